This is an optimization exercise on Yosys and OpenROAD, whose aim is small area, a short achievable clock period and few clock cycles per item, not a production implementation. Only simulation tests tie the RTL to the original design; equivalence was not proved. The runs stand in the order in which they began. Some may have run side by side, so a run need not build on the results above it, and the first need not be the original design. Some runs may be left out. An edit can pass the tests and still lose a function that they never use.

`run.sh`:
```
#!/bin/bash
# synth_recipe.tcl (not shown) runs the flow's synth.tcl, then flattens the netlist and writes it again
# the make line also repeats each setting of config.mk as NAME=value (left out here)
make -C /OpenROAD-flow-scripts/flow DESIGN_CONFIG=/design/flow/config.mk WORK_HOME=/design/flow/orfs CLKGATE_MAP_FILE= SYNTH_SCRIPT=/design/flow/synth_recipe.tcl finish
```
`config.mk`:
```
export PLATFORM = sky130hd
export DESIGN_NAME = edhe_pixel
export DESIGN_NICKNAME = edhe_pixel
export VERILOG_FILES = /design/flow/design.v
export SDC_FILE = /design/flow/constraint.sdc
export NUM_CORES = 4
export LEC_CHECK = 0
export CAP_MARGIN = 20
export CORE_MARGIN = 2
export CORE_UTILIZATION = 40
export SLEW_MARGIN = 20
```
`constraint.sdc`:
```
create_clock -name core_clock -period 190.0 [get_ports {clk}]
set_input_delay 38.0000 -clock core_clock [delete_from_list [all_inputs] [get_ports {clk}]]
set_output_delay 38.0000 -clock core_clock [all_outputs]
set_load 0.01 [all_outputs]
```
`design.v`:
```
module edhe_pixel (
    input  wire        clk,
    input  wire        rst,
    input  wire        in_valid,
    output wire        in_ready,
    input  wire        in_first,    
    input  wire        in_w16,      
    input  wire        in_noise,    
    input  wire [15:0] in_tl,       
    input  wire [15:0] in_tr,       
    input  wire [15:0] in_bl,       
    input  wire [15:0] in_br,       
    input  wire [7:0]  in_wx,
    input  wire [7:0]  in_wy,
    input  wire [31:0] in_err,      
    input  wire [12:0] in_u,        
    output reg         out_valid,
    input  wire        out_ready,
    output reg  [15:0] out_q,       
    output reg  [31:0] out_a        
);
    wire [15:0] m     = in_w16 ? 16'd65535 : 16'd255;
    wire [23:0] m256  = {m, 8'd0};
    wire [8:0]  wx_n  = 9'd256 - {1'b0, in_wx};
    wire [8:0]  wy_n  = 9'd256 - {1'b0, in_wy};
    wire [24:0] top   = in_tl * wx_n + in_tr * in_wx;
    wire [24:0] bot   = in_bl * wx_n + in_br * in_wx;
    wire [32:0] v16   = top * wy_n + bot * in_wy;
    wire [32:0] v8raw = (v16 + 33'd128) >> 8;
    wire [23:0] v8    = (v8raw > {9'd0, m256}) ? m256 : v8raw[23:0];
    wire [31:0] v8_f;
    wire [31:0] a1;
    edhe_fix8   u_fix_v8 (.n({1'b0, v8}), .y(v8_f));
    edhe_fadd32 u_add_err (.a(v8_f), .b(in_err), .y(a1));
    reg  [23:0] avg;
    wire        active   = in_noise && (v8 != 24'd0);
    wire [23:0] avg_base = in_first ? 24'd0 : avg;
    wire [24:0] avg_sum  = {1'b0, avg_base} + {1'b0, v8};
    wire [23:0] avg_new  = avg_sum[24:1];
    wire [23:0] d8       = (avg_new >= v8) ? (avg_new - v8) : (v8 - avg_new);
    wire [23:0] wq       = m256 - d8;
    wire        u_neg  = in_u[12];
    wire [12:0] u_mag  = u_neg ? (~in_u + 13'd1) : in_u;
    wire [36:0] p_mag  = u_mag * wq;
    wire [36:0] q_mag  = in_w16 ? (p_mag / 37'd65535) : (p_mag / 37'd255);
    wire [24:0] n8     = u_neg ? (25'd0 - q_mag[24:0]) : q_mag[24:0];
    wire [31:0] n8_f;
    wire [31:0] a2;
    edhe_fix8   u_fix_n8 (.n(n8), .y(n8_f));
    edhe_fadd32 u_add_noise (.a(a1), .b(n8_f), .y(a2));
    wire [31:0] a = active ? a2 : a1;
    wire [15:0] q;
    edhe_quant  u_quant (.a(a), .m(m), .q(q));
    assign in_ready = !out_valid || out_ready;
    wire   accept   = in_valid && in_ready;
    always @(posedge clk) begin
        if (rst) begin
            out_valid <= 1'b0;
            avg       <= 24'd0;
        end else begin
            if (accept) begin
                out_valid <= 1'b1;
                avg       <= active ? avg_new : avg_base;
            end else if (out_ready) begin
                out_valid <= 1'b0;
            end
        end
    end
    always @(posedge clk) begin
        if (accept) begin
            out_q <= q;
            out_a <= a;
        end
    end
endmodule
module edhe_fadd32 (
    input  wire [31:0] a,
    input  wire [31:0] b,
    output reg  [31:0] y
);
    wire       sa = a[31];
    wire       sb = b[31];
    wire [7:0] ea = a[30:23];
    wire [7:0] eb = b[30:23];
    wire [22:0] fa = a[22:0];
    wire [22:0] fb = b[22:0];
    wire a_nan = (ea == 8'hFF) && (fa != 23'd0);
    wire b_nan = (eb == 8'hFF) && (fb != 23'd0);
    wire a_inf = (ea == 8'hFF) && (fa == 23'd0);
    wire b_inf = (eb == 8'hFF) && (fb == 23'd0);
    wire a_big = (a[30:0] >= b[30:0]);
    wire [31:0] bg   = a_big ? a : b;
    wire [31:0] sml = a_big ? b : a;
    wire [7:0]  xbig   = (bg[30:23] == 8'd0) ? 8'd1 : bg[30:23];
    wire [7:0]  xsmall = (sml[30:23] == 8'd0) ? 8'd1 : sml[30:23];
    wire [23:0] mbig   = {(bg[30:23] != 8'd0), bg[22:0]};
    wire [23:0] msmall = {(sml[30:23] != 8'd0), sml[22:0]};
    wire [7:0] d  = xbig - xsmall;
    wire [4:0] dd = (d > 8'd31) ? 5'd31 : d[4:0];
    wire [57:0] wide    = {msmall, 3'b000, 31'd0} >> dd;
    wire        sticky  = |wide[30:0];
    wire [26:0] aligned = {wide[57:32], wide[31] | sticky};
    wire [26:0] bigext  = {mbig, 3'b000};
    wire        same_sign = (sa == sb);
    wire [27:0] sum  = {1'b0, bigext} + {1'b0, aligned};
    wire [26:0] diff = bigext - aligned;
    reg [4:0] lz;
    integer i;
    always @* begin
        lz = 5'd27;
        for (i = 0; i < 27; i = i + 1)
            if (diff[i]) lz = 5'd26 - i[4:0];
    end
    reg [26:0] m;
    reg [8:0]  xe;
    reg [4:0]  sh;
    always @* begin
        sh = 5'd0;
        if (same_sign) begin
            if (sum[27]) begin
                m  = {sum[27:2], sum[1] | sum[0]};
                xe = {1'b0, xbig} + 9'd1;
            end else begin
                m  = sum[26:0];
                xe = {1'b0, xbig};
            end
        end else begin
            if ({3'b000, lz} > xbig - 8'd1) sh = xbig[4:0] - 5'd1;
            else                            sh = lz;
            m  = diff << sh;
            xe = {1'b0, xbig} - {4'd0, sh};
        end
    end
    wire        round_up = m[2] & (m[1] | m[0] | m[3]);
    wire [24:0] mr  = {1'b0, m[26:3]} + {24'd0, round_up};
    wire [32:0] mag = ({24'd0, xe} - 33'd1 << 23) + {8'd0, mr};
    wire rsign = bg[31];
    wire zero_diff = !same_sign && (diff == 27'd0);
    always @* begin
        if (a_nan || b_nan || (a_inf && b_inf && (sa != sb)))
            y = 32'h7FC00000;
        else if (a_inf)
            y = a;
        else if (b_inf)
            y = b;
        else if (zero_diff)
            y = 32'h00000000;
        else if (mag >= 33'h07F800000)
            y = {rsign, 31'h7F800000};
        else
            y = {rsign, mag[30:0]};
    end
endmodule
module edhe_fix8 (
    input  wire [24:0] n,       
    output reg  [31:0] y
);
    wire        s   = n[24];
    wire [23:0] mag = s ? (~n[23:0] + 24'd1) : n[23:0];
    reg [4:0] lz;
    integer i;
    always @* begin
        lz = 5'd24;
        for (i = 0; i < 24; i = i + 1)
            if (mag[i]) lz = 5'd23 - i[4:0];
    end
    wire [23:0] norm = mag << lz;
    wire [7:0]  e    = 8'd142 - {3'd0, lz};    
    always @* begin
        if (mag == 24'd0) y = 32'h00000000;
        else              y = {s, e, norm[22:0]};
    end
endmodule
module edhe_quant (
    input  wire [31:0] a,
    input  wire [15:0] m,
    output reg  [15:0] q
);
    wire [7:0]  e   = a[30:23];
    wire [23:0] sig = {1'b1, a[22:0]};
    wire        nan = (e == 8'hFF) && (a[22:0] != 23'd0);
    wire [7:0]  sh8  = 8'd149 - e;                    
    wire [4:0]  sh2  = sh8[4:0];
    wire [23:0] two  = sig >> sh2;
    wire [23:0] ival = two >> 1;
    wire [23:0] rnd  = (two + 24'd1) >> 1;
    always @* begin
        if (nan || a[31] || e < 8'd126)   q = 16'd0;      
        else if (e > 8'd142)              q = m;          
        else if (ival >= {8'd0, m})       q = m;
        else                              q = rnd[15:0];
    end
endmodule
```
==> metrics.yaml, run 1 <==
yosys:
  yosys.area_share.simple_pct: 25.11
  synth_comb_area_leader: "adder cells"
  synthCells: 13815
  ys_seq_area_share_pct: 1.888
  async_flop_share_pct: 0
  synth_edf_count: 48
  synth-adder-area-share_pct: 30.91
  avgSynthCellArea_um2: 7.447
  synthMuxAreaShare_pct: 3.330
  synth_xor_area_share_pct: 7.415
  synth_compound_area_share_pct: 23.28
  yosys_warnings: 4
  synth_flop_cell: "edfxtp_1"
  netlist_area_um2: 102900
  ys_ff_latch: 73
  synthDistinctLibCells: 166
sta:
  tightest_slew_ps: 1189
  fin_crit_ps: 178960
  skew_ps: 9.774
  setup_tns_ps: 0
  period_share_pct: 94.19
  finalMaxSlewViolations: 0
  rsz0062_at_grt: "no"
  setup_viol: 0
  max_freq_mhz: 5.588
  finalHoldViolCount: 0
  slew-limit-headroom_pct: 20.16
final_layout:
  num-nets-final: 15686
  drive_gt1_share_pct: 5.639
  multi_input_area_um2: 93090
  layout_common_cells: "1494 x inv_1, 1428 x nand2_1, 1180 x nor2_1"
  seq_area_um2: 1942
  layout_commonest_cell: "inv_1"
  nFillCells: 26578
  area_growth_pct: 5.891
  instances_no_fill: 17043
clocking:
  insertion_delay_ps: 380
  cts_root_buf: "clkbuf_16"
  htreeDepth: 3
  cts_tree: "done"
  cts_made_buffers: 9
  cts_buffer_depth: 2
  clk_pin_slew_ps: 70
  numClockSinks: 73
global_routing:
  grt_pass1_vias: 98696
  grt-busiest-layer: "met2"
  use_met2_pct: 43.88
  grt_pass1_wl_um: 588500
  grt_usage_pct: 28.01
  grt.met3_usage_pct: 3.684
  antenna_found_initial: 10
  gr-usage-met1_pct: 39.94
  overflow: 0
  grt_max_degree: 78
routing:
  routedWlPerCell_um: 22.25
  ant_nets: 0
  drt_iter0_drc: 11374
  vias: 103738
  drc_errors: 0
  drtPass1Iterations: 7
  routed_via_density: 6.087
  wl_um: 379200
floorplan:
  start_util_pct: 40.15
  die-area_um2: 261300
  core_area_um2: 256200
  pin_count: 182
  die_y_um: 511.1
  die_x_um: 511.1
  rows: 186
placement:
  dp.cells: 17018
  hpwl_um: 315700
  portBuffers: 181
  gp_congestion: 1.033
min_path:
  hold_depth: 2
  hold_start: "avg[19]$_SDFFE_PP0P_"
  min_to: "avg[19]$_SDFFE_PP0P_"
  hold_path_class: "reg -> reg"
setup_path:
  crit_cells: 593
  required_ps: 190090
  path_class: "in -> reg"
  crit_fanout: 47
  reg2reg_slack_ps: 65360
  cp-end-kind: "register"
  worstPathArrival_ps: 179050
  r2r.worst_path.cells: 529
  critPathLaunch: "in_wx[1]"
  crit_buf_inv: 46
  crit_family: "compound AO/OA/AOI/OAI gates"
  r2r_start: "avg[1]$_SDFFE_PP0P_"
  endpoint: "out_q[11]$_SDFFCE_PP0P_"
  cp-start-kind: "input pin"
  max_stage_delay_ps: 670
  timing.rr.end: "out_q[11]$_SDFFCE_PP0P_"
  cpMaxStageDelayCell: "xnor2_1"
  cpMostUsedCell: "a21oi_1"
status:
  outcome: "finished clean"
flow_run:
  cap_violations: 0
-- metrics by stage --
| step | setup WS, ps | util (%) | hold WS (ps) | instance area (um2) |
|---|---|---|---|---|
| 2_1_floorplan | 26540 | - | 469.3 | 102900 |
| 3_3_place_gp | 12170 | 42.31 | 482.9 | 108400 |
| 3_5_place_dp | 9707 | 42.32 | 493.3 | 108400 |
| 4_1_cts | 9733 | 42.44 | 509.3 | 108700 |
| 5_1_grt | 143.1 | 42.51 | 527.7 | 108900 |
| 6_report | 11040 | 42.51 | 504.0 | 108900 |
-- cell usage after synthesis, drive strengths merged (244+ instances only) --
master	instances	area [um2]
xor2	265	2336
fa	1050	21020
nand2	1432	5378
o21ai	588	2973
ha	853	10670
nand3	341	1739
clkbuf	436	1638
nor2	1197	4531
xnor2	594	5225
and2	696	4359
inv	1506	5653
a21o	244	1833
a21oi	852	4332
nor3	333	1793
-- logic make-up (layout without fill, tap and decap cells) --
kind of cell             after synthesis  after routing
AO/OA/AOI/OAI                       3394           3396
XOR/XNOR                             862            862
adder cells (fa/ha/maj)             1914           1914
buffers and inverters               2117           1956
flip-flops                            73             73
multiplexers                         311            311
other                                  0              3
AND/OR/NAND/NOR                     5144           5144
-- registers in the layout (all words and copies together), names as in the netlist --
| signal | cells |
|---|---|
| avg | 24 |
| out_q | 16 |
| out_valid | 1 |
| out_a | 32 |
-- repair_timing --
action,4_1_cts,5_1_grt
gates resized for setup,0,22
setup buffers,0,4
setup endpoints to repair,0,17
hold buffers,0,0
-- layout make-up --
cell class,count,share of cell area [%]
Antenna cell,3,0.006892
Timing Repair Buffer,421,3.324
Tap cell,3384,3.887
Sequential cell,73,1.783
Clock inverter,7,0.09189
Inverter,1519,5.243
Clock buffer,9,0.2067
Multi-Input combinational cell,11627,85.46
-- routing by layer --
layer	up-vias	wire length, um
met5	-	13
met4	2	12820
met3	696	32240
li1	47944	-
met2	4817	165800
met1	50279	168300
Testbench counts, summed over its fixed seeds: cycles 24,008, items 24,000.
Power of run 1 is not shown: the default activity estimate is doubtful for this run.
==> run 2, diff against run 1 <==
==> design.v (replaced) <==
module edhe_pixel (
    input  wire        clk,
    input  wire        rst,
    input  wire        in_valid,
    output wire        in_ready,
    input  wire        in_first,    
    input  wire        in_w16,      
    input  wire        in_noise,    
    input  wire [15:0] in_tl,       
    input  wire [15:0] in_tr,       
    input  wire [15:0] in_bl,       
    input  wire [15:0] in_br,       
    input  wire [7:0]  in_wx,
    input  wire [7:0]  in_wy,
    input  wire [31:0] in_err,      
    input  wire [12:0] in_u,        
    output reg         out_valid,
    input  wire        out_ready,
    output reg  [15:0] out_q,       
    output reg  [31:0] out_a        
);
    wire adv = !out_valid || out_ready;
    assign in_ready = adv;
    reg        v1;
    reg        r1_first, r1_w16, r1_noise;
    reg [15:0] r1_tl, r1_tr, r1_bl, r1_br;
    reg [7:0]  r1_wx, r1_wy;
    reg [31:0] r1_err;
    reg [12:0] r1_u;
    always @(posedge clk) begin
        if (adv) begin
            r1_first <= in_first; r1_w16 <= in_w16; r1_noise <= in_noise;
            r1_tl <= in_tl; r1_tr <= in_tr; r1_bl <= in_bl; r1_br <= in_br;
            r1_wx <= in_wx; r1_wy <= in_wy; r1_err <= in_err; r1_u <= in_u;
        end
    end
    wire [9*24-1:0] top_rows, bot_rows;
    wire [10*32-1:0] v_rows;
    genvar j;
    generate
        for (j = 0; j < 8; j = j + 1) begin : g_x
            assign top_rows[j*24 +: 24] = {8'd0, (r1_wx[j] ? r1_tr : r1_tl)} << j;
            assign bot_rows[j*24 +: 24] = {8'd0, (r1_wx[j] ? r1_br : r1_bl)} << j;
        end
    endgenerate
    assign top_rows[8*24 +: 24] = {8'd0, r1_tl};
    assign bot_rows[8*24 +: 24] = {8'd0, r1_bl};
    wire [23:0] top, bot;
    edhe_rowsum #(24, 9) u_top (.rows(top_rows), .sum(top));
    edhe_rowsum #(24, 9) u_bot (.rows(bot_rows), .sum(bot));
    generate
        for (j = 0; j < 8; j = j + 1) begin : g_y
            assign v_rows[j*32 +: 32] = {8'd0, (r1_wy[j] ? bot : top)} << j;
        end
    endgenerate
    assign v_rows[8*32 +: 32] = {8'd0, top};
    assign v_rows[9*32 +: 32] = 32'd128;
    wire [31:0] v16r;
    edhe_rowsum #(32, 10) u_v (.rows(v_rows), .sum(v16r));
    wire [23:0] v8raw = v16r[31:8];
    wire        clamp = !r1_w16 && ((|v8raw[23:16]) || ((&v8raw[15:8]) && (|v8raw[7:0])));
    wire [23:0] v8 = clamp ? 24'd65280 : v8raw;
    reg  [23:0] avg;
    wire        active   = r1_noise && (|v8);
    wire [23:0] base     = r1_first ? 24'd0 : avg;
    wire [23:0] avs;
    wire        avc;
    edhe_add #(24) u_avg (.a(base), .b(v8), .ci(1'b0), .s(avs), .co(avc));
    wire [23:0] avg_new  = {avc, avs[23:1]};
    wire [23:0] df;
    wire        dfc;
    edhe_add #(24) u_df (.a(base), .b(~v8), .ci(1'b1), .s(df), .co(dfc));
    wire        dneg = !dfc;                      
    wire [22:0] dh   = {df[23:1]} ^ {23{dneg}};   
    wire [22:0] d8;
    wire        d8c;
    edhe_add #(23) u_d8 (.a(dh), .b(23'd0), .ci(dneg), .s(d8), .co(d8c));
    wire [14:0] d8s;
    wire        d8sc;
    edhe_add #(15) u_d257 (.a(d8[14:0]), .b({8'd0, d8[14:8]}), .ci(1'b0), .s(d8s), .co(d8sc));
    wire [22:0] d8p = r1_w16 ? d8 : {d8s, d8[7:0]};
    always @(posedge clk) begin
        if (rst) avg <= 24'd0;
        else if (adv && v1) avg <= active ? avg_new : base;
    end
    reg        v2;
    reg        r2_w16, r2_active;
    reg [23:0] r2_v8;
    reg [22:0] r2_d8p;
    reg [31:0] r2_err;
    reg [12:0] r2_u;
    always @(posedge clk) begin
        if (adv) begin
            r2_w16 <= r1_w16; r2_active <= active; r2_v8 <= v8; r2_d8p <= d8p;
            r2_err <= r1_err; r2_u <= r1_u;
        end
    end
    wire [31:0] v8_f, a1;
    edhe_fix8   u_fix_v8 (.n(r2_v8), .sg(1'b0), .y(v8_f));
    edhe_fadd32 u_add_err (.a(v8_f), .b(r2_err), .y(a1));
    wire        un = r2_u[12];
    wire [11:0] ux = r2_u[11:0] ^ {12{un}};       
    wire [14*36-1:0] p_rows;
    generate
        for (j = 0; j < 12; j = j + 1) begin : g_p
            assign p_rows[j*36 +: 36] = {13'd0, (ux[j] ? r2_d8p : 23'd0)} << j;
        end
    endgenerate
    assign p_rows[12*36 +: 36] = {13'd0, (un ? r2_d8p : 23'd0)};
    assign p_rows[13*36 +: 36] = r2_w16 ? 36'd65534 : 36'd65278;
    wire [35:0] y;
    edhe_rowsum #(36, 14) u_p (.rows(p_rows), .sum(y));
    wire [19:0] yh = y[35:16];
    wire [19:0] sH;
    wire        sHc;
    edhe_add #(20) u_s (.a(yh), .b({4'd0, y[15:0]}), .ci(1'b0), .s(sH), .co(sHc));
    wire [15:0] b2s;
    wire        b2c;
    edhe_add #(16) u_b2 (.a(sH[15:0]), .b({12'd0, sH[19:16]}), .ci(1'b1), .s(b2s), .co(b2c));
    wire [19:0] qd;
    wire        qdc;
    edhe_add #(20) u_q (.a(yh), .b({16'd0, sH[19:16]}), .ci(b2c), .s(qd), .co(qdc));
    wire [20:0] mg;
    wire        mgc;
    edhe_add #(21) u_mg (.a({1'b0, ux, 8'd0}), .b(~{1'b0, qd}), .ci(1'b1), .s(mg), .co(mgc));
    wire [20:0] mag;
    wire        magc;
    edhe_add #(21) u_mg2 (.a(mg), .b({12'd0, un, 8'd0}), .ci(1'b0), .s(mag), .co(magc));
    reg        v3;
    reg        r3_w16, r3_active, r3_un;
    reg [31:0] r3_a1;
    reg [20:0] r3_mag;
    always @(posedge clk) begin
        if (adv) begin
            r3_w16 <= r2_w16; r3_active <= r2_active; r3_un <= un;
            r3_a1 <= a1; r3_mag <= mag;
        end
    end
    wire [31:0] n8_f, a2;
    edhe_fix8   u_fix_n8 (.n({3'd0, r3_mag}), .sg(r3_un), .y(n8_f));
    edhe_fadd32 u_add_noise (.a(r3_a1), .b(n8_f), .y(a2));
    wire [31:0] a = r3_active ? a2 : r3_a1;
    wire [15:0] q;
    edhe_quant  u_quant (.a(a), .w16(r3_w16), .q(q));
    always @(posedge clk) begin
        if (adv) begin
            out_q <= q;
            out_a <= a;
        end
    end
    always @(posedge clk) begin
        if (rst) begin
            v1 <= 1'b0; v2 <= 1'b0; v3 <= 1'b0; out_valid <= 1'b0;
        end else if (adv) begin
            v1 <= in_valid; v2 <= v1; v3 <= v2; out_valid <= v3;
        end
    end
endmodule
module edhe_fadd32 (
    input  wire [31:0] a,
    input  wire [31:0] b,
    output wire [31:0] y
);
    wire [7:0] ea = a[30:23];
    wire [7:0] eb = b[30:23];
    wire a_nan = (&ea) & (|a[22:0]);
    wire b_nan = (&eb) & (|b[22:0]);
    wire a_inf = (&ea) & ~(|a[22:0]);
    wire b_inf = (&eb) & ~(|b[22:0]);
    wire [30:0] cmp_s;
    wire        a_big;
    edhe_add #(31) u_cmp (.a(a[30:0]), .b(~b[30:0]), .ci(1'b1), .s(cmp_s), .co(a_big));
    wire [31:0] bg  = a_big ? a : b;
    wire [31:0] sml = a_big ? b : a;
    wire        bnz = |bg[30:23];
    wire        snz = |sml[30:23];
    wire [7:0]  xbig   = {bg[30:24], bg[23] | ~bnz};
    wire [7:0]  xsmall = {sml[30:24], sml[23] | ~snz};
    wire [23:0] mbig   = {bnz, bg[22:0]};
    wire [23:0] msmall = {snz, sml[22:0]};
    wire [7:0] d;
    wire       d_co;
    edhe_add #(8) u_d (.a(xbig), .b(~xsmall), .ci(1'b1), .s(d), .co(d_co));
    wire far = |d[7:5];
    wire [26:0] s0 = {msmall, 3'b000};
    wire [26:0] s1 = d[4] ? {16'd0, s0[26:17], |s0[16:0]} : s0;
    wire [26:0] s2 = d[3] ? {8'd0,  s1[26:9],  |s1[8:0]}  : s1;
    wire [26:0] s3 = d[2] ? {4'd0,  s2[26:5],  |s2[4:0]}  : s2;
    wire [26:0] s4 = d[1] ? {2'd0,  s3[26:3],  |s3[2:0]}  : s3;
    wire [26:0] s5 = d[0] ? {1'd0,  s4[26:2],  |s4[1:0]}  : s4;
    wire [26:0] aligned = far ? {26'd0, |msmall} : s5;
    wire        sub = a[31] ^ b[31];
    wire [27:0] r;
    wire        r_co;
    edhe_add #(28) u_sum (.a({1'b0, mbig, 3'b000}), .b({1'b0, aligned} ^ {28{sub}}), .ci(sub),
                          .s(r), .co(r_co));
    wire [4:0] bud   = xbig[4:0] - 5'd1;        
    wire       big   = |xbig[7:5];
    wire [26:0] n0 = r[26:0];
    wire u0  = big | (xbig[4:0] == 5'd0);        
    wire t16 = sub & ~|n0[26:11] & (u0 | bud[4]);
    wire u1  = u0 | (bud[4] & ~t16);
    wire [26:0] n1 = t16 ? {n0[10:0], 16'd0} : n0;
    wire t8  = sub & ~|n1[26:19] & (u1 | bud[3]);
    wire u2  = u1 | (bud[3] & ~t8);
    wire [26:0] n2 = t8 ? {n1[18:0], 8'd0} : n1;
    wire t4  = sub & ~|n2[26:23] & (u2 | bud[2]);
    wire u3  = u2 | (bud[2] & ~t4);
    wire [26:0] n3 = t4 ? {n2[22:0], 4'd0} : n2;
    wire t2  = sub & ~|n3[26:25] & (u3 | bud[1]);
    wire u4  = u3 | (bud[1] & ~t2);
    wire [26:0] n4 = t2 ? {n3[24:0], 2'd0} : n3;
    wire t1  = sub & ~n4[26] & (u4 | bud[0]);
    wire [26:0] n5 = t1 ? {n4[25:0], 1'b0} : n4;
    wire [4:0]  sh = {t16, t8, t4, t2, t1};
    wire        cy = r[27] & ~sub;
    wire [26:0] m  = cy ? {r[27:2], r[1] | r[0]} : n5;
    wire [8:0] e1;
    wire       e1_co;
    edhe_add #(9) u_e (.a({1'b0, xbig}), .b(~{4'd0, sh}), .ci(cy), .s(e1), .co(e1_co));
    wire        rup = m[2] & (m[1] | m[0] | m[3]);
    wire [23:0] mr;
    wire        mr_co;
    edhe_add #(24) u_rnd (.a(m[26:3]), .b(24'd0), .ci(rup), .s(mr), .co(mr_co));
    wire [8:0]  ex;
    wire        ex_co;
    edhe_add #(9) u_ex (.a(e1), .b({7'd0, mr_co, mr[23]}), .ci(1'b0), .s(ex), .co(ex_co));
    wire zero_diff = sub & ~|r[26:0];
    wire ovf = ex[8] | (&ex[7:0]);
    assign y = (a_nan | b_nan | (a_inf & b_inf & sub)) ? 32'h7FC00000 :
               a_inf     ? a :
               b_inf     ? b :
               zero_diff ? 32'h00000000 :
               ovf       ? {bg[31], 31'h7F800000} :
                           {bg[31], ex[7:0], mr[22:0]};
endmodule
module edhe_add #(parameter W = 8) (
    input  wire [W-1:0] a,
    input  wire [W-1:0] b,
    input  wire         ci,
    output wire [W-1:0] s,
    output wire         co
);
    wire [W:0] c;
    assign c[0] = ci;
    genvar i;
    generate
        for (i = 0; i < W; i = i + 1) begin : g
            assign s[i]   = a[i] ^ b[i] ^ c[i];
            assign c[i+1] = (a[i] & b[i]) | (c[i] & (a[i] ^ b[i]));
        end
    endgenerate
    assign co = c[W];
endmodule
module edhe_rowsum #(parameter W = 8, parameter N = 3) (
    input  wire [N*W-1:0] rows,
    output wire [W-1:0]   sum
);
    wire [W-1:0] s [0:N-1];
    wire [W-1:0] c [0:N-1];
    assign s[1] = rows[W-1:0];
    assign c[1] = rows[2*W-1:W];
    genvar k;
    generate
        for (k = 2; k < N; k = k + 1) begin : g
            wire [W-1:0] r = rows[(k+1)*W-1:k*W];
            assign s[k] = s[k-1] ^ c[k-1] ^ r;
            wire [W-1:0] m = (s[k-1] & c[k-1]) | (r & (s[k-1] ^ c[k-1]));
            assign c[k] = {m[W-2:0], 1'b0};
        end
    endgenerate
    wire co;
    edhe_add #(W) u_cpa (.a(s[N-1]), .b(c[N-1]), .ci(1'b0), .s(sum), .co(co));
endmodule
module edhe_fix8 (
    input  wire [23:0] n,
    input  wire        sg,
    output wire [31:0] y
);
    wire [23:0] x0 = n;
    wire z16 = ~|x0[23:8];
    wire [23:0] x1 = z16 ? {x0[7:0], 16'd0} : x0;
    wire z8  = ~|x1[23:16];
    wire [23:0] x2 = z8 ? {x1[15:0], 8'd0} : x1;
    wire z4  = ~|x2[23:20];
    wire [23:0] x3 = z4 ? {x2[19:0], 4'd0} : x2;
    wire z2  = ~|x3[23:22];
    wire [23:0] x4 = z2 ? {x3[21:0], 2'd0} : x3;
    wire z1  = ~x4[23];
    wire [23:0] x5 = z1 ? {x4[22:0], 1'b0} : x4;
    wire [4:0] lz = {z16, z8, z4, z2, z1};
    wire [7:0] e  = 8'd142 - {3'd0, lz};
    assign y = x5[23] ? {sg, e, x5[22:0]} : 32'h00000000;
endmodule
module edhe_quant (
    input  wire [31:0] a,
    input  wire        w16,
    output wire [15:0] q
);
    wire [7:0] e   = a[30:23];
    wire       nan = (&e) & (|a[22:0]);
    wire       lo  = ~e[7] & ~(&e[6:1]);                                 
    wire       hi  = e[7] & ((|e[6:4]) | (e[3:0] == 4'hF));              
    wire [4:0]  s  = 5'd14 - e[4:0];
    wire [16:0] x0 = {1'b1, a[22:7]};
    wire [16:0] x1 = s[4] ? {16'd0, x0[16]} : x0;
    wire [16:0] x2 = s[3] ? {8'd0, x1[16:8]} : x1;
    wire [16:0] x3 = s[2] ? {4'd0, x2[16:4]} : x2;
    wire [16:0] x4 = s[1] ? {2'd0, x3[16:2]} : x3;
    wire [16:0] two = s[0] ? {1'd0, x4[16:1]} : x4;
    wire ge = w16 ? (&two[16:1]) : ((|two[16:9]) | (&two[8:1]));
    wire [15:0] rnd;
    wire        rco;
    edhe_add #(16) u_inc (.a(two[16:1]), .b(16'd0), .ci(two[0]), .s(rnd), .co(rco));
    wire [15:0] m = {{8{w16}}, 8'hFF};
    assign q = (nan | a[31] | lo) ? 16'd0 : (hi | ge) ? m : rnd;
endmodule
==> metrics.yaml, run 2 <==
setup_path:
  cpMaxStageDelayCell: "clkdlybuf4s50_1"  # was xnor2_1
  worstPathArrival_ps: 39410  # was 179050 ps
  cpMostUsedCell: "clkdlybuf4s50_1"  # was a21oi_1
  path_class: "in -> out"  # was in -> reg
  cp-end-kind: "output port"  # was register
  cp-start-kind: "input pin"  # unchanged
  path_cells: "clkdlybuf4s50_1 -> nand2b_4 -> clkdlybuf4s50_1"
  crit_fanout: 5  # was 47
  required_ps: 152000  # was 190090 ps
  max_stage_delay_ps: 610  # was 670 ps
flow_run:
  cap_violations: 0  # unchanged
clocking:
  cts.repair.resized: 0  # unchanged
  cts_tree: "done"  # unchanged
  numClockSinks: 354  # was 73
  cts_made_buffers: 46  # was 9
  insertion_delay_ps: 630  # was 380 ps
  htreeDepth: 2  # was 3
  cts_buffer_depth: 3  # was 2
  hold_buffers: 0  # unchanged
  clk_pin_slew_ps: 60  # was 70 ps
  cts_root_buf: "clkbuf_16"  # unchanged
  postCtsSetupBuffers: 0  # unchanged
global_routing:
  grt-busiest-layer: "met2"  # unchanged
  antenna_found_initial: 7  # was 10
  grt_usage_pct: 21.33  # was 28.01%
  grt_pass1_vias: 43674  # was 98.70k
  overflow: 0  # unchanged
  grt_max_degree: 125  # was 78
  use_met2_pct: 34.85  # was 43.88%
  grt.met3_usage_pct: 1.925  # was 3.684%
  gr-usage-met1_pct: 29.94  # was 39.94%
  grt_pass1_wl_um: 249200  # was 588500 um
floorplan:
  rows: 138  # was 186
  die_x_um: 382.3  # was 511.1 um
  die-area_um2: 146200  # was 261300 um2
  start_util_pct: 40.38  # was 40.15%
  pin_count: 182  # unchanged
  die_y_um: 382.3  # was 511.1 um
  core_area_um2: 141800  # was 256200 um2
routing:
  vias: 42294  # was 103.7k
  drt_iter0_drc: 3397  # was 11.37k
  wl_um: 154700  # was 379200 um
  routed_via_density: 5.590  # was 6.087
  drc_errors: 0  # unchanged
  drtPass1Iterations: 6  # was 7
  ant_nets: 0  # unchanged
  routedWlPerCell_um: 20.45  # was 22.25 um
yosys:
  synthDistinctLibCells: 121  # was 166
  synthCells: 5736  # was 13.82k
  synth_flop_cell: "edfxtp_1"  # unchanged
  ys_seq_area_share_pct: 18.08  # was 1.888%
  netlist_top_cells_count: "824 x fa_1, 612 x mux2i_1, 576 x inv_1"  # was 1496 x inv_1, 1431 x nand2_1, 1186 x nor2_1
  synth_most_common_cell: "fa_1"  # was inv_1
  yosys_warnings: 4  # unchanged
  synth_top_area_share_pct: 28.81  # was 20.43%
  netlist_area_um2: 57250  # was 102900 um2
  synth_edf_count: 326  # was 48
  async_flop_share_pct: 0  # unchanged
  synth_area_leaders: "fa_1 29%, edfxtp_1 17%, mux2i_1 11%"  # was fa_1 20%, ha_1 10%, inv_1 5.5%
  yosysTopAreaCell: "fa_1"  # unchanged
  avgSynthCellArea_um2: 9.980  # was 7.447 um2
  ys_ff_latch: 354  # was 73
final_layout:
  num-nets-final: 7000  # was 15.69k
  multi_input_area_um2: 43160  # was 93090 um2
  post-route-util_pct: 43.77  # was 42.51%
  area_growth_pct: 8.373  # was 5.891%
  layout_commonest_cell: "fa_1"  # was inv_1
  layout_common_cells: "824 x fa_1, 612 x mux2i_1, 576 x inv_1"  # was 1494 x inv_1, 1428 x nand2_1, 1180 x nor2_1
  seq_area_um2: 10350  # was 1942 um2
  nFillCells: 13579  # was 26.58k
  drive_gt1_share_pct: 6.678  # was 5.639%
sta:
  period_share_pct: 40.74  # was 94.19%
  setup_viol: 0  # unchanged
  setup_tns_ps: 0  # unchanged
  slew-limit-headroom_pct: 24.10  # was 20.16%
  skew_ps: 26.49  # was 9.774 ps
  finalHoldViolCount: 0  # unchanged
  setup_ws_ps: 112590  # was 11040 ps
  finalMaxSlewViolations: 0  # unchanged
  hold_ws_ps: 411.2  # was 504.0 ps
  max_freq_mhz: 12.92  # was 5.588 MHz
  rsz0062_at_grt: "no"  # unchanged
  fin_crit_ps: 77420  # was 178960 ps
  tightest_slew_ps: 1130  # was 1189 ps
min_path:
  hold_path_class: "reg -> reg"  # unchanged
placement:
  hpwl_um: 122600  # was 315700 um
  gp_congestion: 0.9545  # was 1.033
  portBuffers: 181  # unchanged
  pre_cts_ws_ps: 112570  # was 9707 ps
status:
  outcome: "finished clean"  # unchanged
## run 2: cells by family after synthesis
kind of cell / after synthesis / synth area share [%]
AO/OA/AOI/OAI: 930 / 10.92
XOR/XNOR: 107 / 1.637
adder cells (fa/ha/maj): 1229 / 37.67
buffers and inverters: 1007 / 6.719
flip-flops: 354 / 18.08
multiplexers: 716 / 12.94
other: 1 / 0.006551
AND/OR/NAND/NOR: 1392 / 12.03
## run 2: path summary, 6_finish.rpt
path | to | startpoint | cells past startpoint | slack (ps)
hold / removal | r2_err[3]$_DFFE_PN_ | r1_err[3]$_DFFE_PN_ | 0 | 410
setup reg to reg | out_q[15]$_SDFFCE_PP0N_ | r3_mag[14]$_DFFE_PN_ | 153 | 150530
setup / recovery | in_ready | out_ready | 3 | 112590
hold reg to reg | r2_err[3]$_DFFE_PN_ | r1_err[3]$_DFFE_PN_ | 0 | 410
## run 2: stage by stage
step           cell area (um2)  cells
2_1_floorplan            57250   5737
3_3_place_gp             60550   7480
3_5_place_dp             60550   7480
4_1_cts                  62020   7564
5_1_grt                  62040   7565
6_report                 62040   7566
## run 2: area by class of cell
cell class              count  area share (%)
well taps                1890           3.812
clock buffers              55           1.993
diodes                      1        0.004033
repair buffers            265           3.963
inverters                 596           3.606
multi-input cells        4376           69.57
flip-flops and latches    354           16.68
clock inverters            29          0.3711
## run 2: critical path: cells and delay by family
kind | cells | cell delay (ps)
buffers and inverters | 2 | 1080
and+or+nand+nor | 1 | 310
## run 2: metal layers
layer  up-vias  part of all wire (%)
met2      1274                    46
li1      19486                     -
met3       243                   5.2
met1     21289                    45
met5         -                0.0084
met4         2                   3.4
Testbench counts for the RTL of run 2, summed over its fixed seeds: cycles 24,032, items 24,000.
Power of run 2 is left out: the tool's default activity adds up to more than one toggle a clock period on the data nets, which glitch-free logic cannot reach.
==> run 3: too many edits to list; what changed since run 2 <==
design.v: 317 -> 2180 lines; modules unchanged: 1
  edhe_pixel: edited, 158 -> 151 lines
  edhe_fadd32: edited, 78 -> 77 lines
  edhe_fa: new, 4 lines
  edhe_ha: new, 4 lines
  edhe_add: edited, 18 -> 17 lines
  edhe_ge: new, 18 lines
  edhe_gteq: new, 20 lines
  edhe_inc: new, 11 lines
  edhe_andpre: new, 17 lines
  edhe_lerp16: new, 326 lines
  edhe_lerp24: new, 566 lines, not shown
  edhe_nmul: new, 926 lines, shown in part
  edhe_quant: edited, 23 -> 23 lines
  removed: edhe_rowsum
==> module edhe_pixel as of run 3 <==
module edhe_pixel (
    input  wire        clk,
    input  wire        rst,
    input  wire        in_valid,
    output wire        in_ready,
    input  wire        in_first,    
    input  wire        in_w16,      
    input  wire        in_noise,    
    input  wire [15:0] in_tl,       
    input  wire [15:0] in_tr,       
    input  wire [15:0] in_bl,       
    input  wire [15:0] in_br,       
    input  wire [7:0]  in_wx,
    input  wire [7:0]  in_wy,
    input  wire [31:0] in_err,      
    input  wire [12:0] in_u,        
    output reg         out_valid,
    input  wire        out_ready,
    output reg  [15:0] out_q,       
    output reg  [31:0] out_a        
);
    reg  go;             
    reg  skv;            
    wire adv = go;
    assign in_ready = go;
    reg        v1;
    reg        r1_first, r1_w16, r1_noise;
    reg [15:0] r1_tl, r1_tr, r1_bl, r1_br;
    reg [7:0]  r1_wx, r1_wy;
    reg [31:0] r1_err;
    reg [12:0] r1_u;
    always @(posedge clk) begin
        if (adv) begin
            r1_first <= in_first; r1_w16 <= in_w16; r1_noise <= in_noise;
            r1_tl <= in_tl; r1_tr <= in_tr; r1_bl <= in_bl; r1_br <= in_br;
            r1_wx <= in_wx; r1_wy <= in_wy; r1_err <= in_err; r1_u <= in_u;
        end
    end
    wire [23:0] top, bot;
    wire [31:0] v16r;
    edhe_lerp16 u_top (.a(r1_tl), .b(r1_tr), .w(r1_wx), .sum(top));
    edhe_lerp16 u_bot (.a(r1_bl), .b(r1_br), .w(r1_wx), .sum(bot));
    edhe_lerp24 u_v   (.a(top), .b(bot), .w(r1_wy), .sum(v16r));
    wire [23:0] v8raw = v16r[31:8];
    wire        clamp = !r1_w16 && ((|v8raw[23:16]) || ((&v8raw[15:8]) && (|v8raw[7:0])));
    wire [23:0] v8 = clamp ? 24'd65280 : v8raw;
    reg  [23:0] avg;
    wire        active   = r1_noise && (|v8);
    wire [23:0] base     = r1_first ? 24'd0 : avg;
    wire [23:0] avs;
    wire        avc;
    edhe_add #(24) u_avg (.a(base), .b(v8), .ci(1'b0), .s(avs), .co(avc));
    wire [23:0] avg_new  = {avc, avs[23:1]};
    wire [23:0] df;
    wire        dfc;
    edhe_add #(24) u_df (.a(base), .b(~v8), .ci(1'b1), .s(df), .co(dfc));
    wire        dneg = !dfc;                      
    wire [22:0] dh   = {df[23:1]} ^ {23{dneg}};   
    always @(posedge clk) begin
        if (rst) avg <= 24'd0;
        else if (adv && v1) avg <= active ? avg_new : base;
    end
    reg        v2;
    reg        r2_w16, r2_active;
    reg [23:0] r2_v8;
    reg [22:0] r2_dh;
    reg        r2_dneg;
    reg [31:0] r2_err;
    reg [12:0] r2_u;
    always @(posedge clk) begin
        if (adv) begin
            r2_w16 <= r1_w16; r2_active <= active; r2_v8 <= v8; r2_dh <= dh; r2_dneg <= dneg;
            r2_err <= r1_err; r2_u <= r1_u;
        end
    end
    wire [31:0] v8_f, a1;
    edhe_fix8   u_fix_v8 (.n(r2_v8), .sg(1'b0), .y(v8_f));
    edhe_fadd32 u_add_err (.a(v8_f), .b(r2_err), .y(a1));
    wire [14:0] d8s;
    wire        d8sc;
    edhe_add #(15) u_d257 (.a(r2_dh[14:0]), .b({8'd0, r2_dh[14:8]}), .ci(1'b0), .s(d8s), .co(d8sc));
    wire [22:0] dhp = r2_w16 ? r2_dh : {d8s, r2_dh[7:0]};
    wire        un = r2_u[12];
    wire [11:0] ux = r2_u[11:0] ^ {12{un}};       
    wire [35:0] y;
    edhe_nmul u_p (.x(ux), .n(un), .d(dhp), .dn(r2_dneg), .dn8(r2_dneg & !r2_w16), .w16(r2_w16), .sum(y));
    wire [19:0] yh = y[35:16];
    wire [19:0] sH;
    wire        sHc;
    edhe_add #(20) u_s (.a(yh), .b({4'd0, y[15:0]}), .ci(1'b0), .s(sH), .co(sHc));
    wire [15:0] b2s;
    wire        b2c;
    edhe_add #(16) u_b2 (.a(sH[15:0]), .b({12'd0, sH[19:16]}), .ci(1'b1), .s(b2s), .co(b2c));
    wire [19:0] qd;
    wire        qdc;
    edhe_add #(20) u_q (.a(yh), .b({16'd0, sH[19:16]}), .ci(b2c), .s(qd), .co(qdc));
    wire [20:0] mg;
    wire        mgc;
    edhe_add #(21) u_mg (.a({1'b0, ux, 8'd0}), .b(~{1'b0, qd}), .ci(1'b1), .s(mg), .co(mgc));
    wire [20:0] mag;
    wire        magc;
    edhe_add #(21) u_mg2 (.a(mg), .b({12'd0, un, 8'd0}), .ci(1'b0), .s(mag), .co(magc));
    reg        v3;
    reg        r3_w16, r3_active, r3_un;
    reg [31:0] r3_a1;
    reg [20:0] r3_mag;
    always @(posedge clk) begin
        if (adv) begin
            r3_w16 <= r2_w16; r3_active <= r2_active; r3_un <= un;
            r3_a1 <= a1; r3_mag <= mag;
        end
    end
    wire [31:0] n8_f, a2;
    edhe_fix8   u_fix_n8 (.n({3'd0, r3_mag}), .sg(r3_un), .y(n8_f));
    edhe_fadd32 u_add_noise (.a(r3_a1), .b(n8_f), .y(a2));
    wire [31:0] a = r3_active ? a2 : r3_a1;
    reg [31:0] sk_a;
    reg        sk_w16;
    always @(posedge clk) begin
        if (go) begin
            sk_a   <= a;
            sk_w16 <= r3_w16;
        end
    end
    wire        take = out_valid && out_ready;
    wire        ins  = go && v3;                  
    wire [31:0] na   = skv ? sk_a : a;
    wire        nw16 = skv ? sk_w16 : r3_w16;
    wire [15:0] q;
    edhe_quant  u_quant (.a(na), .w16(nw16), .q(q));
    always @(posedge clk) begin
        if (!out_valid || out_ready) begin
            out_q <= q;
            out_a <= na;
        end
    end
    wire out_v_n = skv ? 1'b1 : (out_valid && !out_ready) || ins;
    wire skv_n   = skv ? (out_valid && !out_ready) : (out_valid && !out_ready && ins);
    always @(posedge clk) begin
        if (rst) begin
            v1 <= 1'b0; v2 <= 1'b0; v3 <= 1'b0; out_valid <= 1'b0; skv <= 1'b0; go <= 1'b1;
        end else begin
            if (go) begin
                v1 <= in_valid; v2 <= v1; v3 <= v2;
            end
            out_valid <= out_v_n;
            skv       <= skv_n;
            go        <= !skv_n;
        end
    end
endmodule
==> module edhe_fadd32, changes in run 3 <==
@@ -9,9 +9,8 @@
     wire b_nan = (&eb) & (|b[22:0]);
     wire a_inf = (&ea) & ~(|a[22:0]);
     wire b_inf = (&eb) & ~(|b[22:0]);
-    wire [30:0] cmp_s;
     wire        a_big;
-    edhe_add #(31) u_cmp (.a(a[30:0]), .b(~b[30:0]), .ci(1'b1), .s(cmp_s), .co(a_big));
+    edhe_ge #(31) u_cmp (.a(a[30:0]), .b(b[30:0]), .ge(a_big));
     wire [31:0] bg  = a_big ? a : b;
     wire [31:0] sml = a_big ? b : a;
     wire        bnz = |bg[30:23];
@@ -63,7 +62,7 @@
     wire        rup = m[2] & (m[1] | m[0] | m[3]);
     wire [23:0] mr;
     wire        mr_co;
-    edhe_add #(24) u_rnd (.a(m[26:3]), .b(24'd0), .ci(rup), .s(mr), .co(mr_co));
+    edhe_inc #(24) u_rnd (.a(m[26:3]), .ci(rup), .s(mr), .co(mr_co));
     wire [8:0]  ex;
     wire        ex_co;
     edhe_add #(9) u_ex (.a(e1), .b({7'd0, mr_co, mr[23]}), .ci(1'b0), .s(ex), .co(ex_co));
==> module edhe_fa as of run 3 <==
module edhe_fa (input wire a, input wire b, input wire c, output wire s, output wire co);
    assign s  = a ^ b ^ c;
    assign co = (a & b) | (c & (a ^ b));
endmodule
==> module edhe_ha as of run 3 <==
module edhe_ha (input wire a, input wire b, output wire s, output wire co);
    assign s  = a ^ b;
    assign co = a & b;
endmodule
==> module edhe_add as of run 3 <==
module edhe_add #(parameter W = 8) (
    input  wire [W-1:0] a,
    input  wire [W-1:0] b,
    input  wire         ci,
    output wire [W-1:0] s,
    output wire         co
);
    wire [W:0] c;
    assign c[0] = ci;
    genvar i;
    generate
        for (i = 0; i < W; i = i + 1) begin : g
            edhe_fa u_fa (.a(a[i]), .b(b[i]), .c(c[i]), .s(s[i]), .co(c[i+1]));
        end
    endgenerate
    assign co = c[W];
endmodule
==> module edhe_ge as of run 3 <==
module edhe_ge #(parameter W = 32) (
    input  wire [W-1:0] a,
    input  wire [W-1:0] b,
    output wire         ge
);
    generate
        if (W == 1) begin : g1
            assign ge = a[0] | ~b[0];
        end else begin : gn
            localparam H = W / 2;
            wire gt_hi, eq_hi;
            edhe_gteq #(W - H) u_hi (.a(a[W-1:H]), .b(b[W-1:H]), .gt(gt_hi), .eq(eq_hi));
            wire ge_lo;
            edhe_ge #(H) u_lo (.a(a[H-1:0]), .b(b[H-1:0]), .ge(ge_lo));
            assign ge = gt_hi | (eq_hi & ge_lo);
        end
    endgenerate
endmodule
==> module edhe_gteq as of run 3 <==
module edhe_gteq #(parameter W = 32) (
    input  wire [W-1:0] a,
    input  wire [W-1:0] b,
    output wire         gt,
    output wire         eq
);
    generate
        if (W == 1) begin : g1
            assign gt = a[0] & ~b[0];
            assign eq = ~(a[0] ^ b[0]);
        end else begin : gn
            localparam H = W / 2;
            wire gt_hi, eq_hi, gt_lo, eq_lo;
            edhe_gteq #(W - H) u_hi (.a(a[W-1:H]), .b(b[W-1:H]), .gt(gt_hi), .eq(eq_hi));
            edhe_gteq #(H)     u_lo (.a(a[H-1:0]), .b(b[H-1:0]), .gt(gt_lo), .eq(eq_lo));
            assign gt = gt_hi | (eq_hi & gt_lo);
            assign eq = eq_hi & eq_lo;
        end
    endgenerate
endmodule
==> module edhe_inc as of run 3 <==
module edhe_inc #(parameter W = 16) (
    input  wire [W-1:0] a,
    input  wire         ci,
    output wire [W-1:0] s,
    output wire         co
);
    wire [W:0] p;           
    edhe_andpre #(W + 1) u_p (.x({a, ci}), .y(p));
    assign s  = a ^ p[W-1:0];
    assign co = p[W];
endmodule
==> module edhe_andpre as of run 3 <==
module edhe_andpre #(parameter W = 16) (
    input  wire [W-1:0] x,
    output wire [W-1:0] y
);
    generate
        if (W == 1) begin : g1
            assign y = x;
        end else begin : gn
            localparam H = W / 2;
            wire [H-1:0]   lo;
            wire [W-H-1:0] hi;
            edhe_andpre #(H)     u_lo (.x(x[H-1:0]), .y(lo));
            edhe_andpre #(W - H) u_hi (.x(x[W-1:H]), .y(hi));
            assign y = {hi & {(W-H){lo[H-1]}}, lo};
        end
    endgenerate
endmodule
==> module edhe_lerp16 as of run 3 <==
module edhe_lerp16 (
    input wire [15:0] a,
    input wire [15:0] b,
    input wire [7:0] w,
    output wire [23:0] sum
);
    wire s1;
    wire k2;
    wire s3;
    wire k4;
    wire s5;
    wire k6;
    wire s7;
    wire k8;
    wire s9;
    wire k10;
    wire s11;
    wire k12;
    wire s13;
    wire k14;
    wire s15;
    wire k16;
    wire s17;
    wire k18;
    wire s19;
    wire k20;
    wire s21;
    wire k22;
    wire s23;
    wire k24;
    wire s25;
    wire k26;
    wire s27;
    wire k28;
    wire s29;
    wire k30;
    wire s31;
    wire k32;
    wire s33;
    wire k34;
    wire s35;
    wire k36;
    wire s37;
    wire k38;
    wire s39;
    wire k40;
    wire s41;
    wire k42;
    wire s43;
    wire k44;
    wire s45;
    wire k46;
    wire s47;
    wire k48;
    wire s49;
    wire k50;
    wire s51;
    wire k52;
    wire s53;
    wire k54;
    wire s55;
    wire k56;
    wire s57;
    wire k58;
    wire s59;
    wire k60;
    wire s61;
    wire k62;
    wire s63;
    wire k64;
    wire s65;
    wire k66;
    wire s67;
    wire k68;
    wire s69;
    wire k70;
    wire s71;
    wire k72;
    wire s73;
    wire k74;
    wire s75;
    wire k76;
    wire s77;
    wire k78;
    wire s79;
    wire k80;
    wire s81;
    wire k82;
    wire s83;
    wire k84;
    wire s85;
    wire k86;
    wire s87;
    wire k88;
    wire s89;
    wire k90;
    wire s91;
    wire k92;
    wire s93;
    wire k94;
    wire s95;
    wire k96;
    wire s97;
    wire k98;
    wire s99;
    wire k100;
    wire s101;
    wire k102;
    wire s103;
    wire k104;
    wire s105;
    wire k106;
    wire s107;
    wire k108;
    wire s109;
    wire k110;
    wire s111;
    wire k112;
    wire s113;
    wire k114;
    wire s115;
    wire k116;
    wire s117;
    wire k118;
    wire s119;
    wire k120;
    wire s121;
    wire k122;
    wire s123;
    wire k124;
    wire s125;
    wire k126;
    wire s127;
    wire k128;
    wire s129;
    wire k130;
    wire s131;
    wire k132;
    wire s133;
    wire k134;
    wire s135;
    wire k136;
    wire s137;
    wire k138;
    wire s139;
    wire k140;
    wire s141;
    wire k142;
    wire s143;
    wire k144;
    wire s145;
    wire k146;
    wire s147;
    wire k148;
    wire s149;
    wire k150;
    wire s151;
    wire k152;
    wire s153;
    wire k154;
    wire s155;
    wire k156;
    wire s157;
    wire k158;
    wire s159;
    wire k160;
    wire s161;
    wire k162;
    wire s163;
    wire k164;
    wire s165;
    wire k166;
    wire s167;
    wire k168;
    wire s169;
    wire k170;
    wire s171;
    wire k172;
    wire s173;
    wire k174;
    wire s175;
    wire k176;
    wire s177;
    wire k178;
    wire s179;
    wire k180;
    wire s181;
    wire k182;
    wire s183;
    wire k184;
    wire s185;
    wire k186;
    wire s187;
    wire k188;
    wire s189;
    wire k190;
    wire s191;
    wire k192;
    wire s193;
    wire k194;
    wire s195;
    wire k196;
    wire s197;
    wire k198;
    wire s199;
    wire k200;
    wire s201;
    wire k202;
    wire s203;
    wire k204;
    wire s205;
    wire k206;
    wire s207;
    wire k208;
    wire s209;
    wire k210;
    edhe_ha u_s1 (.a((w[0] ? b[5] : a[5])), .b((w[1] ? b[4] : a[4])), .s(s1), .co(k2));
    edhe_fa u_s3 (.a((w[0] ? b[6] : a[6])), .b((w[1] ? b[5] : a[5])), .c((w[2] ? b[4] : a[4])), .s(s3), .co(k4));
    edhe_ha u_s5 (.a((w[3] ? b[3] : a[3])), .b((w[4] ? b[2] : a[2])), .s(s5), .co(k6));
    edhe_fa u_s7 (.a((w[0] ? b[7] : a[7])), .b((w[1] ? b[6] : a[6])), .c((w[2] ? b[5] : a[5])), .s(s7), .co(k8));
    edhe_fa u_s9 (.a((w[3] ? b[4] : a[4])), .b((w[4] ? b[3] : a[3])), .c((w[5] ? b[2] : a[2])), .s(s9), .co(k10));
    edhe_ha u_s11 (.a((w[6] ? b[1] : a[1])), .b((w[7] ? b[0] : a[0])), .s(s11), .co(k12));
    edhe_fa u_s13 (.a((w[0] ? b[8] : a[8])), .b((w[1] ? b[7] : a[7])), .c((w[2] ? b[6] : a[6])), .s(s13), .co(k14));
    edhe_fa u_s15 (.a((w[3] ? b[5] : a[5])), .b((w[4] ? b[4] : a[4])), .c((w[5] ? b[3] : a[3])), .s(s15), .co(k16));
    edhe_fa u_s17 (.a((w[6] ? b[2] : a[2])), .b((w[7] ? b[1] : a[1])), .c(a[8]), .s(s17), .co(k18));
    edhe_fa u_s19 (.a((w[0] ? b[9] : a[9])), .b((w[1] ? b[8] : a[8])), .c((w[2] ? b[7] : a[7])), .s(s19), .co(k20));
    edhe_fa u_s21 (.a((w[3] ? b[6] : a[6])), .b((w[4] ? b[5] : a[5])), .c((w[5] ? b[4] : a[4])), .s(s21), .co(k22));
    edhe_fa u_s23 (.a((w[6] ? b[3] : a[3])), .b((w[7] ? b[2] : a[2])), .c(a[9]), .s(s23), .co(k24));
    edhe_fa u_s25 (.a((w[0] ? b[10] : a[10])), .b((w[1] ? b[9] : a[9])), .c((w[2] ? b[8] : a[8])), .s(s25), .co(k26));
    edhe_fa u_s27 (.a((w[3] ? b[7] : a[7])), .b((w[4] ? b[6] : a[6])), .c((w[5] ? b[5] : a[5])), .s(s27), .co(k28));
    edhe_fa u_s29 (.a((w[6] ? b[4] : a[4])), .b((w[7] ? b[3] : a[3])), .c(a[10]), .s(s29), .co(k30));
    edhe_fa u_s31 (.a((w[0] ? b[11] : a[11])), .b((w[1] ? b[10] : a[10])), .c((w[2] ? b[9] : a[9])), .s(s31), .co(k32));
    edhe_fa u_s33 (.a((w[3] ? b[8] : a[8])), .b((w[4] ? b[7] : a[7])), .c((w[5] ? b[6] : a[6])), .s(s33), .co(k34));
    edhe_fa u_s35 (.a((w[6] ? b[5] : a[5])), .b((w[7] ? b[4] : a[4])), .c(a[11]), .s(s35), .co(k36));
    edhe_fa u_s37 (.a((w[0] ? b[12] : a[12])), .b((w[1] ? b[11] : a[11])), .c((w[2] ? b[10] : a[10])), .s(s37), .co(k38));
    edhe_fa u_s39 (.a((w[3] ? b[9] : a[9])), .b((w[4] ? b[8] : a[8])), .c((w[5] ? b[7] : a[7])), .s(s39), .co(k40));
    edhe_fa u_s41 (.a((w[6] ? b[6] : a[6])), .b((w[7] ? b[5] : a[5])), .c(a[12]), .s(s41), .co(k42));
    edhe_fa u_s43 (.a((w[0] ? b[13] : a[13])), .b((w[1] ? b[12] : a[12])), .c((w[2] ? b[11] : a[11])), .s(s43), .co(k44));
    edhe_fa u_s45 (.a((w[3] ? b[10] : a[10])), .b((w[4] ? b[9] : a[9])), .c((w[5] ? b[8] : a[8])), .s(s45), .co(k46));
    edhe_fa u_s47 (.a((w[6] ? b[7] : a[7])), .b((w[7] ? b[6] : a[6])), .c(a[13]), .s(s47), .co(k48));
    edhe_fa u_s49 (.a((w[0] ? b[14] : a[14])), .b((w[1] ? b[13] : a[13])), .c((w[2] ? b[12] : a[12])), .s(s49), .co(k50));
    edhe_fa u_s51 (.a((w[3] ? b[11] : a[11])), .b((w[4] ? b[10] : a[10])), .c((w[5] ? b[9] : a[9])), .s(s51), .co(k52));
    edhe_fa u_s53 (.a((w[6] ? b[8] : a[8])), .b((w[7] ? b[7] : a[7])), .c(a[14]), .s(s53), .co(k54));
    edhe_fa u_s55 (.a((w[0] ? b[15] : a[15])), .b((w[1] ? b[14] : a[14])), .c((w[2] ? b[13] : a[13])), .s(s55), .co(k56));
    edhe_fa u_s57 (.a((w[3] ? b[12] : a[12])), .b((w[4] ? b[11] : a[11])), .c((w[5] ? b[10] : a[10])), .s(s57), .co(k58));
    edhe_fa u_s59 (.a((w[6] ? b[9] : a[9])), .b((w[7] ? b[8] : a[8])), .c(a[15]), .s(s59), .co(k60));
    edhe_fa u_s61 (.a((w[1] ? b[15] : a[15])), .b((w[2] ? b[14] : a[14])), .c((w[3] ? b[13] : a[13])), .s(s61), .co(k62));
    edhe_fa u_s63 (.a((w[4] ? b[12] : a[12])), .b((w[5] ? b[11] : a[11])), .c((w[6] ? b[10] : a[10])), .s(s63), .co(k64));
    edhe_fa u_s65 (.a((w[2] ? b[15] : a[15])), .b((w[3] ? b[14] : a[14])), .c((w[4] ? b[13] : a[13])), .s(s65), .co(k66));
    edhe_ha u_s67 (.a((w[0] ? b[3] : a[3])), .b((w[1] ? b[2] : a[2])), .s(s67), .co(k68));
    edhe_fa u_s69 (.a((w[0] ? b[4] : a[4])), .b((w[1] ? b[3] : a[3])), .c((w[2] ? b[2] : a[2])), .s(s69), .co(k70));
    edhe_ha u_s71 (.a((w[3] ? b[1] : a[1])), .b((w[4] ? b[0] : a[0])), .s(s71), .co(k72));
    edhe_fa u_s73 (.a(s1), .b((w[2] ? b[3] : a[3])), .c((w[3] ? b[2] : a[2])), .s(s73), .co(k74));
    edhe_fa u_s75 (.a((w[4] ? b[1] : a[1])), .b((w[5] ? b[0] : a[0])), .c(a[5]), .s(s75), .co(k76));
    edhe_fa u_s77 (.a(k2), .b(s3), .c(s5), .s(s77), .co(k78));
    edhe_fa u_s79 (.a((w[5] ? b[1] : a[1])), .b((w[6] ? b[0] : a[0])), .c(a[6]), .s(s79), .co(k80));
    edhe_fa u_s81 (.a(k4), .b(k6), .c(s7), .s(s81), .co(k82));
    edhe_fa u_s83 (.a(s9), .b(s11), .c(a[7]), .s(s83), .co(k84));
    edhe_fa u_s85 (.a(k8), .b(k10), .c(k12), .s(s85), .co(k86));
    edhe_fa u_s87 (.a(s13), .b(s15), .c(s17), .s(s87), .co(k88));
    edhe_fa u_s89 (.a(k14), .b(k16), .c(k18), .s(s89), .co(k90));
    edhe_fa u_s91 (.a(s19), .b(s21), .c(s23), .s(s91), .co(k92));
    edhe_fa u_s93 (.a(k20), .b(k22), .c(k24), .s(s93), .co(k94));
    edhe_fa u_s95 (.a(s25), .b(s27), .c(s29), .s(s95), .co(k96));
    edhe_fa u_s97 (.a(k26), .b(k28), .c(k30), .s(s97), .co(k98));
    edhe_fa u_s99 (.a(s31), .b(s33), .c(s35), .s(s99), .co(k100));
    edhe_fa u_s101 (.a(k32), .b(k34), .c(k36), .s(s101), .co(k102));
    edhe_fa u_s103 (.a(s37), .b(s39), .c(s41), .s(s103), .co(k104));
    edhe_fa u_s105 (.a(k38), .b(k40), .c(k42), .s(s105), .co(k106));
    edhe_fa u_s107 (.a(s43), .b(s45), .c(s47), .s(s107), .co(k108));
    edhe_fa u_s109 (.a(k44), .b(k46), .c(k48), .s(s109), .co(k110));
    edhe_fa u_s111 (.a(s49), .b(s51), .c(s53), .s(s111), .co(k112));
    edhe_fa u_s113 (.a(k50), .b(k52), .c(k54), .s(s113), .co(k114));
    edhe_fa u_s115 (.a(s55), .b(s57), .c(s59), .s(s115), .co(k116));
    edhe_fa u_s117 (.a(k56), .b(k58), .c(k60), .s(s117), .co(k118));
    edhe_fa u_s119 (.a(s61), .b(s63), .c((w[7] ? b[9] : a[9])), .s(s119), .co(k120));
    edhe_fa u_s121 (.a(k62), .b(k64), .c(s65), .s(s121), .co(k122));
    edhe_fa u_s123 (.a((w[5] ? b[12] : a[12])), .b((w[6] ? b[11] : a[11])), .c((w[7] ? b[10] : a[10])), .s(s123), .co(k124));
    edhe_fa u_s125 (.a(k66), .b((w[3] ? b[15] : a[15])), .c((w[4] ? b[14] : a[14])), .s(s125), .co(k126));
    edhe_fa u_s127 (.a((w[5] ? b[13] : a[13])), .b((w[6] ? b[12] : a[12])), .c((w[7] ? b[11] : a[11])), .s(s127), .co(k128));
    edhe_fa u_s129 (.a((w[4] ? b[15] : a[15])), .b((w[5] ? b[14] : a[14])), .c((w[6] ? b[13] : a[13])), .s(s129), .co(k130));
    edhe_ha u_s131 (.a((w[0] ? b[2] : a[2])), .b((w[1] ? b[1] : a[1])), .s(s131), .co(k132));
    edhe_fa u_s133 (.a(s67), .b((w[2] ? b[1] : a[1])), .c((w[3] ? b[0] : a[0])), .s(s133), .co(k134));
    edhe_fa u_s135 (.a(k68), .b(s69), .c(s71), .s(s135), .co(k136));
    edhe_fa u_s137 (.a(k70), .b(k72), .c(s73), .s(s137), .co(k138));
    edhe_fa u_s139 (.a(k74), .b(k76), .c(s77), .s(s139), .co(k140));
    edhe_fa u_s141 (.a(k78), .b(k80), .c(s81), .s(s141), .co(k142));
    edhe_fa u_s143 (.a(k82), .b(k84), .c(s85), .s(s143), .co(k144));
    edhe_fa u_s145 (.a(k86), .b(k88), .c(s89), .s(s145), .co(k146));
    edhe_fa u_s147 (.a(k90), .b(k92), .c(s93), .s(s147), .co(k148));
    edhe_fa u_s149 (.a(k94), .b(k96), .c(s97), .s(s149), .co(k150));
    edhe_fa u_s151 (.a(k98), .b(k100), .c(s101), .s(s151), .co(k152));
    edhe_fa u_s153 (.a(k102), .b(k104), .c(s105), .s(s153), .co(k154));
    edhe_fa u_s155 (.a(k106), .b(k108), .c(s109), .s(s155), .co(k156));
    edhe_fa u_s157 (.a(k110), .b(k112), .c(s113), .s(s157), .co(k158));
    edhe_fa u_s159 (.a(k114), .b(k116), .c(s117), .s(s159), .co(k160));
    edhe_fa u_s161 (.a(k118), .b(k120), .c(s121), .s(s161), .co(k162));
    edhe_fa u_s163 (.a(k122), .b(k124), .c(s125), .s(s163), .co(k164));
    edhe_fa u_s165 (.a(k126), .b(k128), .c(s129), .s(s165), .co(k166));
    edhe_fa u_s167 (.a(k130), .b((w[5] ? b[15] : a[15])), .c((w[6] ? b[14] : a[14])), .s(s167), .co(k168));
    edhe_ha u_s169 (.a((w[0] ? b[1] : a[1])), .b((w[1] ? b[0] : a[0])), .s(s169), .co(k170));
    edhe_fa u_s171 (.a(s131), .b((w[2] ? b[0] : a[0])), .c(a[2]), .s(s171), .co(k172));
    edhe_fa u_s173 (.a(k132), .b(s133), .c(a[3]), .s(s173), .co(k174));
    edhe_fa u_s175 (.a(k134), .b(s135), .c(a[4]), .s(s175), .co(k176));
    edhe_fa u_s177 (.a(k136), .b(s137), .c(s75), .s(s177), .co(k178));
    edhe_fa u_s179 (.a(k138), .b(s139), .c(s79), .s(s179), .co(k180));
    edhe_fa u_s181 (.a(k140), .b(s141), .c(s83), .s(s181), .co(k182));
    edhe_fa u_s183 (.a(k142), .b(s143), .c(s87), .s(s183), .co(k184));
    edhe_fa u_s185 (.a(k144), .b(s145), .c(s91), .s(s185), .co(k186));
    edhe_fa u_s187 (.a(k146), .b(s147), .c(s95), .s(s187), .co(k188));
    edhe_fa u_s189 (.a(k148), .b(s149), .c(s99), .s(s189), .co(k190));
    edhe_fa u_s191 (.a(k150), .b(s151), .c(s103), .s(s191), .co(k192));
    edhe_fa u_s193 (.a(k152), .b(s153), .c(s107), .s(s193), .co(k194));
    edhe_fa u_s195 (.a(k154), .b(s155), .c(s111), .s(s195), .co(k196));
    edhe_fa u_s197 (.a(k156), .b(s157), .c(s115), .s(s197), .co(k198));
    edhe_fa u_s199 (.a(k158), .b(s159), .c(s119), .s(s199), .co(k200));
    edhe_fa u_s201 (.a(k160), .b(s161), .c(s123), .s(s201), .co(k202));
    edhe_fa u_s203 (.a(k162), .b(s163), .c(s127), .s(s203), .co(k204));
    edhe_fa u_s205 (.a(k164), .b(s165), .c((w[7] ? b[12] : a[12])), .s(s205), .co(k206));
    edhe_fa u_s207 (.a(k166), .b(s167), .c((w[7] ? b[13] : a[13])), .s(s207), .co(k208));
    edhe_fa u_s209 (.a(k168), .b((w[6] ? b[15] : a[15])), .c((w[7] ? b[14] : a[14])), .s(s209), .co(k210));
    wire [23:0] ra = {1'b0, k210, k208, k206, k204, k202, k200, k198, k196, k194, k192, k190, k188, k186, k184, k182, k180, k178, k176, k174, k172, k170, s169, (w[0] ? b[0] : a[0])};
    wire [23:0] rb = {1'b0, (w[7] ? b[15] : a[15]), s209, s207, s205, s203, s201, s199, s197, s195, s193, s191, s189, s187, s185, s183, s181, s179, s177, s175, s173, s171, a[1], a[0]};
    wire co;
    edhe_add #(24) u_cpa (.a(ra), .b(rb), .ci(1'b0), .s(sum), .co(co));
endmodule
==> module edhe_nmul as of run 3, first 124 of 926 lines <==
module edhe_nmul (
    input wire [11:0] x,
    input wire n,
    input wire [22:0] d,
    input wire dn,
    input wire dn8,
    input wire w16,
    output wire [35:0] sum
);
    wire s1;
    wire k2;
    wire s3;
    wire k4;
    wire s5;
    wire k6;
    wire s7;
    wire k8;
    wire s9;
    wire k10;
    wire s11;
    wire k12;
    wire s13;
    wire k14;
    wire s15;
    wire k16;
    wire s17;
    wire k18;
    wire s19;
    wire k20;
    wire s21;
    wire k22;
    wire s23;
    wire k24;
    wire s25;
    wire k26;
    wire s27;
    wire k28;
    wire s29;
    wire k30;
    wire s31;
    wire k32;
    wire s33;
    wire k34;
    wire s35;
    wire k36;
    wire s37;
    wire k38;
    wire s39;
    wire k40;
    wire s41;
    wire k42;
    wire s43;
    wire k44;
    wire s45;
    wire k46;
    wire s47;
    wire k48;
    wire s49;
    wire k50;
    wire s51;
    wire k52;
    wire s53;
    wire k54;
    wire s55;
    wire k56;
    wire s57;
    wire k58;
    wire s59;
    wire k60;
    wire s61;
    wire k62;
    wire s63;
    wire k64;
    wire s65;
    wire k66;
    wire s67;
    wire k68;
    wire s69;
    wire k70;
    wire s71;
    wire k72;
    wire s73;
    wire k74;
    wire s75;
    wire k76;
    wire s77;
    wire k78;
    wire s79;
    wire k80;
    wire s81;
    wire k82;
    wire s83;
    wire k84;
    wire s85;
    wire k86;
    wire s87;
    wire k88;
    wire s89;
    wire k90;
    wire s91;
    wire k92;
    wire s93;
    wire k94;
    wire s95;
    wire k96;
    wire s97;
    wire k98;
    wire s99;
    wire k100;
    wire s101;
    wire k102;
    wire s103;
    wire k104;
    wire s105;
    wire k106;
    wire s107;
    wire k108;
    wire s109;
    wire k110;
    wire s111;
    wire k112;
    wire s113;
    wire k114;
    wire s115;
==> module edhe_quant, changes in run 3 <==
@@ -17,7 +17,7 @@
     wire ge = w16 ? (&two[16:1]) : ((|two[16:9]) | (&two[8:1]));
     wire [15:0] rnd;
     wire        rco;
-    edhe_add #(16) u_inc (.a(two[16:1]), .b(16'd0), .ci(two[0]), .s(rnd), .co(rco));
+    edhe_inc #(16) u_inc (.a(two[16:1]), .ci(two[0]), .s(rnd), .co(rco));
     wire [15:0] m = {{8{w16}}, 8'hFF};
     assign q = (nan | a[31] | lo) ? 16'd0 : (hi | ge) ? m : rnd;
 endmodule
==> metrics.yaml, run 3 <==
yosys:
  synthDistinctLibCells: 98  # was 121
  synth_flop_cell: "edfxtp_1"  # unchanged
  yosysTopAreaCell: "fa_1"  # unchanged
  synth_top_area_share_pct: 29.03  # was 28.81%
  synth_most_common_cell: "fa_1"  # unchanged
  synth_edf_count: 360  # was 326
  avgSynthCellArea_um2: 9.592  # was 9.980 um2
  yosys_warnings: 1  # was 4
  async_flop_share_pct: 0  # unchanged
  ys_seq_area_share_pct: 19.44  # was 18.08%
  synth_area_leaders: "fa_1 29%, edfxtp_1 18%, mux2i_1 6.5%"  # was fa_1 29%, edfxtp_1 17%, mux2i_1 11%
  netlist_top_cells_count: "851 x fa_1, 729 x inv_1, 560 x nand2_1"  # was 824 x fa_1, 612 x mux2i_1, 576 x inv_1
  netlist_area_um2: 58690  # was 57250 um2
  ys_ff_latch: 390  # was 354
  synthCells: 6119  # was 5736
global_routing:
  grt_usage_pct: 23.06  # was 21.33%
  grt_pass1_wl_um: 274600  # was 249200 um
  overflow: 0  # unchanged
  grt_pass1_vias: 47339  # was 43.67k
  grt_max_degree: 137  # was 125
  antenna_found_initial: 0  # was 7
clocking:
  cts_tree: "done"  # unchanged
  numClockSinks: 390  # was 354
  cts.repair.resized: 0  # unchanged
  clk_pin_slew_ps: 60  # about the same
  cts_buffer_depth: 3  # unchanged
  cts_made_buffers: 50  # was 46
  postCtsSetupBuffers: 0  # unchanged
  cts_root_buf: "clkbuf_16"  # unchanged
  htreeDepth: 2  # unchanged
  insertion_delay_ps: 680  # was 630 ps
  hold_buffers: 0  # unchanged
setup_path:
  crit_buf_inv: 1  # was 2
  cp-end-kind: "output port"  # unchanged
  cp-start-kind: "register"  # was input pin
  worstPathArrival_ps: 1790  # was 39410 ps
  required_ps: 152000  # about the same
  path_class: "reg -> out"  # was in -> out
  path_cells: "clkdlybuf4s50_1"  # was clkdlybuf4s50_1 -> nand2b_4 -> clkdlybuf4s50_1
  reg2reg_slack_ps: 154780  # was 150530 ps
  max_stage_delay_ps: 620  # was 610 ps
  crit_fanout: 9  # was 5
  crit_family: "buffers and inverters"  # unchanged
  cpMaxStageDelayCell: "clkdlybuf4s50_1"  # unchanged
placement:
  hpwl_um: 136200  # was 122600 um
  portBuffers: 181  # unchanged
  gp_congestion: 0.9455  # was 0.9545
floorplan:
  core_area_um2: 145700  # was 141800 um2
  start_util_pct: 40.27  # was 40.38%
  die_x_um: 387.1  # was 382.3 um
  rows: 140  # was 138
  pin_count: 182  # unchanged
  die_y_um: 387.1  # was 382.3 um
  die-area_um2: 149800  # was 146200 um2
routing:
  routed_via_density: 5.688  # was 5.590
  vias: 45917  # was 42.29k
  ant_nets: 0  # unchanged
  drtPass1Iterations: 6  # unchanged
  drt_iter0_drc: 3867  # was 3397
  drc_errors: 0  # unchanged
  wl_um: 174500  # was 154700 um
  routedWlPerCell_um: 21.62  # was 20.45 um
sta:
  rsz0062_at_grt: "no"  # unchanged
  finalHoldViolCount: 0  # unchanged
  max_freq_mhz: 25.13  # was 12.92 MHz
  fin_crit_ps: 39790  # was 77420 ps
  tightest_slew_ps: 1143  # was 1130 ps
  period_share_pct: 20.94  # was 40.74%
  setup_tns_ps: 0  # unchanged
  setup_viol: 0  # unchanged
  slew-limit-headroom_pct: 23.42  # was 24.10%
  finalMaxSlewViolations: 0  # unchanged
  skew_ps: 70.14  # was 26.49 ps
status:
  outcome: "finished clean"  # unchanged
final_layout:
  area_growth_pct: 9.314  # was 8.373%
  drive_gt1_share_pct: 8.643  # was 6.678%
  layout_common_cells: "851 x fa_1, 729 x inv_1, 559 x nand2_1"  # was 824 x fa_1, 612 x mux2i_1, 576 x inv_1
  num-nets-final: 7374  # was 7000
  nFillCells: 14141  # was 13.58k
  n_antenna_cell: 0  # was 1
  layout_commonest_cell: "fa_1"  # unchanged
flow_run:
  cap_violations: 0  # unchanged
min_path:
  hold_path_class: "reg -> reg"  # unchanged
## run 3: final cells by class
class,count,area (um2),share of cell area [%]
multi-input cells,4649,43280,67.45
flip-flops and latches,390,11420,17.79
inverters,744,2793,4.353
repair buffers,282,2582,4.025
well taps,1917,2399,3.738
clock buffers,55,1270,1.979
clock inverters,35,424.2,0.6611
## run 3: cell families (layout without fill, tap and decap cells)
group,after synthesis,count (layout),share of synthesized area [%]
simple gates,1664,1664,13.15
fa+ha+maj,1125,1125,34.87
buf+inv,1081,1116,6.990
compound gates,1067,1067,11.71
mux,647,647,11.68
flops,390,390,19.44
xor+xnor,144,144,2.162
other cells,1,2,0.006389
## run 3: worst register-to-register path, delay by kind of cell, from the launching register on
| kind | cells | cell delay [ps] |
|---|---|---|
| xor+xnor | 4 | 1600 |
| compound gates | 24 | 7140 |
| fa+ha+maj | 43 | 12930 |
| flops | 1 | 430 |
| mux | 2 | 720 |
| buf+inv | 14 | 3280 |
| simple gates | 27 | 8800 |
## run 3: path summary, 6_finish.rpt
check | endpoint | depth (start not counted) | startpoint
max | in_ready | 1 | go$_SDFF_PP1_
min | r2_u[4]$_DFFE_PP_ | 0 | r1_u[4]$_DFFE_PP_
max reg2reg | out_q[12]$_SDFFCE_PP0N_ | 114 | r3_mag[14]$_DFFE_PP_
min reg2reg | r2_u[4]$_DFFE_PP_ | 0 | r1_u[4]$_DFFE_PP_
## run 3: layer usage
metal | up-vias | wire length, um | part of all wire, % | GRT usage (%)
met5 | - | 0 | 0 | 0
li1 | 20972 | - | - | -
met3 | 285 | 10700 | 6.1 | 2.452
met2 | 1692 | 82060 | 47 | 38.24
met4 | 0 | 5250 | 3.0 | 7.116
met1 | 22968 | 76500 | 44 | 31.76
## run 3: stage by stage
step | hold slack (ps) | util, % | setup slack (ps) | instances | area, um2
after floorplan | 400.3 | - | 144810 | 6120 | 58700
after global placement | 402.8 | 42.85 | 150180 | 7982 | 62450
after detailed placement | 404.5 | 42.85 | 150130 | 7982 | 62450
after CTS | 419.5 | 44.01 | 150130 | 8072 | 64150
after global routing | 427.4 | 44.02 | 150110 | 8072 | 64160
final | 418.0 | 44.02 | 150210 | 8072 | 64160
Testbench counts for the RTL of run 3, summed over its fixed seeds: cycles 24,032, items 24,000.
Power of run 3 is left out for the same reason.
==> run 4, diff against run 3 <==
--- a/design.v
+++ b/design.v
@@ -20,9 +20,10 @@
     output reg  [31:0] out_a        
 );
     reg  go;             
+    reg  rdy;            
     reg  skv;            
     wire adv = go;
-    assign in_ready = go;
+    assign in_ready = rdy;
     reg        v1;
     reg        r1_first, r1_w16, r1_noise;
     reg [15:0] r1_tl, r1_tr, r1_bl, r1_br;
@@ -139,6 +140,7 @@
     always @(posedge clk) begin
         if (rst) begin
             v1 <= 1'b0; v2 <= 1'b0; v3 <= 1'b0; out_valid <= 1'b0; skv <= 1'b0; go <= 1'b1;
+            rdy <= 1'b1;
         end else begin
             if (go) begin
                 v1 <= in_valid; v2 <= v1; v3 <= v2;
@@ -146,6 +148,7 @@
             out_valid <= out_v_n;
             skv       <= skv_n;
             go        <= !skv_n;
+            rdy       <= !(out_valid && !out_ready && (skv || ins));
         end
     end
 endmodule
@@ -156,14 +159,17 @@
 );
     wire [7:0] ea = a[30:23];
     wire [7:0] eb = b[30:23];
-    wire a_nan = (&ea) & (|a[22:0]);
-    wire b_nan = (&eb) & (|b[22:0]);
-    wire a_inf = (&ea) & ~(|a[22:0]);
-    wire b_inf = (&eb) & ~(|b[22:0]);
+    wire a_max = &ea;
+    wire b_max = &eb;
+    wire a_fz  = ~|a[22:0];
+    wire b_fz  = ~|b[22:0];
+    wire sub   = a[31] ^ b[31];
+    wire nan   = (a_max & ~a_fz) | (b_max & ~b_fz) | (a_max & b_max & sub);
+    wire inf   = a_max | b_max;           
     wire        a_big;
     edhe_ge #(31) u_cmp (.a(a[30:0]), .b(b[30:0]), .ge(a_big));
     wire [31:0] bg  = a_big ? a : b;
-    wire [31:0] sml = a_big ? b : a;
+    wire [30:0] sml = a_big ? b[30:0] : a[30:0];
     wire        bnz = |bg[30:23];
     wire        snz = |sml[30:23];
     wire [7:0]  xbig   = {bg[30:24], bg[23] | ~bnz};
@@ -181,35 +187,32 @@
     wire [26:0] s4 = d[1] ? {2'd0,  s3[26:3],  |s3[2:0]}  : s3;
     wire [26:0] s5 = d[0] ? {1'd0,  s4[26:2],  |s4[1:0]}  : s4;
     wire [26:0] aligned = far ? {26'd0, |msmall} : s5;
-    wire        sub = a[31] ^ b[31];
     wire [27:0] r;
     wire        r_co;
     edhe_add #(28) u_sum (.a({1'b0, mbig, 3'b000}), .b({1'b0, aligned} ^ {28{sub}}), .ci(sub),
                           .s(r), .co(r_co));
-    wire [4:0] bud   = xbig[4:0] - 5'd1;        
-    wire       big   = |xbig[7:5];
-    wire [26:0] n0 = r[26:0];
-    wire u0  = big | (xbig[4:0] == 5'd0);        
-    wire t16 = sub & ~|n0[26:11] & (u0 | bud[4]);
+    wire [4:0] bud = xbig[4:0];
+    wire       u0  = |xbig[7:5];
+    wire [27:0] n0 = r;
+    wire t16 = ~|n0[27:12] & (u0 | bud[4]);
     wire u1  = u0 | (bud[4] & ~t16);
-    wire [26:0] n1 = t16 ? {n0[10:0], 16'd0} : n0;
-    wire t8  = sub & ~|n1[26:19] & (u1 | bud[3]);
+    wire [27:0] n1 = t16 ? {n0[11:0], 16'd0} : n0;
+    wire t8  = ~|n1[27:20] & (u1 | bud[3]);
     wire u2  = u1 | (bud[3] & ~t8);
-    wire [26:0] n2 = t8 ? {n1[18:0], 8'd0} : n1;
-    wire t4  = sub & ~|n2[26:23] & (u2 | bud[2]);
+    wire [27:0] n2 = t8 ? {n1[19:0], 8'd0} : n1;
+    wire t4  = ~|n2[27:24] & (u2 | bud[2]);
     wire u3  = u2 | (bud[2] & ~t4);
-    wire [26:0] n3 = t4 ? {n2[22:0], 4'd0} : n2;
-    wire t2  = sub & ~|n3[26:25] & (u3 | bud[1]);
+    wire [27:0] n3 = t4 ? {n2[23:0], 4'd0} : n2;
+    wire t2  = ~|n3[27:26] & (u3 | bud[1]);
     wire u4  = u3 | (bud[1] & ~t2);
-    wire [26:0] n4 = t2 ? {n3[24:0], 2'd0} : n3;
-    wire t1  = sub & ~n4[26] & (u4 | bud[0]);
-    wire [26:0] n5 = t1 ? {n4[25:0], 1'b0} : n4;
+    wire [27:0] n4 = t2 ? {n3[25:0], 2'd0} : n3;
+    wire t1  = ~n4[27] & (u4 | bud[0]);
+    wire [27:0] n5 = t1 ? {n4[26:0], 1'b0} : n4;
     wire [4:0]  sh = {t16, t8, t4, t2, t1};
-    wire        cy = r[27] & ~sub;
-    wire [26:0] m  = cy ? {r[27:2], r[1] | r[0]} : n5;
+    wire [26:0] m  = {n5[27:2], n5[1] | n5[0]};
     wire [8:0] e1;
     wire       e1_co;
-    edhe_add #(9) u_e (.a({1'b0, xbig}), .b(~{4'd0, sh}), .ci(cy), .s(e1), .co(e1_co));
+    edhe_add #(9) u_e (.a({1'b0, xbig}), .b(~{4'd0, sh}), .ci(1'b1), .s(e1), .co(e1_co));
     wire        rup = m[2] & (m[1] | m[0] | m[3]);
     wire [23:0] mr;
     wire        mr_co;
@@ -217,13 +220,11 @@
     wire [8:0]  ex;
     wire        ex_co;
     edhe_add #(9) u_ex (.a(e1), .b({7'd0, mr_co, mr[23]}), .ci(1'b0), .s(ex), .co(ex_co));
-    wire zero_diff = sub & ~|r[26:0];
-    wire ovf = ex[8] | (&ex[7:0]);
-    assign y = (a_nan | b_nan | (a_inf & b_inf & sub)) ? 32'h7FC00000 :
-               a_inf     ? a :
-               b_inf     ? b :
-               zero_diff ? 32'h00000000 :
+    wire zero_diff = sub & ~|r;
+    wire ovf = ex[8] | (&ex[7:0]) | inf;
+    assign y = nan       ? 32'h7FC00000 :
                ovf       ? {bg[31], 31'h7F800000} :
+               zero_diff ? 32'h00000000 :
                            {bg[31], ex[7:0], mr[22:0]};
 endmodule
 module edhe_fa (input wire a, input wire b, input wire c, output wire s, output wire co);
==> metrics.yaml, run 4 <==
status:
  outcome: "finished clean"  # unchanged
yosys:
  netlist_top_cells_count: "842 x fa_1, 710 x inv_1, 610 x nor2_1"  # was 851 x fa_1, 729 x inv_1, 560 x nand2_1
  synth_flop_cell: "edfxtp_1"  # unchanged
  synthCells: 6090  # was 6119
  synth_edf_count: 360  # unchanged
  yosys_warnings: 1  # unchanged
  synth_top_area_share_pct: 28.90  # was 29.03%
  synth_most_common_cell: "fa_1"  # unchanged
  ys_ff_latch: 391  # was 390
  synthDistinctLibCells: 121  # was 98
  netlist_area_um2: 58330  # was 58690 um2
  yosysTopAreaCell: "fa_1"  # unchanged
  ys_seq_area_share_pct: 19.60  # was 19.44%
  synth_area_leaders: "fa_1 29%, edfxtp_1 19%, ha_1 5.9%"  # was fa_1 29%, edfxtp_1 18%, mux2i_1 6.5%
  avgSynthCellArea_um2: 9.578  # was 9.592 um2
  async_flop_share_pct: 0  # unchanged
final_layout:
  nFillCells: 13926  # was 14.14k
  layout_commonest_cell: "fa_1"  # unchanged
  area_growth_pct: 9.035  # was 9.314%
  num-nets-final: 7346  # was 7374
  seq_area_um2: 11430  # was 11420 um2
  n_antenna_cell: 0  # unchanged
  drive_gt1_share_pct: 8.659  # was 8.643%
  layout_common_cells: "842 x fa_1, 710 x inv_1, 609 x nor2_1"  # was 851 x fa_1, 729 x inv_1, 559 x nand2_1
  multi_input_area_um2: 42960  # was 43280 um2
floorplan:
  die_y_um: 385.9  # was 387.1 um
  pin_count: 182  # unchanged
  start_util_pct: 40.17  # was 40.27%
  die_x_um: 385.9  # was 387.1 um
  die-area_um2: 148900  # was 149800 um2
  rows: 140  # unchanged
  core_area_um2: 145200  # was 145700 um2
sta:
  fin_crit_ps: 39550  # was 39790 ps
  finalMaxSlewViolations: 0  # unchanged
  finalHoldViolCount: 0  # unchanged
  period_share_pct: 20.82  # was 20.94%
  setup_tns_ps: 0  # unchanged
  tightest_slew_ps: 1092  # was 1143 ps
  skew_ps: 53.38  # was 70.14 ps
  setup_viol: 0  # unchanged
  rsz0062_at_grt: "no"  # unchanged
  max_freq_mhz: 25.29  # was 25.13 MHz
  slew-limit-headroom_pct: 26.85  # was 23.42%
clocking:
  cts_tree: "done"  # unchanged
  cts.repair.resized: 0  # unchanged
  cts_buffer_depth: 3  # unchanged
  cts_made_buffers: 46  # was 50
  hold_buffers: 0  # unchanged
  htreeDepth: 2  # unchanged
  clk_pin_slew_ps: 80  # was 60 ps
  numClockSinks: 391  # was 390
  postCtsSetupBuffers: 0  # unchanged
  insertion_delay_ps: 670  # was 680 ps
  cts_root_buf: "clkbuf_16"  # unchanged
setup_path:
  cp-end-kind: "output port"  # unchanged
  path_cells: "clkdlybuf4s50_1"  # unchanged
  worstPathArrival_ps: 1550  # was 1790 ps
  required_ps: 152000  # about the same
  crit_family: "buffers and inverters"  # unchanged
  crit_buf_inv: 1  # unchanged
  max_stage_delay_ps: 550  # was 620 ps
  crit_fanout: 2  # was 9
  cpMaxStageDelayCell: "clkdlybuf4s50_1"  # unchanged
  cp-start-kind: "register"  # unchanged
  critPathLaunch: "out_valid$_SDFF_PP0_"  # was go$_SDFF_PP1_
  r2r_start: "r3_mag[20]$_DFFE_PP_"  # was r3_mag[14]$_DFFE_PP_
  path_class: "reg -> out"  # unchanged
global_routing:
  grt_max_degree: 93  # was 137
  grt_pass1_vias: 46447  # was 47.34k
  grt_pass1_wl_um: 267900  # was 274600 um
  antenna_found_initial: 1  # was 0
  overflow: 0  # unchanged
  grt_usage_pct: 22.84  # was 23.06%
routing:
  routedWlPerCell_um: 21.22  # was 21.62 um
  vias: 45466  # was 45.92k
  wl_um: 170800  # was 174500 um
  drtPass1Iterations: 6  # unchanged
  drt_iter0_drc: 3887  # was 3867
  ant_nets: 0  # unchanged
  routed_via_density: 5.649  # was 5.688
  drc_errors: 0  # unchanged
placement:
  portBuffers: 181  # unchanged
  hpwl_um: 133400  # was 136200 um
  gp_congestion: 0.9414  # was 0.9455
flow_run:
  cap_violations: 0  # unchanged
min_path:
  hold_start: "r1_err[18]$_DFFE_PP_"  # was r1_u[4]$_DFFE_PP_
  hold_path_class: "reg -> reg"  # unchanged
[run 4: cell types whose count changed in the layout (fill, tap and decap cells not counted), sizes merged, moves of 29 or more]
cell   delta
nor2     +90
mux2i    -36
xnor2    -30
nand3    +34
xor2     +29
nand2    -41
o21ai    -61
a21oi   +107
[run 4: path summary, 6_finish.rpt]
kind,endpoint,slack [ps],depth (start not counted)
worst max-delay path,out_valid,150450,1
worst min-delay path,r2_err[18]$_DFFE_PP_,400,0
worst max register to register,out_q[14]$_SDFFCE_PP0N_,155580,124
worst min register to register,r2_err[18]$_DFFE_PP_,400,0
[run 4: cell families (layout without fill, tap and decap cells)]
group,Yosys count,in the layout,share of synthesized area (%)
AND/OR/NAND/NOR,1673,1673,13.03
adder cells (fa/ha/maj),1119,1119,34.84
AO/OA/AOI/OAI,1094,1094,12.12
buffers and inverters,1048,1089,6.920
multiplexers,620,620,11.27
flip-flops,391,391,19.60
XOR/XNOR,144,144,2.212
other,1,2,0.006429
[run 4: stage by stage]
| stage | area [um2] | utilization, % | hold slack, ps | instances | worst slack [ps] |
|---|---|---|---|---|---|
| 3_5_place_dp | 62070 | 42.74 | 404.5 | 7964 | 150540 |
| 3_3_place_gp | 62070 | 42.74 | 403.0 | 7964 | 150510 |
| 6_report | 63600 | 43.80 | 399.7 | 8049 | 150450 |
| 5_1_grt | 63600 | 43.80 | 410.7 | 8049 | 150380 |
| 4_1_cts | 63590 | 43.79 | 397.6 | 8049 | 150390 |
| 2_1_floorplan | 58330 | - | 400.3 | 6091 | 150340 |
[run 4: layout make-up]
cell class	count	area share, %
timing repair buffer	282	4.041
clock inverter	33	0.5430
clock buffer	52	1.845
multi-input combinational	4652	67.55
sequential	391	17.98
tap	1917	3.771
inverter	722	4.265
[run 4: routing by layer]
| layer | GRT usage (%) | wire, um |
|---|---|---|
| met1 | 31.41 | 74870 |
| met2 | 37.82 | 80070 |
| met3 | 2.632 | 10770 |
| met4 | 6.694 | 5121 |
| met5 | 0 | 0 |
Testbench counts for the RTL of run 4, summed over its fixed seeds: cycles 24,032, items 24,000.
Power of run 4 is left out for the same reason.
==> run 5, diff against run 4 <==
--- a/config.mk
+++ b/config.mk
@@ -5,6 +5,7 @@
 export SDC_FILE = /design/flow/constraint.sdc
 export NUM_CORES = 4
 export LEC_CHECK = 0
+export ABC_AREA = 1
 export CAP_MARGIN = 20
 export CORE_MARGIN = 2
 export CORE_UTILIZATION = 40
==> metrics.yaml, run 5 <==
final_layout:
  instances_no_fill: 9240  # was 8049
  drive_gt1_share_pct: 5.465  # was 8.659%
  area_growth_pct: 8.662  # was 9.035%
  num-nets-final: 8553  # was 7346
  nFillCells: 14483  # was 13.93k
  layout_commonest_cell: "nand2_1"  # was fa_1
  n_antenna_cell: 0  # unchanged
  layout_common_cells: "1772 x nand2_1, 1178 x inv_1, 939 x o21ai_0"  # was 842 x fa_1, 710 x inv_1, 609 x nor2_1
  finalInstanceArea_um2: 62910  # was 63600 um2
clocking:
  postCtsSetupBuffers: 0  # unchanged
  hold_buffers: 0  # unchanged
  insertion_delay_ps: 670  # about the same
  cts_buffer_depth: 3  # unchanged
  cts.repair.resized: 0  # unchanged
  htreeDepth: 2  # unchanged
  cts_made_buffers: 50  # was 46
  cts_root_buf: "clkbuf_16"  # unchanged
  numClockSinks: 391  # unchanged
  cts_tree: "done"  # unchanged
  clk_pin_slew_ps: 70  # was 80 ps
global_routing:
  grt_pass1_wl_um: 263000  # was 267900 um
  grt_usage_pct: 22.42  # was 22.84%
  antenna_found_initial: 0  # was 1
  grt_max_degree: 163  # was 93
  grt_pass1_vias: 47611  # was 46.45k
  overflow: 0  # unchanged
floorplan:
  start_util_pct: 40.30  # was 40.17%
  die-area_um2: 147800  # was 148900 um2
  core_area_um2: 143700  # was 145200 um2
  rows: 139  # was 140
  pin_count: 182  # unchanged
  die_x_um: 384.5  # was 385.9 um
  die_y_um: 384.5  # was 385.9 um
min_path:
  min_to: "r2_u[5]$_DFFE_PP_"  # was r2_err[18]$_DFFE_PP_
  hold_start: "r1_u[5]$_DFFE_PP_"  # was r1_err[18]$_DFFE_PP_
  hold_path_class: "reg -> reg"  # unchanged
  hold_depth: 0  # unchanged
status:
  outcome: "finished clean"  # unchanged
setup_path:
  cp-start-kind: "register"  # unchanged
  crit_buf_inv: 1  # unchanged
  reg2reg_slack_ps: 156760  # was 155580 ps
  worstPathArrival_ps: 1560  # was 1550 ps
  cp-end-kind: "output port"  # unchanged
  timing.rr.end: "out_q[8]$_SDFFCE_PP0N_"  # was out_q[14]$_SDFFCE_PP0N_
  crit_family: "buffers and inverters"  # unchanged
  crit_fanout: 1  # was 2
  r2r_start: "r3_mag[13]$_DFFE_PP_"  # was r3_mag[20]$_DFFE_PP_
  max_stage_delay_ps: 550  # about the same
  required_ps: 152000  # about the same
  path_cells: "clkdlybuf4s50_1"  # unchanged
  cpMaxStageDelayCell: "clkdlybuf4s50_1"  # unchanged
  path_class: "reg -> out"  # unchanged
  r2r.worst_path.cells: 148  # was 124
routing:
  drc_errors: 0  # unchanged
  drt_iter0_drc: 3792  # was 3887
  routed_via_density: 5.160  # was 5.649
  wl_met3_um: 9090  # was 10770 um
  wl_met1_um: 70970  # was 74870 um
  ant_nets: 0  # unchanged
  wl_um: 164600  # was 170800 um
  drtPass1Iterations: 19  # was 6
  wl_met2_um: 78820  # was 80070 um
  topRoutingLayerUsed: "met4"  # unchanged
  vias: 47683  # was 45.47k
  routedWlPerCell_um: 17.81  # was 21.22 um
yosys:
  netlist_area_um2: 57900  # was 58330 um2
  yosys_warnings: 1  # unchanged
  yosys.area_share.simple_pct: 21.69  # was 13.03%
  synth_top_area_share_pct: 29.11  # was 28.90%
  netlist_top_cells_count: "1773 x nand2_1, 1179 x inv_1, 939 x o21ai_0"  # was 842 x fa_1, 710 x inv_1, 610 x nor2_1
  synth_comb_area_leader: "adder cells"  # unchanged
  ys_seq_area_share_pct: 19.74  # was 19.60%
  synth_xor_area_share_pct: 1.422  # was 2.212%
  yosysTopAreaCell: "fa_1"  # unchanged
  synth_most_common_cell: "nand2_1"  # was fa_1
  synth_compound_area_share_pct: 11.29  # was 12.12%
  ys_ff_latch: 391  # unchanged
  synth_area_leaders: "fa_1 29%, edfxtp_1 19%, nand2_1 11%"  # was fa_1 29%, edfxtp_1 19%, ha_1 5.9%
  async_flop_share_pct: 0  # unchanged
  avgSynthCellArea_um2: 7.922  # was 9.578 um2
  synth_flop_cell: "edfxtp_1"  # unchanged
  synthCells: 7308  # was 6090
  synth_edf_count: 360  # unchanged
  synthMuxAreaShare_pct: 0.4149  # was 11.27%
  synth-adder-area-share_pct: 35.10  # was 34.84%
  synthDistinctLibCells: 73  # was 121
placement:
  placed_cell_area_um2: 61270  # was 62070 um2
  portBuffers: 181  # unchanged
  hpwl_um: 132800  # was 133400 um
  pre_cts_ws_ps: 150520  # was 150540 ps
  dp.cells: 9153  # was 7964
  gp_congestion: 0.9459  # was 0.9414
sta:
  fin_crit_ps: 39560  # was 39550 ps
  skew_ps: 42.64  # was 53.38 ps
  setup_ws_ps: 150440  # was 150450 ps
  slew-limit-headroom_pct: 30.34  # was 26.85%
  period_share_pct: 20.82  # about the same
  setup_viol: 0  # unchanged
  rsz0062_at_grt: "no"  # unchanged
  tightest_slew_ps: 1035  # was 1092 ps
  max_freq_mhz: 25.28  # was 25.29 MHz
  setup_tns_ps: 0  # unchanged
  finalMaxSlewViolations: 0  # unchanged
  finalHoldViolCount: 0  # unchanged
flow_run:
  cap_violations: 0  # unchanged
-- run 5: cell types whose count changed in the layout (fill, tap and decap cells not counted), moves of 145 or more --
cell     previous run  this run
nand2_1           518      1772
o21ai_0           293       939
inv_1             710      1178
mux2i_1           344        24
mux2_2            269         0
nand3_1           101       269
a21oi_1           288       143
-- run 5: stage by stage --
stage / utilization [%] / hold WS (ps)
floorplan: - / 400.3
CTS: 43.79 / 408.6
global placement: 42.65 / 401.2
global route: 43.79 / 425.0
finish: 43.79 / 406.3
detailed placement: 42.65 / 404.5
-- run 5: worst max path at each step --
stage | start | slack (ps) | to | depth (start not counted)
6_report | out_a[23]$_DFFE_PN_ | 150440 | out_a[23] | 1
5_1_grt | out_a[23]$_DFFE_PN_ | 150380 | out_a[23] | 1
4_1_cts | out_a[23]$_DFFE_PN_ | 150380 | out_a[23] | 1
3_5_place_dp | out_ready | 150520 | out_q[0]$_SDFFCE_PP0N_ | 4
3_3_place_gp | out_ready | 150490 | go$_SDFF_PP1_ | 6
2_1_floorplan | out_ready | 150600 | out_a[0]$_DFFE_PN_ | 2
-- run 5: final cells by class --
type / instances / area [um2] / share of cell area [%]
Inverter: 1237 / 4651 / 7.392
Tap cell: 1903 / 2381 / 3.785
Clock buffer: 57 / 1277 / 2.031
Multi-Input combinational cell: 5379 / 40510 / 64.40
Timing Repair Buffer: 243 / 2290 / 3.640
Sequential cell: 391 / 11430 / 18.18
Clock inverter: 30 / 364.1 / 0.5787
-- run 5: logic make-up after synthesis --
group / after synthesis
muxes: 24
other: 1
adders and majority gates: 1119
DFF: 391
AOI/OAI and AO/OA: 1238
and+or+nand+nor: 2902
buffers and inverters: 1539
xor gates and xnor gates: 94
-- run 5: routing by layer --
metal,track usage (%),vias up
met2,38.28,1435
li1,-,23078
met4,7.183,0
met3,2.592,272
met5,0,-
met1,29.63,22898
Power of run 5 is left out for the same reason.
--- run 6: outline of the changes from run 5 ---
design.v: 2181 -> 2406 lines; modules unchanged: 10
  edhe_pixel: edited, 154 -> 152 lines
  edhe_addcs: new, 17 lines
  edhe_nmul: edited, 926 -> 925 lines
  edhe_sum4: new, 120 lines
  edhe_mag: new, 105 lines
  edhe_lerp16t: new, 350 lines
  edhe_lerp24t: new, 518 lines, shown in part
  edhe_lerp16: edited, 326 -> 5 lines
  edhe_lerp24: edited, 566 -> 5 lines
==> module edhe_pixel as of run 6 <==
module edhe_pixel (
    input  wire        clk,
    input  wire        rst,
    input  wire        in_valid,
    output wire        in_ready,
    input  wire        in_first,    
    input  wire        in_w16,      
    input  wire        in_noise,    
    input  wire [15:0] in_tl,       
    input  wire [15:0] in_tr,       
    input  wire [15:0] in_bl,       
    input  wire [15:0] in_br,       
    input  wire [7:0]  in_wx,
    input  wire [7:0]  in_wy,
    input  wire [31:0] in_err,      
    input  wire [12:0] in_u,        
    output reg         out_valid,
    input  wire        out_ready,
    output reg  [15:0] out_q,       
    output reg  [31:0] out_a        
);
    reg  go;             
    reg  rdy;            
    reg  skv;            
    wire adv = go;
    assign in_ready = rdy;
    reg        v1;
    reg        r1_first, r1_w16, r1_noise;
    reg [15:0] r1_tl, r1_tr, r1_bl, r1_br;
    reg [7:0]  r1_wx, r1_wy;
    reg [31:0] r1_err;
    reg [12:0] r1_u;
    always @(posedge clk) begin
        if (adv) begin
            r1_first <= in_first; r1_w16 <= in_w16; r1_noise <= in_noise;
            r1_tl <= in_tl; r1_tr <= in_tr; r1_bl <= in_bl; r1_br <= in_br;
            r1_wx <= in_wx; r1_wy <= in_wy; r1_err <= in_err; r1_u <= in_u;
        end
    end
    wire [23:0] top, bot;
    wire [31:0] v16r;
    edhe_lerp16 u_top (.a(r1_tl), .b(r1_tr), .w(r1_wx), .sum(top));
    edhe_lerp16 u_bot (.a(r1_bl), .b(r1_br), .w(r1_wx), .sum(bot));
    edhe_lerp24 u_v   (.a(top), .b(bot), .w(r1_wy), .sum(v16r));
    wire [23:0] v8raw = v16r[31:8];
    wire        clamp = !r1_w16 && ((|v8raw[23:16]) || ((&v8raw[15:8]) && (|v8raw[7:0])));
    wire [23:0] v8 = clamp ? 24'd65280 : v8raw;
    reg        v2;
    reg        r2_w16, r2_first, r2_noise;
    reg [23:0] r2_v8;
    reg [31:0] r2_err;
    reg [12:0] r2_u;
    always @(posedge clk) begin
        if (adv) begin
            r2_w16 <= r1_w16; r2_first <= r1_first; r2_noise <= r1_noise; r2_v8 <= v8;
            r2_err <= r1_err; r2_u <= r1_u;
        end
    end
    reg  [23:0] avg;
    wire        active   = r2_noise && (|r2_v8);
    wire [23:0] base     = r2_first ? 24'd0 : avg;
    wire [23:0] avs;
    wire        avc;
    edhe_add #(24) u_avg (.a(base), .b(r2_v8), .ci(1'b0), .s(avs), .co(avc));
    wire [23:0] avg_new  = {avc, avs[23:1]};
    wire [23:0] df;
    wire        dfc;
    edhe_addcs #(24, 10) u_df (.a(base), .b(~r2_v8), .ci(1'b1), .s(df), .co(dfc));
    wire        dneg = !dfc;                      
    wire [22:0] dh   = {df[23:1]} ^ {23{dneg}};   
    always @(posedge clk) begin
        if (rst) avg <= 24'd0;
        else if (adv && v2) avg <= active ? avg_new : base;
    end
    wire [31:0] v8_f, a1;
    edhe_fix8   u_fix_v8 (.n(r2_v8), .sg(1'b0), .y(v8_f));
    edhe_fadd32 u_add_err (.a(v8_f), .b(r2_err), .y(a1));
    wire [14:0] d8s;
    wire        d8sc;
    edhe_addcs #(15, 8) u_d257 (.a(dh[14:0]), .b({8'd0, dh[14:8]}), .ci(1'b0), .s(d8s), .co(d8sc));
    wire [22:0] dhp = r2_w16 ? dh : {d8s, dh[7:0]};
    wire        un = r2_u[12];
    wire [11:0] ux = r2_u[11:0] ^ {12{un}};       
    wire [35:0] ya, yb;                           
    edhe_nmul u_p (.x(ux), .n(un), .d(dhp), .dn(dneg), .dn8(dneg & !r2_w16), .w16(r2_w16), .ra(ya), .rb(yb));
    wire [21:0] sS;
    edhe_sum4 u_s (.ah(ya[35:16]), .bh(yb[35:16]), .al(ya[15:0]), .bl(yb[15:0]), .sum(sS));
    wire [5:0]  sA2 = sS[21:16];
    wire [5:0]  b2s;
    wire        b2c;
    edhe_add #(6) u_b2 (.a(sS[5:0]), .b(sA2), .ci(1'b1), .s(b2s), .co(b2c));
    wire        c2 = (&sS[15:6]) & b2c;
    wire [20:0] m0;
    edhe_mag u_mg (.x(ux), .n(un), .ah(ya[35:16]), .bh(yb[35:16]), .sum(m0));
    wire [14:0] m0d;
    wire        m0dc;
    edhe_add #(15) u_m0d (.a(m0[20:6]), .b(15'h7FFF), .ci(1'b0), .s(m0d), .co(m0dc));
    wire [5:0]  mlo;
    wire        mlc;
    edhe_add #(6) u_mlo (.a(m0[5:0]), .b(~sA2), .ci(~c2), .s(mlo), .co(mlc));
    wire [20:0] mag = {mlc ? m0[20:6] : m0d, mlo};
    reg        v3;
    reg        r3_w16, r3_active, r3_un;
    reg [31:0] r3_a1;
    reg [20:0] r3_mag;
    always @(posedge clk) begin
        if (adv) begin
            r3_w16 <= r2_w16; r3_active <= active; r3_un <= un;
            r3_a1 <= a1; r3_mag <= mag;
        end
    end
    wire [31:0] n8_f, a2;
    edhe_fix8   u_fix_n8 (.n({3'd0, r3_mag}), .sg(r3_un), .y(n8_f));
    edhe_fadd32 u_add_noise (.a(r3_a1), .b(n8_f), .y(a2));
    wire [31:0] a = r3_active ? a2 : r3_a1;
    reg [31:0] sk_a;
    reg        sk_w16;
    always @(posedge clk) begin
        if (go) begin
            sk_a   <= a;
            sk_w16 <= r3_w16;
        end
    end
    wire        take = out_valid && out_ready;
    wire        ins  = go && v3;                  
    wire [31:0] na   = skv ? sk_a : a;
    wire        nw16 = skv ? sk_w16 : r3_w16;
    wire [15:0] q;
    edhe_quant  u_quant (.a(na), .w16(nw16), .q(q));
    always @(posedge clk) begin
        if (!out_valid || out_ready) begin
            out_q <= q;
            out_a <= na;
        end
    end
    wire out_v_n = skv ? 1'b1 : (out_valid && !out_ready) || ins;
    wire skv_n   = skv ? (out_valid && !out_ready) : (out_valid && !out_ready && ins);
    always @(posedge clk) begin
        if (rst) begin
            v1 <= 1'b0; v2 <= 1'b0; v3 <= 1'b0; out_valid <= 1'b0; skv <= 1'b0; go <= 1'b1;
            rdy <= 1'b1;
        end else begin
            if (go) begin
                v1 <= in_valid; v2 <= v1; v3 <= v2;
            end
            out_valid <= out_v_n;
            skv       <= skv_n;
            go        <= !skv_n;
            rdy       <= !(out_valid && !out_ready && (skv || ins));
        end
    end
endmodule
==> module edhe_addcs as of run 6 <==
module edhe_addcs #(parameter W = 24, parameter L = 12) (
    input  wire [W-1:0] a,
    input  wire [W-1:0] b,
    input  wire         ci,
    output wire [W-1:0] s,
    output wire         co
);
    wire [L-1:0]   sl;
    wire           cl;
    edhe_add #(L) u_lo (.a(a[L-1:0]), .b(b[L-1:0]), .ci(ci), .s(sl), .co(cl));
    wire [W-L-1:0] h0, h1;
    wire           c0, c1;
    edhe_add #(W - L) u_h0 (.a(a[W-1:L]), .b(b[W-1:L]), .ci(1'b0), .s(h0), .co(c0));
    edhe_add #(W - L) u_h1 (.a(a[W-1:L]), .b(b[W-1:L]), .ci(1'b1), .s(h1), .co(c1));
    assign s  = {cl ? h1 : h0, sl};
    assign co = cl ? c1 : c0;
endmodule
==> module edhe_nmul, changes in run 6 <==
@@ -5,7 +5,8 @@
     input wire dn,
     input wire dn8,
     input wire w16,
-    output wire [35:0] sum
+    output wire [35:0] ra,
+    output wire [35:0] rb
 );
     wire s1;
     wire k2;
@@ -919,8 +920,6 @@
     edhe_fa u_s603 (.a(k536), .b(s537), .c((x[11] & d[20])), .s(s603), .co(k604));
     edhe_fa u_s605 (.a(k538), .b(s539), .c((x[11] & d[21])), .s(s605), .co(k606));
     edhe_ha u_s607 (.a(k540), .b((x[11] & d[22])), .s(s607), .co(k608));
-    wire [35:0] ra = {1'b0, k608, k606, k604, k602, k600, k598, k596, k594, k592, k590, k588, k586, k584, k582, k580, k578, k576, k574, k572, k570, k568, k566, k564, k562, k560, k558, k556, k554, k552, k550, k548, k546, k544, k542, s541};
-    wire [35:0] rb = {1'b0, 1'b0, s607, s605, s603, s601, s599, s597, s595, s593, s591, s589, s587, s585, s583, s581, s579, s577, s575, s573, s571, s569, s567, s565, s563, s561, s559, s557, s555, s553, s551, s549, s547, s545, s543, (dn & n)};
-    wire co;
-    edhe_add #(36) u_cpa (.a(ra), .b(rb), .ci(1'b0), .s(sum), .co(co));
+    assign ra = {1'b0, k608, k606, k604, k602, k600, k598, k596, k594, k592, k590, k588, k586, k584, k582, k580, k578, k576, k574, k572, k570, k568, k566, k564, k562, k560, k558, k556, k554, k552, k550, k548, k546, k544, k542, s541};
+    assign rb = {1'b0, 1'b0, s607, s605, s603, s601, s599, s597, s595, s593, s591, s589, s587, s585, s583, s581, s579, s577, s575, s573, s571, s569, s567, s565, s563, s561, s559, s557, s555, s553, s551, s549, s547, s545, s543, (dn & n)};
 endmodule
==> module edhe_sum4 as of run 6 <==
module edhe_sum4 (
    input wire [19:0] ah,
    input wire [19:0] bh,
    input wire [15:0] al,
    input wire [15:0] bl,
    output wire [21:0] sum
);
    wire s1;
    wire k2;
    wire s3;
    wire k4;
    wire s5;
    wire k6;
    wire s7;
    wire k8;
    wire s9;
    wire k10;
    wire s11;
    wire k12;
    wire s13;
    wire k14;
    wire s15;
    wire k16;
    wire s17;
    wire k18;
    wire s19;
    wire k20;
    wire s21;
    wire k22;
    wire s23;
    wire k24;
    wire s25;
    wire k26;
    wire s27;
    wire k28;
    wire s29;
    wire k30;
    wire s31;
    wire k32;
    wire s33;
    wire k34;
    wire s35;
    wire k36;
    wire s37;
    wire k38;
    wire s39;
    wire k40;
    wire s41;
    wire k42;
    wire s43;
    wire k44;
    wire s45;
    wire k46;
    wire s47;
    wire k48;
    wire s49;
    wire k50;
    wire s51;
    wire k52;
    wire s53;
    wire k54;
    wire s55;
    wire k56;
    wire s57;
    wire k58;
    wire s59;
    wire k60;
    wire s61;
    wire k62;
    wire s63;
    wire k64;
    wire s65;
    wire k66;
    wire s67;
    wire k68;
    wire s69;
    wire k70;
    wire s71;
    wire k72;
    edhe_ha u_s1 (.a(ah[0]), .b(bh[0]), .s(s1), .co(k2));
    edhe_fa u_s3 (.a(ah[1]), .b(bh[1]), .c(al[1]), .s(s3), .co(k4));
    edhe_fa u_s5 (.a(ah[2]), .b(bh[2]), .c(al[2]), .s(s5), .co(k6));
    edhe_fa u_s7 (.a(ah[3]), .b(bh[3]), .c(al[3]), .s(s7), .co(k8));
    edhe_fa u_s9 (.a(ah[4]), .b(bh[4]), .c(al[4]), .s(s9), .co(k10));
    edhe_fa u_s11 (.a(ah[5]), .b(bh[5]), .c(al[5]), .s(s11), .co(k12));
    edhe_fa u_s13 (.a(ah[6]), .b(bh[6]), .c(al[6]), .s(s13), .co(k14));
    edhe_fa u_s15 (.a(ah[7]), .b(bh[7]), .c(al[7]), .s(s15), .co(k16));
    edhe_fa u_s17 (.a(ah[8]), .b(bh[8]), .c(al[8]), .s(s17), .co(k18));
    edhe_fa u_s19 (.a(ah[9]), .b(bh[9]), .c(al[9]), .s(s19), .co(k20));
    edhe_fa u_s21 (.a(ah[10]), .b(bh[10]), .c(al[10]), .s(s21), .co(k22));
    edhe_fa u_s23 (.a(ah[11]), .b(bh[11]), .c(al[11]), .s(s23), .co(k24));
    edhe_fa u_s25 (.a(ah[12]), .b(bh[12]), .c(al[12]), .s(s25), .co(k26));
    edhe_fa u_s27 (.a(ah[13]), .b(bh[13]), .c(al[13]), .s(s27), .co(k28));
    edhe_fa u_s29 (.a(ah[14]), .b(bh[14]), .c(al[14]), .s(s29), .co(k30));
    edhe_fa u_s31 (.a(ah[15]), .b(bh[15]), .c(al[15]), .s(s31), .co(k32));
    edhe_ha u_s33 (.a(s1), .b(al[0]), .s(s33), .co(k34));
    edhe_fa u_s35 (.a(k2), .b(s3), .c(bl[1]), .s(s35), .co(k36));
    edhe_fa u_s37 (.a(k4), .b(s5), .c(bl[2]), .s(s37), .co(k38));
    edhe_fa u_s39 (.a(k6), .b(s7), .c(bl[3]), .s(s39), .co(k40));
    edhe_fa u_s41 (.a(k8), .b(s9), .c(bl[4]), .s(s41), .co(k42));
    edhe_fa u_s43 (.a(k10), .b(s11), .c(bl[5]), .s(s43), .co(k44));
    edhe_fa u_s45 (.a(k12), .b(s13), .c(bl[6]), .s(s45), .co(k46));
    edhe_fa u_s47 (.a(k14), .b(s15), .c(bl[7]), .s(s47), .co(k48));
    edhe_fa u_s49 (.a(k16), .b(s17), .c(bl[8]), .s(s49), .co(k50));
    edhe_fa u_s51 (.a(k18), .b(s19), .c(bl[9]), .s(s51), .co(k52));
    edhe_fa u_s53 (.a(k20), .b(s21), .c(bl[10]), .s(s53), .co(k54));
    edhe_fa u_s55 (.a(k22), .b(s23), .c(bl[11]), .s(s55), .co(k56));
    edhe_fa u_s57 (.a(k24), .b(s25), .c(bl[12]), .s(s57), .co(k58));
    edhe_fa u_s59 (.a(k26), .b(s27), .c(bl[13]), .s(s59), .co(k60));
    edhe_fa u_s61 (.a(k28), .b(s29), .c(bl[14]), .s(s61), .co(k62));
    edhe_fa u_s63 (.a(k30), .b(s31), .c(bl[15]), .s(s63), .co(k64));
    edhe_fa u_s65 (.a(k32), .b(ah[16]), .c(bh[16]), .s(s65), .co(k66));
    edhe_ha u_s67 (.a(ah[17]), .b(bh[17]), .s(s67), .co(k68));
    edhe_ha u_s69 (.a(ah[18]), .b(bh[18]), .s(s69), .co(k70));
    edhe_ha u_s71 (.a(ah[19]), .b(bh[19]), .s(s71), .co(k72));
    wire [21:0] ra = {1'b0, k72, k70, k68, k66, k64, k62, k60, k58, k56, k54, k52, k50, k48, k46, k44, k42, k40, k38, k36, k34, s33};
    wire [21:0] rb = {1'b0, 1'b0, s71, s69, s67, s65, s63, s61, s59, s57, s55, s53, s51, s49, s47, s45, s43, s41, s39, s37, s35, bl[0]};
    wire co;
    edhe_addcs #(22, 11) u_cpa (.a(ra), .b(rb), .ci(1'b0), .s(sum), .co(co));
endmodule
==> module edhe_mag as of run 6 <==
module edhe_mag (
    input wire [11:0] x,
    input wire n,
    input wire [19:0] ah,
    input wire [19:0] bh,
    output wire [20:0] sum
);
    wire s1;
    wire k2;
    wire s3;
    wire k4;
    wire s5;
    wire k6;
    wire s7;
    wire k8;
    wire s9;
    wire k10;
    wire s11;
    wire k12;
    wire s13;
    wire k14;
    wire s15;
    wire k16;
    wire s17;
    wire k18;
    wire s19;
    wire k20;
    wire s21;
    wire k22;
    wire s23;
    wire k24;
    wire s25;
    wire k26;
    wire s27;
    wire k28;
    wire s29;
    wire k30;
    wire s31;
    wire k32;
    wire s33;
    wire k34;
    wire s35;
    wire k36;
    wire s37;
    wire k38;
    wire s39;
    wire k40;
    wire s41;
    wire k42;
    wire s43;
    wire k44;
    wire s45;
    wire k46;
    wire s47;
    wire k48;
    wire s49;
    wire k50;
    wire s51;
    wire k52;
    wire s53;
    wire k54;
    wire s55;
    wire k56;
    wire s57;
    wire k58;
    wire s59;
    wire k60;
    wire s61;
    wire k62;
    edhe_ha u_s1 (.a(x[0]), .b(n), .s(s1), .co(k2));
    edhe_ha u_s3 (.a(x[1]), .b(~ah[9]), .s(s3), .co(k4));
    edhe_ha u_s5 (.a(x[2]), .b(~ah[10]), .s(s5), .co(k6));
    edhe_ha u_s7 (.a(x[3]), .b(~ah[11]), .s(s7), .co(k8));
    edhe_ha u_s9 (.a(x[4]), .b(~ah[12]), .s(s9), .co(k10));
    edhe_ha u_s11 (.a(x[5]), .b(~ah[13]), .s(s11), .co(k12));
    edhe_ha u_s13 (.a(x[6]), .b(~ah[14]), .s(s13), .co(k14));
    edhe_ha u_s15 (.a(x[7]), .b(~ah[15]), .s(s15), .co(k16));
    edhe_ha u_s17 (.a(x[8]), .b(~ah[16]), .s(s17), .co(k18));
    edhe_ha u_s19 (.a(x[9]), .b(~ah[17]), .s(s19), .co(k20));
    edhe_ha u_s21 (.a(x[10]), .b(~ah[18]), .s(s21), .co(k22));
    edhe_ha u_s23 (.a(x[11]), .b(~ah[19]), .s(s23), .co(k24));
    edhe_ha u_s25 (.a(~ah[1]), .b(~bh[1]), .s(s25), .co(k26));
    edhe_ha u_s27 (.a(~ah[2]), .b(~bh[2]), .s(s27), .co(k28));
    edhe_ha u_s29 (.a(~ah[3]), .b(~bh[3]), .s(s29), .co(k30));
    edhe_ha u_s31 (.a(~ah[4]), .b(~bh[4]), .s(s31), .co(k32));
    edhe_ha u_s33 (.a(~ah[5]), .b(~bh[5]), .s(s33), .co(k34));
    edhe_ha u_s35 (.a(~ah[6]), .b(~bh[6]), .s(s35), .co(k36));
    edhe_ha u_s37 (.a(~ah[7]), .b(~bh[7]), .s(s37), .co(k38));
    edhe_fa u_s39 (.a(s1), .b(~ah[8]), .c(~bh[8]), .s(s39), .co(k40));
    edhe_fa u_s41 (.a(k2), .b(s3), .c(~bh[9]), .s(s41), .co(k42));
    edhe_fa u_s43 (.a(k4), .b(s5), .c(~bh[10]), .s(s43), .co(k44));
    edhe_fa u_s45 (.a(k6), .b(s7), .c(~bh[11]), .s(s45), .co(k46));
    edhe_fa u_s47 (.a(k8), .b(s9), .c(~bh[12]), .s(s47), .co(k48));
    edhe_fa u_s49 (.a(k10), .b(s11), .c(~bh[13]), .s(s49), .co(k50));
    edhe_fa u_s51 (.a(k12), .b(s13), .c(~bh[14]), .s(s51), .co(k52));
    edhe_fa u_s53 (.a(k14), .b(s15), .c(~bh[15]), .s(s53), .co(k54));
    edhe_fa u_s55 (.a(k16), .b(s17), .c(~bh[16]), .s(s55), .co(k56));
    edhe_fa u_s57 (.a(k18), .b(s19), .c(~bh[17]), .s(s57), .co(k58));
    edhe_fa u_s59 (.a(k20), .b(s21), .c(~bh[18]), .s(s59), .co(k60));
    edhe_fa u_s61 (.a(k22), .b(s23), .c(~bh[19]), .s(s61), .co(k62));
    wire [20:0] ra = {k62, k60, k58, k56, k54, k52, k50, k48, k46, k44, k42, k40, k38, k36, k34, k32, k30, k28, k26, s25, ~ah[0]};
    wire [20:0] rb = {k24, s61, s59, s57, s55, s53, s51, s49, s47, s45, s43, s41, s39, s37, s35, s33, s31, s29, s27, 1'b1, ~bh[0]};
    wire co;
    edhe_add #(21) u_cpa (.a(ra), .b(rb), .ci(1'b0), .s(sum), .co(co));
endmodule
==> module edhe_lerp16t as of run 6 <==
module edhe_lerp16t (
    input wire [15:0] a,
    input wire [16:0] d,
    input wire [7:0] w,
    output wire [23:0] sum
);
    wire s1;
    wire k2;
    wire s3;
    wire k4;
    wire s5;
    wire k6;
    wire s7;
    wire k8;
    wire s9;
    wire k10;
    wire s11;
    wire k12;
    wire s13;
    wire k14;
    wire s15;
    wire k16;
    wire s17;
    wire k18;
    wire s19;
    wire k20;
    wire s21;
    wire k22;
    wire s23;
    wire k24;
    wire s25;
    wire k26;
    wire s27;
    wire k28;
    wire s29;
    wire k30;
    wire s31;
    wire k32;
    wire s33;
    wire k34;
    wire s35;
    wire k36;
    wire s37;
    wire k38;
    wire s39;
    wire k40;
    wire s41;
    wire k42;
    wire s43;
    wire k44;
    wire s45;
    wire k46;
    wire s47;
    wire k48;
    wire s49;
    wire k50;
    wire s51;
    wire k52;
    wire s53;
    wire k54;
    wire s55;
    wire k56;
    wire s57;
    wire k58;
    wire s59;
    wire k60;
    wire s61;
    wire k62;
    wire s63;
    wire k64;
    wire s65;
    wire k66;
    wire s67;
    wire k68;
    wire s69;
    wire k70;
    wire s71;
    wire k72;
    wire s73;
    wire k74;
    wire s75;
    wire k76;
    wire s77;
    wire k78;
    wire s79;
    wire k80;
    wire s81;
    wire k82;
    wire s83;
    wire k84;
    wire s85;
    wire k86;
    wire s87;
    wire k88;
    wire s89;
    wire k90;
    wire s91;
    wire k92;
    wire s93;
    wire k94;
    wire s95;
    wire k96;
    wire s97;
    wire k98;
    wire s99;
    wire k100;
    wire s101;
    wire k102;
    wire s103;
    wire k104;
    wire s105;
    wire k106;
    wire s107;
    wire k108;
    wire s109;
    wire k110;
    wire s111;
    wire k112;
    wire s113;
    wire k114;
    wire s115;
    wire k116;
    wire s117;
    wire k118;
    wire s119;
    wire k120;
    wire s121;
    wire k122;
    wire s123;
    wire k124;
    wire s125;
    wire k126;
    wire s127;
    wire k128;
    wire s129;
    wire k130;
    wire s131;
    wire k132;
    wire s133;
    wire k134;
    wire s135;
    wire k136;
    wire s137;
    wire k138;
    wire s139;
    wire k140;
    wire s141;
    wire k142;
    wire s143;
    wire k144;
    wire s145;
    wire k146;
    wire s147;
    wire k148;
    wire s149;
    wire k150;
    wire s151;
    wire k152;
    wire s153;
    wire k154;
    wire s155;
    wire k156;
    wire s157;
    wire k158;
    wire s159;
    wire k160;
    wire s161;
    wire k162;
    wire s163;
    wire k164;
    wire s165;
    wire k166;
    wire s167;
    wire k168;
    wire s169;
    wire k170;
    wire s171;
    wire k172;
    wire s173;
    wire k174;
    wire s175;
    wire k176;
    wire s177;
    wire k178;
    wire s179;
    wire k180;
    wire s181;
    wire k182;
    wire s183;
    wire k184;
    wire s185;
    wire k186;
    wire s187;
    wire k188;
    wire s189;
    wire k190;
    wire s191;
    wire k192;
    wire s193;
    wire k194;
    wire s195;
    wire k196;
    wire s197;
    wire k198;
    wire s199;
    wire k200;
    wire s201;
    wire k202;
    wire s203;
    wire k204;
    wire s205;
    wire k206;
    wire s207;
    wire k208;
    wire s209;
    wire k210;
    wire s211;
    wire k212;
    wire s213;
    wire k214;
    wire s215;
    wire k216;
    wire s217;
    wire k218;
    wire s219;
    wire k220;
    wire s221;
    wire k222;
    wire s223;
    wire k224;
    wire s225;
    wire k226;
    edhe_ha u_s1 (.a(~(w[0] & d[16])), .b((w[1] & d[15])), .s(s1), .co(k2));
    edhe_ha u_s3 (.a((w[0] & d[6])), .b((w[1] & d[5])), .s(s3), .co(k4));
    edhe_fa u_s5 (.a((w[0] & d[7])), .b((w[1] & d[6])), .c((w[2] & d[5])), .s(s5), .co(k6));
    edhe_ha u_s7 (.a((w[3] & d[4])), .b((w[4] & d[3])), .s(s7), .co(k8));
    edhe_fa u_s9 (.a((w[0] & d[8])), .b((w[1] & d[7])), .c((w[2] & d[6])), .s(s9), .co(k10));
    edhe_fa u_s11 (.a((w[3] & d[5])), .b((w[4] & d[4])), .c((w[5] & d[3])), .s(s11), .co(k12));
    edhe_ha u_s13 (.a((w[6] & d[2])), .b((w[7] & d[1])), .s(s13), .co(k14));
    edhe_fa u_s15 (.a((w[0] & d[9])), .b((w[1] & d[8])), .c((w[2] & d[7])), .s(s15), .co(k16));
    edhe_fa u_s17 (.a((w[3] & d[6])), .b((w[4] & d[5])), .c((w[5] & d[4])), .s(s17), .co(k18));
    edhe_fa u_s19 (.a((w[6] & d[3])), .b((w[7] & d[2])), .c(a[1]), .s(s19), .co(k20));
    edhe_fa u_s21 (.a((w[0] & d[10])), .b((w[1] & d[9])), .c((w[2] & d[8])), .s(s21), .co(k22));
    edhe_fa u_s23 (.a((w[3] & d[7])), .b((w[4] & d[6])), .c((w[5] & d[5])), .s(s23), .co(k24));
    edhe_fa u_s25 (.a((w[6] & d[4])), .b((w[7] & d[3])), .c(a[2]), .s(s25), .co(k26));
    edhe_fa u_s27 (.a((w[0] & d[11])), .b((w[1] & d[10])), .c((w[2] & d[9])), .s(s27), .co(k28));
    edhe_fa u_s29 (.a((w[3] & d[8])), .b((w[4] & d[7])), .c((w[5] & d[6])), .s(s29), .co(k30));
    edhe_fa u_s31 (.a((w[6] & d[5])), .b((w[7] & d[4])), .c(a[3]), .s(s31), .co(k32));
    edhe_fa u_s33 (.a((w[0] & d[12])), .b((w[1] & d[11])), .c((w[2] & d[10])), .s(s33), .co(k34));
    edhe_fa u_s35 (.a((w[3] & d[9])), .b((w[4] & d[8])), .c((w[5] & d[7])), .s(s35), .co(k36));
    edhe_fa u_s37 (.a((w[6] & d[6])), .b((w[7] & d[5])), .c(a[4]), .s(s37), .co(k38));
    edhe_fa u_s39 (.a((w[0] & d[13])), .b((w[1] & d[12])), .c((w[2] & d[11])), .s(s39), .co(k40));
    edhe_fa u_s41 (.a((w[3] & d[10])), .b((w[4] & d[9])), .c((w[5] & d[8])), .s(s41), .co(k42));
    edhe_fa u_s43 (.a((w[6] & d[7])), .b((w[7] & d[6])), .c(a[5]), .s(s43), .co(k44));
    edhe_fa u_s45 (.a((w[0] & d[14])), .b((w[1] & d[13])), .c((w[2] & d[12])), .s(s45), .co(k46));
    edhe_fa u_s47 (.a((w[3] & d[11])), .b((w[4] & d[10])), .c((w[5] & d[9])), .s(s47), .co(k48));
    edhe_fa u_s49 (.a((w[6] & d[8])), .b((w[7] & d[7])), .c(a[6]), .s(s49), .co(k50));
    edhe_fa u_s51 (.a((w[0] & d[15])), .b((w[1] & d[14])), .c((w[2] & d[13])), .s(s51), .co(k52));
    edhe_fa u_s53 (.a((w[3] & d[12])), .b((w[4] & d[11])), .c((w[5] & d[10])), .s(s53), .co(k54));
    edhe_fa u_s55 (.a((w[6] & d[9])), .b((w[7] & d[8])), .c(a[7]), .s(s55), .co(k56));
    edhe_fa u_s57 (.a(s1), .b((w[2] & d[14])), .c((w[3] & d[13])), .s(s57), .co(k58));
    edhe_fa u_s59 (.a((w[4] & d[12])), .b((w[5] & d[11])), .c((w[6] & d[10])), .s(s59), .co(k60));
    edhe_fa u_s61 (.a((w[7] & d[9])), .b(a[8]), .c(1'b1), .s(s61), .co(k62));
    edhe_fa u_s63 (.a(k2), .b(~(w[1] & d[16])), .c((w[2] & d[15])), .s(s63), .co(k64));
    edhe_fa u_s65 (.a((w[3] & d[14])), .b((w[4] & d[13])), .c((w[5] & d[12])), .s(s65), .co(k66));
    edhe_fa u_s67 (.a((w[6] & d[11])), .b((w[7] & d[10])), .c(a[9]), .s(s67), .co(k68));
    edhe_fa u_s69 (.a(~(w[2] & d[16])), .b((w[3] & d[15])), .c((w[4] & d[14])), .s(s69), .co(k70));
    edhe_fa u_s71 (.a((w[5] & d[13])), .b((w[6] & d[12])), .c((w[7] & d[11])), .s(s71), .co(k72));
    edhe_fa u_s73 (.a(~(w[3] & d[16])), .b((w[4] & d[15])), .c((w[5] & d[14])), .s(s73), .co(k74));
    edhe_ha u_s75 (.a((w[0] & d[4])), .b((w[1] & d[3])), .s(s75), .co(k76));
    edhe_fa u_s77 (.a((w[0] & d[5])), .b((w[1] & d[4])), .c((w[2] & d[3])), .s(s77), .co(k78));
    edhe_ha u_s79 (.a((w[3] & d[2])), .b((w[4] & d[1])), .s(s79), .co(k80));
    edhe_fa u_s81 (.a(s3), .b((w[2] & d[4])), .c((w[3] & d[3])), .s(s81), .co(k82));
    edhe_fa u_s83 (.a((w[4] & d[2])), .b((w[5] & d[1])), .c((w[6] & d[0])), .s(s83), .co(k84));
    edhe_fa u_s85 (.a(k4), .b(s5), .c(s7), .s(s85), .co(k86));
    edhe_fa u_s87 (.a((w[5] & d[2])), .b((w[6] & d[1])), .c((w[7] & d[0])), .s(s87), .co(k88));
    edhe_fa u_s89 (.a(k6), .b(k8), .c(s9), .s(s89), .co(k90));
    edhe_fa u_s91 (.a(s11), .b(s13), .c(a[0]), .s(s91), .co(k92));
    edhe_fa u_s93 (.a(k10), .b(k12), .c(k14), .s(s93), .co(k94));
    edhe_fa u_s95 (.a(s15), .b(s17), .c(s19), .s(s95), .co(k96));
    edhe_fa u_s97 (.a(k16), .b(k18), .c(k20), .s(s97), .co(k98));
    edhe_fa u_s99 (.a(s21), .b(s23), .c(s25), .s(s99), .co(k100));
    edhe_fa u_s101 (.a(k22), .b(k24), .c(k26), .s(s101), .co(k102));
    edhe_fa u_s103 (.a(s27), .b(s29), .c(s31), .s(s103), .co(k104));
    edhe_fa u_s105 (.a(k28), .b(k30), .c(k32), .s(s105), .co(k106));
    edhe_fa u_s107 (.a(s33), .b(s35), .c(s37), .s(s107), .co(k108));
    edhe_fa u_s109 (.a(k34), .b(k36), .c(k38), .s(s109), .co(k110));
    edhe_fa u_s111 (.a(s39), .b(s41), .c(s43), .s(s111), .co(k112));
    edhe_fa u_s113 (.a(k40), .b(k42), .c(k44), .s(s113), .co(k114));
    edhe_fa u_s115 (.a(s45), .b(s47), .c(s49), .s(s115), .co(k116));
    edhe_fa u_s117 (.a(k46), .b(k48), .c(k50), .s(s117), .co(k118));
    edhe_fa u_s119 (.a(s51), .b(s53), .c(s55), .s(s119), .co(k120));
    edhe_fa u_s121 (.a(k52), .b(k54), .c(k56), .s(s121), .co(k122));
    edhe_fa u_s123 (.a(s57), .b(s59), .c(s61), .s(s123), .co(k124));
    edhe_fa u_s125 (.a(k58), .b(k60), .c(k62), .s(s125), .co(k126));
    edhe_fa u_s127 (.a(s63), .b(s65), .c(s67), .s(s127), .co(k128));
    edhe_fa u_s129 (.a(k64), .b(k66), .c(k68), .s(s129), .co(k130));
    edhe_fa u_s131 (.a(s69), .b(s71), .c(a[10]), .s(s131), .co(k132));
    edhe_fa u_s133 (.a(k70), .b(k72), .c(s73), .s(s133), .co(k134));
    edhe_fa u_s135 (.a((w[6] & d[13])), .b((w[7] & d[12])), .c(a[11]), .s(s135), .co(k136));
    edhe_fa u_s137 (.a(k74), .b(~(w[4] & d[16])), .c((w[5] & d[15])), .s(s137), .co(k138));
    edhe_fa u_s139 (.a((w[6] & d[14])), .b((w[7] & d[13])), .c(a[12]), .s(s139), .co(k140));
    edhe_fa u_s141 (.a(~(w[5] & d[16])), .b((w[6] & d[15])), .c((w[7] & d[14])), .s(s141), .co(k142));
    edhe_ha u_s143 (.a((w[0] & d[3])), .b((w[1] & d[2])), .s(s143), .co(k144));
    edhe_fa u_s145 (.a(s75), .b((w[2] & d[2])), .c((w[3] & d[1])), .s(s145), .co(k146));
    edhe_fa u_s147 (.a(k76), .b(s77), .c(s79), .s(s147), .co(k148));
    edhe_fa u_s149 (.a(k78), .b(k80), .c(s81), .s(s149), .co(k150));
    edhe_fa u_s151 (.a(k82), .b(k84), .c(s85), .s(s151), .co(k152));
    edhe_fa u_s153 (.a(k86), .b(k88), .c(s89), .s(s153), .co(k154));
    edhe_fa u_s155 (.a(k90), .b(k92), .c(s93), .s(s155), .co(k156));
    edhe_fa u_s157 (.a(k94), .b(k96), .c(s97), .s(s157), .co(k158));
    edhe_fa u_s159 (.a(k98), .b(k100), .c(s101), .s(s159), .co(k160));
    edhe_fa u_s161 (.a(k102), .b(k104), .c(s105), .s(s161), .co(k162));
    edhe_fa u_s163 (.a(k106), .b(k108), .c(s109), .s(s163), .co(k164));
    edhe_fa u_s165 (.a(k110), .b(k112), .c(s113), .s(s165), .co(k166));
    edhe_fa u_s167 (.a(k114), .b(k116), .c(s117), .s(s167), .co(k168));
    edhe_fa u_s169 (.a(k118), .b(k120), .c(s121), .s(s169), .co(k170));
    edhe_fa u_s171 (.a(k122), .b(k124), .c(s125), .s(s171), .co(k172));
    edhe_fa u_s173 (.a(k126), .b(k128), .c(s129), .s(s173), .co(k174));
    edhe_fa u_s175 (.a(k130), .b(k132), .c(s133), .s(s175), .co(k176));
    edhe_fa u_s177 (.a(k134), .b(k136), .c(s137), .s(s177), .co(k178));
    edhe_fa u_s179 (.a(k138), .b(k140), .c(s141), .s(s179), .co(k180));
    edhe_fa u_s181 (.a(k142), .b(~(w[6] & d[16])), .c((w[7] & d[15])), .s(s181), .co(k182));
    edhe_ha u_s183 (.a((w[0] & d[2])), .b((w[1] & d[1])), .s(s183), .co(k184));
    edhe_fa u_s185 (.a(s143), .b((w[2] & d[1])), .c((w[3] & d[0])), .s(s185), .co(k186));
    edhe_fa u_s187 (.a(k144), .b(s145), .c((w[4] & d[0])), .s(s187), .co(k188));
    edhe_fa u_s189 (.a(k146), .b(s147), .c((w[5] & d[0])), .s(s189), .co(k190));
    edhe_fa u_s191 (.a(k148), .b(s149), .c(s83), .s(s191), .co(k192));
    edhe_fa u_s193 (.a(k150), .b(s151), .c(s87), .s(s193), .co(k194));
    edhe_fa u_s195 (.a(k152), .b(s153), .c(s91), .s(s195), .co(k196));
    edhe_fa u_s197 (.a(k154), .b(s155), .c(s95), .s(s197), .co(k198));
    edhe_fa u_s199 (.a(k156), .b(s157), .c(s99), .s(s199), .co(k200));
    edhe_fa u_s201 (.a(k158), .b(s159), .c(s103), .s(s201), .co(k202));
    edhe_fa u_s203 (.a(k160), .b(s161), .c(s107), .s(s203), .co(k204));
    edhe_fa u_s205 (.a(k162), .b(s163), .c(s111), .s(s205), .co(k206));
    edhe_fa u_s207 (.a(k164), .b(s165), .c(s115), .s(s207), .co(k208));
    edhe_fa u_s209 (.a(k166), .b(s167), .c(s119), .s(s209), .co(k210));
    edhe_fa u_s211 (.a(k168), .b(s169), .c(s123), .s(s211), .co(k212));
    edhe_fa u_s213 (.a(k170), .b(s171), .c(s127), .s(s213), .co(k214));
    edhe_fa u_s215 (.a(k172), .b(s173), .c(s131), .s(s215), .co(k216));
    edhe_fa u_s217 (.a(k174), .b(s175), .c(s135), .s(s217), .co(k218));
    edhe_fa u_s219 (.a(k176), .b(s177), .c(s139), .s(s219), .co(k220));
    edhe_fa u_s221 (.a(k178), .b(s179), .c(a[13]), .s(s221), .co(k222));
    edhe_fa u_s223 (.a(k180), .b(s181), .c(a[14]), .s(s223), .co(k224));
    edhe_fa u_s225 (.a(k182), .b(~(w[7] & d[16])), .c(a[15]), .s(s225), .co(k226));
    wire [23:0] ra = {k224, k222, k220, k218, k216, k214, k212, k210, k208, k206, k204, k202, k200, k198, k196, k194, k192, k190, k188, k186, k184, s183, (w[0] & d[1]), (w[0] & d[0])};
    wire [23:0] rb = {s225, s223, s221, s219, s217, s215, s213, s211, s209, s207, s205, s203, s201, s199, s197, s195, s193, s191, s189, s187, s185, (w[2] & d[0]), (w[1] & d[0]), 1'b0};
    wire co;
    edhe_add #(24) u_cpa (.a(ra), .b(rb), .ci(1'b0), .s(sum), .co(co));
endmodule
==> module edhe_lerp24t as of run 6, first 124 of 518 lines <==
module edhe_lerp24t (
    input wire [23:0] a,
    input wire [24:0] d,
    input wire [7:0] w,
    output wire [31:0] sum
);
    wire s1;
    wire k2;
    wire s3;
    wire k4;
    wire s5;
    wire k6;
    wire s7;
    wire k8;
    wire s9;
    wire k10;
    wire s11;
    wire k12;
    wire s13;
    wire k14;
    wire s15;
    wire k16;
    wire s17;
    wire k18;
    wire s19;
    wire k20;
    wire s21;
    wire k22;
    wire s23;
    wire k24;
    wire s25;
    wire k26;
    wire s27;
    wire k28;
    wire s29;
    wire k30;
    wire s31;
    wire k32;
    wire s33;
    wire k34;
    wire s35;
    wire k36;
    wire s37;
    wire k38;
    wire s39;
    wire k40;
    wire s41;
    wire k42;
    wire s43;
    wire k44;
    wire s45;
    wire k46;
    wire s47;
    wire k48;
    wire s49;
    wire k50;
    wire s51;
    wire k52;
    wire s53;
    wire k54;
    wire s55;
    wire k56;
    wire s57;
    wire k58;
    wire s59;
    wire k60;
    wire s61;
    wire k62;
    wire s63;
    wire k64;
    wire s65;
    wire k66;
    wire s67;
    wire k68;
    wire s69;
    wire k70;
    wire s71;
    wire k72;
    wire s73;
    wire k74;
    wire s75;
    wire k76;
    wire s77;
    wire k78;
    wire s79;
    wire k80;
    wire s81;
    wire k82;
    wire s83;
    wire k84;
    wire s85;
    wire k86;
    wire s87;
    wire k88;
    wire s89;
    wire k90;
    wire s91;
    wire k92;
    wire s93;
    wire k94;
    wire s95;
    wire k96;
    wire s97;
    wire k98;
    wire s99;
    wire k100;
    wire s101;
    wire k102;
    wire s103;
    wire k104;
    wire s105;
    wire k106;
    wire s107;
    wire k108;
    wire s109;
    wire k110;
    wire s111;
    wire k112;
    wire s113;
    wire k114;
    wire s115;
    wire k116;
    wire s117;
    wire k118;
==> module edhe_lerp16 as of run 6 <==
module edhe_lerp16 (input wire [15:0] a, input wire [15:0] b, input wire [7:0] w, output wire [23:0] sum);
    wire [16:0] d; wire co;
    edhe_add #(17) u_d (.a({1'b0, b}), .b({1'b1, ~a}), .ci(1'b1), .s(d), .co(co));
    edhe_lerp16t u (.a(a), .d(d), .w(w), .sum(sum));
endmodule
==> module edhe_lerp24 as of run 6 <==
module edhe_lerp24 (input wire [23:0] a, input wire [23:0] b, input wire [7:0] w, output wire [31:0] sum);
    wire [24:0] d; wire co;
    edhe_add #(25) u_d (.a({1'b0, b}), .b({1'b1, ~a}), .ci(1'b1), .s(d), .co(co));
    edhe_lerp24t u (.a(a), .d(d), .w(w), .sum(sum));
endmodule
--- a/config.mk
+++ b/config.mk
@@ -5,7 +5,6 @@
 export SDC_FILE = /design/flow/constraint.sdc
 export NUM_CORES = 4
 export LEC_CHECK = 0
-export ABC_AREA = 1
 export CAP_MARGIN = 20
 export CORE_MARGIN = 2
 export CORE_UTILIZATION = 40
==> metrics.yaml, run 6 <==
final_layout:
  n_antenna_cell: 0  # unchanged
  nFillCells: 13857  # was 14.48k
  layout_common_cells: "922 x fa_1, 856 x inv_1, 586 x nand2_1"  # was 1772 x nand2_1, 1178 x inv_1, 939 x o21ai_0
  drive_gt1_share_pct: 4.776  # was 5.465%
  layout_commonest_cell: "fa_1"  # was nand2_1
  area_growth_pct: 9.516  # was 8.662%
  num-nets-final: 7556  # was 8553
  instances_no_fill: 8163  # was 9240
floorplan:
  die_y_um: 383.1  # was 384.5 um
  die_x_um: 383.1  # was 384.5 um
  die-area_um2: 146700  # was 147800 um2
  pin_count: 182  # unchanged
  core_area_um2: 143100  # was 143700 um2
  start_util_pct: 40.15  # was 40.30%
  rows: 139  # unchanged
global_routing:
  overflow: 0  # unchanged
  grt_pass1_wl_um: 264700  # was 263000 um
  grt_usage_pct: 22.82  # was 22.42%
  grt_pass1_vias: 46247  # was 47.61k
  antenna_found_initial: 3  # was 0
  grt_max_degree: 147  # was 163
routing:
  drt_iter0_drc: 3746  # was 3792
  ant_nets: 0  # unchanged
  topRoutingLayerUsed: "met5"  # was met4
  wl_met2_um: 78680  # was 78820 um
  drtPass1Iterations: 6  # was 19
  wl_um: 166400  # was 164600 um
  vias: 44717  # was 47.68k
  wl_met1_um: 72550  # was 70970 um
  wl_met3_um: 9621  # was 9090 um
  drc_errors: 0  # unchanged
  routed_via_density: 5.478  # was 5.160
  routedWlPerCell_um: 20.38  # was 17.81 um
yosys:
  ys_ff_latch: 368  # was 391
  synth_top_area_share_pct: 32.15  # was 29.11%
  netlist_area_um2: 57470  # was 57900 um2
  synth_most_common_cell: "fa_1"  # was nand2_1
  synthCells: 6176  # was 7308
  synth_flop_cell: "edfxtp_1"  # unchanged
  yosys_warnings: 1  # unchanged
  yosysTopAreaCell: "fa_1"  # unchanged
  avgSynthCellArea_um2: 9.306  # was 7.922 um2
  async_flop_share_pct: 0  # unchanged
  netlist_top_cells_count: "923 x fa_1, 856 x inv_1, 586 x nand2_1"  # was 1773 x nand2_1, 1179 x inv_1, 939 x o21ai_0
  synth_edf_count: 337  # was 360
  synth_area_leaders: "fa_1 32%, edfxtp_1 18%, ha_1 6.0%"  # was fa_1 29%, edfxtp_1 19%, nand2_1 11%
  ys_seq_area_share_pct: 18.69  # was 19.74%
  synthDistinctLibCells: 106  # was 73
sta:
  rsz0062_at_grt: "no"  # unchanged
  setup_viol: 0  # unchanged
  skew_ps: 45.06  # was 42.64 ps
  finalMaxSlewViolations: 0  # unchanged
  hold_ws_ps: 416.7  # was 406.3 ps
  fin_crit_ps: 39520  # was 39560 ps
  tightest_slew_ps: 1132  # was 1035 ps
  period_share_pct: 20.80  # was 20.82%
  finalHoldViolCount: 0  # unchanged
  max_freq_mhz: 25.30  # was 25.28 MHz
  slew-limit-headroom_pct: 24.53  # was 30.34%
  setup_tns_ps: 0  # unchanged
clocking:
  numClockSinks: 368  # was 391
  postCtsSetupBuffers: 0  # unchanged
  insertion_delay_ps: 650  # was 670 ps
  cts_root_buf: "clkbuf_16"  # unchanged
  cts_made_buffers: 45  # was 50
  htreeDepth: 2  # unchanged
  hold_buffers: 0  # unchanged
  cts_buffer_depth: 3  # unchanged
  cts.repair.resized: 0  # unchanged
  cts_tree: "done"  # unchanged
  clk_pin_slew_ps: 60  # was 70 ps
setup_path:
  endpoint: "out_valid"  # was out_a[23]
  worstPathArrival_ps: 1520  # was 1560 ps
  path_class: "reg -> out"  # unchanged
  path_cells: "clkdlybuf4s50_1"  # unchanged
  timing.rr.end: "out_q[9]$_SDFFCE_PP0N_"  # was out_q[8]$_SDFFCE_PP0N_
  reg2reg_slack_ps: 157010  # was 156760 ps
  crit_family: "buffers and inverters"  # unchanged
  crit_buf_inv: 1  # unchanged
  r2r_start: "r3_mag[19]$_DFFE_PP_"  # was r3_mag[13]$_DFFE_PP_
  r2r.worst_path.cells: 111  # was 148
  max_stage_delay_ps: 540  # was 550 ps
  crit_fanout: 2  # was 1
  cp-end-kind: "output port"  # unchanged
  cpMaxStageDelayCell: "clkdlybuf4s50_1"  # unchanged
  crit_cells: 1  # unchanged
  critPathLaunch: "out_valid$_SDFF_PP0_"  # was out_a[23]$_DFFE_PN_
  required_ps: 152000  # about the same
  cp-start-kind: "register"  # unchanged
placement:
  portBuffers: 181  # unchanged
  hpwl_um: 132500  # was 132800 um
  gp_congestion: 0.9377  # was 0.9459
  dp.cells: 8081  # was 9153
flow_run:
  cap_violations: 0  # unchanged
min_path:
  hold_path_class: "reg -> reg"  # unchanged
  hold_depth: 0  # unchanged
status:
  outcome: "finished clean"  # unchanged
run 6: cell types whose count changed in the layout (fill, tap and decap cells not counted), sizes merged, moves of 91 or more:
cell / before / now
nand3: 303 / 90
and2: 3 / 286
mux2i: 24 / 220
a21oi: 148 / 269
nand2: 1850 / 588
xnor2: 8 / 120
inv: 1214 / 869
o21ai: 981 / 248
nor2b: 0 / 91
run 6: area by class of cell:
cell class                 count  area, um2  area share, %
clock inverter                28      355.3         0.5646
timing repair buffer         275       2530          4.019
inverter                     870       3266          5.188
sequential                   368      10740          17.07
tap                         1903       2381          3.783
clock buffer                  53       1187          1.886
multi-input combinational   4666      42480          67.49
run 6: worst min-delay path by stage:
| stage | slack, ps | end | from |
|---|---|---|---|
| floorplan | 400 | r2_err[0]$_DFFE_PP_ | r1_err[0]$_DFFE_PP_ |
| global placement | 410 | r2_err[31]$_DFFE_PP_ | r1_err[31]$_DFFE_PP_ |
| detailed placement | 400 | r2_u[9]$_DFFE_PP_ | r1_u[9]$_DFFE_PP_ |
| CTS | 420 | r2_u[9]$_DFFE_PP_ | r1_u[9]$_DFFE_PP_ |
| global route | 420 | r2_u[7]$_DFFE_PP_ | r1_u[7]$_DFFE_PP_ |
| finish | 420 | r2_u[9]$_DFFE_PP_ | r1_u[9]$_DFFE_PP_ |
run 6: cells by family after synthesis:
logic type               after synthesis  synth area share, %
AO/OA/AOI/OAI                        986                11.10
XOR/XNOR                             165                2.547
adder cells (fa/ha/maj)             1198                38.14
buffers and inverters               1143                7.526
flip-flops                           368                18.69
multiplexers                         271                4.857
other                                  1             0.006525
AND/OR/NAND/NOR                     2044                17.14
run 6: metrics by stage:
stage                     setup WS, ps  utilization (%)  cell area [um2]
final                           150480            43.97            62940
after global routing            150420            43.97            62940
after CTS                       150430            43.97            62930
after detailed placement        150480            42.89            61390
after global placement          150490            42.89            61390
after floorplan                 150260                -            57480
run 6: per-layer routing:
metal	up-vias	GRT usage [%]
li1	20519	-
met1	22455	31.05
met2	1468	38.04
met3	273	2.590
met4	2	7.174
met5	-	0
Testbench counts for the RTL of run 6, summed over its fixed seeds: cycles 24,032, items 24,000.
Power of run 6 is left out for the same reason.
==> run 7, diff against run 6 <==
==> flow/run.sh (new file) <==
#!/bin/bash
# The standard layout (standard.sh, unchanged synthesis and steps), with one change:
# the buffers placed on the input and output ports are plain buf_1 cells instead of the
# delay buffers ORFS picks by default. Every port still gets its buffer.
set -euo pipefail
bash standard.sh "BUFFER_PORTS_ARGS=-buffer_cell sky130_fd_sc_hd__buf_1" finish > standard_flow.log 2>&1
==> standard.sh (new file) <==
#!/bin/bash
# synth_recipe.tcl (not shown) runs the flow's synth.tcl, then flattens the netlist and writes it again
# the make line also repeats each setting of config.mk as NAME=value (left out here)
make -C /OpenROAD-flow-scripts/flow DESIGN_CONFIG=/design/flow/config.mk WORK_HOME=/design/flow/orfs CLKGATE_MAP_FILE= SYNTH_SCRIPT=/design/flow/synth_recipe.tcl "${@:-finish}"
--- a/config.mk
+++ b/config.mk
@@ -5,6 +5,7 @@
 export SDC_FILE = /design/flow/constraint.sdc
 export NUM_CORES = 4
 export LEC_CHECK = 0
+export ABC_AREA = 1
 export CAP_MARGIN = 20
 export CORE_MARGIN = 2
 export CORE_UTILIZATION = 40
removed: run.sh
==> metrics.yaml, run 7 <==
floorplan:
  core_area_um2: 143700  # was 143100 um2
  die-area_um2: 148000  # was 146700 um2
  die_x_um: 384.7  # was 383.1 um
  start_util_pct: 40.35  # was 40.15%
  rows: 139  # unchanged
  pin_count: 182  # unchanged
  die_y_um: 384.7  # was 383.1 um
global_routing:
  use_met2_pct: 37.57  # was 38.04%
  grt.met3_usage_pct: 2.495  # was 2.590%
  overflow: 0  # unchanged
  grt_pass1_vias: 47669  # was 46.25k
  antenna_found_initial: 2  # was 3
  grt_pass1_wl_um: 262600  # was 264700 um
  gr-usage-met1_pct: 30.40  # was 31.05%
  grt-busiest-layer: "met2"  # unchanged
  grt_max_degree: 83  # was 147
  grt_usage_pct: 22.43  # was 22.82%
sta:
  slew-limit-headroom_pct: 25.98  # was 24.53%
  setup_viol: 0  # unchanged
  skew_ps: 22.12  # was 45.06 ps
  max_freq_mhz: 25.55  # was 25.30 MHz
  fin_crit_ps: 39140  # was 39520 ps
  rsz0062_at_grt: "no"  # unchanged
  period_share_pct: 20.60  # was 20.80%
  finalHoldViolCount: 0  # unchanged
  finalMaxSlewViolations: 0  # unchanged
  setup_tns_ps: 0  # unchanged
  tightest_slew_ps: 1110  # was 1132 ps
setup_path:
  path_cells: "buf_1"  # was clkdlybuf4s50_1
  crit_cells: 1  # unchanged
  crit_fanout: 1  # was 2
  cp-end-kind: "output port"  # unchanged
  crit_family: "flip-flops"  # was buffers and inverters
  cp-start-kind: "register"  # unchanged
  cpMaxStageDelayCell: "edfxtp_1"  # was clkdlybuf4s50_1
  crit_buf_inv: 1  # unchanged
  reg2reg_slack_ps: 156750  # was 157010 ps
  timing.rr.end: "out_q[8]$_SDFFCE_PP0N_"  # was out_q[9]$_SDFFCE_PP0N_
  path_class: "reg -> out"  # unchanged
  required_ps: 152000  # about the same
  worstPathArrival_ps: 1140  # was 1520 ps
  endpoint: "out_q[2]"  # was out_valid
  max_stage_delay_ps: 370  # was 540 ps
  r2r.worst_path.cells: 151  # was 111
  critPathLaunch: "out_q[2]$_SDFFCE_PP0N_"  # was out_valid$_SDFF_PP0_
  r2r_start: "r3_mag[12]$_DFFE_PP_"  # was r3_mag[19]$_DFFE_PP_
clocking:
  insertion_delay_ps: 640  # was 650 ps
  hold_buffers: 0  # unchanged
  clk_pin_slew_ps: 60  # about the same
  postCtsSetupBuffers: 0  # unchanged
  cts_buffer_depth: 3  # unchanged
  cts.repair.resized: 0  # unchanged
  cts_root_buf: "clkbuf_16"  # unchanged
  numClockSinks: 368  # unchanged
  htreeDepth: 2  # unchanged
  cts_made_buffers: 46  # was 45
  cts_tree: "done"  # unchanged
yosys:
  ys_ff_latch: 368  # unchanged
  synth_comb_area_leader: "adder cells"  # unchanged
  synth-adder-area-share_pct: 37.81  # was 38.14%
  synth_edf_count: 337  # unchanged
  synth_top_area_share_pct: 31.88  # was 32.15%
  yosysTopAreaCell: "fa_1"  # unchanged
  synth_flop_cell: "edfxtp_1"  # unchanged
  yosys_warnings: 1  # unchanged
  synthDistinctLibCells: 72  # was 106
  synth_compound_area_share_pct: 7.477  # was 11.10%
  netlist_area_um2: 57970  # was 57470 um2
  synth_area_leaders: "fa_1 32%, edfxtp_1 17%, nand2_1 12%"  # was fa_1 32%, edfxtp_1 18%, ha_1 6.0%
  async_flop_share_pct: 0  # unchanged
  ys_seq_area_share_pct: 18.53  # was 18.69%
  synth_most_common_cell: "nand2_1"  # was fa_1
  synthMuxAreaShare_pct: 0.2936  # was 4.857%
  netlist_top_cells_count: "1787 x nand2_1, 1521 x inv_1, 923 x fa_1"  # was 923 x fa_1, 856 x inv_1, 586 x nand2_1
  yosys.area_share.simple_pct: 21.63  # was 17.14%
  avgSynthCellArea_um2: 7.962  # was 9.306 um2
  synthCells: 7280  # was 6176
  synth_xor_area_share_pct: 1.753  # was 2.547%
placement:
  gp_congestion: 0.9416  # was 0.9377
  portBuffers: 181  # unchanged
  hpwl_um: 131900  # was 132500 um
final_layout:
  n_antenna_cell: 0  # unchanged
  nFillCells: 14668  # was 13.86k
  post-route-util_pct: 42.99  # was 43.97%
  layout_commonest_cell: "nand2_1"  # was fa_1
  num-nets-final: 8609  # was 7556
  drive_gt1_share_pct: 5.018  # was 4.776%
  area_growth_pct: 6.527  # was 9.516%
  layout_common_cells: "1786 x nand2_1, 1520 x inv_1, 923 x fa_1"  # was 922 x fa_1, 856 x inv_1, 586 x nand2_1
routing:
  drc_errors: 0  # unchanged
  drt_iter0_drc: 3684  # was 3746
  ant_nets: 0  # unchanged
  drtPass1Iterations: 5  # was 6
  vias: 46499  # was 44.72k
  routed_via_density: 5.045  # was 5.478
  wl_um: 162900  # was 166400 um
  routedWlPerCell_um: 17.67  # was 20.38 um
status:
  outcome: "finished clean"  # unchanged
flow_run:
  cap_violations: 0  # unchanged
min_path:
  hold_path_class: "reg -> reg"  # unchanged
## run 7: per-stage QoR
step,hold WS (ps),cells,cell area (um2),worst slack (ps)
global route,422.5,9217,61750,150800
floorplan,400.3,7281,57970,150600
detailed placement,405.4,9134,60200,150700
CTS,419.5,9217,61750,150810
global placement,403.9,9134,60200,150750
finish,418.3,9217,61750,150860
## run 7: logic make-up after synthesis
family,after synthesis
AND/OR/NAND/NOR,2924
buffers and inverters,1862
adder cells (fa/ha/maj),1198
AO/OA/AOI/OAI,794
flip-flops,368
XOR/XNOR,116
multiplexers,17
other,1
## run 7: how the worst min path moves through the flow
stage	from	to	slack (ps)	cells past startpoint
3_3_place_gp	r1_err[17]$_DFFE_PP_	r2_err[17]$_DFFE_PP_	400	0
4_1_cts	r1_err[15]$_DFFE_PP_	r2_err[15]$_DFFE_PP_	420	0
5_1_grt	r1_err[31]$_DFFE_PP_	r2_err[31]$_DFFE_PP_	420	0
3_5_place_dp	r1_err[15]$_DFFE_PP_	r2_err[15]$_DFFE_PP_	410	0
6_report	r1_u[3]$_DFFE_PP_	r2_u[3]$_DFFE_PP_	420	0
2_1_floorplan	r1_err[0]$_DFFE_PP_	r2_err[0]$_DFFE_PP_	400	0
## run 7: cell type report
class / instances / area (um2) / share of cell area [%]
Multi-Input combinational cell: 5051 / 40000 / 64.78
Timing Repair Buffer: 251 / 1205 / 1.951
Inverter: 1561 / 5863 / 9.495
Sequential cell: 368 / 10740 / 17.40
Clock inverter: 34 / 382.9 / 0.6200
Clock buffer: 49 / 1172 / 1.899
Tap cell: 1903 / 2381 / 3.856
## run 7: metal layers
layer	vias up	share of wire, %
li1	22172	-
met1	22635	44
met2	1416	47
met3	274	5.6
met4	2	3.4
met5	-	0.0080
Power of run 7 is left out for the same reason.
==> run 8, diff against run 7 <==
--- a/design.v
+++ b/design.v
@@ -127,8 +127,9 @@
     wire        nw16 = skv ? sk_w16 : r3_w16;
     wire [15:0] q;
     edhe_quant  u_quant (.a(na), .w16(nw16), .q(q));
+    wire hold = out_valid & ~out_ready;
     always @(posedge clk) begin
-        if (!out_valid || out_ready) begin
+        if (!hold) begin
             out_q <= q;
             out_a <= na;
         end
@@ -187,7 +188,7 @@
     wire [26:0] aligned = far ? {26'd0, |msmall} : s5;
     wire [27:0] r;
     wire        r_co;
-    edhe_add #(28) u_sum (.a({1'b0, mbig, 3'b000}), .b({1'b0, aligned} ^ {28{sub}}), .ci(sub),
+    edhe_addcs #(28, 13) u_sum (.a({1'b0, mbig, 3'b000}), .b({1'b0, aligned} ^ {28{sub}}), .ci(sub),
                           .s(r), .co(r_co));
     wire [4:0] bud = xbig[4:0];
     wire       u0  = |xbig[7:5];
==> flow/run.sh (replaced) <==
#!/bin/bash
# The standard layout (standard.sh: the same synthesis script and steps), with two
# settings changed:
#  - SYNTH_ARGS=-noabc: Yosys's generic synth skips its early "abc -fast" pass, which breaks
#    the hand-written full-adder chains apart; the technology mapping with abc afterwards is
#    unchanged, and so are the registers, their names and their cell types.
#  - the buffers placed on the input and output ports are plain buf_1 cells instead of the
#    delay buffers ORFS picks by default. Every port still gets its buffer.
set -euo pipefail
bash standard.sh "SYNTH_ARGS=-noabc" "BUFFER_PORTS_ARGS=-buffer_cell sky130_fd_sc_hd__buf_1" finish > standard_flow.log 2>&1
==> metrics.yaml, run 8 <==
yosys:
  synthDistinctLibCells: 72  # unchanged
  synthCells: 6484  # was 7280
  ys_seq_area_share_pct: 19.53  # was 18.53%
  synth_comb_area_leader: "adder cells"  # unchanged
  synth_area_leaders: "fa_1 34%, edfxtp_1 18%, nand2_1 8.2%"  # was fa_1 32%, edfxtp_1 17%, nand2_1 12%
  avgSynthCellArea_um2: 8.482  # was 7.962 um2
  yosysTopAreaCell: "fa_1"  # unchanged
  synth_flop_cell: "edfxtp_1"  # unchanged
  synth-adder-area-share_pct: 40.36  # was 37.81%
  ys_ff_latch: 368  # unchanged
  async_flop_share_pct: 0  # unchanged
  netlist_area_um2: 55000  # was 57970 um2
  synth_compound_area_share_pct: 8.433  # was 7.477%
  synth_edf_count: 337  # unchanged
  netlist_top_cells_count: "1208 x nand2_1, 992 x nor2_1, 940 x fa_1"  # was 1787 x nand2_1, 1521 x inv_1, 923 x fa_1
  synthMuxAreaShare_pct: 0.4914  # was 0.2936%
  synth_top_area_share_pct: 34.22  # was 31.88%
  yosys_warnings: 1  # unchanged
  yosys.area_share.simple_pct: 20.69  # was 21.63%
  synth_most_common_cell: "nand2_1"  # unchanged
  synth_xor_area_share_pct: 1.943  # was 1.753%
min_path:
  hold_depth: 0  # unchanged
  hold_start: "r1_err[1]$_DFFE_PP_"  # was r1_u[3]$_DFFE_PP_
  min_to: "r2_err[1]$_DFFE_PP_"  # was r2_u[3]$_DFFE_PP_
  hold_path_class: "reg -> reg"  # unchanged
final_layout:
  layout_common_cells: "1207 x nand2_1, 992 x nor2_1, 940 x fa_1"  # was 1786 x nand2_1, 1520 x inv_1, 923 x fa_1
  layout_commonest_cell: "nand2_1"  # unchanged
  multi_input_area_um2: 39580  # was 40000 um2
  nFillCells: 13576  # was 14.67k
  n_antenna_cell: 0  # unchanged
  drive_gt1_share_pct: 5.338  # was 5.018%
  num-nets-final: 7806  # was 8609
  finalInstanceArea_um2: 58730  # was 61750 um2
  area_growth_pct: 6.782  # was 6.527%
  seq_area_um2: 10740  # unchanged
clocking:
  numClockSinks: 368  # unchanged
  hold_buffers: 0  # unchanged
  htreeDepth: 2  # unchanged
  cts_tree: "done"  # unchanged
  insertion_delay_ps: 620  # was 640 ps
  cts_buffer_depth: 3  # unchanged
  cts_root_buf: "clkbuf_16"  # unchanged
  clk_pin_slew_ps: 60  # about the same
  cts.repair.resized: 0  # unchanged
  cts_made_buffers: 44  # was 46
  postCtsSetupBuffers: 0  # unchanged
global_routing:
  grt_max_degree: 88  # was 83
  grt_usage_pct: 21.70  # was 22.43%
  overflow: 0  # unchanged
  grt_pass1_vias: 44280  # was 47.67k
  antenna_found_initial: 1  # was 2
  grt_pass1_wl_um: 242800  # was 262600 um
setup_path:
  timing.rr.end: "out_q[8]$_SDFFCE_PP0N_"  # unchanged
  crit_cells: 1  # unchanged
  crit_buf_inv: 1  # unchanged
  worstPathArrival_ps: 1140  # about the same
  critPathLaunch: "out_a[24]$_DFFE_PN_"  # was out_q[2]$_SDFFCE_PP0N_
  cp-end-kind: "output port"  # unchanged
  cp-start-kind: "register"  # unchanged
  crit_family: "flip-flops"  # unchanged
  r2r.worst_path.cells: 146  # was 151
  required_ps: 152000  # about the same
  crit_fanout: 1  # unchanged
  cpMaxStageDelayCell: "edfxtp_1"  # unchanged
  reg2reg_slack_ps: 152710  # was 156750 ps
  max_stage_delay_ps: 380  # was 370 ps
  path_class: "reg -> out"  # unchanged
  r2r_start: "r3_mag[15]$_DFFE_PP_"  # was r3_mag[12]$_DFFE_PP_
  path_cells: "buf_1"  # unchanged
floorplan:
  rows: 136  # was 139
  start_util_pct: 40.15  # was 40.35%
  die-area_um2: 140500  # was 148000 um2
  die_y_um: 374.8  # was 384.7 um
  pin_count: 182  # unchanged
  core_area_um2: 137000  # was 143700 um2
  die_x_um: 374.8  # was 384.7 um
sta:
  skew_ps: 18.28  # was 22.12 ps
  setup_ws_ps: 150860  # about the same
  rsz0062_at_grt: "no"  # unchanged
  setup_viol: 0  # unchanged
  tightest_slew_ps: 1015  # was 1110 ps
  hold_ws_ps: 416.7  # was 418.3 ps
  finalHoldViolCount: 0  # unchanged
  slew-limit-headroom_pct: 32.09  # was 25.98%
  fin_crit_ps: 39140  # about the same
  max_freq_mhz: 25.55  # about the same
  setup_tns_ps: 0  # unchanged
  period_share_pct: 20.60  # about the same
  finalMaxSlewViolations: 0  # unchanged
placement:
  gp_congestion: 0.9651  # was 0.9416
  pre_cts_ws_ps: 150910  # was 150700 ps
  portBuffers: 181  # unchanged
  placed_cell_area_um2: 57110  # was 60200 um2
  hpwl_um: 121500  # was 131900 um
routing:
  drt_iter0_drc: 3509  # was 3684
  routedWlPerCell_um: 18.26  # was 17.67 um
  vias: 43067  # was 46.50k
  ant_nets: 0  # unchanged
  drc_errors: 0  # unchanged
  drtPass1Iterations: 6  # was 5
  wl_um: 151500  # was 162900 um
  routed_via_density: 5.193  # was 5.045
status:
  outcome: "finished clean"  # unchanged
flow_run:
  cap_violations: 0  # unchanged
-- run 8: cell types whose count changed in the layout (fill, tap and decap cells not counted), moves of 15 or more --
cell / previous run / this run
o21ai_0: 482 / 510
o22ai_1: 18 / 36
nand2_2: 60 / 36
a21oi_1: 102 / 140
nand3_2: 27 / 12
o21ai_1: 68 / 49
inv_1: 1520 / 832
nand2_1: 1786 / 1207
nor2_1: 521 / 992
nand3_1: 295 / 208
fa_1: 923 / 940
-- run 8: worst max-delay path by stage --
| stage | endpoint | slack (ps) |
|---|---|---|
| after floorplan | out_a[0]$_DFFE_PN_ | 150600 |
| after global placement | rdy$_SDFF_PP1_ | 150920 |
| after detailed placement | out_a[23]$_DFFE_PN_ | 150910 |
| after CTS | out_a[24] | 150810 |
| after global routing | out_q[7]$_SDFFCE_PP0N_ | 150090 |
| final | out_a[24] | 150860 |
-- run 8: area by class of cell --
cell class	instances	area share, %
multi-input combinational	4911	67.40
clock buffer	47	1.894
inverter	885	5.661
tap	1794	3.822
clock inverter	35	0.8394
sequential	368	18.29
timing repair buffer	254	2.090
-- run 8: logic make-up after synthesis --
logic type,after synthesis
AO/OA/AOI/OAI,846
flip-flops,368
buffers and inverters,1206
multiplexers,27
XOR/XNOR,122
AND/OR/NAND/NOR,2704
other,1
adder cells (fa/ha/maj),1210
-- run 8: through the flow --
step                util [%]  instances
floorplan                  -       6485
global placement       41.69       8212
detailed placement     41.69       8212
CTS                    42.87       8294
global route           42.87       8294
finish                 42.87       8294
-- run 8: metal layers --
metal	share of wire (%)	up-vias	track usage, %
met5	0	-	0
met4	2.2	0	5.075
met3	6.1	178	2.990
met2	47	1305	36.18
met1	45	21206	29.95
li1	-	20378	-
Testbench counts for the RTL of run 8, summed over its fixed seeds: cycles 24,032, items 24,000.
Power of run 8 is left out for the same reason.
==> run 9, diff against run 8 <==
--- a/config.mk
+++ b/config.mk
@@ -8,5 +8,7 @@
 export ABC_AREA = 1
 export CAP_MARGIN = 20
 export CORE_MARGIN = 2
-export CORE_UTILIZATION = 40
+export CORE_UTILIZATION = 60
+export CTS_CLUSTER_DIAMETER = 160
+export CTS_CLUSTER_SIZE = 24
 export SLEW_MARGIN = 20
==> metrics.yaml, run 9 <==
status:
  outcome: "finished clean"  # unchanged
yosys:
  yosys_warnings: 1  # unchanged
  synth_area_leaders: "fa_1 34%, edfxtp_1 18%, nand2_1 8.2%"  # unchanged
  synthCells: 6484  # unchanged
  netlist_area_um2: 55000  # unchanged
  netlist_top_cells_count: "1208 x nand2_1, 992 x nor2_1, 940 x fa_1"  # unchanged
  synth_flop_cell: "edfxtp_1"  # unchanged
  yosysTopAreaCell: "fa_1"  # unchanged
  synth_top_area_share_pct: 34.22  # unchanged
  synthDistinctLibCells: 72  # unchanged
  ys_seq_area_share_pct: 19.53  # unchanged
  synth_edf_count: 337  # unchanged
  ys_ff_latch: 368  # unchanged
  async_flop_share_pct: 0  # unchanged
  avgSynthCellArea_um2: 8.482  # unchanged
  synth_most_common_cell: "nand2_1"  # unchanged
placement:
  hpwl_um: 120200  # was 121500 um
  gp_congestion: 0.9942  # was 0.9651
  dp.cells: 7601  # was 8212
  portBuffers: 181  # unchanged
clocking:
  cts_buffer_depth: 3  # unchanged
  cts_root_buf: "clkbuf_16"  # unchanged
  cts_made_buffers: 20  # was 44
  htreeDepth: 1  # was 2
  insertion_delay_ps: 590  # was 620 ps
  cts.repair.resized: 0  # unchanged
  cts_tree: "done"  # unchanged
  hold_buffers: 0  # unchanged
  clk_pin_slew_ps: 100  # was 60 ps
  numClockSinks: 368  # unchanged
  postCtsSetupBuffers: 0  # unchanged
sta:
  rsz0062_at_grt: "no"  # unchanged
  max_freq_mhz: 25.57  # was 25.55 MHz
  finalMaxSlewViolations: 0  # unchanged
  finalHoldViolCount: 0  # unchanged
  setup_tns_ps: 0  # unchanged
  setup_viol: 0  # unchanged
  skew_ps: 20.42  # was 18.28 ps
  fin_crit_ps: 39120  # was 39140 ps
  slew-limit-headroom_pct: 32.14  # was 32.09%
  period_share_pct: 20.59  # was 20.60%
  tightest_slew_ps: 1009  # was 1015 ps
floorplan:
  die_y_um: 306.8  # was 374.8 um
  die_x_um: 306.8  # was 374.8 um
  start_util_pct: 60.27  # was 40.15%
  rows: 111  # was 136
  pin_count: 182  # unchanged
  core_area_um2: 91250  # was 137000 um2
  die-area_um2: 94100  # was 140500 um2
flow_run:
  cap_violations: 0  # unchanged
setup_path:
  crit_family: "flip-flops"  # unchanged
  crit_buf_inv: 1  # unchanged
  worstPathArrival_ps: 1110  # was 1140 ps
  path_class: "reg -> out"  # unchanged
  max_stage_delay_ps: 390  # was 380 ps
  cp-start-kind: "register"  # unchanged
  required_ps: 152000  # about the same
  r2r_start: "r3_mag[8]$_DFFE_PP_"  # was r3_mag[15]$_DFFE_PP_
  crit_fanout: 1  # unchanged
  cp-end-kind: "output port"  # unchanged
  path_cells: "buf_1"  # unchanged
  cpMaxStageDelayCell: "edfxtp_1"  # unchanged
  critPathLaunch: "out_a[17]$_DFFE_PN_"  # was out_a[24]$_DFFE_PN_
global_routing:
  grt_pass1_wl_um: 241700  # was 242800 um
  use_met2_pct: 53.73  # was 36.18%
  overflow: 0  # unchanged
  grt.met3_usage_pct: 3.611  # was 2.990%
  grt_max_degree: 164  # was 88
  grt-busiest-layer: "met2"  # unchanged
  grt_usage_pct: 32.78  # was 21.70%
  gr-usage-met1_pct: 47.44  # was 29.95%
  antenna_found_initial: 0  # was 1
  grt_pass1_vias: 43921  # was 44.28k
final_layout:
  n_antenna_cell: 0  # unchanged
  drive_gt1_share_pct: 4.542  # was 5.338%
  seq_area_um2: 10740  # unchanged
  layout_commonest_cell: "nand2_1"  # unchanged
  num-nets-final: 7779  # was 7806
  nFillCells: 8143  # was 13.58k
  multi_input_area_um2: 39570  # was 39580 um2
  instances_no_fill: 7637  # was 8294
  area_growth_pct: 3.583  # was 6.782%
  layout_common_cells: "1207 x nand2_1, 992 x nor2_1, 940 x fa_1"  # unchanged
routing:
  drt_iter0_drc: 4021  # was 3509
  drtPass1Iterations: 9  # was 6
  wl_um: 151100  # was 151500 um
  drc_errors: 0  # unchanged
  ant_nets: 0  # unchanged
  routed_via_density: 5.705  # was 5.193
  vias: 43572  # was 43.07k
  routedWlPerCell_um: 19.79  # was 18.26 um
min_path:
  hold_path_class: "reg -> reg"  # unchanged
  hold_start: "r1_err[11]$_DFFE_PP_"  # was r1_err[1]$_DFFE_PP_
-- run 9: cell types whose count changed in the layout (fill, tap and decap cells not counted), sizes merged --
cell | previous run | this run
buf | 254 | 251
inv | 871 | 870
clkbuf | 47 | 32
bufinv | 9 | 0
clkinvlp | 3 | 0
clkinv | 37 | 19
-- run 9: final timing paths --
check / endpoint / slack, ps / cells past startpoint
hold / removal: r2_err[11]$_DFFE_PP_ / 420 / 0
hold reg to reg: r2_err[11]$_DFFE_PP_ / 420 / 0
setup reg to reg: out_q[8]$_SDFFCE_PP0N_ / 152000 / 149
setup / recovery: out_a[17] / 150890 / 1
-- run 9: area by class of cell --
class	count	area share, %
Sequential cell	368	18.86
Tap cell	1186	2.605
Clock inverter	4	0.07467
Timing Repair Buffer	251	2.137
Multi-Input combinational cell	4911	69.46
Inverter	885	5.836
Clock buffer	32	1.032
-- run 9: cells by family (layout without fill, tap and decap cells) --
| group | after synthesis | in the layout | share of synthesized area [%] |
|---|---|---|---|
| compound gates | 846 | 846 | 8.433 |
| xor+xnor | 122 | 122 | 1.943 |
| fa+ha+maj | 1210 | 1210 | 40.36 |
| buf+inv | 1206 | 1172 | 8.552 |
| flops | 368 | 368 | 19.53 |
| mux | 27 | 27 | 0.4914 |
| other cells | 1 | 2 | 0.006818 |
| simple gates | 2704 | 2704 | 20.69 |
-- run 9: metrics by stage --
step	utilization, %	instance area (um2)	hold WS (ps)	worst slack (ps)
2_1_floorplan	-	55000	400.3	150600
3_3_place_gp	61.74	56340	402.5	150780
3_5_place_dp	61.74	56340	404.5	150730
4_1_cts	62.43	56970	424.9	150840
5_1_grt	62.43	56970	435.6	149400
6_report	62.43	56970	424.0	150890
-- run 9: routing by layer --
layer / vias to the layer above / wire (um)
li1: 20275 / -
met1: 21435 / 66180
met2: 1666 / 70950
met3: 196 / 10480
met4: 0 / 3514
met5: - / 0
Power of run 9 is left out for the same reason.
==> run 10, diff against run 9 <==
--- a/config.mk
+++ b/config.mk
@@ -9,6 +9,4 @@
 export CAP_MARGIN = 20
 export CORE_MARGIN = 2
 export CORE_UTILIZATION = 60
-export CTS_CLUSTER_DIAMETER = 160
-export CTS_CLUSTER_SIZE = 24
 export SLEW_MARGIN = 20
==> metrics.yaml, run 10 <==
placement:
  portBuffers: 181  # unchanged
  gp_congestion: 0.9942  # unchanged
  hpwl_um: 120200  # unchanged
  dp.cells: 7601  # unchanged
yosys:
  synth_top_area_share_pct: 34.22  # unchanged
  ys_seq_area_share_pct: 19.53  # unchanged
  yosys_warnings: 1  # unchanged
  avgSynthCellArea_um2: 8.482  # unchanged
  synth_flop_cell: "edfxtp_1"  # unchanged
  yosysTopAreaCell: "fa_1"  # unchanged
  synth_most_common_cell: "nand2_1"  # unchanged
  netlist_area_um2: 55000  # unchanged
  synthCells: 6484  # unchanged
  synth_area_leaders: "fa_1 34%, edfxtp_1 18%, nand2_1 8.2%"  # unchanged
  synth_edf_count: 337  # unchanged
  synthDistinctLibCells: 72  # unchanged
  async_flop_share_pct: 0  # unchanged
  ys_ff_latch: 368  # unchanged
  netlist_top_cells_count: "1208 x nand2_1, 992 x nor2_1, 940 x fa_1"  # unchanged
global_routing:
  grt_usage_pct: 33.08  # was 32.78%
  grt_max_degree: 164  # unchanged
  grt_pass1_wl_um: 242800  # was 241700 um
  antenna_found_initial: 0  # unchanged
  grt_pass1_vias: 44178  # was 43.92k
  overflow: 0  # unchanged
setup_path:
  crit_fanout: 1  # unchanged
  critPathLaunch: "out_a[5]$_DFFE_PN_"  # was out_a[17]$_DFFE_PN_
  cpMaxStageDelayCell: "edfxtp_1"  # unchanged
  reg2reg_slack_ps: 152060  # was 152000 ps
  timing.rr.end: "out_q[8]$_SDFFCE_PP0N_"  # unchanged
  crit_cells: 1  # unchanged
  worstPathArrival_ps: 1140  # was 1110 ps
  endpoint: "out_a[5]"  # was out_a[17]
  required_ps: 152000  # about the same
  r2r_start: "r3_mag[8]$_DFFE_PP_"  # unchanged
  path_class: "reg -> out"  # unchanged
  cp-start-kind: "register"  # unchanged
  max_stage_delay_ps: 380  # was 390 ps
  path_cells: "buf_1"  # unchanged
  crit_buf_inv: 1  # unchanged
  r2r.worst_path.cells: 149  # unchanged
  crit_family: "flip-flops"  # unchanged
  cp-end-kind: "output port"  # unchanged
clocking:
  cts_tree: "done"  # unchanged
  clk_pin_slew_ps: 60  # was 100 ps
  cts.repair.resized: 0  # unchanged
  cts_root_buf: "clkbuf_16"  # unchanged
  insertion_delay_ps: 630  # was 590 ps
  postCtsSetupBuffers: 0  # unchanged
  htreeDepth: 2  # was 1
  cts_buffer_depth: 3  # unchanged
  hold_buffers: 0  # unchanged
  cts_made_buffers: 44  # was 20
  numClockSinks: 368  # unchanged
routing:
  vias: 43679  # was 43.57k
  drtPass1Iterations: 6  # was 9
  routedWlPerCell_um: 19.74  # was 19.79 um
  drc_errors: 0  # unchanged
  ant_nets: 0  # unchanged
  drt_iter0_drc: 4056  # was 4021
  routed_via_density: 5.686  # was 5.705
  wl_um: 151700  # was 151100 um
  wl_met2_um: 70940  # was 70950 um
  wl_met3_um: 10760  # was 10480 um
  wl_met1_um: 66260  # was 66180 um
  topRoutingLayerUsed: "met4"  # unchanged
final_layout:
  layout_common_cells: "1207 x nand2_1, 992 x nor2_1, 940 x fa_1"  # unchanged
  layout_commonest_cell: "nand2_1"  # unchanged
  drive_gt1_share_pct: 5.142  # was 4.542%
  nFillCells: 8040  # was 8143
  area_growth_pct: 5.032  # was 3.583%
  instances_no_fill: 7682  # was 7637
  num-nets-final: 7803  # was 7779
sta:
  setup_viol: 0  # unchanged
  period_share_pct: 20.60  # was 20.59%
  slew-limit-headroom_pct: 31.99  # was 32.14%
  finalHoldViolCount: 0  # unchanged
  max_freq_mhz: 25.55  # was 25.57 MHz
  skew_ps: 30.44  # was 20.42 ps
  finalMaxSlewViolations: 0  # unchanged
  rsz0062_at_grt: "no"  # unchanged
  fin_crit_ps: 39140  # was 39120 ps
  tightest_slew_ps: 1011  # was 1009 ps
  setup_tns_ps: 0  # unchanged
floorplan:
  die_y_um: 306.8  # unchanged
  core_area_um2: 91250  # unchanged
  start_util_pct: 60.27  # unchanged
  die-area_um2: 94100  # unchanged
  rows: 111  # unchanged
  die_x_um: 306.8  # unchanged
  pin_count: 182  # unchanged
min_path:
  hold_path_class: "reg -> reg"  # unchanged
status:
  outcome: "finished clean"  # unchanged
flow_run:
  cap_violations: 0  # unchanged
## run 10: cell count changes in the layout (fill, tap and decap cells not counted), sizes merged
cell,change
clkbuf,+23
clkinv,+8
clkinvlp,+8
bufinv,+3
inv,+2
diode,+1
## run 10: logic make-up after synthesis
group	count (synthesis)	synth area share (%)
mux	27	0.4914
other cells	1	0.006818
fa+ha+maj	1210	40.36
simple gates	2704	20.69
flops	368	19.53
buf+inv	1206	8.552
compound gates	846	8.433
xor+xnor	122	1.943
## run 10: area by class of cell
class	count	area, um2	area share [%]
multi-input combinational	4911	39570	68.50
clock buffer	55	1162	2.012
inverter	885	3324	5.755
antenna	1	2.502	0.004332
tap	1186	1484	2.569
clock inverter	25	262.8	0.4549
sequential	368	10740	18.60
timing repair buffer	251	1217	2.108
## run 10: how the worst min path moves through the flow
| stage | end | slack [ps] | startpoint | cells past startpoint |
|---|---|---|---|---|
| after floorplan | r2_err[0]$_DFFE_PP_ | 400 | r1_err[0]$_DFFE_PP_ | 0 |
| after global placement | r2_err[31]$_DFFE_PP_ | 400 | r1_err[31]$_DFFE_PP_ | 0 |
| after detailed placement | r2_err[11]$_DFFE_PP_ | 400 | r1_err[11]$_DFFE_PP_ | 0 |
| final | r2_noise$_DFFE_PP_ | 420 | r1_noise$_DFFE_PP_ | 0 |
| after CTS | r2_err[22]$_DFFE_PP_ | 420 | r1_err[22]$_DFFE_PP_ | 0 |
| after global routing | r2_noise$_DFFE_PP_ | 420 | r1_noise$_DFFE_PP_ | 0 |
## run 10: metal layers
layer	global-route usage (%)	up-vias
li1	-	20365
met1	47.53	21420
met2	53.56	1678
met3	4.300	216
met4	8.470	0
met5	0	-
## run 10: metrics by stage
step	cell area, um2	hold slack [ps]	utilization, %	setup slack, ps
after floorplan	55000	400.3	-	150600
after global placement	56340	402.5	61.74	150780
after detailed placement	56340	404.5	61.74	150730
after CTS	57760	418.6	63.30	150820
after global routing	57760	417.2	63.30	149380
final	57770	415.4	63.31	150860
Power of run 10 is left out for the same reason.
==> run 11, diff against run 10 <==
--- a/config.mk
+++ b/config.mk
@@ -8,5 +8,7 @@
 export ABC_AREA = 1
 export CAP_MARGIN = 20
 export CORE_MARGIN = 2
-export CORE_UTILIZATION = 60
+export CORE_UTILIZATION = 70
+export CTS_CLUSTER_DIAMETER = 150
+export CTS_CLUSTER_SIZE = 30
 export SLEW_MARGIN = 20
==> metrics.yaml, run 11 <==
setup_path:
  crit_fanout: 1  # unchanged
  path_class: "reg -> out"  # unchanged
  cpMaxStageDelayCell: "edfxtp_1"  # unchanged
  cp-start-kind: "register"  # unchanged
  max_stage_delay_ps: 400  # was 380 ps
  critPathLaunch: "out_q[1]$_SDFFCE_PP0N_"  # was out_a[5]$_DFFE_PN_
  required_ps: 152000  # about the same
  cp-end-kind: "output port"  # unchanged
  r2r_start: "r3_mag[10]$_DFFE_PP_"  # was r3_mag[8]$_DFFE_PP_
  crit_family: "flip-flops"  # unchanged
  path_cells: "buf_1"  # unchanged
  crit_buf_inv: 1  # unchanged
  worstPathArrival_ps: 1130  # was 1140 ps
floorplan:
  die-area_um2: 80830  # was 94100 um2
  die_y_um: 284.3  # was 306.8 um
  core_area_um2: 77590  # was 91250 um2
  pin_count: 182  # unchanged
  rows: 102  # was 111
  die_x_um: 284.3  # was 306.8 um
  start_util_pct: 70.88  # was 60.27%
routing:
  wl_um: 147600  # was 151700 um
  ant_nets: 0  # unchanged
  drtPass1Iterations: 6  # unchanged
  routedWlPerCell_um: 19.73  # was 19.74 um
  drc_errors: 0  # unchanged
  routed_via_density: 5.962  # was 5.686
  vias: 44604  # was 43.68k
  drt_iter0_drc: 4374  # was 4056
final_layout:
  area_growth_pct: 3.108  # was 5.032%
  n_antenna_cell: 0  # was 1
  layout_common_cells: "1207 x nand2_1, 992 x nor2_1, 940 x fa_1"  # unchanged
  layout_commonest_cell: "nand2_1"  # unchanged
  instances_no_fill: 7482  # was 7682
  drive_gt1_share_pct: 4.455  # was 5.142%
  num-nets-final: 7772  # was 7803
flow_run:
  cap_violations: 0  # unchanged
yosys:
  netlist_top_cells_count: "1208 x nand2_1, 992 x nor2_1, 940 x fa_1"  # unchanged
  synth_flop_cell: "edfxtp_1"  # unchanged
  synth_top_area_share_pct: 34.22  # unchanged
  yosysTopAreaCell: "fa_1"  # unchanged
  async_flop_share_pct: 0  # unchanged
  synth_edf_count: 337  # unchanged
  synth_area_leaders: "fa_1 34%, edfxtp_1 18%, nand2_1 8.2%"  # unchanged
  avgSynthCellArea_um2: 8.482  # unchanged
  synth_most_common_cell: "nand2_1"  # unchanged
  yosys_warnings: 1  # unchanged
  ys_seq_area_share_pct: 19.53  # unchanged
  synthCells: 6484  # unchanged
  netlist_area_um2: 55000  # unchanged
  ys_ff_latch: 368  # unchanged
  synthDistinctLibCells: 72  # unchanged
sta:
  max_freq_mhz: 25.55  # about the same
  finalMaxSlewViolations: 0  # unchanged
  fin_crit_ps: 39130  # was 39140 ps
  setup_tns_ps: 0  # unchanged
  slew-limit-headroom_pct: 28.13  # was 31.99%
  setup_viol: 0  # unchanged
  setup_ws_ps: 150870  # was 150860 ps
  skew_ps: 31.38  # was 30.44 ps
  rsz0062_at_grt: "no"  # unchanged
  finalHoldViolCount: 0  # unchanged
  tightest_slew_ps: 1051  # was 1011 ps
  period_share_pct: 20.60  # about the same
clocking:
  cts_buffer_depth: 3  # unchanged
  cts_root_buf: "clkbuf_16"  # unchanged
  insertion_delay_ps: 580  # was 630 ps
  cts_tree: "done"  # unchanged
  clk_pin_slew_ps: 120  # was 60 ps
  cts_made_buffers: 18  # was 44
  cts.repair.resized: 0  # unchanged
  postCtsSetupBuffers: 0  # unchanged
  hold_buffers: 0  # unchanged
  htreeDepth: 1  # was 2
  numClockSinks: 368  # unchanged
placement:
  hpwl_um: 116500  # was 120200 um
  portBuffers: 181  # unchanged
  gp_congestion: 0.9748  # was 0.9942
  dp.cells: 7450  # was 7601
  pre_cts_ws_ps: 150740  # was 150730 ps
global_routing:
  grt_pass1_wl_um: 235500  # was 242800 um
  grt_pass1_vias: 44682  # was 44.18k
  antenna_found_initial: 1  # was 0
  overflow: 0  # unchanged
  grt_max_degree: 88  # was 164
  grt_usage_pct: 36.82  # was 33.08%
min_path:
  hold_start: "r1_err[20]$_DFFE_PP_"  # was r1_noise$_DFFE_PP_
  hold_path_class: "reg -> reg"  # unchanged
status:
  outcome: "finished clean"  # unchanged
run 11: cell counts after synthesis:
No cell type changed its count.
run 11: cell families (layout without fill, tap and decap cells):
| group | Yosys count | after routing | share of synthesized area, % |
|---|---|---|---|
| buffers and inverters | 1206 | 1163 | 8.552 |
| other | 1 | 2 | 0.006818 |
| muxes | 27 | 27 | 0.4914 |
| xor gates and xnor gates | 122 | 122 | 1.943 |
| adders and majority gates | 1210 | 1210 | 40.36 |
| AOI/OAI and AO/OA | 846 | 846 | 8.433 |
| and+or+nand+nor | 2704 | 2704 | 20.69 |
| DFF | 368 | 368 | 19.53 |
run 11: routing by layer:
metal / up-vias / share of wire (%) / global-route usage (%)
met4: 2 / 4.7 / 14.33
met5: - / 0.0068 / 0
met1: 21673 / 40 / 51.13
met3: 425 / 8.6 / 5.417
li1: 20285 / - / -
met2: 2219 / 46 / 59.18
run 11: worst paths after layout:
check,to,slack [ps],cells after the start
worst max-delay path,out_q[1],150870,1
worst max register to register,out_q[8]$_SDFFCE_PP0N_,152070,147
worst min register to register,r2_err[20]$_DFFE_PP_,430,0
worst min-delay path,r2_err[20]$_DFFE_PP_,430,0
run 11: metrics by stage:
| stage | utilization, % | hold WS, ps | instance area, um2 |
|---|---|---|---|
| after floorplan | - | 400.3 | 55000 |
| after global placement | 72.30 | 401.1 | 56100 |
| after detailed placement | 72.30 | 405.4 | 56100 |
| after CTS | 73.07 | 425.0 | 56700 |
| after global routing | 73.08 | 431.3 | 56710 |
| final | 73.08 | 429.0 | 56710 |
run 11: layout make-up:
cell class / count / area (um2)
well taps: 1040 / 1301
repair buffers: 246 / 1167
clock buffers: 25 / 498.0
flip-flops and latches: 368 / 10740
clock inverters: 7 / 102.6
fillers: 6022 / 20890
multi-input cells: 4911 / 39570
inverters: 885 / 3324
Power of run 11 is left out for the same reason.
==> run 12, diff against run 11 <==
--- a/config.mk
+++ b/config.mk
@@ -8,7 +8,7 @@
 export ABC_AREA = 1
 export CAP_MARGIN = 20
 export CORE_MARGIN = 2
-export CORE_UTILIZATION = 70
-export CTS_CLUSTER_DIAMETER = 150
-export CTS_CLUSTER_SIZE = 30
+export CORE_UTILIZATION = 60
+export CTS_CLUSTER_DIAMETER = 160
+export CTS_CLUSTER_SIZE = 28
 export SLEW_MARGIN = 20
==> metrics.yaml, run 12 <==
status:
  outcome: "finished clean"  # unchanged
clocking:
  numClockSinks: 368  # unchanged
  cts_buffer_depth: 3  # unchanged
  insertion_delay_ps: 590  # was 580 ps
  cts_tree: "done"  # unchanged
  hold_buffers: 0  # unchanged
  cts_made_buffers: 18  # unchanged
  htreeDepth: 1  # unchanged
  postCtsSetupBuffers: 0  # unchanged
  cts.repair.resized: 0  # unchanged
  clk_pin_slew_ps: 110  # was 120 ps
  cts_root_buf: "clkbuf_16"  # unchanged
sta:
  rsz0062_at_grt: "no"  # unchanged
  tightest_slew_ps: 1009  # was 1051 ps
  max_freq_mhz: 25.56  # was 25.55 MHz
  skew_ps: 40.66  # was 31.38 ps
  setup_viol: 0  # unchanged
  fin_crit_ps: 39130  # about the same
  finalHoldViolCount: 0  # unchanged
  setup_tns_ps: 0  # unchanged
  finalMaxSlewViolations: 0  # unchanged
  slew-limit-headroom_pct: 32.14  # was 28.13%
  period_share_pct: 20.59  # was 20.60%
setup_path:
  path_cells: "buf_1"  # unchanged
  cpMaxStageDelayCell: "edfxtp_1"  # unchanged
  timing.rr.end: "out_q[8]$_SDFFCE_PP0N_"  # unchanged
  r2r_start: "r3_mag[8]$_DFFE_PP_"  # was r3_mag[10]$_DFFE_PP_
  cp-end-kind: "output port"  # unchanged
  crit_buf_inv: 1  # unchanged
  cp-start-kind: "register"  # unchanged
  path_class: "reg -> out"  # unchanged
  r2r.worst_path.cells: 149  # was 147
  required_ps: 152000  # about the same
  worstPathArrival_ps: 1130  # about the same
  crit_family: "flip-flops"  # unchanged
  crit_cells: 1  # unchanged
  crit_fanout: 1  # unchanged
  reg2reg_slack_ps: 152010  # was 152070 ps
  max_stage_delay_ps: 400  # about the same
yosys:
  synth_area_leaders: "fa_1 34%, edfxtp_1 18%, nand2_1 8.2%"  # unchanged
  synth_xor_area_share_pct: 1.943  # unchanged
  ys_ff_latch: 368  # unchanged
  synth-adder-area-share_pct: 40.36  # unchanged
  synthDistinctLibCells: 72  # unchanged
  synth_flop_cell: "edfxtp_1"  # unchanged
  yosys.area_share.simple_pct: 20.69  # unchanged
  yosysTopAreaCell: "fa_1"  # unchanged
  ys_seq_area_share_pct: 19.53  # unchanged
  yosys_warnings: 1  # unchanged
  synth_edf_count: 337  # unchanged
  synthCells: 6484  # unchanged
  synth_top_area_share_pct: 34.22  # unchanged
  synth_comb_area_leader: "adder cells"  # unchanged
  netlist_top_cells_count: "1208 x nand2_1, 992 x nor2_1, 940 x fa_1"  # unchanged
  synth_most_common_cell: "nand2_1"  # unchanged
  synth_compound_area_share_pct: 8.433  # unchanged
  netlist_area_um2: 55000  # unchanged
  synthMuxAreaShare_pct: 0.4914  # unchanged
  async_flop_share_pct: 0  # unchanged
  avgSynthCellArea_um2: 8.482  # unchanged
global_routing:
  antenna_found_initial: 0  # was 1
  grt_pass1_wl_um: 241300  # was 235500 um
  gr-usage-met1_pct: 47.44  # was 51.13%
  grt_max_degree: 164  # was 88
  overflow: 0  # unchanged
  grt_usage_pct: 32.75  # was 36.82%
  grt_pass1_vias: 43829  # was 44.68k
  grt-busiest-layer: "met2"  # unchanged
  use_met2_pct: 53.69  # was 59.18%
  grt.met3_usage_pct: 3.653  # was 5.417%
final_layout:
  multi_input_area_um2: 39570  # about the same
  post-route-util_pct: 62.37  # was 73.08%
  drive_gt1_share_pct: 4.498  # was 4.455%
  layout_commonest_cell: "nand2_1"  # unchanged
  area_growth_pct: 3.485  # was 3.108%
  layout_common_cells: "1207 x nand2_1, 992 x nor2_1, 940 x fa_1"  # unchanged
  nFillCells: 8140  # was 6022
  num-nets-final: 7777  # was 7772
  seq_area_um2: 10740  # unchanged
routing:
  routed_via_density: 5.702  # was 5.962
  wl_um: 150900  # was 147600 um
  routedWlPerCell_um: 19.77  # was 19.73 um
  drtPass1Iterations: 8  # was 6
  drc_errors: 0  # unchanged
  ant_nets: 0  # unchanged
  drt_iter0_drc: 4162  # was 4374
  vias: 43529  # was 44.60k
min_path:
  min_to: "r2_err[11]$_DFFE_PP_"  # was r2_err[20]$_DFFE_PP_
  hold_depth: 0  # unchanged
  hold_path_class: "reg -> reg"  # unchanged
  hold_start: "r1_err[11]$_DFFE_PP_"  # was r1_err[20]$_DFFE_PP_
floorplan:
  die_x_um: 306.8  # was 284.3 um
  pin_count: 182  # unchanged
  start_util_pct: 60.27  # was 70.88%
  die-area_um2: 94100  # was 80830 um2
  core_area_um2: 91250  # was 77590 um2
  die_y_um: 306.8  # was 284.3 um
  rows: 111  # was 102
placement:
  hpwl_um: 120200  # was 116500 um
  gp_congestion: 0.9942  # was 0.9748
  portBuffers: 181  # unchanged
flow_run:
  cap_violations: 0  # unchanged
## run 12: per-layer routing
metal  part of all wire [%]  wire length, um
met1                     44            65940
met4                    2.2             3295
met5                      0                0
met2                     47            70910
met3                    7.1            10780
## run 12: cell type report
cell class,count,area share [%]
antenna,1,0.004397
timing repair buffer,251,2.139
clock inverter,4,0.1143
clock buffer,28,0.8947
inverter,885,5.841
sequential,368,18.88
multi-input combinational,4911,69.52
tap,1186,2.607
## run 12: kinds of logic after synthesis
family / after synthesis
buf+inv: 1206
mux: 27
xor+xnor: 122
fa+ha+maj: 1210
compound gates: 846
other cells: 1
simple gates: 2704
flops: 368
## run 12: per-stage QoR
step | instances | setup WS (ps) | hold WS [ps] | area, um2
5_1_grt | 7633 | 149410 | 435.5 | 56910
3_5_place_dp | 7601 | 150730 | 404.5 | 56340
4_1_cts | 7633 | 150840 | 428.6 | 56910
3_3_place_gp | 7601 | 150780 | 402.5 | 56340
2_1_floorplan | 6485 | 150600 | 400.3 | 55000
6_report | 7634 | 150870 | 427.7 | 56910
## run 12: worst max-delay path by stage
stage | start | end | slack, ps
floorplan | out_ready | out_a[0]$_DFFE_PN_ | 150600
global placement | out_ready | out_a[10]$_DFFE_PN_ | 150780
detailed placement | out_ready | out_a[10]$_DFFE_PN_ | 150730
CTS | out_a[5]$_DFFE_PN_ | out_a[5] | 150840
global route | r3_mag[8]$_DFFE_PP_ | out_q[8]$_SDFFCE_PP0N_ | 149410
finish | out_a[5]$_DFFE_PN_ | out_a[5] | 150870
Power of run 12 is left out for the same reason.
==> run 13, diff against run 12 <==
--- a/config.mk
+++ b/config.mk
@@ -6,9 +6,9 @@
 export NUM_CORES = 4
 export LEC_CHECK = 0
 export ABC_AREA = 1
-export CAP_MARGIN = 20
+export CAP_MARGIN = 10
 export CORE_MARGIN = 2
 export CORE_UTILIZATION = 60
 export CTS_CLUSTER_DIAMETER = 160
-export CTS_CLUSTER_SIZE = 28
-export SLEW_MARGIN = 20
+export CTS_CLUSTER_SIZE = 24
+export SLEW_MARGIN = 10
==> metrics.yaml, run 13 <==
setup_path:
  worstPathArrival_ps: 1110  # was 1130 ps
  required_ps: 152000  # about the same
  path_class: "reg -> out"  # unchanged
  cp-end-kind: "output port"  # unchanged
  crit_fanout: 1  # unchanged
  max_stage_delay_ps: 390  # was 400 ps
  cpMaxStageDelayCell: "edfxtp_1"  # unchanged
  path_cells: "buf_1"  # unchanged
  crit_buf_inv: 1  # unchanged
  crit_family: "flip-flops"  # unchanged
  cp-start-kind: "register"  # unchanged
clocking:
  hold_buffers: 0  # unchanged
  htreeDepth: 1  # unchanged
  insertion_delay_ps: 590  # about the same
  postCtsSetupBuffers: 0  # unchanged
  cts_tree: "done"  # unchanged
  clk_pin_slew_ps: 100  # was 110 ps
  cts_made_buffers: 20  # was 18
  numClockSinks: 368  # unchanged
  cts_root_buf: "clkbuf_16"  # unchanged
  cts.repair.resized: 0  # unchanged
  cts_buffer_depth: 3  # unchanged
floorplan:
  rows: 111  # unchanged
  die-area_um2: 94100  # unchanged
  pin_count: 182  # unchanged
  die_y_um: 306.8  # unchanged
  core_area_um2: 91250  # unchanged
  die_x_um: 306.8  # unchanged
  start_util_pct: 60.27  # unchanged
yosys:
  synth_area_leaders: "fa_1 34%, edfxtp_1 18%, nand2_1 8.2%"  # unchanged
  ys_seq_area_share_pct: 19.53  # unchanged
  synth_most_common_cell: "nand2_1"  # unchanged
  netlist_top_cells_count: "1208 x nand2_1, 992 x nor2_1, 940 x fa_1"  # unchanged
  synthCells: 6484  # unchanged
  avgSynthCellArea_um2: 8.482  # unchanged
  async_flop_share_pct: 0  # unchanged
  synth_edf_count: 337  # unchanged
  synth_flop_cell: "edfxtp_1"  # unchanged
  yosysTopAreaCell: "fa_1"  # unchanged
  ys_ff_latch: 368  # unchanged
  synth_top_area_share_pct: 34.22  # unchanged
  synthDistinctLibCells: 72  # unchanged
  yosys_warnings: 1  # unchanged
  netlist_area_um2: 55000  # unchanged
global_routing:
  grt_max_degree: 164  # unchanged
  grt_pass1_vias: 43921  # was 43.83k
  grt_usage_pct: 32.78  # was 32.75%
  antenna_found_initial: 0  # unchanged
  grt_pass1_wl_um: 241700  # was 241300 um
  overflow: 0  # unchanged
routing:
  routed_via_density: 5.705  # was 5.702
  wl_um: 151100  # was 150900 um
  drt_iter0_drc: 4021  # was 4162
  ant_nets: 0  # unchanged
  vias: 43572  # was 43.53k
  drtPass1Iterations: 9  # was 8
  drc_errors: 0  # unchanged
  routedWlPerCell_um: 19.79  # was 19.77 um
sta:
  skew_ps: 20.42  # was 40.66 ps
  setup_viol: 0  # unchanged
  tightest_slew_ps: 1009  # about the same
  slew-limit-headroom_pct: 32.14  # about the same
  finalMaxSlewViolations: 0  # unchanged
  period_share_pct: 20.59  # about the same
  max_freq_mhz: 25.57  # was 25.56 MHz
  setup_tns_ps: 0  # unchanged
  rsz0062_at_grt: "no"  # unchanged
  finalHoldViolCount: 0  # unchanged
  fin_crit_ps: 39120  # was 39130 ps
final_layout:
  layout_common_cells: "1207 x nand2_1, 992 x nor2_1, 940 x fa_1"  # unchanged
  num-nets-final: 7779  # was 7777
  area_growth_pct: 3.583  # was 3.485%
  layout_commonest_cell: "nand2_1"  # unchanged
  drive_gt1_share_pct: 4.542  # was 4.498%
  post-route-util_pct: 62.43  # was 62.37%
  n_antenna_cell: 0  # was 1
status:
  outcome: "finished clean"  # unchanged
min_path:
  hold_path_class: "reg -> reg"  # unchanged
placement:
  portBuffers: 181  # unchanged
  gp_congestion: 0.9942  # unchanged
  hpwl_um: 120200  # unchanged
flow_run:
  cap_violations: 0  # unchanged
[run 13: cell counts after synthesis]
No cell type changed its count.
[run 13: layout make-up]
class,count,area [um2]
multi-input cells,4911,39570
fillers,8143,34280
flip-flops and latches,368,10740
inverters,885,3324
well taps,1186,1484
repair buffers,251,1217
clock buffers,32,588.1
clock inverters,4,42.54
[run 13: final timing paths]
kind	start	endpoint	slack [ps]	cells past startpoint
max	out_a[17]$_DFFE_PN_	out_a[17]	150890	1
min	r1_err[11]$_DFFE_PP_	r2_err[11]$_DFFE_PP_	420	0
max reg2reg	r3_mag[8]$_DFFE_PP_	out_q[8]$_SDFFCE_PP0N_	152000	149
min reg2reg	r1_err[11]$_DFFE_PP_	r2_err[11]$_DFFE_PP_	420	0
[run 13: kinds of logic after synthesis]
kind of cell               synth area share [%]
buffers and inverters                     8.552
AOI/OAI and AO/OA                         8.433
adders and majority gates                 40.36
and+or+nand+nor                           20.69
muxes                                    0.4914
DFF                                       19.53
xor gates and xnor gates                  1.943
other                                  0.006818
[run 13: metrics by stage]
step           worst slack, ps  hold WS [ps]  instances  instance area (um2)
5_1_grt                 149400         435.6       7637                56970
4_1_cts                 150840         424.9       7637                56970
3_5_place_dp            150730         404.5       7601                56340
6_report                150890         424.0       7637                56970
3_3_place_gp            150780         402.5       7601                56340
2_1_floorplan           150600         400.3       6485                55000
[run 13: layer usage]
| metal | GRT usage [%] | routed length, um | vias to the layer above |
|---|---|---|---|
| met4 | 7.250 | 3514 | 0 |
| met3 | 3.611 | 10480 | 196 |
| met1 | 47.44 | 66180 | 21435 |
| met5 | 0 | 0 | - |
| met2 | 53.73 | 70950 | 1666 |
| li1 | - | - | 20275 |
Power of run 13 is left out for the same reason.
==> run 14, diff against run 13 <==
--- a/config.mk
+++ b/config.mk
@@ -6,9 +6,10 @@
 export NUM_CORES = 4
 export LEC_CHECK = 0
 export ABC_AREA = 1
-export CAP_MARGIN = 10
+export CAP_MARGIN = 20
 export CORE_MARGIN = 2
 export CORE_UTILIZATION = 60
 export CTS_CLUSTER_DIAMETER = 160
 export CTS_CLUSTER_SIZE = 24
-export SLEW_MARGIN = 10
+export GPL_TIMING_DRIVEN = 0
+export SLEW_MARGIN = 20
==> metrics.yaml, run 14 <==
clocking:
  clk_pin_slew_ps: 100  # about the same
  numClockSinks: 368  # unchanged
  cts.repair.resized: 0  # unchanged
  cts_root_buf: "clkbuf_16"  # unchanged
  hold_buffers: 0  # unchanged
  cts_buffer_depth: 3  # unchanged
  htreeDepth: 1  # unchanged
  cts_tree: "done"  # unchanged
  insertion_delay_ps: 610  # was 590 ps
  cts_made_buffers: 20  # unchanged
  postCtsSetupBuffers: 0  # unchanged
setup_path:
  max_stage_delay_ps: 410  # was 390 ps
  reg2reg_slack_ps: 151840  # was 152000 ps
  cp-start-kind: "register"  # unchanged
  r2r_start: "r3_mag[12]$_DFFE_PP_"  # was r3_mag[8]$_DFFE_PP_
  crit_family: "flip-flops"  # unchanged
  path_cells: "buf_1"  # unchanged
  cpMaxStageDelayCell: "edfxtp_1"  # unchanged
  crit_buf_inv: 1  # unchanged
  required_ps: 152000  # about the same
  worstPathArrival_ps: 1160  # was 1110 ps
  crit_cells: 1  # unchanged
  timing.rr.end: "out_q[8]$_SDFFCE_PP0N_"  # unchanged
  cp-end-kind: "output port"  # unchanged
  crit_fanout: 1  # unchanged
  r2r.worst_path.cells: 154  # was 149
  path_class: "reg -> out"  # unchanged
routing:
  drt_iter0_drc: 4566  # was 4021
  routedWlPerCell_um: 20.04  # was 19.79 um
  ant_nets: 0  # unchanged
  vias: 45132  # was 43.57k
  drc_errors: 0  # unchanged
  wl_um: 158200  # was 151100 um
  drtPass1Iterations: 6  # was 9
  routed_via_density: 5.718  # was 5.705
yosys:
  ys_seq_area_share_pct: 19.53  # unchanged
  synthDistinctLibCells: 72  # unchanged
  synth_flop_cell: "edfxtp_1"  # unchanged
  async_flop_share_pct: 0  # unchanged
  ys_ff_latch: 368  # unchanged
  netlist_top_cells_count: "1208 x nand2_1, 992 x nor2_1, 940 x fa_1"  # unchanged
  avgSynthCellArea_um2: 8.482  # unchanged
  synth_top_area_share_pct: 34.22  # unchanged
  netlist_area_um2: 55000  # unchanged
  synth_area_leaders: "fa_1 34%, edfxtp_1 18%, nand2_1 8.2%"  # unchanged
  yosys_warnings: 1  # unchanged
  synth_most_common_cell: "nand2_1"  # unchanged
  yosysTopAreaCell: "fa_1"  # unchanged
  synth_edf_count: 337  # unchanged
  synthCells: 6484  # unchanged
final_layout:
  drive_gt1_share_pct: 4.070  # was 4.542%
  area_growth_pct: 5.355  # was 3.583%
  num-nets-final: 8035  # was 7779
  instances_no_fill: 7893  # was 7637
  layout_commonest_cell: "nand2_1"  # unchanged
  layout_common_cells: "1208 x nand2_1, 992 x nor2_1, 940 x fa_1"  # was 1207 x nand2_1, 992 x nor2_1, 940 x fa_1
  n_antenna_cell: 0  # unchanged
sta:
  setup_ws_ps: 150840  # was 150890 ps
  max_freq_mhz: 25.54  # was 25.57 MHz
  slew-limit-headroom_pct: 27.21  # was 32.14%
  tightest_slew_ps: 1084  # was 1009 ps
  setup_tns_ps: 0  # unchanged
  finalMaxSlewViolations: 0  # unchanged
  skew_ps: 36.97  # was 20.42 ps
  finalHoldViolCount: 0  # unchanged
  hold_ws_ps: 420.6  # was 424.0 ps
  rsz0062_at_grt: "no"  # unchanged
  setup_viol: 0  # unchanged
  period_share_pct: 20.61  # was 20.59%
  fin_crit_ps: 39160  # was 39120 ps
placement:
  dp.cells: 7857  # was 7601
  hpwl_um: 132000  # was 120200 um
  portBuffers: 180  # was 181
  pre_cts_ws_ps: 150750  # was 150730 ps
  gp_congestion: 1.018  # was 0.9942
floorplan:
  die_y_um: 306.8  # unchanged
  die-area_um2: 94100  # unchanged
  pin_count: 182  # unchanged
  rows: 111  # unchanged
  core_area_um2: 91250  # unchanged
  die_x_um: 306.8  # unchanged
  start_util_pct: 60.27  # unchanged
min_path:
  hold_start: "r1_first$_DFFE_PP_"  # was r1_err[11]$_DFFE_PP_
  hold_depth: 0  # unchanged
  hold_path_class: "reg -> reg"  # unchanged
  min_to: "r2_first$_DFFE_PP_"  # was r2_err[11]$_DFFE_PP_
flow_run:
  cap_violations: 0  # unchanged
global_routing:
  overflow: 0  # unchanged
  antenna_found_initial: 3  # was 0
  grt_pass1_vias: 46175  # was 43.92k
  grt_max_degree: 60  # was 164
  grt_pass1_wl_um: 251000  # was 241700 um
  grt_usage_pct: 34.26  # was 32.78%
status:
  outcome: "finished clean"  # unchanged
## run 14: cell counts after synthesis
Identical to the previous run, type by type.
## run 14: kinds of logic (layout without fill, tap and decap cells)
kind of cell    after synthesis  after routing  synth area share, %
simple gates               2704           2704                20.69
compound gates              846            846                8.433
flops                       368            368                19.53
xor+xnor                    122            122                1.943
other cells                   1              2             0.006818
fa+ha+maj                  1210           1210                40.36
buf+inv                    1206           1428                8.552
mux                          27             27               0.4914
## run 14: worst register-to-register path, delay by kind of cell (launching register included)
kind	cells	cell delay, ps
XOR/XNOR	6	1870
flip-flops	1	460
buffers and inverters	27	5330
AO/OA/AOI/OAI	13	3120
adder cells (fa/ha/maj)	49	17610
AND/OR/NAND/NOR	59	9690
## run 14: metal layers
layer | vias up | track usage, % | routed length, um
met5 | - | 0 | 38
met4 | 6 | 10.67 | 5439
met3 | 346 | 5.741 | 12980
met2 | 1927 | 55.68 | 73510
met1 | 22033 | 47.37 | 66230
li1 | 20820 | - | -
## run 14: per-stage QoR
| stage | util [%] | area, um2 |
|---|---|---|
| finish | 63.50 | 57940 |
| global route | 63.50 | 57940 |
| global placement | 62.64 | 57160 |
| detailed placement | 62.81 | 57320 |
| CTS | 63.50 | 57940 |
| floorplan | - | 55000 |
## run 14: final cells by class
type                    count  area [um2]
fillers                  8015       33300
clock inverters             4       45.04
plain buffers             321        1379
inverters                 885        3324
clock buffers              32       576.8
multi-input cells        4911       39560
well taps                1186        1484
flip-flops and latches    368       10740
repair buffers            186       825.8
## run 14: how the worst max path moves through the flow
stage / endpoint / start
after floorplan: out_a[0]$_DFFE_PN_ / out_ready
after global placement: skv$_SDFF_PP0_ / out_ready
after detailed placement: avg[18]$_SDFFE_PP0P_ / rst
after CTS: out_a[8] / out_a[8]$_DFFE_PN_
after global routing: out_q[8]$_SDFFCE_PP0N_ / r3_mag[12]$_DFFE_PP_
final: out_a[8] / out_a[8]$_DFFE_PN_
Power of run 14 is left out for the same reason.
==> run 15, diff against run 14 <==
--- a/design.v
+++ b/design.v
@@ -99,19 +99,20 @@
     wire        mlc;
     edhe_add #(6) u_mlo (.a(m0[5:0]), .b(~sA2), .ci(~c2), .s(mlo), .co(mlc));
     wire [20:0] mag = {mlc ? m0[20:6] : m0d, mlo};
+    wire [31:0] n8_f;
+    edhe_fix8   u_fix_n8 (.n({3'd0, mag}), .sg(un), .y(n8_f));
     reg        v3;
-    reg        r3_w16, r3_active, r3_un;
+    reg        r3_w16, r3_active;
     reg [31:0] r3_a1;
-    reg [20:0] r3_mag;
+    reg [31:0] r3_n8f;
     always @(posedge clk) begin
         if (adv) begin
-            r3_w16 <= r2_w16; r3_active <= active; r3_un <= un;
-            r3_a1 <= a1; r3_mag <= mag;
+            r3_w16 <= r2_w16; r3_active <= active;
+            r3_a1 <= a1; r3_n8f <= n8_f;
         end
     end
-    wire [31:0] n8_f, a2;
-    edhe_fix8   u_fix_n8 (.n({3'd0, r3_mag}), .sg(r3_un), .y(n8_f));
-    edhe_fadd32 u_add_noise (.a(r3_a1), .b(n8_f), .y(a2));
+    wire [31:0] a2;
+    edhe_fadd32 u_add_noise (.a(r3_a1), .b(r3_n8f), .y(a2));
     wire [31:0] a = r3_active ? a2 : r3_a1;
     reg [31:0] sk_a;
     reg        sk_w16;
@@ -211,14 +212,14 @@
     wire [26:0] m  = {n5[27:2], n5[1] | n5[0]};
     wire [8:0] e1;
     wire       e1_co;
-    edhe_add #(9) u_e (.a({1'b0, xbig}), .b(~{4'd0, sh}), .ci(1'b1), .s(e1), .co(e1_co));
+    edhe_addcs #(9, 4) u_e (.a({1'b0, xbig}), .b(~{4'd0, sh}), .ci(1'b1), .s(e1), .co(e1_co));
     wire        rup = m[2] & (m[1] | m[0] | m[3]);
     wire [23:0] mr;
     wire        mr_co;
     edhe_inc #(24) u_rnd (.a(m[26:3]), .ci(rup), .s(mr), .co(mr_co));
     wire [8:0]  ex;
     wire        ex_co;
-    edhe_add #(9) u_ex (.a(e1), .b({7'd0, mr_co, mr[23]}), .ci(1'b0), .s(ex), .co(ex_co));
+    edhe_addcs #(9, 4) u_ex (.a(e1), .b({7'd0, mr_co, mr[23]}), .ci(1'b0), .s(ex), .co(ex_co));
     wire zero_diff = sub & ~|r;
     wire ovf = ex[8] | (&ex[7:0]) | inf;
     assign y = nan       ? 32'h7FC00000 :
==> flow/run.sh (replaced) <==
#!/bin/bash
# The standard layout (standard.sh: the same synthesis script and steps), with these
# settings changed:
#  - SYNTH_ARGS=-noabc: Yosys's generic synth skips its early "abc -fast" pass, which breaks
#    the hand-written full-adder chains apart; the registers, their names and their cell types
#    are unchanged.
#  - the technology mapping uses ORFS's area script with its mapping step replaced by
#    "map -a -B 0.9" (a copy of ORFS's scripts folder, with only abc_area.script changed).
#  - the buffers placed on the input and output ports are plain buf_1 cells instead of the
#    delay buffers ORFS picks by default. Every port still gets its buffer.
set -euo pipefail
rm -rf scripts_abc
cp -r "$FLOW_HOME/scripts" scripts_abc
printf 'strash\ndch\nmap -a -B 0.9\ntopo\nstime -c\nbuffer -c\nupsize -c\ndnsize -c\n' > scripts_abc/abc_area.script
bash standard.sh "SCRIPTS_DIR=$PWD/scripts_abc" "SYNTH_ARGS=-noabc" "BUFFER_PORTS_ARGS=-buffer_cell sky130_fd_sc_hd__buf_1" finish > standard_flow.log 2>&1
--- a/config.mk
+++ b/config.mk
@@ -11,5 +11,4 @@
 export CORE_UTILIZATION = 60
 export CTS_CLUSTER_DIAMETER = 160
 export CTS_CLUSTER_SIZE = 24
-export GPL_TIMING_DRIVEN = 0
 export SLEW_MARGIN = 20
==> metrics.yaml, run 15 <==
status:
  outcome: "finished clean"  # unchanged
setup_path:
  cpMaxStageDelayCell: "edfxtp_1"  # unchanged
  crit_fanout: 1  # unchanged
  worstPathArrival_ps: 1120  # was 1160 ps
  cp-end-kind: "output port"  # unchanged
  crit_family: "flip-flops"  # unchanged
  max_stage_delay_ps: 390  # was 410 ps
  cp-start-kind: "register"  # unchanged
  required_ps: 152000  # about the same
  path_class: "reg -> out"  # unchanged
  crit_buf_inv: 1  # unchanged
  path_cells: "buf_1"  # unchanged
sta:
  finalMaxSlewViolations: 0  # unchanged
  finalHoldViolCount: 0  # unchanged
  setup_tns_ps: 0  # unchanged
  tightest_slew_ps: 1024  # was 1084 ps
  rsz0062_at_grt: "no"  # unchanged
  period_share_pct: 20.59  # was 20.61%
  skew_ps: 56.60  # was 36.97 ps
  fin_crit_ps: 39130  # was 39160 ps
  max_freq_mhz: 25.56  # was 25.54 MHz
  slew-limit-headroom_pct: 31.73  # was 27.21%
  setup_viol: 0  # unchanged
yosys:
  synthDistinctLibCells: 69  # was 72
  netlist_top_cells_count: "1111 x nor2_1, 938 x fa_1, 929 x nand2_1"  # was 1208 x nand2_1, 992 x nor2_1, 940 x fa_1
  synth_most_common_cell: "nor2_1"  # was nand2_1
  netlist_area_um2: 54000  # was 55000 um2
  synth_top_area_share_pct: 34.77  # was 34.22%
  ys_seq_area_share_pct: 20.44  # was 19.53%
  async_flop_share_pct: 0  # unchanged
  yosys_warnings: 1  # unchanged
  avgSynthCellArea_um2: 8.557  # was 8.482 um2
  yosysTopAreaCell: "fa_1"  # unchanged
  ys_ff_latch: 378  # was 368
  synth_edf_count: 347  # was 337
  synthCells: 6311  # was 6484
  synth_flop_cell: "edfxtp_1"  # unchanged
  synth_area_leaders: "fa_1 35%, edfxtp_1 19%, nor2_1 7.7%"  # was fa_1 34%, edfxtp_1 18%, nand2_1 8.2%
routing:
  vias: 42121  # was 45.13k
  drtPass1Iterations: 8  # was 6
  ant_nets: 0  # unchanged
  routedWlPerCell_um: 19.25  # was 20.04 um
  drc_errors: 0  # unchanged
  wl_um: 143600  # was 158200 um
  drt_iter0_drc: 3751  # was 4566
  routed_via_density: 5.646  # was 5.718
clocking:
  insertion_delay_ps: 600  # was 610 ps
  cts.repair.resized: 0  # unchanged
  htreeDepth: 1  # unchanged
  cts_root_buf: "clkbuf_16"  # unchanged
  cts_tree: "done"  # unchanged
  postCtsSetupBuffers: 0  # unchanged
  cts_made_buffers: 21  # was 20
  numClockSinks: 378  # was 368
  clk_pin_slew_ps: 110  # was 100 ps
  cts_buffer_depth: 3  # unchanged
  hold_buffers: 0  # unchanged
global_routing:
  grt_pass1_wl_um: 231800  # was 251000 um
  grt_max_degree: 165  # was 60
  overflow: 0  # unchanged
  grt_usage_pct: 31.71  # was 34.26%
  grt_pass1_vias: 42758  # was 46.18k
  antenna_found_initial: 0  # was 3
final_layout:
  num-nets-final: 7604  # was 8035
  area_growth_pct: 4.015  # was 5.355%
  layout_commonest_cell: "nor2_1"  # was nand2_1
  n_antenna_cell: 0  # unchanged
  nFillCells: 7943  # was 8015
  drive_gt1_share_pct: 3.612  # was 4.070%
  layout_common_cells: "1111 x nor2_1, 938 x fa_1, 929 x nand2_1"  # was 1208 x nand2_1, 992 x nor2_1, 940 x fa_1
placement:
  portBuffers: 181  # was 180
  hpwl_um: 114500  # was 132000 um
  gp_congestion: 0.9472  # was 1.018
floorplan:
  rows: 110  # was 111
  die-area_um2: 92420  # was 94100 um2
  pin_count: 182  # unchanged
  start_util_pct: 60.27  # about the same
  core_area_um2: 89600  # was 91250 um2
  die_x_um: 304.0  # was 306.8 um
  die_y_um: 304.0  # was 306.8 um
min_path:
  hold_path_class: "reg -> reg"  # unchanged
flow_run:
  cap_violations: 0  # unchanged
[run 15: layout make-up]
type,instances,area [um2],share of cell area (%)
Multi-Input combinational cell,4691,38270,68.13
Sequential cell,378,11040,19.66
Inverter,919,3452,6.146
Tap cell,1176,1471,2.620
Timing Repair Buffer,259,1277,2.274
Clock buffer,32,566.8,1.009
Clock inverter,5,91.34,0.1626
[run 15: metrics by stage]
| step | utilization, % | hold WS (ps) | setup slack [ps] | instance area, um2 | instances |
|---|---|---|---|---|---|
| finish | 62.69 | 411.5 | 150880 | 56170 | 7460 |
| global route | 62.69 | 429.6 | 150620 | 56170 | 7460 |
| CTS | 62.69 | 413.5 | 150830 | 56170 | 7460 |
| detailed placement | 61.96 | 404.5 | 150720 | 55510 | 7423 |
| global placement | 61.96 | 401.0 | 150780 | 55510 | 7423 |
| floorplan | - | 400.3 | 150600 | 54010 | 6313 |
[run 15: layer usage]
| metal | up-vias | part of all wire (%) | GRT usage (%) |
|---|---|---|---|
| met5 | - | 0 | 0 |
| met4 | 0 | 2.7 | 7.960 |
| met3 | 223 | 7.3 | 4.339 |
| met2 | 1565 | 45 | 50.22 |
| met1 | 20518 | 45 | 46.56 |
| li1 | 19815 | - | - |
[run 15: path summary, 6_finish.rpt]
check	start	end	slack, ps	depth (start not counted)
hold / removal	r1_err[4]$_DFFE_PP_	r2_err[4]$_DFFE_PP_	410	0
setup / recovery	out_a[10]$_DFFE_PN_	out_a[10]	150880	1
hold reg to reg	r1_err[4]$_DFFE_PP_	r2_err[4]$_DFFE_PP_	410	0
setup reg to reg	r2_first$_DFFE_PP_	r3_n8f[29]$_SDFFCE_PN0P_	152680	108
[run 15: cells by family (layout without fill, tap and decap cells)]
family | Yosys count | count (layout) | synth area share [%]
compound gates | 1017 | 1017 | 10.10
xor+xnor | 124 | 124 | 2.011
fa+ha+maj | 1202 | 1202 | 40.89
buf+inv | 1244 | 1215 | 8.716
flops | 378 | 378 | 20.44
mux | 23 | 23 | 0.4286
other cells | 1 | 3 | 0.006944
simple gates | 2322 | 2322 | 17.40
Testbench counts for the RTL of run 15, summed over its fixed seeds: cycles 24,032, items 24,000.
Power of run 15 is left out for the same reason.
==> run 16, diff against run 15 <==
==> flow/run.sh (replaced) <==
#!/bin/bash
# The standard layout (standard.sh: the same synthesis script and steps), with these
# settings changed:
#  - SYNTH_ARGS=-noabc: Yosys's generic synth skips its early "abc -fast" pass, which breaks
#    the hand-written full-adder chains apart; the registers, their names and their cell types
#    are unchanged.
#  - the technology mapping uses ORFS's area script with its mapping step replaced by
#    "amap" (a copy of ORFS's scripts folder, with only abc_area.script changed).
#  - the buffers placed on the input and output ports are plain buf_1 cells instead of the
#    delay buffers ORFS picks by default. Every port still gets its buffer.
set -euo pipefail
rm -rf scripts_abc
cp -r "$FLOW_HOME/scripts" scripts_abc
printf 'strash\ndch\namap\ntopo\nstime -c\nbuffer -c\nupsize -c\ndnsize -c\n' > scripts_abc/abc_area.script
bash standard.sh "SCRIPTS_DIR=$PWD/scripts_abc" "SYNTH_ARGS=-noabc" "BUFFER_PORTS_ARGS=-buffer_cell sky130_fd_sc_hd__buf_1" finish > standard_flow.log 2>&1
==> metrics.yaml, run 16 <==
placement:
  gp_congestion: 0.9557  # was 0.9472
  hpwl_um: 107000  # was 114500 um
  portBuffers: 181  # unchanged
clocking:
  htreeDepth: 1  # unchanged
  cts_tree: "done"  # unchanged
  cts_buffer_depth: 3  # unchanged
  hold_buffers: 0  # unchanged
  numClockSinks: 378  # unchanged
  cts.repair.resized: 0  # unchanged
  clk_pin_slew_ps: 110  # about the same
  cts_root_buf: "clkbuf_16"  # unchanged
  cts_made_buffers: 21  # unchanged
  insertion_delay_ps: 610  # was 600 ps
  postCtsSetupBuffers: 0  # unchanged
setup_path:
  r2r.worst_path.cells: 126  # was 108
  crit_fanout: 1  # unchanged
  required_ps: 152000  # about the same
  reg2reg_slack_ps: 152440  # was 152680 ps
  crit_buf_inv: 1  # unchanged
  crit_family: "flip-flops"  # unchanged
  worstPathArrival_ps: 1110  # was 1120 ps
  cp-end-kind: "output port"  # unchanged
  timing.rr.end: "r3_a1[19]$_SDFFCE_PP0P_"  # was r3_n8f[29]$_SDFFCE_PN0P_
  r2r_start: "r2_v8[12]$_SDFFCE_PP1P_"  # was r2_first$_DFFE_PP_
  cp-start-kind: "register"  # unchanged
  path_cells: "buf_1"  # unchanged
  cpMaxStageDelayCell: "edfxtp_1"  # unchanged
  max_stage_delay_ps: 390  # about the same
  path_class: "reg -> out"  # unchanged
routing:
  drt_iter0_drc: 3404  # was 3751
  wl_um: 136200  # was 143600 um
  drc_errors: 0  # unchanged
  routedWlPerCell_um: 21.15  # was 19.25 um
  routed_via_density: 6.196  # was 5.646
  ant_nets: 0  # unchanged
  drtPass1Iterations: 6  # was 8
  vias: 39907  # was 42.12k
flow_run:
  cap_violations: 0  # unchanged
yosys:
  yosysTopAreaCell: "fa_1"  # unchanged
  netlist_top_cells_count: "1120 x nor2_1, 938 x fa_1, 553 x inv_1"  # was 1111 x nor2_1, 938 x fa_1, 929 x nand2_1
  netlist_area_um2: 52010  # was 54000 um2
  synth_top_area_share_pct: 36.10  # was 34.77%
  synthCells: 5349  # was 6311
  avgSynthCellArea_um2: 9.724  # was 8.557 um2
  ys_seq_area_share_pct: 21.23  # was 20.44%
  ys_ff_latch: 378  # unchanged
  yosys_warnings: 1  # unchanged
  synth_area_leaders: "fa_1 36%, edfxtp_1 20%, nor2_1 8.1%"  # was fa_1 35%, edfxtp_1 19%, nor2_1 7.7%
  async_flop_share_pct: 0  # unchanged
  synth_edf_count: 347  # unchanged
  synth_flop_cell: "edfxtp_1"  # unchanged
  synthDistinctLibCells: 81  # was 69
  synth_most_common_cell: "nor2_1"  # unchanged
sta:
  max_freq_mhz: 25.57  # was 25.56 MHz
  finalHoldViolCount: 0  # unchanged
  rsz0062_at_grt: "no"  # unchanged
  fin_crit_ps: 39110  # was 39130 ps
  skew_ps: 30.24  # was 56.60 ps
  slew-limit-headroom_pct: 26.21  # was 31.73%
  setup_tns_ps: 0  # unchanged
  setup_viol: 0  # unchanged
  tightest_slew_ps: 1107  # was 1024 ps
  finalMaxSlewViolations: 0  # unchanged
  period_share_pct: 20.59  # about the same
floorplan:
  start_util_pct: 60.80  # was 60.27%
  die_x_um: 298.4  # was 304.0 um
  die-area_um2: 89060  # was 92420 um2
  pin_count: 182  # unchanged
  die_y_um: 298.4  # was 304.0 um
  rows: 107  # was 110
  core_area_um2: 85550  # was 89600 um2
global_routing:
  grt_pass1_vias: 40072  # was 42.76k
  grt_max_degree: 156  # was 165
  grt_pass1_wl_um: 220000  # was 231800 um
  grt_usage_pct: 31.07  # was 31.71%
  overflow: 0  # unchanged
  antenna_found_initial: 2  # was 0
final_layout:
  area_growth_pct: 3.979  # was 4.015%
  layout_common_cells: "1120 x nor2_1, 938 x fa_1, 552 x inv_1"  # was 1111 x nor2_1, 938 x fa_1, 929 x nand2_1
  post-route-util_pct: 63.22  # was 62.69%
  layout_commonest_cell: "nor2_1"  # unchanged
  num-nets-final: 6617  # was 7604
  n_antenna_cell: 0  # unchanged
  drive_gt1_share_pct: 4.550  # was 3.612%
status:
  outcome: "finished clean"  # unchanged
min_path:
  min_to: "r2_err[17]$_DFFE_PP_"  # was r2_err[4]$_DFFE_PP_
  hold_path_class: "reg -> reg"  # unchanged
  hold_depth: 0  # unchanged
  hold_start: "r1_err[17]$_DFFE_PP_"  # was r1_err[4]$_DFFE_PP_
## run 16: changes by cell type in the layout (fill, tap and decap cells not counted), sizes merged, moves of 29 or more
cell / before / now
nor2b: 1 / 39
o22ai: 39 / 338
xor2: 94 / 0
o21ai: 633 / 79
o22a: 0 / 278
nand2: 942 / 156
or2: 30 / 75
inv: 901 / 571
a211oi: 7 / 40
xnor2: 30 / 1
## run 16: cell type report
type / count / area [um2]
Multi-Input combinational cell: 4040 / 37510
Tap cell: 1144 / 1431
Fill cell: 7197 / 31470
Timing Repair Buffer: 253 / 1232
Clock inverter: 7 / 82.58
Sequential cell: 378 / 11040
Clock buffer: 30 / 569.3
Inverter: 589 / 2217
## run 16: worst max path at each step
stage	startpoint	to	slack [ps]	cells past startpoint
after global placement	out_ready	out_a[5]$_DFFE_PN_	150790	3
final	out_q[1]$_SDFFCE_PP0N_	out_q[1]	150890	1
after floorplan	out_ready	out_a[0]$_DFFE_PN_	150600	2
after CTS	out_a[19]$_DFFE_PN_	out_a[19]	150850	1
after detailed placement	out_ready	out_a[1]$_DFFE_PN_	150780	3
after global routing	r2_v8[12]$_SDFFCE_PP1P_	r3_a1[14]$_SDFFCE_PP0P_	149580	126
## run 16: metrics by stage
stage	setup slack [ps]	cell area, um2	cells	hold slack (ps)
after floorplan	150600	52020	5351	400.3
after global placement	150790	53420	6404	400.4
after detailed placement	150780	53420	6404	404.5
after CTS	150850	54080	6441	426.4
after global routing	149580	54080	6441	435.5
final	150890	54080	6441	421.4
## run 16: logic make-up (layout without fill, tap and decap cells)
kind of cell | after synthesis | after routing | synth area share (%)
other | 1 | 3 | 0.007210
xor gates and xnor gates | 1 | 1 | 0.01684
and+or+nand+nor | 1661 | 1661 | 13.79
AOI/OAI and AO/OA | 1173 | 1173 | 15.72
adders and majority gates | 1202 | 1202 | 42.45
DFF | 378 | 378 | 21.23
buffers and inverters | 933 | 879 | 6.793
## run 16: routing by layer
layer / part of all wire [%] / vias to the layer above / GRT usage (%)
met2: 47 / 1674 / 50.09
met4: 2.7 / 2 / 7.621
met3: 7.5 / 232 / 4.202
met1: 43 / 19844 / 44.98
li1: - / 18155 / -
met5: 0.011 / - / 0
Power of run 16 is left out for the same reason.
==> run 17, diff against run 16 <==
--- a/design.v
+++ b/design.v
@@ -262,12 +262,12 @@
     wire [L-1:0]   sl;
     wire           cl;
     edhe_add #(L) u_lo (.a(a[L-1:0]), .b(b[L-1:0]), .ci(ci), .s(sl), .co(cl));
-    wire [W-L-1:0] h0, h1;
-    wire           c0, c1;
+    wire [W-L-1:0] h0, hs;
+    wire           c0, ic;
     edhe_add #(W - L) u_h0 (.a(a[W-1:L]), .b(b[W-1:L]), .ci(1'b0), .s(h0), .co(c0));
-    edhe_add #(W - L) u_h1 (.a(a[W-1:L]), .b(b[W-1:L]), .ci(1'b1), .s(h1), .co(c1));
-    assign s  = {cl ? h1 : h0, sl};
-    assign co = cl ? c1 : c0;
+    edhe_inc #(W - L) u_hi (.a(h0), .ci(cl), .s(hs), .co(ic));
+    assign s  = {hs, sl};
+    assign co = c0 | ic;
 endmodule
 module edhe_ge #(parameter W = 32) (
     input  wire [W-1:0] a,
==> metrics.yaml, run 17 <==
status:
  outcome: "finished clean"  # unchanged
setup_path:
  reg2reg_slack_ps: 156420  # was 152440 ps
  cp-end-kind: "output port"  # unchanged
  timing.rr.end: "r3_a1[19]$_SDFFCE_PP0P_"  # unchanged
  r2r_start: "r2_v8[19]$_SDFFCE_PP0P_"  # was r2_v8[12]$_SDFFCE_PP1P_
  cp-start-kind: "register"  # unchanged
  worstPathArrival_ps: 1120  # was 1110 ps
  crit_family: "flip-flops"  # unchanged
  max_stage_delay_ps: 390  # about the same
  crit_fanout: 1  # unchanged
  crit_buf_inv: 1  # unchanged
  path_class: "reg -> out"  # unchanged
  path_cells: "buf_1"  # unchanged
  cpMaxStageDelayCell: "edfxtp_1"  # unchanged
  r2r.worst_path.cells: 132  # was 126
  required_ps: 152000  # about the same
sta:
  tightest_slew_ps: 969.1  # was 1107 ps
  fin_crit_ps: 39120  # was 39110 ps
  period_share_pct: 20.59  # about the same
  slew-limit-headroom_pct: 34.71  # was 26.21%
  finalMaxSlewViolations: 0  # unchanged
  setup_viol: 0  # unchanged
  setup_tns_ps: 0  # unchanged
  max_freq_mhz: 25.56  # was 25.57 MHz
  rsz0062_at_grt: "no"  # unchanged
  skew_ps: 57.75  # was 30.24 ps
  finalHoldViolCount: 0  # unchanged
floorplan:
  rows: 108  # was 107
  pin_count: 182  # unchanged
  start_util_pct: 60.62  # was 60.80%
  die_x_um: 300.1  # was 298.4 um
  die_y_um: 300.1  # was 298.4 um
  die-area_um2: 90030  # was 89060 um2
  core_area_um2: 86750  # was 85550 um2
placement:
  placed_cell_area_um2: 54120  # was 53420 um2
  hpwl_um: 109300  # was 107000 um
  portBuffers: 181  # unchanged
  gp_congestion: 0.9619  # was 0.9557
  dp.cells: 6544  # was 6404
yosys:
  yosysTopAreaCell: "fa_1"  # unchanged
  synth_top_area_share_pct: 35.75  # was 36.10%
  ys_seq_area_share_pct: 20.99  # was 21.23%
  synth_most_common_cell: "nor2_1"  # unchanged
  netlist_area_um2: 52590  # was 52010 um2
  synth_edf_count: 347  # unchanged
  yosys_warnings: 1  # unchanged
  synth_flop_cell: "edfxtp_1"  # unchanged
  ys_ff_latch: 378  # unchanged
  netlist_top_cells_count: "1131 x nor2_1, 939 x fa_1, 589 x inv_1"  # was 1120 x nor2_1, 938 x fa_1, 553 x inv_1
  async_flop_share_pct: 0  # unchanged
  avgSynthCellArea_um2: 9.624  # was 9.724 um2
  synthDistinctLibCells: 81  # unchanged
  synthCells: 5464  # was 5349
  synth_area_leaders: "fa_1 36%, edfxtp_1 20%, nor2_1 8.1%"  # unchanged
final_layout:
  nFillCells: 7494  # was 7197
  n_antenna_cell: 0  # unchanged
  area_growth_pct: 4.242  # was 3.979%
  layout_commonest_cell: "nor2_1"  # unchanged
  layout_common_cells: "1131 x nor2_1, 939 x fa_1, 589 x inv_1"  # was 1120 x nor2_1, 938 x fa_1, 552 x inv_1
  instances_no_fill: 6582  # was 6441
  finalInstanceArea_um2: 54820  # was 54080 um2
  num-nets-final: 6762  # was 6617
  drive_gt1_share_pct: 4.404  # was 4.550%
global_routing:
  grt_pass1_wl_um: 225000  # was 220000 um
  grt_pass1_vias: 41397  # was 40.07k
  overflow: 0  # unchanged
  grt_usage_pct: 31.58  # was 31.07%
  grt_max_degree: 71  # was 156
  antenna_found_initial: 1  # was 2
clocking:
  cts.repair.resized: 0  # unchanged
  cts_root_buf: "clkbuf_16"  # unchanged
  insertion_delay_ps: 630  # was 610 ps
  clk_pin_slew_ps: 120  # was 110 ps
  hold_buffers: 0  # unchanged
  cts_tree: "done"  # unchanged
  cts_made_buffers: 21  # unchanged
  cts_buffer_depth: 3  # unchanged
  htreeDepth: 1  # unchanged
  numClockSinks: 378  # unchanged
  postCtsSetupBuffers: 0  # unchanged
routing:
  ant_nets: 0  # unchanged
  drt_iter0_drc: 3334  # was 3404
  routedWlPerCell_um: 21.23  # was 21.15 um
  routed_via_density: 6.181  # was 6.196
  vias: 40686  # was 39.91k
  drtPass1Iterations: 6  # unchanged
  wl_um: 139700  # was 136200 um
  drc_errors: 0  # unchanged
min_path:
  min_to: "r2_err[0]$_DFFE_PP_"  # was r2_err[17]$_DFFE_PP_
  hold_start: "r1_err[0]$_DFFE_PP_"  # was r1_err[17]$_DFFE_PP_
  hold_depth: 0  # unchanged
  hold_path_class: "reg -> reg"  # unchanged
flow_run:
  cap_violations: 0  # unchanged
[run 17: kinds of logic (layout without fill, tap and decap cells)]
kind of cell | count (synthesis) | after routing | synth area share (%)
AOI/OAI and AO/OA | 1179 | 1179 | 15.35
xor gates and xnor gates | 6 | 6 | 0.09995
adders and majority gates | 1217 | 1217 | 42.36
buffers and inverters | 968 | 929 | 6.938
DFF | 378 | 378 | 20.99
other | 1 | 3 | 0.007131
and+or+nand+nor | 1715 | 1715 | 14.25
[run 17: cell type report]
cell class | count | area [um2] | share of cell area [%]
flip-flops and latches | 378 | 11040 | 20.15
clock inverters | 4 | 60.06 | 0.1096
clock buffers | 33 | 591.8 | 1.080
well taps | 1155 | 1445 | 2.636
multi-input cells | 4120 | 37980 | 69.29
inverters | 625 | 2349 | 4.284
repair buffers | 267 | 1345 | 2.454
[run 17: routing by layer]
metal	vias to the layer above	part of all wire (%)	track usage [%]
li1	18507	-	-
met1	20322	43	45.28
met2	1613	47	51.72
met3	242	6.8	3.649
met4	2	2.8	8.155
met5	-	0.0093	0
[run 17: worst max-delay path by stage]
stage,end,cells past startpoint,from
final,out_q[7],1,out_q[7]$_SDFFCE_PP0N_
after global routing,out_q[4],1,out_q[4]$_SDFFCE_PP0N_
after CTS,out_q[2],1,out_q[2]$_SDFFCE_PP0N_
after detailed placement,go$_SDFF_PP1_,4,out_ready
after global placement,go$_SDFF_PP1_,4,out_ready
after floorplan,rdy$_SDFF_PP1_,4,out_ready
[run 17: per-stage QoR]
step	setup WS, ps	util [%]	hold WS (ps)
global route	150820	63.19	408.3
CTS	150840	63.14	394.6
floorplan	150340	-	400.3
global placement	150610	62.38	400.3
detailed placement	150570	62.38	404.5
finish	150880	63.19	390.8
Testbench counts for the RTL of run 17, summed over its fixed seeds: cycles 24,032, items 24,000.
Power of run 17 is left out for the same reason.

re-timing with driven ports:
How much do the figures lean on ideal ports? The routed layouts below were timed once more, with nothing changed but the port constraints. Step 1, drivers: a clkbuf_16 drives clk and a buf_2 each remaining input, both assumed. Step 2, shift: input delay + t, output delay - t, t = (earliest + latest rising clock arrival at the registers) / 2. This alone moves slack from input paths to output paths. Three values: ideal ports, drivers, drivers and shift; two values: the first two.
| run | shift t [ns] | setup WS [ns] | hold slack, ns | slew at the worst register clock pin (ns) | worst data-port slew with drivers (ns) |
|---|---|---|---|---|---|
| run 1 | 0.439 | 11.044 / 11.082 / 10.644 | 0.504 / 0.504 / 0.504 | 0.07 / 0.07 | 0.19 |
| run 2 | 0.691 | 112.585 / 112.559 / 112.559 | 0.411 / 0.411 / 0.411 | 0.07 / 0.07 | 0.06 |
| run 3 | 0.719 | 150.205 / 150.130 / 150.601 | 0.418 / 0.418 / 0.418 | 0.07 / 0.07 | 0.04 |
| run 4 | 0.722 | 150.451 / 150.372 / 150.540 | 0.400 / 0.400 / 0.400 | 0.08 / 0.08 | 0.04 |
| run 5 | 0.736 | 150.442 / 150.360 / 150.529 | 0.406 / 0.406 / 0.406 | 0.07 / 0.07 | 0.05 |
| run 6 | 0.709 | 150.478 / 150.398 / 150.488 | 0.417 / 0.417 / 0.417 | 0.08 / 0.08 | 0.06 |
| run 7 | 0.706 | 150.863 / 150.784 / 150.696 | 0.418 / 0.418 / 0.418 | 0.08 / 0.08 | 0.04 |
| run 8 | 0.691 | 150.864 / 150.787 / 150.899 | 0.417 / 0.417 / 0.417 | 0.07 / 0.07 | 0.04 |
| run 9 | 0.653 | 150.885 / 150.813 / 150.742 | 0.424 / 0.424 / 0.424 | 0.11 / 0.11 | 0.04 |
| run 10 | 0.686 | 150.863 / 150.792 / 150.728 | 0.415 / 0.415 / 0.415 | 0.06 / 0.06 | 0.04 |
| run 11 | 0.645 | 150.868 / 150.795 / 150.748 | 0.429 / 0.429 / 0.429 | 0.12 / 0.12 | 0.11 |
| run 12 | 0.649 | 150.872 / 150.795 / 150.764 | 0.428 / 0.428 / 0.428 | 0.12 / 0.12 | 0.04 |
| run 13 | 0.653 | 150.885 / 150.813 / 150.742 | 0.424 / 0.424 / 0.424 | 0.11 / 0.11 | 0.04 |
| run 14 | 0.661 | 150.844 / 150.773 / 150.651 | 0.421 / 0.421 / 0.421 | 0.11 / 0.11 | 0.12 |
| run 15 | 0.637 | 150.875 / 150.805 / 150.748 | 0.411 / 0.411 / 0.411 | 0.11 / 0.11 | 0.04 |
| run 16 | 0.659 | 150.886 / 150.818 / 150.786 | 0.421 / 0.421 / 0.421 | 0.11 / 0.11 | 0.12 |
| run 17 | 0.663 | 150.880 / 150.813 / 150.934 | 0.391 / 0.391 / 0.391 | 0.12 / 0.12 | 0.10 |
After both steps setup and hold are still met in every run listed. The setup slack of run 1, which loses most, moves by +0.038 ns with the drivers and by -0.400 ns with both steps.
